Context: an optimization exercise on an open-source flow, tuned for small area, a short achievable clock period and few clock cycles. The choices shown serve that exercise and are no tape-out recipe. RTL that was checked went through simulation tests only; none was proved equivalent to the original. Runs are listed by start time; runs that overlapped did not see each other's results, and the first one shown may already differ from the original design. The series may have gaps, and a smaller design here may also do less where the tests do not look. Only the layout flow was run in runs 5, 13 and 16; the RTL was not checked for function there. No activity file was given, so power comes from the tool's default toggle rates.

[flow/config.mk]
export PLATFORM = sky130hd
export DESIGN_NAME = tia_render
export DESIGN_NICKNAME = tia_render
export VERILOG_FILES = /design/flow/design.v
export SDC_FILE = /design/flow/constraint.sdc
export NUM_CORES = 4
export LEC_CHECK = 0
export CAP_MARGIN = 20
export CORE_MARGIN = 2
export CORE_UTILIZATION = 40
export SLEW_MARGIN = 20
[flow/design.v]
module tia_render (
    input  wire        clk,
    input  wire        rst,
    input  wire        cmd_valid,
    output wire        cmd_ready,
    input  wire [2:0]  cmd_op,
    input  wire [5:0]  cmd_addr,
    input  wire [7:0]  cmd_data,
    input  wire [8:0]  cmd_x,       
    input  wire [8:0]  cmd_y,       
    output reg         pix_valid,
    output reg  [8:0]  pix_y,
    output reg  [7:0]  pix_x,
    output reg  [6:0]  pix_color,
    output reg         rd_valid,
    output reg  [14:0] rd_data
);
    localparam LINE_WIDTH = 160;
    localparam FB_HEIGHT  = 262;
    localparam OP_WRITE  = 3'd0;
    localparam OP_SETPOS = 3'd1;
    localparam OP_RENDER = 3'd2;
    localparam OP_SETCUR = 3'd3;
    localparam OP_READCX = 3'd4;
    localparam S_IDLE  = 2'd0;
    localparam S_ROW   = 2'd1;
    localparam S_RUN   = 2'd2;
    localparam S_NEXT  = 2'd3;
    reg [7:0] vblank, nusiz0, nusiz1, colup0, colup1, colupf, colubk, ctrlpf;
    reg [7:0] refp0, refp1, pf0, pf1, pf2, grp0, grp1, enam0, enam1, enabl;
    reg [7:0] vdelp0, vdelp1, vdelbl, resmp0, resmp1;
    reg [7:0] prev_grp0, prev_grp1, prev_enabl;
    reg [7:0] pos_p0, pos_p1, pos_m0, pos_m1, pos_bl;
    reg [14:0] cx;
    reg signed [8:0] prev_x;
    reg        [8:0] prev_y;
    reg signed [8:0] tgt_x;
    reg        [8:0] tgt_y;
    reg        [8:0] row;
    reg        [7:0] col;
    reg        [7:0] col_end;
    reg        [1:0] state;
    assign cmd_ready = (state == S_IDLE);
    wire cmd_fire = cmd_valid && cmd_ready;
    function [7:0] clip160;
        input signed [8:0] v;
        begin
            if (v < 0)
                clip160 = 8'd0;
            else if (v > 9'sd160)
                clip160 = 8'd160;
            else
                clip160 = v[7:0];
        end
    endfunction
    function [7:0] bitrev8;
        input [7:0] v;
        integer k;
        begin
            for (k = 0; k < 8; k = k + 1)
                bitrev8[k] = v[7-k];
        end
    endfunction
    function [7:0] mod_diff;
        input [7:0] a;
        input [8:0] b;
        reg signed [9:0] d;
        begin
            d = $signed({2'b00, a}) - $signed({1'b0, b});
            if (d < 0)
                d = d + 10'sd160;
            if (d >= 10'sd160)
                d = d - 10'sd160;
            mod_diff = d[7:0];
        end
    endfunction
    function [7:0] copy_start;
        input [2:0] k;
        input [1:0] c;
        begin
            copy_start = 8'd255;
            case (k)
                3'd0: if (c == 0) copy_start = 8'd0;
                3'd1: if (c == 0) copy_start = 8'd0; else if (c == 1) copy_start = 8'd16;
                3'd2: if (c == 0) copy_start = 8'd0; else if (c == 1) copy_start = 8'd32;
                3'd3: if (c == 0) copy_start = 8'd0; else if (c == 1) copy_start = 8'd16;
                      else copy_start = 8'd32;
                3'd4: if (c == 0) copy_start = 8'd0; else if (c == 1) copy_start = 8'd64;
                3'd5: if (c == 0) copy_start = 8'd0;
                3'd6: if (c == 0) copy_start = 8'd0; else if (c == 1) copy_start = 8'd32;
                      else copy_start = 8'd64;
                3'd7: if (c == 0) copy_start = 8'd0;
            endcase
        end
    endfunction
    function [2:0] player_siz;
        input [2:0] k;
        begin
            if (k == 3'd5)
                player_siz = 3'd2;
            else if (k == 3'd7)
                player_siz = 3'd4;
            else
                player_siz = 3'd1;
        end
    endfunction
    function player_hit;
        input [7:0] d;
        input [2:0] k;
        input [7:0] g;
        reg   [2:0] siz;
        reg   [7:0] s;
        reg   [7:0] e;
        reg   [7:0] j;
        integer c;
        begin
            player_hit = 1'b0;
            siz = player_siz(k);
            for (c = 0; c < 3; c = c + 1) begin
                s = copy_start(k, c[1:0]);
                if (s != 8'd255 && d >= s) begin
                    e = d - s;
                    if (e < {2'b00, siz, 3'b000}) begin
                        if (siz == 3'd4)
                            j = e >> 2;
                        else if (siz == 3'd2)
                            j = e >> 1;
                        else
                            j = e;
                        if (g[7 - j[2:0]])
                            player_hit = 1'b1;
                    end
                end
            end
        end
    endfunction
    function missile_hit;
        input [7:0] d;
        input [2:0] k;
        input [3:0] w;
        reg   [7:0] s;
        integer c;
        begin
            missile_hit = 1'b0;
            for (c = 0; c < 3; c = c + 1) begin
                s = copy_start(k, c[1:0]);
                if (s != 8'd255 && d >= s && (d - s) < {4'd0, w})
                    missile_hit = 1'b1;
            end
        end
    endfunction
    wire [7:0] g0 = vdelp0[0] ? prev_grp0 : grp0;
    wire [7:0] g1 = vdelp1[0] ? prev_grp1 : grp1;
    wire [7:0] eb = vdelbl[0] ? prev_enabl : enabl;
    wire [7:0] g0r = refp0[3] ? bitrev8(g0) : g0;
    wire [7:0] g1r = refp1[3] ? bitrev8(g1) : g1;
    wire [8:0] h0 = {1'b0, pos_p0} + ((player_siz(nusiz0[2:0]) >= 3'd2) ? 9'd1 : 9'd0);
    wire [8:0] h1 = {1'b0, pos_p1} + ((player_siz(nusiz1[2:0]) >= 3'd2) ? 9'd1 : 9'd0);
    wire [7:0] d_p0 = mod_diff(col, h0);
    wire [7:0] d_p1 = mod_diff(col, h1);
    wire [7:0] d_m0 = mod_diff(col, {1'b0, pos_m0});
    wire [7:0] d_m1 = mod_diff(col, {1'b0, pos_m1});
    wire [7:0] d_bl = mod_diff(col, {1'b0, pos_bl});
    wire [3:0] w_m0 = 4'd1 << nusiz0[5:4];
    wire [3:0] w_m1 = 4'd1 << nusiz1[5:4];
    wire [3:0] w_bl = 4'd1 << ctrlpf[5:4];
    wire [19:0] pf_bits = {pf2[7], pf2[6], pf2[5], pf2[4], pf2[3], pf2[2], pf2[1], pf2[0],
                           pf1[0], pf1[1], pf1[2], pf1[3], pf1[4], pf1[5], pf1[6], pf1[7],
                           pf0[7], pf0[6], pf0[5], pf0[4]};    
    wire        right_half = (col >= 8'd80);
    wire [7:0]  pf_col     = right_half ? col - 8'd80 : col;
    wire [4:0]  pf_b       = pf_col[6:2];
    wire [4:0]  pf_idx     = (right_half && ctrlpf[0]) ? 5'd19 - pf_b : pf_b;
    wire blank = vblank[1];
    wire on_pf = !blank && pf_bits[pf_idx];
    wire on_p0 = !blank && player_hit(d_p0, nusiz0[2:0], g0r);
    wire on_p1 = !blank && player_hit(d_p1, nusiz1[2:0], g1r);
    wire on_m0 = !blank && enam0[1] && !resmp0[1] && missile_hit(d_m0, nusiz0[2:0], w_m0);
    wire on_m1 = !blank && enam1[1] && !resmp1[1] && missile_hit(d_m1, nusiz1[2:0], w_m1);
    wire on_bl = !blank && eb[1] && (d_bl < {4'd0, w_bl});
    wire [6:0] c_p0 = colup0[7:1];
    wire [6:0] c_p1 = colup1[7:1];
    wire [6:0] c_pf_ball = colupf[7:1];
    wire [6:0] c_pf = ctrlpf[1] ? (right_half ? colup1[7:1] : colup0[7:1]) : colupf[7:1];
    reg [6:0] comp;
    always @(*) begin
        if (blank) begin
            comp = 7'd0;
        end else begin
            comp = colubk[7:1];
            if (!ctrlpf[2]) begin
                if (on_pf) comp = c_pf;
                if (on_bl) comp = c_pf_ball;
                if (on_m1) comp = c_p1;
                if (on_p1) comp = c_p1;
                if (on_m0) comp = c_p0;
                if (on_p0) comp = c_p0;
            end else begin
                if (on_m1) comp = c_p1;
                if (on_p1) comp = c_p1;
                if (on_m0) comp = c_p0;
                if (on_p0) comp = c_p0;
                if (on_pf) comp = c_pf;
                if (on_bl) comp = c_pf_ball;
            end
        end
    end
    wire [14:0] hits = {
        on_m0 & on_m1,    
        on_p0 & on_p1,    
        on_bl & on_pf,    
        on_m1 & on_bl,    
        on_m1 & on_pf,    
        on_m0 & on_bl,    
        on_m0 & on_pf,    
        on_p1 & on_bl,    
        on_p1 & on_pf,    
        on_p0 & on_bl,    
        on_p0 & on_pf,    
        on_m1 & on_p1,    
        on_m1 & on_p0,    
        on_m0 & on_p0,    
        on_m0 & on_p1     
    };
    wire [7:0] row_start = (row == prev_y) ? clip160(prev_x) : 8'd0;
    wire [7:0] row_end   = (row == tgt_y)  ? clip160(tgt_x)  : 8'd160;
    wire tgt_ahead = ($unsigned(cmd_y) > prev_y) ||
                     (cmd_y == prev_y && $signed(cmd_x) > prev_x);
    function [7:0] mod160;
        input [7:0] v;
        begin
            mod160 = (v >= 8'd160) ? v - 8'd160 : v;
        end
    endfunction
    always @(posedge clk) begin
        if (rst) begin
            vblank <= 8'd0; nusiz0 <= 8'd0; nusiz1 <= 8'd0;
            colup0 <= 8'd0; colup1 <= 8'd0; colupf <= 8'd0; colubk <= 8'd0;
            ctrlpf <= 8'd0; refp0 <= 8'd0; refp1 <= 8'd0;
            pf0 <= 8'd0; pf1 <= 8'd0; pf2 <= 8'd0;
            grp0 <= 8'd0; grp1 <= 8'd0; enam0 <= 8'd0; enam1 <= 8'd0; enabl <= 8'd0;
            vdelp0 <= 8'd0; vdelp1 <= 8'd0; vdelbl <= 8'd0;
            resmp0 <= 8'd0; resmp1 <= 8'd0;
            prev_grp0 <= 8'd0; prev_grp1 <= 8'd0; prev_enabl <= 8'd0;
            pos_p0 <= 8'd0; pos_p1 <= 8'd0; pos_m0 <= 8'd0; pos_m1 <= 8'd0; pos_bl <= 8'd0;
            cx <= 15'd0;
            prev_x <= -9'sd68;
            prev_y <= 9'd0;
            tgt_x <= 9'sd0;
            tgt_y <= 9'd0;
            row <= 9'd0;
            col <= 8'd0;
            col_end <= 8'd0;
            state <= S_IDLE;
            pix_valid <= 1'b0;
            pix_y <= 9'd0;
            pix_x <= 8'd0;
            pix_color <= 7'd0;
            rd_valid <= 1'b0;
            rd_data <= 15'd0;
        end else begin
            pix_valid <= 1'b0;
            rd_valid  <= 1'b0;
            case (state)
                S_IDLE: begin
                    if (cmd_fire) begin
                        case (cmd_op)
                            OP_WRITE: begin
                                case (cmd_addr)
                                    6'h01: vblank <= cmd_data;
                                    6'h04: nusiz0 <= cmd_data;
                                    6'h05: nusiz1 <= cmd_data;
                                    6'h06: colup0 <= cmd_data;
                                    6'h07: colup1 <= cmd_data;
                                    6'h08: colupf <= cmd_data;
                                    6'h09: colubk <= cmd_data;
                                    6'h0A: ctrlpf <= cmd_data;
                                    6'h0B: refp0 <= cmd_data;
                                    6'h0C: refp1 <= cmd_data;
                                    6'h0D: pf0 <= cmd_data;
                                    6'h0E: pf1 <= cmd_data;
                                    6'h0F: pf2 <= cmd_data;
                                    6'h1B: begin prev_grp1 <= grp1; grp0 <= cmd_data; end
                                    6'h1C: begin prev_grp0 <= grp0; grp1 <= cmd_data; end
                                    6'h1D: enam0 <= cmd_data;
                                    6'h1E: enam1 <= cmd_data;
                                    6'h1F: begin prev_enabl <= enabl; enabl <= cmd_data; end
                                    6'h25: vdelp0 <= cmd_data;
                                    6'h26: vdelp1 <= cmd_data;
                                    6'h27: vdelbl <= cmd_data;
                                    6'h28: resmp0 <= cmd_data;
                                    6'h29: resmp1 <= cmd_data;
                                    6'h2C: cx <= 15'd0;
                                    default: ;
                                endcase
                            end
                            OP_SETPOS: begin
                                case (cmd_addr[2:0])
                                    3'd0: pos_p0 <= mod160(cmd_data);
                                    3'd1: pos_p1 <= mod160(cmd_data);
                                    3'd2: pos_m0 <= mod160(cmd_data);
                                    3'd3: pos_m1 <= mod160(cmd_data);
                                    3'd4: pos_bl <= mod160(cmd_data);
                                    default: ;
                                endcase
                            end
                            OP_RENDER: begin
                                if (tgt_ahead) begin
                                    tgt_x <= $signed(cmd_x);
                                    tgt_y <= cmd_y;
                                    row   <= prev_y;
                                    state <= S_ROW;
                                end
                            end
                            OP_SETCUR: begin
                                prev_x <= $signed(cmd_x);
                                prev_y <= cmd_y;
                            end
                            OP_READCX: begin
                                rd_valid <= 1'b1;
                                rd_data  <= cx;
                            end
                            default: ;
                        endcase
                    end
                end
                S_ROW: begin
                    if (row_start < row_end) begin
                        col     <= row_start;
                        col_end <= row_end;
                        state   <= S_RUN;
                    end else begin
                        state   <= S_NEXT;
                    end
                end
                S_RUN: begin
                    cx <= cx | hits;
                    if (row < FB_HEIGHT) begin
                        pix_valid <= 1'b1;
                        pix_y     <= row;
                        pix_x     <= col;
                        pix_color <= comp;
                    end
                    if (col + 8'd1 >= col_end)
                        state <= S_NEXT;
                    col <= col + 8'd1;
                end
                S_NEXT: begin
                    if (row == tgt_y) begin
                        prev_x <= tgt_x;
                        prev_y <= tgt_y;
                        state  <= S_IDLE;
                    end else begin
                        row   <= row + 9'd1;
                        state <= S_ROW;
                    end
                end
            endcase
        end
    end
endmodule
[flow/constraint.sdc]
create_clock -name core_clock -period 8.0 [get_ports {clk}]
set_input_delay 1.6000 -clock core_clock [delete_from_list [all_inputs] [get_ports {clk}]]
set_output_delay 1.6000 -clock core_clock [all_outputs]
set_load 0.01 [all_outputs]
[flow/run.sh]
#!/bin/bash
# synth_recipe.tcl (not shown) runs the flow's synth.tcl, then flattens the netlist and writes it again
# the make line also repeats each setting of config.mk as NAME=value (left out here)
make -C /OpenROAD-flow-scripts/flow DESIGN_CONFIG=/design/flow/config.mk WORK_HOME=/design/flow/orfs CLKGATE_MAP_FILE= SYNTH_SCRIPT=/design/flow/synth_recipe.tcl finish
==> impl_results.md, run 1 <==
* Status: timing/DRC/antenna clean
* Vias at ~19000
* Cell-internal power at ~2.4 mW
* Mapped cell area at ~21000 um2
* H-tree depth at 1
* TritonCTS buffer count at 31
* R2R depth at 28
* Worst Path Buf+Inv at 4
* Top_reg_cell synth: dfxtp_1
* Die area at 53800 um2
* WP depth at 28
* Tot Pwr at 3.22 mW
* Logic pwr share at between 10% and 20%
* Clock buffer depth at 3
* Hold_ws at 0.449 ns
* Post-synth cell types at 94
* CTS clk-pin slew, worst paths at 0.07 ns
* Overflow left after global routing at 0
* Starting density of the core at 40.5%
* Switching share of power at between 20% and 30%
* RSZ-0062 raised after global routing: false
* #FFs+latches synth at about 270
* CP max FO at 17
* Highest Clock Rate at 143 MHz
* Seq pwr share at 41.9%
* CP delay by family, top: compound AO/OA/AOI/OAI gates
* Async set or reset register ratio after synthesis at 0%
* Min Tclk post-route at 7.01 ns
* Clk sink count at 266
* Count of non-filler cells in the finished layout at 3327
* Final WL at 60900 um
* Required time of the critical path at 8.48 ns
* Slew Viols, Final at 0
* Final worst slack at 0.986 ns
* CP peak stage delay at 0.58 ns
* Root Buffer: clkbuf_16
* Vias in the first global route at about 18000
* Setup_tns at 0 ns
* Resized Gates After CTS at 0
* Cell row count at 83
* # hold bufs at CTS at 0
* Worst path most repeated cell: ha_1
* Worst VDD drop at a little under 0.0002 V
* Leak pwr at 9.35 nW
* First-pass GRT wire length at 98000 um
* Ant diodes at 0
* # IOs at 80
* Iter 0 DRT Violations at 1367
* Fillers at 5016
* Fin nets at approximately 2900
* Commonest non-fill, non-tap cell in the layout: nor2_1
* Cells on Worst Hold Path at 2
* Post-DP HPWL at 44800 um
* Average size of a mapped cell at 7.98 um2
* Final setup fails at 0
* Worst hold path type: register to register
* Switching Power at 0.860 mW
* Die Wd at 232 um
* Pwr/cell area at 139 nW/um2
* Vias per inst at roughly 5.7
* TritonRoute pass-1 iters at 7
* PortBufs at 79
* Number of synthesized flops with an enable pin at 0
* CTS tree: done
* Slew @ Worst Pin at between 1 and 1.5 ns
* Max_slew headroom at 21.3%
* Largest net degree at the start of global routing at 90
* Arrival time at the worst endpoint at between 7 and 8 ns
* Core footprint at 51400 um2
* Setup WS pre-CTS at 0.992 ns
* Synth Warn # at 1
* Final worst-path cycle share at 87.7%
* Clk Latency, worst-skew pair at approximately 0.6 ns
* Worst Setup Start Kind: register
* Drc violations at 0
* Placed cells at 3269
* Syn_nets at 2862
* Max-Cap Viols at 0
* Most frequent cells in the layout: nor2_1 (341), dfxtp_1 (266), nand2_1 (237), ha_1 (203), a21oi_1 (186)
* Setup Buffers After CTS at 0
* Clock share of power at 45.5%
* Remaining antenna violation count at 0
* Gr usage total at 22.3%
* Final number of hold-violating endpoints at 0
* Register area share after synthesis at roughly a quarter
* Synthesized instance count at ~2600
* DIE HEIGHT at 232 um
* Crit path kind: register to register
* Layout area overhead at 11.8%
* RePlAce Congestion at 0.878
* Crit end category: register
* Final Skew at 0.0241 ns
* Antenna violations before repair at 0
* Share of layout cells above drive strength 1 at under 10%
* DR WL/cell at between 15 and 20 um
* Slowest stage cell, crit path: a31oi_4
## cell usage after synthesis (18+ instances only)
| cell type | n | area, um2 |
|---|---|---|
| nor2b_1 | 30 | 188 |
| nand2_1 | 237 | 890 |
| a21o_1 | 35 | 263 |
| mux2i_1 | 172 | 1720 |
| a21oi_1 | 186 | 931 |
| inv_1 | 153 | 574 |
| ha_1 | 204 | 2550 |
| dfxtp_1 | 266 | 5330 |
| nand3_1 | 82 | 410 |
| o22ai_1 | 25 | 156 |
| nand2b_1 | 42 | 263 |
| or3_1 | 20 | 125 |
| a211oi_1 | 44 | 330 |
| nor3_1 | 41 | 205 |
| mux2_2 | 30 | 338 |
| o21a_1 | 35 | 263 |
| nor4_1 | 18 | 113 |
| xnor2_1 | 55 | 482 |
| clkbuf_1 | 96 | 360 |
| nand4_1 | 21 | 131 |
| xor2_1 | 48 | 420 |
| o21ai_0 | 91 | 455 |
| nor2_1 | 343 | 1290 |
## registers in the layout, summed over array words and instances (netlist names), 9 cells and up
name	cells
rd_data	15
pix_y	9
tgt_y	9
prev_y	9
cx	15
prev_x	9
tgt_x	9
row	9
## worst reg2reg max path: cells and delay by family, from the launching register on
family / cells / cell delay (ns)
simple gates: 6 / 1.58
compound gates: 10 / 2.16
buf+inv: 4 / 0.54
flops: 1 / 0.48
fa+ha+maj: 5 / 1.33
xor+xnor: 3 / 0.83
## per-stage QoR
stage               instance area (um2)  utilization, %
floorplan                         20800               -
global placement                  22200            43.1
detailed placement                22200            43.2
CTS                               23200            45.2
global route                      23200            45.2
finish                            23200            45.2
## power by group through the flow
stage | Combinational (mW) | Clock [mW] | Sequential, mW
floorplan | 0.287 | 0 | 1.37
global placement | 0.391 | 0 | 1.38
detailed placement | 0.401 | 0 | 1.38
CTS | 0.403 | 1.49 | 1.35
global route | 0.447 | 1.55 | 1.35
finish | 0.406 | 1.47 | 1.35
## metal layers
layer	GRT usage [%]	share of wire [%]
met5	0	0
met4	5.09	2.3
met3	2.54	4.6
met2	38.9	48
met1	29.3	46
## kinds of logic after synthesis
kind of cell	share of synthesized area, %
fa+ha+maj	13.7
simple gates	20.2
xor+xnor	4.52
compound gates	19.5
buf+inv	5.16
flops	25.6
mux	11.3
## area by class of cell
class / count / area (um2) / area share [%]
clock buffers: 46 / 932 / 4.01
clock inverters: 12 / 124 / 0.533
inverters: 158 / 593 / 2.55
multi-input cells: 2060 / 14400 / 62.1
flip-flops and latches: 266 / 5330 / 22.9
well taps: 680 / 851 / 3.66
repair buffers: 105 / 987 / 4.25
## final timing paths
check	startpoint	endpoint	slack, ns
setup / recovery	nusiz1[0]	pix_color[1]	0.99
hold reg to reg	cx[9]	rd_data[9]	0.45
setup reg to reg	nusiz1[0]	pix_color[1]	0.99
hold / removal	cx[9]	rd_data[9]	0.45
Testbench counts, summed over its fixed seeds: cycles 198,417.
==> inputs of run 2 (changes only) <==
==> flow/design.v (replaced) <==
module tia_render (
    input  wire        clk,
    input  wire        rst,
    input  wire        cmd_valid,
    output wire        cmd_ready,
    input  wire [2:0]  cmd_op,
    input  wire [5:0]  cmd_addr,
    input  wire [7:0]  cmd_data,
    input  wire [8:0]  cmd_x,       
    input  wire [8:0]  cmd_y,       
    output reg         pix_valid,
    output reg  [8:0]  pix_y,
    output reg  [7:0]  pix_x,
    output reg  [6:0]  pix_color,
    output reg         rd_valid,
    output reg  [14:0] rd_data
);
    localparam K_PW = 2'd0;    
    localparam K_R  = 2'd1;    
    localparam K_J  = 2'd2;    
    localparam S_W   = 2'd0;
    localparam S_RD  = 2'd1;
    localparam S_CLR = 2'd2;
    localparam R_VBLANK = 5'd0,  R_NUSIZ0 = 5'd1,  R_NUSIZ1 = 5'd2,  R_COLUP0 = 5'd3;
    localparam R_COLUP1 = 5'd4,  R_COLUPF = 5'd5,  R_COLUBK = 5'd6,  R_CTRLPF = 5'd7;
    localparam R_REFP0  = 5'd8,  R_REFP1  = 5'd9,  R_PF0    = 5'd10, R_PF1    = 5'd11;
    localparam R_PF2    = 5'd12, R_GRP0   = 5'd13, R_GRP1   = 5'd14, R_ENAM0  = 5'd15;
    localparam R_ENAM1  = 5'd16, R_ENABL  = 5'd17, R_VDELP0 = 5'd18, R_VDELP1 = 5'd19;
    localparam R_VDELBL = 5'd20, R_RESMP0 = 5'd21, R_RESMP1 = 5'd22;
    localparam R_POS    = 5'd24;  
    reg       in_ok;
    reg [1:0] in_k;
    reg [8:0] in_a;
    reg [7:0] in_b;
    reg [4:0] in_idx;
    reg       in_reg;
    wire [7:0] in_xc = cmd_x[8] ? 8'd0 : (cmd_x[7:0] > 8'd160 ? 8'd160 : cmd_x[7:0]);
    wire [7:0] in_sp = (cmd_data >= 8'd160) ? cmd_data - 8'd160 : cmd_data;
    always @(*) begin
        in_reg = 1'b1;
        in_idx = 5'd0;
        case (cmd_addr)
            6'h01: in_idx = R_VBLANK;
            6'h04: in_idx = R_NUSIZ0;
            6'h05: in_idx = R_NUSIZ1;
            6'h06: in_idx = R_COLUP0;
            6'h07: in_idx = R_COLUP1;
            6'h08: in_idx = R_COLUPF;
            6'h09: in_idx = R_COLUBK;
            6'h0A: in_idx = R_CTRLPF;
            6'h0B: in_idx = R_REFP0;
            6'h0C: in_idx = R_REFP1;
            6'h0D: in_idx = R_PF0;
            6'h0E: in_idx = R_PF1;
            6'h0F: in_idx = R_PF2;
            6'h1B: in_idx = R_GRP0;
            6'h1C: in_idx = R_GRP1;
            6'h1D: in_idx = R_ENAM0;
            6'h1E: in_idx = R_ENAM1;
            6'h1F: in_idx = R_ENABL;
            6'h25: in_idx = R_VDELP0;
            6'h26: in_idx = R_VDELP1;
            6'h27: in_idx = R_VDELBL;
            6'h28: in_idx = R_RESMP0;
            6'h29: in_idx = R_RESMP1;
            default: in_reg = 1'b0;
        endcase
    end
    always @(*) begin
        in_ok = 1'b0;
        in_k  = K_PW;
        in_a  = {S_W, 2'b00, in_idx};
        in_b  = cmd_data;
        case (cmd_op)
            3'd0: begin
                if (cmd_addr == 6'h2C) begin
                    in_ok = 1'b1;
                    in_a  = {S_CLR, 7'd0};
                end else begin
                    in_ok = in_reg;
                end
            end
            3'd1: begin
                in_ok = (cmd_addr[2:0] < 3'd5);
                in_a  = {S_W, 2'b00, R_POS + {2'b00, cmd_addr[2:0]}};
                in_b  = in_sp;
            end
            3'd2: begin
                in_ok = 1'b1;
                in_k  = K_R;
                in_a  = cmd_y;
                in_b  = in_xc;
            end
            3'd3: begin
                in_ok = 1'b1;
                in_k  = K_J;
                in_a  = cmd_y;
                in_b  = in_xc;
            end
            3'd4: begin
                in_ok = 1'b1;
                in_a  = {S_RD, 7'd0};
            end
            default: ;
        endcase
    end
    reg       ir_valid;
    reg [1:0] ir_k;
    reg [8:0] ir_a;
    reg [7:0] ir_b;
    reg       pw_valid, pw_ph2;
    reg [1:0] pw_sub;
    reg [4:0] pw_idx;
    reg [7:0] pw_d;
    reg [9:0] e_row;
    reg [7:0] e_col;
    reg [9:0] p_row;
    reg [7:0] p_col;
    reg       active, last;
    reg       vblank1;
    reg [5:0] nusiz0, nusiz1;      
    reg       ctrl_ref;
    reg [1:0] ctrl_bsz;
    reg       refp0, refp1;
    reg [3:0] pf0;
    reg [7:0] pf1, pf2;
    reg [7:0] grp0, grp1, pgrp0, pgrp1;
    reg       enam0, enam1, enabl, penabl;
    reg       vdelp0, vdelp1, vdelbl;
    reg       resmp0, resmp1;
    reg [7:0] pos0, pos1, pos2, pos3, pos4;
    reg [6:0] colup0, colup1, colupf, colubk;
    reg       ctrl_score, ctrl_prio;
    reg [14:0] cx;
    wire [9:0] ei_row = (e_col == 8'd159) ? e_row + 10'd1 : e_row;
    wire [7:0] ei_col = (e_col == 8'd159) ? 8'd0 : e_col + 8'd1;
    wire       ir_xz  = (ir_b == 8'd0);
    wire [9:0] bm_row = ir_xz ? {1'b0, ir_a} - 10'd1 : {1'b0, ir_a};
    wire [7:0] bm_col = ir_xz ? 8'd159 : ir_b - 8'd1;
    wire bm_gt = ($signed(bm_row) > $signed(p_row)) ||
                 (bm_row == p_row && bm_col > p_col);
    wire ir_R = ir_valid && (ir_k == K_R);
    wire ir_J = ir_valid && (ir_k == K_J);
    wire ir_P = ir_valid && (ir_k == K_PW);
    wire pw_free  = !pw_valid || pw_ph2;
    wire load     = ir_R && bm_gt && last;
    wire jump     = ir_J && last;
    wire advance  = active && !last;
    wire pw_apply = pw_valid && !pw_ph2 && last;
    wire ir_cons = ir_P ? pw_free : (ir_R ? (last || !bm_gt) : (ir_J ? last : 1'b0));
    assign cmd_ready = !ir_valid || ((ir_k == K_PW) ? pw_free : last);
    wire take = cmd_valid && cmd_ready;
    wire eq_bm = (ei_row == bm_row) && (ei_col == bm_col);
    wire eq_p  = (ei_row == p_row) && (ei_col == p_col);
    always @(posedge clk) begin
        if (rst) begin
            ir_valid <= 1'b0;
            pw_valid <= 1'b0;
            pw_ph2   <= 1'b0;
            e_row    <= 10'h3FF;
            e_col    <= 8'd159;
            p_row    <= 10'h3FF;
            p_col    <= 8'd159;
            active   <= 1'b0;
            last     <= 1'b1;
        end else begin
            if (take)
                ir_valid <= in_ok;
            else if (ir_cons)
                ir_valid <= 1'b0;
            if (ir_P && pw_free) begin
                pw_valid <= 1'b1;
                pw_ph2   <= 1'b0;
            end else if (pw_apply) begin
                pw_ph2 <= 1'b1;
            end else if (pw_ph2) begin
                pw_valid <= 1'b0;
                pw_ph2   <= 1'b0;
            end
            if (load || advance) begin
                e_row <= ei_row;
                e_col <= ei_col;
            end else if (jump) begin
                e_row <= bm_row;
                e_col <= bm_col;
            end
            if (load || jump) begin
                p_row <= bm_row;
                p_col <= bm_col;
            end
            active <= load || advance;
            last   <= load ? eq_bm : (advance ? eq_p : 1'b1);
        end
    end
    always @(posedge clk) begin
        if (take) begin
            ir_k <= in_k;
            ir_a <= in_a;
            ir_b <= in_b;
        end
        if (ir_P && pw_free) begin
            pw_sub <= ir_a[8:7];
            pw_idx <= ir_a[4:0];
            pw_d   <= ir_b;
        end
    end
    wire       w1  = pw_apply && (pw_sub == S_W);
    wire       w2  = pw_valid && pw_ph2 && (pw_sub == S_W);
    wire [7:0] wd  = rst ? 8'd0 : pw_d;
    always @(posedge clk) begin
        if (rst || (w1 && pw_idx == R_VBLANK)) vblank1 <= wd[1];
        if (rst || (w1 && pw_idx == R_NUSIZ0)) nusiz0 <= {wd[5:4], 1'b0, wd[2:0]};
        if (rst || (w1 && pw_idx == R_NUSIZ1)) nusiz1 <= {wd[5:4], 1'b0, wd[2:0]};
        if (rst || (w1 && pw_idx == R_CTRLPF)) begin ctrl_ref <= wd[0]; ctrl_bsz <= wd[5:4]; end
        if (rst || (w1 && pw_idx == R_REFP0))  refp0 <= wd[3];
        if (rst || (w1 && pw_idx == R_REFP1))  refp1 <= wd[3];
        if (rst || (w1 && pw_idx == R_PF0))    pf0 <= wd[7:4];
        if (rst || (w1 && pw_idx == R_PF1))    pf1 <= wd;
        if (rst || (w1 && pw_idx == R_PF2))    pf2 <= wd;
        if (rst || (w1 && pw_idx == R_GRP0))   grp0 <= wd;
        if (rst || (w1 && pw_idx == R_GRP1))   grp1 <= wd;
        if (rst || (w1 && pw_idx == R_GRP1))   pgrp0 <= rst ? 8'd0 : grp0;
        if (rst || (w1 && pw_idx == R_GRP0))   pgrp1 <= rst ? 8'd0 : grp1;
        if (rst || (w1 && pw_idx == R_ENAM0))  enam0 <= wd[1];
        if (rst || (w1 && pw_idx == R_ENAM1))  enam1 <= wd[1];
        if (rst || (w1 && pw_idx == R_ENABL))  enabl <= wd[1];
        if (rst || (w1 && pw_idx == R_ENABL))  penabl <= rst ? 1'b0 : enabl;
        if (rst || (w1 && pw_idx == R_VDELP0)) vdelp0 <= wd[0];
        if (rst || (w1 && pw_idx == R_VDELP1)) vdelp1 <= wd[0];
        if (rst || (w1 && pw_idx == R_VDELBL)) vdelbl <= wd[0];
        if (rst || (w1 && pw_idx == R_RESMP0)) resmp0 <= wd[1];
        if (rst || (w1 && pw_idx == R_RESMP1)) resmp1 <= wd[1];
        if (rst || (w1 && pw_idx == R_POS + 5'd0)) pos0 <= wd;
        if (rst || (w1 && pw_idx == R_POS + 5'd1)) pos1 <= wd;
        if (rst || (w1 && pw_idx == R_POS + 5'd2)) pos2 <= wd;
        if (rst || (w1 && pw_idx == R_POS + 5'd3)) pos3 <= wd;
        if (rst || (w1 && pw_idx == R_POS + 5'd4)) pos4 <= wd;
        if (rst || (w2 && pw_idx == R_COLUP0)) colup0 <= wd[7:1];
        if (rst || (w2 && pw_idx == R_COLUP1)) colup1 <= wd[7:1];
        if (rst || (w2 && pw_idx == R_COLUPF)) colupf <= wd[7:1];
        if (rst || (w2 && pw_idx == R_COLUBK)) colubk <= wd[7:1];
        if (rst || (w2 && pw_idx == R_CTRLPF)) begin ctrl_score <= wd[1]; ctrl_prio <= wd[2]; end
    end
    function [7:0] dmod;
        input [7:0] c;
        input [7:0] p;
        input       m;
        reg   [8:0] r;
        begin
            r = {1'b0, c} - {1'b0, p} - {8'd0, m};
            dmod = {r[8] ? r[7:5] + 3'd5 : r[7:5], r[4:0]};
        end
    endfunction
    function copy_blk;
        input [4:0] b;
        input [2:0] k;
        begin
            case (k)
                3'd1: copy_blk = (b == 5'd0) || (b == 5'd2);
                3'd2: copy_blk = (b == 5'd0) || (b == 5'd4);
                3'd3: copy_blk = (b == 5'd0) || (b == 5'd2) || (b == 5'd4);
                3'd4: copy_blk = (b == 5'd0) || (b == 5'd8);
                3'd6: copy_blk = (b == 5'd0) || (b == 5'd4) || (b == 5'd8);
                default: copy_blk = (b == 5'd0);
            endcase
        end
    endfunction
    function pl_hit;
        input [7:0] d;
        input [2:0] k;
        input [7:0] g;
        input       refl;
        reg         inr;
        reg   [2:0] j;
        begin
            if (k == 3'd5)
                inr = (d[7:4] == 4'd0);
            else if (k == 3'd7)
                inr = (d[7:5] == 3'd0);
            else
                inr = copy_blk(d[7:3], k);
            j = (k == 3'd5) ? d[3:1] : ((k == 3'd7) ? d[4:2] : d[2:0]);
            pl_hit = inr && g[refl ? j : ~j];
        end
    endfunction
    function narrow;
        input [2:0] lo;
        input [1:0] s;
        begin
            case (s)
                2'd0: narrow = (lo == 3'd0);
                2'd1: narrow = (lo[2:1] == 2'd0);
                2'd2: narrow = !lo[2];
                default: narrow = 1'b1;
            endcase
        end
    endfunction
    wire [7:0] d_p0 = dmod(e_col, pos0, nusiz0[2] & nusiz0[0]);
    wire [7:0] d_p1 = dmod(e_col, pos1, nusiz1[2] & nusiz1[0]);
    wire [7:0] d_m0 = dmod(e_col, pos2, 1'b0);
    wire [7:0] d_m1 = dmod(e_col, pos3, 1'b0);
    wire [7:0] d_bl = dmod(e_col, pos4, 1'b0);
    wire [7:0] g0 = vdelp0 ? pgrp0 : grp0;
    wire [7:0] g1 = vdelp1 ? pgrp1 : grp1;
    wire       eb = vdelbl ? penabl : enabl;
    wire [19:0] pf_bits = {pf2[7], pf2[6], pf2[5], pf2[4], pf2[3], pf2[2], pf2[1], pf2[0],
                           pf1[0], pf1[1], pf1[2], pf1[3], pf1[4], pf1[5], pf1[6], pf1[7],
                           pf0[3], pf0[2], pf0[1], pf0[0]};
    wire [5:0]  q      = e_col[7:2];
    wire        right  = (e_col >= 8'd80);
    wire [4:0]  pf_idx = !right ? q[4:0] : (ctrl_ref ? 6'd39 - q : q - 6'd20);
    wire vis = active && !vblank1 && !rst;
    wire on_pf = vis && pf_bits[pf_idx];
    wire on_p0 = vis && pl_hit(d_p0, nusiz0[2:0], g0, refp0);
    wire on_p1 = vis && pl_hit(d_p1, nusiz1[2:0], g1, refp1);
    wire on_m0 = vis && enam0 && !resmp0 && copy_blk(d_m0[7:3], nusiz0[2:0]) && narrow(d_m0[2:0], nusiz0[5:4]);
    wire on_m1 = vis && enam1 && !resmp1 && copy_blk(d_m1[7:3], nusiz1[2:0]) && narrow(d_m1[2:0], nusiz1[5:4]);
    wire on_bl = vis && eb && (d_bl[7:3] == 5'd0) && narrow(d_bl[2:0], ctrl_bsz);
    reg       s2_pe, s2_rd, s2_clr, s2_right, s2_blank;
    reg [8:0] s2_row;
    reg [7:0] s2_col;
    reg       s2_p0, s2_p1, s2_m0, s2_m1, s2_bl, s2_pf;
    always @(posedge clk) begin
        if (rst) begin
            s2_pe  <= 1'b0;
            s2_rd  <= 1'b0;
            s2_clr <= 1'b0;
        end else begin
            s2_pe  <= active && (e_row < 10'd262);
            s2_rd  <= pw_apply && (pw_sub == S_RD);
            s2_clr <= pw_apply && (pw_sub == S_CLR);
        end
        s2_row   <= e_row[8:0];
        s2_col   <= e_col;
        s2_right <= right;
        s2_blank <= vblank1;
        s2_p0 <= on_p0;
        s2_p1 <= on_p1;
        s2_m0 <= on_m0;
        s2_m1 <= on_m1;
        s2_bl <= on_bl;
        s2_pf <= on_pf;
    end
    wire [14:0] hits = {
        s2_m0 & s2_m1,    
        s2_p0 & s2_p1,    
        s2_bl & s2_pf,    
        s2_m1 & s2_bl,    
        s2_m1 & s2_pf,    
        s2_m0 & s2_bl,    
        s2_m0 & s2_pf,    
        s2_p1 & s2_bl,    
        s2_p1 & s2_pf,    
        s2_p0 & s2_bl,    
        s2_p0 & s2_pf,    
        s2_m1 & s2_p1,    
        s2_m1 & s2_p0,    
        s2_m0 & s2_p0,    
        s2_m0 & s2_p1     
    };
    wire [6:0] c_pf = ctrl_score ? (s2_right ? colup1 : colup0) : colupf;
    wire       a0   = s2_p0 | s2_m0;
    wire       a1   = s2_p1 | s2_m1;
    reg [6:0] comp;
    always @(*) begin
        if (s2_blank)
            comp = 7'd0;
        else if (!ctrl_prio) begin
            if (a0)         comp = colup0;
            else if (a1)    comp = colup1;
            else if (s2_bl) comp = colupf;
            else if (s2_pf) comp = c_pf;
            else            comp = colubk;
        end else begin
            if (s2_bl)      comp = colupf;
            else if (s2_pf) comp = c_pf;
            else if (a0)    comp = colup0;
            else if (a1)    comp = colup1;
            else            comp = colubk;
        end
    end
    always @(posedge clk) begin
        if (rst) begin
            pix_valid <= 1'b0;
            rd_valid  <= 1'b0;
            cx        <= 15'd0;
        end else begin
            pix_valid <= s2_pe;
            rd_valid  <= s2_rd;
            cx        <= s2_clr ? 15'd0 : (cx | hits);
        end
        pix_y     <= s2_row;
        pix_x     <= s2_col;
        pix_color <= comp;
        rd_data   <= cx | hits;
    end
endmodule
==> impl_results.md, run 2 <==
* Worst VDD drop at 0.000154 V
* Register area at 7940 um2
* Core footprint at 39900 um2
* DR WL/cell at 18.7 um
* Vias at 12000
* RR Startpoint: ir_b[0]
* PortBufs at 79
* Cells on Worst Hold Path at 0
* RePlAce Congestion at about 0.9
* CTS tree: done
* Hold_ws at 0.324 ns
* #FFs+latches synth at 306
* Post-DP HPWL at between 20000 and 30000 um
* # hold bufs at CTS at 0
* Min Tclk post-route at 5.40 ns
* Worst hold path type: register to register
* Die area at ~42000 um2
* Synth Warn # at 1
* Final setup fails at 0
* Layout area overhead at 15.5%
* CP startpoint: ir_b[0]
* CP max FO at 11
* Required time of the critical path at 8.47 ns
* Post-synth cell types at 82
* TritonCTS buffer count at 34
* Vias per inst at 5.53
* Async set or reset register ratio after synthesis at 0%
* Post-synth top area cell: edfxtp_1
* Final WL at between 40000 and 50000 um
* Starting density of the core at around two fifths
* Logic pwr share at 16.4%
* Iter 0 DRT Violations at 891
* Commonest non-fill, non-tap cell in the layout: edfxtp_1
* Count leader, synth: edfxtp_1
* Highest Clock Rate at 185 MHz
* Final number of hold-violating endpoints at 0
* Setup_tns at 0 ns
* Drc violations at 0
* Max-Cap Viols at 0
* # IOs at 80
* Slew @ Worst Pin at roughly 1.1 ns
* Final Skew at 0.0169 ns
* Crit path kind: register to register
* Clk Latency, worst-skew pair at 0.52 ns
* Syn_nets at 1680
* Internal reg-to-reg setup slack at around 2.6 ns
* Fin nets at approximately 1800
* Commonest cells post-synth: edfxtp_1 (181), inv_1 (126), dfxtp_1 (125)
* Gr usage total at 19.2%
* Share of layout cells above drive strength 1 at under 10%
* Synthesized instance count at ~1500
* CTS clk-pin slew, worst paths at 0.06 ns
* R2R depth at 14
* WHS Endpoint: pix_y[3]
* Dominant cells by area after synthesis: edfxtp_1 (33%), dfxtp_1 (15%), ha_1 (7.0%)
* Switching share of power at 26.2%
* Worst Setup Start Kind: register
* Root Buffer: clkbuf_16
* Cell row count at 73
* First-pass GRT wire length at 63200 um
* Overflow left after global routing at 0
* Slew Viols, Final at 0
* Seq pwr share at 44.8%
* Clk sink count at 306
* Most frequent cells in the layout: edfxtp_1 (181), inv_1 (127), dfxtp_1 (125), nand2_1 (110), ha_1 (91)
* DIE HEIGHT at 205 um
* Cell-internal power at 2.94 mW
* Pwr/cell area at 213 nW/um2
* Worst reg2reg path endpoint: e_col[2]
* Vias in the first global route at around 11000
* Fillers at 3622
* Setup Buffers After CTS at 0
* Status: timing/DRC/antenna clean
* Switching Power at 1.04 mW
* Arrival time at the worst endpoint at just under 6 ns
* Hold Crit Start: s2_row[3]
* Remaining antenna violation count at 0
* Antenna violations before repair at 0
* Max_slew headroom at between 20% and 30%
* Final worst-path cycle share at 67.5%
* H-tree depth at 2
* Top_reg_cell synth: edfxtp_1
* RSZ-0062 raised after global routing: false
* Clock share of power at roughly two fifths
* Ant diodes at 0
* Regs by FF count: cx: 15 flops, rd_data: 15 flops
* Register area share after synthesis at about half
* Largest net degree at the start of global routing at 52
* Average size of a mapped cell at roughly 11 um2
* Synth top area share at around a third
* Mapped cell area at approximately 16000 um2
* Crit end category: register
* Clock buffer depth at 3
* Area occupied by multi-input gates at roughly 7600 um2
* Leak pwr at 7.42 nW
* Die Wd at 205 um
* Resized Gates After CTS at 0
* TritonRoute pass-1 iters at 5
* Number of synthesized flops with an enable pin at about 180
-- run 2: cell count changes after synthesis, moves of 47 or more --
| cell | delta |
|---|---|
| a21oi_1 | -112 |
| nor2_1 | -258 |
| clkbuf_1 | -49 |
| edfxtp_1 | +181 |
| nand2_1 | -127 |
| nand3_1 | -47 |
| ha_1 | -113 |
| dfxtp_1 | -141 |
| mux2i_1 | -152 |
-- run 2: worst max path at each step --
stage                           to  cells past startpoint
after global placement    e_col[2]                     14
after detailed placement  e_col[2]                     14
after global routing      e_col[1]                     14
after floorplan           e_row[7]                     14
final                     e_col[2]                     14
after CTS                 e_col[2]                     14
-- run 2: critical path: stages (launching register included) --
cell	delay [ns]
edfxtp_1	0.50
inv_1	0.16
ha_1	0.23
nor4bb_1	0.29
or4b_2	0.64
xor2_1	0.36
inv_1	0.15
ha_1	0.31
nand4_1	0.11
or3_1	0.42
a2111oi_1	0.76
o31ai_1	0.22
buf_4	0.23
nor2_1	0.69
a221o_1	0.28
-- run 2: routing by layer --
layer	routed length (um)	vias up	track usage [%]
li1	-	5805	-
met1	17900	5808	24.8
met2	19900	327	33.4
met3	1740	70	2.61
met4	1080	0	6.12
met5	0	-	0
-- run 2: layout make-up --
class	instances	area share, %
Clock buffer	48	5.41
Clock inverter	13	0.581
Inverter	126	2.52
Multi-Input combinational cell	1057	40.7
Sequential cell	306	42.4
Tap cell	525	3.51
Timing Repair Buffer	96	4.87
-- run 2: cells by family (layout without fill, tap and decap cells) --
| logic type | after synthesis | in the layout | share of synthesized area [%] |
|---|---|---|---|
| AOI/OAI and AO/OA | 368 | 368 | 15.3 |
| xor gates and xnor gates | 101 | 101 | 5.86 |
| adders and majority gates | 98 | 98 | 7.88 |
| buffers and inverters | 181 | 283 | 4.23 |
| DFF | 306 | 306 | 48.9 |
| muxes | 35 | 35 | 3.11 |
| and+or+nand+nor | 455 | 455 | 14.7 |
-- run 2: metrics by stage --
step / util [%] / cell area, um2 / power [mW] / instances / setup slack (ns)
2_1_floorplan: - / 16200 / 2.28 / 1544 / 3.71
3_3_place_gp: 44.1 / 17600 / 2.46 / 2110 / 2.88
3_5_place_dp: 44.1 / 17600 / 2.47 / 2110 / 2.63
4_1_cts: 46.9 / 18700 / 4.02 / 2171 / 2.58
5_1_grt: 46.9 / 18700 / 4.16 / 2171 / 2.18
6_report: 46.9 / 18700 / 3.98 / 2171 / 2.60
-- run 2: power by group through the flow --
stage	logic (mW)	registers, mW	clock network, mW
2_1_floorplan	0.477	1.80	0
3_3_place_gp	0.640	1.82	0
3_5_place_dp	0.648	1.82	0
4_1_cts	0.652	1.79	1.58
5_1_grt	0.723	1.79	1.64
6_report	0.652	1.79	1.55
Testbench counts for the RTL of run 2, summed over its fixed seeds: cycles 173,416.
==> inputs of run 3 (changes only) <==
--- a/flow/config.mk
+++ b/flow/config.mk
@@ -5,7 +5,9 @@
 export SDC_FILE = /design/flow/constraint.sdc
 export NUM_CORES = 4
 export LEC_CHECK = 0
+export ABC_CLOCK_PERIOD_IN_PS = 2500
 export CAP_MARGIN = 20
 export CORE_MARGIN = 2
 export CORE_UTILIZATION = 40
+export SETUP_SLACK_MARGIN = 5
 export SLEW_MARGIN = 20
==> impl_results.md, run 3 <==
* Die Wd at 205 um
* Root Buffer: clkbuf_16
* Switching share of power at about 27%
* CP max FO at 6
* Vias in the first global route at 12300
* Drc violations at 0
* DIE HEIGHT at 205 um
* Antenna violations before repair at 0
* Cell row count at 73
* Slowest stage cell, crit path: or4_4
* Final worst-path cycle share at 50.9%
* # hold bufs at CTS at 0
* RePlAce Congestion at between 0.8 and 0.9
* Switching Power at 1.13 mW
* Worst Setup Start Kind: register
* Crit path kind: register to register
* Final number of hold-violating endpoints at 0
* Highest Clock Rate at 245 MHz
* CTS tree: done
* #FFs+latches synth at 306
* Largest net degree at the start of global routing at 53
* Commonest cells post-synth: edfxtp_1 (181), inv_1 (126), dfxtp_1 (125)
* RSZ-0062 raised after global routing: true
* PortBufs at 79
* Slew @ Worst Pin at 1.16 ns
* Share of layout cells above drive strength 1 at 22.1%
* Pwr/cell area at approximately 200 nW/um2
* Fin nets at ~1900
* Die area at 42200 um2
* CP peak stage delay at 0.58 ns
* Vias per inst at ~5.6
* Tot Pwr at 4.21 mW
* Remaining antenna violation count at 0
* Post-synth top area cell: edfxtp_1
* Required time of the critical path at 8.40 ns
* Vias at 12700
* Max-Cap Viols at 0
* Worst path most repeated cell: buf_6
* Fillers at 3485
* TritonCTS buffer count at 35
* Slew Viols, Final at 0
* Status: timing/DRC/antenna clean
* Worst VDD drop at around 0.00016 V
* Clock share of power at between 30% and 40%
* Most frequent cells in the layout: edfxtp_1 (181), dfxtp_1 (119), inv_1 (110), nand2_1 (106), buf_4 (101)
* Synthesized instance count at between 1500 and 2000
* Post-DP HPWL at between 20000 and 30000 um
* Leak pwr at 8.55 nW
* Crit end category: register
* First-pass GRT wire length at 67300 um
* Synth top area share at between 30% and 40%
* Overflow left after global routing at 0
* Post-synth cell types at ~80
* Clk Latency, worst-skew pair at 0.53 ns
* Worst hold path type: register to register
* Regs by FF count: cx: 15 flops, rd_data: 15 flops
* Syn_nets at roughly 1700
* Mapped cell area at 16200 um2
* CP cell instances: or4_4 -> or4b_4 -> xor2_4 -> inv_2 -> ha_4 -> nand4_1 -> buf_4 -> a211oi_4 -> o21ai_4 -> buf_6 -> buf_6 -> nor3_4 -> buf_6 -> nor4_1 -> or4_1
* Gr usage total at 20.6%
* Arrival time at the worst endpoint at ~4.5 ns
* Async set or reset register ratio after synthesis at 0%
* CTS clk-pin slew, worst paths at 0.06 ns
* Min Tclk post-route at 4.07 ns
* DR WL/cell at 19.3 um
* Layout area overhead at 28.7%
* Starting density of the core at 40.7%
* Final WL at 44100 um
* Dominant cells by area after synthesis: edfxtp_1 (33%), dfxtp_1 (15%), ha_1 (7.0%)
* Average size of a mapped cell at between 10 and 15 um2
* Ant diodes at 0
* Final setup fails at 0
* Logic pwr share at 18.9%
* Max_slew headroom at 22.5%
* # IOs at 80
* Number of synthesized flops with an enable pin at 181
* Core footprint at around 40000 um2
* H-tree depth at 2
* TritonRoute pass-1 iters at 7
* Count leader, synth: edfxtp_1
* Clock buffer depth at 3
* Synth Warn # at 1
* Commonest non-fill, non-tap cell in the layout: edfxtp_1
* Register area share after synthesis at 48.9%
* Final Skew at 0.0194 ns
* Seq pwr share at between 40% and 50%
* Top_reg_cell synth: edfxtp_1
* Cell-internal power at 3.08 mW
* Iter 0 DRT Violations at around 750
* Setup_tns at 0 ns
* Clk sink count at 306
run 3: path summary, 6_finish.rpt:
check / start / end / slack [ns] / cells past startpoint
min: s2_col[7] / pix_x[7] / 0.32 / 0
max reg2reg: ir_a[3] / last / 3.93 / 15
min reg2reg: s2_col[7] / pix_x[7] / 0.32 / 0
max: ir_a[3] / last / 3.93 / 15
run 3: critical path, delay by kind of cell, from the launching register on:
family | cells | cell delay [ns]
XOR/XNOR | 1 | 0.18
buffers and inverters | 5 | 0.68
adder cells (fa/ha/maj) | 1 | 0.27
AO/OA/AOI/OAI | 2 | 0.34
AND/OR/NAND/NOR | 6 | 2.06
flip-flops | 1 | 0.40
run 3: cell type report:
class / count / area [um2] / area share (%)
multi-input combinational: 1058 / 8530 / 40.9
sequential: 306 / 7960 / 38.1
timing repair buffer: 209 / 2030 / 9.73
clock buffer: 49 / 1010 / 4.84
tap: 525 / 657 / 3.15
inverter: 126 / 510 / 2.44
clock inverter: 15 / 174 / 0.833
timing repair inverter: 1 / 8.76 / 0.0419
run 3: per-stage QoR:
stage / setup WS [ns] / instances / instance area [um2] / hold slack, ns / utilization, %
after CTS: 4.03 / 2256 / 20200 / 0.323 / 50.7
after global routing: 3.84 / 2289 / 20900 / 0.330 / 52.3
after detailed placement: 3.26 / 2106 / 17800 / 0.312 / 44.7
after floorplan: 4.08 / 1544 / 16600 / 0.310 / -
after global placement: 3.40 / 2106 / 17800 / 0.312 / 44.7
final: 3.93 / 2289 / 20900 / 0.321 / 52.3
run 3: power by group through the flow:
stage	Clock, mW	Sequential [mW]	Combinational (mW)
after global routing	1.73	1.79	0.865
after global placement	0	1.82	0.654
after floorplan	0	1.80	0.493
after CTS	1.67	1.78	0.749
final	1.63	1.78	0.798
after detailed placement	0	1.82	0.662
run 3: cell families (layout without fill, tap and decap cells):
| kind of cell | Yosys count | after routing | synth area share, % |
|---|---|---|---|
| buffers and inverters | 181 | 400 | 4.23 |
| xor gates and xnor gates | 101 | 101 | 5.86 |
| adders and majority gates | 98 | 98 | 7.88 |
| AOI/OAI and AO/OA | 368 | 368 | 15.3 |
| muxes | 35 | 35 | 3.11 |
| DFF | 306 | 306 | 48.9 |
| and+or+nand+nor | 455 | 456 | 14.7 |
run 3: what timing repair did:
item / CTS / global route
pin swaps: 67 / 55
resized for setup: 143 / 91
cloned: 4 / 0
setup buffers: 82 / 32
endpoints found under the setup margin: 103 / 77
run 3: layer usage:
layer	part of all wire [%]	track usage, %
met5	0	0
met4	3.7	7.84
met3	4.9	2.80
met2	49	35.3
met1	43	26.4
==> inputs of run 4 (changes only) <==
--- a/flow/config.mk
+++ b/flow/config.mk
@@ -5,7 +5,6 @@
 export SDC_FILE = /design/flow/constraint.sdc
 export NUM_CORES = 4
 export LEC_CHECK = 0
-export ABC_CLOCK_PERIOD_IN_PS = 2500
 export CAP_MARGIN = 20
 export CORE_MARGIN = 2
 export CORE_UTILIZATION = 40
==> impl_results.md, run 4 <==
* # IOs at 80
* Seq pwr share at 42.3%
* Arrival time at the worst endpoint at 4.47 ns
* # hold bufs at CTS at 0
* Count leader, synth: edfxtp_1
* TritonRoute pass-1 iters at 7
* Synth top area share at roughly a third
* Most frequent cells in the layout: edfxtp_1 (181), dfxtp_1 (119), inv_1 (110), nand2_1 (106), buf_4 (101)
* Largest net degree at the start of global routing at 53
* Worst Setup Start Kind: register
* Iter 0 DRT Violations at 746
* Slew @ Worst Pin at 1.16 ns
* TritonCTS buffer count at 35
* Internal reg-to-reg setup slack at 3.93 ns
* Async set or reset register ratio after synthesis at 0%
* #FFs+latches synth at 306
* Share of layout cells above drive strength 1 at 22.1%
* Leak pwr at 8.55 nW
* Synth Warn # at 1
* Post-synth top area cell: edfxtp_1
* Number of synthesized flops with an enable pin at 181
* Worst VDD drop at 0.000164 V
* Overflow left after global routing at 0
* Commonest non-fill, non-tap cell in the layout: edfxtp_1
* RSZ-0062 raised after global routing: true
* Commonest cells post-synth: edfxtp_1 (181), inv_1 (126), dfxtp_1 (125)
* Crit end category: register
* Min Tclk post-route at 4.07 ns
* Simple-gate share of the synthesized area at 14.7%
* Regs by FF count: cx: 15 flops, rd_data: 15 flops
* Clk sink count at 306
* Die area at 42200 um2
* Slew Viols, Final at 0
* Post-DP HPWL at 29100 um
* Post-synthesis mux area share at 3.11%
* Worst hold path type: register to register
* CTS tree: done
* Fillers at 3485
* Vias in the first global route at about 12000
* Setup_tns at 0 ns
* Top_reg_cell synth: edfxtp_1
* Root Buffer: clkbuf_16
* Vias at 12700
* PortBufs at around 80
* Post-synth cell types at 82
* DIE HEIGHT at 205 um
* First-pass GRT wire length at 67300 um
* Cell row count at 73
* Drc violations at 0
* Clock buffer depth at 3
* Vias per inst at ~5.6
* CP max FO at 6
* Compound-Gate Fraction of Synth Area at 15.3%
* Crit path kind: register to register
* Setup WS pre-CTS at 3.26 ns
* CTS clk-pin slew, worst paths at 0.06 ns
* Fin nets at 1873
* Layout area overhead at 28.7%
* Required time of the critical path at 8.40 ns
* Max-Cap Viols at 0
* Largest family of logic cells by synthesized area: compound AO/OA/AOI/OAI gates
* Switching share of power at 26.9%
* Logic pwr share at 18.9%
* Status: timing/DRC/antenna clean
* Highest Clock Rate at 245 MHz
* Tot Pwr at 4.21 mW
* Ant diodes at 0
* DR WL/cell at 19.3 um
* Dominant cells by area after synthesis: edfxtp_1 (33%), dfxtp_1 (15%), ha_1 (7.0%)
* Final WL at about 44000 um
* Final Skew at roughly 0.019 ns
* Syn_nets at 1680
* Pwr/cell area at approximately 200 nW/um2
* Remaining antenna violation count at 0
* Final worst slack at approximately 3.9 ns
* Final worst-path cycle share at approximately half
* Synthesized instance count at 1544
* Gr usage total at 20.6%
* Clk Latency, worst-skew pair at approximately 0.53 ns
* Die Wd at 205 um
* RePlAce Congestion at 0.885
* Max_slew headroom at between 20% and 30%
* XOR/XNOR share of the synthesized area at 5.86%
* Antenna violations before repair at 0
* Mapped cell area at approximately 16000 um2
* Core footprint at 39900 um2
* Clock share of power at 38.7%
* Final setup fails at 0
* Cell-internal power at 3.08 mW
* Average size of a mapped cell at 10.5 um2
* Switching Power at 1.13 mW
* Adder-Cell Fraction of Synth Area at under 10%
* H-tree depth at 2
* Register area share after synthesis at 48.9%
* Final number of hold-violating endpoints at 0
* Starting density of the core at just over 40%
[run 4: cell counts after synthesis]
No cell type changed its count.
[run 4: worst paths after layout]
check	startpoint	end	cells after the start
worst max-delay path	ir_a[3]	last	15
worst min-delay path	s2_col[7]	pix_x[7]	0
worst max register to register	ir_a[3]	last	15
worst min register to register	s2_col[7]	pix_x[7]	0
[run 4: per-layer routing]
layer	track usage, %	vias up	part of all wire [%]
met1	26.4	6194	43
met2	35.3	373	49
met3	2.80	99	4.9
met5	0	-	0
li1	-	6043	-
met4	7.84	0	3.7
[run 4: power groups by stage]
stage	Combinational (mW)	Clock (mW)	Sequential [mW]
after floorplan	0.493	0	1.80
after global placement	0.654	0	1.82
after detailed placement	0.662	0	1.82
after CTS	0.749	1.67	1.78
after global routing	0.865	1.73	1.79
final	0.798	1.63	1.78
[run 4: through the flow]
step | cell area, um2 | utilization, % | hold WS, ns | std cells
6_report | 20900 | 52.3 | 0.321 | 2289
5_1_grt | 20900 | 52.3 | 0.330 | 2289
4_1_cts | 20200 | 50.7 | 0.323 | 2256
3_5_place_dp | 17800 | 44.7 | 0.312 | 2106
3_3_place_gp | 17800 | 44.7 | 0.312 | 2106
2_1_floorplan | 16600 | - | 0.310 | 1544
[run 4: cells by family (layout without fill, tap and decap cells)]
family	after synthesis	count (layout)
buf+inv	181	400
mux	35	35
compound gates	368	368
simple gates	455	456
xor+xnor	101	101
fa+ha+maj	98	98
flops	306	306
[run 4: cell type report]
cell class,instances,area [um2],share of cell area [%]
Tap cell,525,657,3.15
Timing Repair inverter,1,8.76,0.0419
Clock buffer,49,1010,4.84
Clock inverter,15,174,0.833
Multi-Input combinational cell,1058,8530,40.9
Timing Repair Buffer,209,2030,9.73
Inverter,126,510,2.44
Sequential cell,306,7960,38.1
[run 4: timing repair]
action,in CTS,in global routing
pin swaps,67,55
setup buffers,82,32
gates resized for setup,143,91
cloned,4,0
setup endpoints to repair,103,77
[run 4: worst max-delay path: stages, from the launching register on]
cell	delay, ns
edfxtp_1	0.40
or4_4	0.58
or4b_4	0.54
xor2_4	0.18
inv_2	0.08
ha_4	0.27
nand4_1	0.17
buf_4	0.20
a211oi_4	0.24
o21ai_4	0.10
buf_6	0.12
buf_6	0.10
nor3_4	0.20
buf_6	0.18
nor4_1	0.06
or4_1	0.51
==> inputs of run 5 (changes only) <==
--- a/flow/design.v
+++ b/flow/design.v
@@ -30,11 +30,14 @@
     localparam R_POS    = 5'd24;  
     reg       in_ok;
     reg [1:0] in_k;
-    reg [8:0] in_a;
+    reg [9:0] in_a;
     reg [7:0] in_b;
     reg [4:0] in_idx;
     reg       in_reg;
-    wire [7:0] in_xc = cmd_x[8] ? 8'd0 : (cmd_x[7:0] > 8'd160 ? 8'd160 : cmd_x[7:0]);
+    wire       in_xle0 = cmd_x[8] || (cmd_x[7:0] == 8'd0);
+    wire       in_xbig = !cmd_x[8] && (cmd_x[7:0] > 8'd160);
+    wire [7:0] in_bcol = (in_xle0 || in_xbig) ? 8'd159 : cmd_x[7:0] - 8'd1;
+    wire [9:0] in_brow = in_xle0 ? {1'b0, cmd_y} - 10'd1 : {1'b0, cmd_y};
     wire [7:0] in_sp = (cmd_data >= 8'd160) ? cmd_data - 8'd160 : cmd_data;
     always @(*) begin
         in_reg = 1'b1;
@@ -69,44 +72,45 @@
     always @(*) begin
         in_ok = 1'b0;
         in_k  = K_PW;
-        in_a  = {S_W, 2'b00, in_idx};
+        in_a  = {1'b0, S_W, 2'b00, in_idx};
         in_b  = cmd_data;
         case (cmd_op)
             3'd0: begin
                 if (cmd_addr == 6'h2C) begin
                     in_ok = 1'b1;
-                    in_a  = {S_CLR, 7'd0};
+                    in_a  = {1'b0, S_CLR, 7'd0};
                 end else begin
                     in_ok = in_reg;
                 end
             end
             3'd1: begin
                 in_ok = (cmd_addr[2:0] < 3'd5);
-                in_a  = {S_W, 2'b00, R_POS + {2'b00, cmd_addr[2:0]}};
+                in_a  = {1'b0, S_W, 2'b00, R_POS + {2'b00, cmd_addr[2:0]}};
                 in_b  = in_sp;
             end
             3'd2: begin
                 in_ok = 1'b1;
                 in_k  = K_R;
-                in_a  = cmd_y;
-                in_b  = in_xc;
+                in_a  = in_brow;
+                in_b  = in_bcol;
             end
             3'd3: begin
                 in_ok = 1'b1;
                 in_k  = K_J;
-                in_a  = cmd_y;
-                in_b  = in_xc;
+                in_a  = in_brow;
+                in_b  = in_bcol;
             end
             3'd4: begin
                 in_ok = 1'b1;
-                in_a  = {S_RD, 7'd0};
+                in_a  = {1'b0, S_RD, 7'd0};
             end
             default: ;
         endcase
     end
     reg       ir_valid;
     reg [1:0] ir_k;
-    reg [8:0] ir_a;
+    reg [9:0] ir_a;
+    reg       ready_r;
     reg [7:0] ir_b;
     reg       pw_valid, pw_ph2;
     reg [1:0] pw_sub;
@@ -134,9 +138,8 @@
     reg [14:0] cx;
     wire [9:0] ei_row = (e_col == 8'd159) ? e_row + 10'd1 : e_row;
     wire [7:0] ei_col = (e_col == 8'd159) ? 8'd0 : e_col + 8'd1;
-    wire       ir_xz  = (ir_b == 8'd0);
-    wire [9:0] bm_row = ir_xz ? {1'b0, ir_a} - 10'd1 : {1'b0, ir_a};
-    wire [7:0] bm_col = ir_xz ? 8'd159 : ir_b - 8'd1;
+    wire [9:0] bm_row = ir_a;
+    wire [7:0] bm_col = ir_b;
     wire bm_gt = ($signed(bm_row) > $signed(p_row)) ||
                  (bm_row == p_row && bm_col > p_col);
     wire ir_R = ir_valid && (ir_k == K_R);
@@ -148,13 +151,21 @@
     wire advance  = active && !last;
     wire pw_apply = pw_valid && !pw_ph2 && last;
     wire ir_cons = ir_P ? pw_free : (ir_R ? (last || !bm_gt) : (ir_J ? last : 1'b0));
-    assign cmd_ready = !ir_valid || ((ir_k == K_PW) ? pw_free : last);
-    wire take = cmd_valid && cmd_ready;
+    assign cmd_ready = ready_r;
+    wire take = cmd_valid && ready_r;
     wire eq_bm = (ei_row == bm_row) && (ei_col == bm_col);
     wire eq_p  = (ei_row == p_row) && (ei_col == p_col);
+    wire ir_valid_n = take ? in_ok : (ir_valid && !ir_cons);
+    wire ir_pw_n    = take ? (in_k == K_PW) : (ir_k == K_PW);
+    wire pw_fill    = ir_P && pw_free;
+    wire pw_valid_n = pw_fill || (pw_valid && !pw_ph2);
+    wire pw_ph2_n   = !pw_fill && pw_apply;
+    wire last_n     = load ? eq_bm : (advance ? eq_p : 1'b1);
+    wire ready_n    = !ir_valid_n || (ir_pw_n ? (!pw_valid_n || pw_ph2_n) : last_n);
     always @(posedge clk) begin
         if (rst) begin
             ir_valid <= 1'b0;
+            ready_r  <= 1'b1;
             pw_valid <= 1'b0;
             pw_ph2   <= 1'b0;
             e_row    <= 10'h3FF;
@@ -164,19 +175,10 @@
             active   <= 1'b0;
             last     <= 1'b1;
         end else begin
-            if (take)
-                ir_valid <= in_ok;
-            else if (ir_cons)
-                ir_valid <= 1'b0;
-            if (ir_P && pw_free) begin
-                pw_valid <= 1'b1;
-                pw_ph2   <= 1'b0;
-            end else if (pw_apply) begin
-                pw_ph2 <= 1'b1;
-            end else if (pw_ph2) begin
-                pw_valid <= 1'b0;
-                pw_ph2   <= 1'b0;
-            end
+            ir_valid <= ir_valid_n;
+            ready_r  <= ready_n;
+            pw_valid <= pw_valid_n;
+            pw_ph2   <= pw_ph2_n;
             if (load || advance) begin
                 e_row <= ei_row;
                 e_col <= ei_col;
@@ -189,7 +191,7 @@
                 p_col <= bm_col;
             end
             active <= load || advance;
-            last   <= load ? eq_bm : (advance ? eq_p : 1'b1);
+            last   <= last_n;
         end
     end
     always @(posedge clk) begin
@@ -198,7 +200,7 @@
             ir_a <= in_a;
             ir_b <= in_b;
         end
-        if (ir_P && pw_free) begin
+        if (pw_fill) begin
             pw_sub <= ir_a[8:7];
             pw_idx <= ir_a[4:0];
             pw_d   <= ir_b;
@@ -241,32 +243,37 @@
         if (rst || (w2 && pw_idx == R_COLUBK)) colubk <= wd[7:1];
         if (rst || (w2 && pw_idx == R_CTRLPF)) begin ctrl_score <= wd[1]; ctrl_prio <= wd[2]; end
     end
-    function [7:0] dmod;
+    function [8:0] dsub;
         input [7:0] c;
         input [7:0] p;
         input       m;
-        reg   [8:0] r;
         begin
-            r = {1'b0, c} - {1'b0, p} - {8'd0, m};
-            dmod = {r[8] ? r[7:5] + 3'd5 : r[7:5], r[4:0]};
+            dsub = {1'b0, c} - {1'b0, p} - {8'd0, m};
         end
     endfunction
-    function copy_blk;
+    function blk;
+        input [5:0] h;
         input [4:0] b;
+        begin
+            blk = (h == {1'b0, b}) || (h == {1'b0, b} + 6'd44);
+        end
+    endfunction
+    function copy_blk;
+        input [5:0] h;
         input [2:0] k;
         begin
             case (k)
-                3'd1: copy_blk = (b == 5'd0) || (b == 5'd2);
-                3'd2: copy_blk = (b == 5'd0) || (b == 5'd4);
-                3'd3: copy_blk = (b == 5'd0) || (b == 5'd2) || (b == 5'd4);
-                3'd4: copy_blk = (b == 5'd0) || (b == 5'd8);
-                3'd6: copy_blk = (b == 5'd0) || (b == 5'd4) || (b == 5'd8);
-                default: copy_blk = (b == 5'd0);
+                3'd1: copy_blk = blk(h, 5'd0) || blk(h, 5'd2);
+                3'd2: copy_blk = blk(h, 5'd0) || blk(h, 5'd4);
+                3'd3: copy_blk = blk(h, 5'd0) || blk(h, 5'd2) || blk(h, 5'd4);
+                3'd4: copy_blk = blk(h, 5'd0) || blk(h, 5'd8);
+                3'd6: copy_blk = blk(h, 5'd0) || blk(h, 5'd4) || blk(h, 5'd8);
+                default: copy_blk = blk(h, 5'd0);
             endcase
         end
     endfunction
     function pl_hit;
-        input [7:0] d;
+        input [8:0] r;
         input [2:0] k;
         input [7:0] g;
         input       refl;
@@ -274,12 +281,13 @@
         reg   [2:0] j;
         begin
             if (k == 3'd5)
-                inr = (d[7:4] == 4'd0);
+                inr = blk(r[8:3], 5'd0) || blk(r[8:3], 5'd1);
             else if (k == 3'd7)
-                inr = (d[7:5] == 3'd0);
+                inr = blk(r[8:3], 5'd0) || blk(r[8:3], 5'd1) ||
+                      blk(r[8:3], 5'd2) || blk(r[8:3], 5'd3);
             else
-                inr = copy_blk(d[7:3], k);
-            j = (k == 3'd5) ? d[3:1] : ((k == 3'd7) ? d[4:2] : d[2:0]);
+                inr = copy_blk(r[8:3], k);
+            j = (k == 3'd5) ? r[3:1] : ((k == 3'd7) ? r[4:2] : r[2:0]);
             pl_hit = inr && g[refl ? j : ~j];
         end
     endfunction
@@ -295,11 +303,11 @@
             endcase
         end
     endfunction
-    wire [7:0] d_p0 = dmod(e_col, pos0, nusiz0[2] & nusiz0[0]);
-    wire [7:0] d_p1 = dmod(e_col, pos1, nusiz1[2] & nusiz1[0]);
-    wire [7:0] d_m0 = dmod(e_col, pos2, 1'b0);
-    wire [7:0] d_m1 = dmod(e_col, pos3, 1'b0);
-    wire [7:0] d_bl = dmod(e_col, pos4, 1'b0);
+    wire [8:0] d_p0 = dsub(e_col, pos0, nusiz0[2] & nusiz0[0]);
+    wire [8:0] d_p1 = dsub(e_col, pos1, nusiz1[2] & nusiz1[0]);
+    wire [8:0] d_m0 = dsub(e_col, pos2, 1'b0);
+    wire [8:0] d_m1 = dsub(e_col, pos3, 1'b0);
+    wire [8:0] d_bl = dsub(e_col, pos4, 1'b0);
     wire [7:0] g0 = vdelp0 ? pgrp0 : grp0;
     wire [7:0] g1 = vdelp1 ? pgrp1 : grp1;
     wire       eb = vdelbl ? penabl : enabl;
@@ -313,9 +321,9 @@
     wire on_pf = vis && pf_bits[pf_idx];
     wire on_p0 = vis && pl_hit(d_p0, nusiz0[2:0], g0, refp0);
     wire on_p1 = vis && pl_hit(d_p1, nusiz1[2:0], g1, refp1);
-    wire on_m0 = vis && enam0 && !resmp0 && copy_blk(d_m0[7:3], nusiz0[2:0]) && narrow(d_m0[2:0], nusiz0[5:4]);
-    wire on_m1 = vis && enam1 && !resmp1 && copy_blk(d_m1[7:3], nusiz1[2:0]) && narrow(d_m1[2:0], nusiz1[5:4]);
-    wire on_bl = vis && eb && (d_bl[7:3] == 5'd0) && narrow(d_bl[2:0], ctrl_bsz);
+    wire on_m0 = vis && enam0 && !resmp0 && copy_blk(d_m0[8:3], nusiz0[2:0]) && narrow(d_m0[2:0], nusiz0[5:4]);
+    wire on_m1 = vis && enam1 && !resmp1 && copy_blk(d_m1[8:3], nusiz1[2:0]) && narrow(d_m1[2:0], nusiz1[5:4]);
+    wire on_bl = vis && eb && blk(d_bl[8:3], 5'd0) && narrow(d_bl[2:0], ctrl_bsz);
     reg       s2_pe, s2_rd, s2_clr, s2_right, s2_blank;
     reg [8:0] s2_row;
     reg [7:0] s2_col;
==> impl_results.md, run 5 <==
* Tot Pwr at 4.16 mW
* # IOs at 80
* Number of synthesized flops with an enable pin at 182
* Most frequent cells in the layout: edfxtp_1 (182), nand2_1 (125), dfxtp_1 (113), inv_1 (89), buf_4 (88)
* Worst VDD drop at 0.000112 V
* Max_slew headroom at 26.5%
* Setup_tns at 0 ns
* First-pass GRT wire length at 68200 um
* Min Tclk post-route at roughly 3.3 ns
* Worst path most repeated cell: or3_4
* PortBufs at 79
* Hold Crit Start: s2_row[7]
* Count of non-filler cells in the finished layout at 2242
* DIE HEIGHT at around 200 um
* Pwr/cell area at a little over 200 nW/um2
* Slowest stage cell, crit path: or4_4
* Async set or reset register ratio after synthesis at 0%
* Final number of hold-violating endpoints at 0
* Commonest cells post-synth: edfxtp_1 (182), nand2_1 (131), dfxtp_1 (126)
* Slew @ Worst Pin at 1.10 ns
* Remaining antenna violation count at 0
* Slew Viols, Final at 0
* CP max FO at 2
* Max-Cap Viols at 0
* Required time of the critical path at around 8.3 ns
* Worst Setup Start Kind: primary input
* Die area at 41900 um2
* Root Buffer: clkbuf_16
* Vias at between 10000 and 15000
* Die Wd at between 200 and 250 um
* Antenna violations before repair at 0
* RSZ-0062 raised after global routing: true
* Top_reg_cell synth: edfxtp_1
* Synth Warn # at 1
* Core footprint at 39700 um2
* Synthesized instance count at 1523
* Final worst-path cycle share at around two fifths
* DR WL/cell at about 20 um
* Clk sink count at 308
* Leak pwr at 8.31 nW
* CP startpoint: cmd_x[0]
* Cell row count at 73
* Regs by FF count: cx: 15 flops, rd_data: 15 flops
* Count leader, synth: edfxtp_1
* Final instance area at 20100 um2
* Final Skew at 0.0192 ns
* TritonCTS buffer count at 35
* CP cell instances: buf_12 -> inv_12 -> ha_4 -> nor4b_4 -> a21oi_4 -> or4_4 -> or3_4 -> or3_4 -> xor2_1 -> o21ai_1
* Placed cells at ~2100
* Starting density of the core at 40.5%
* Highest Clock Rate at 302 MHz
* Mapped cell area at 16100 um2
* Gr usage total at 21.1%
* Overflow left after global routing at 0
* Cells on Worst Hold Path at 0
* WHS Endpoint: pix_y[7]
* #FFs+latches synth at 308
* Largest net degree at the start of global routing at 56
* Final setup fails at 0
* Worst reg2reg path endpoint: s2_p0
* Dominant cells by area after synthesis: edfxtp_1 (34%), dfxtp_1 (16%), ha_1 (6.7%)
* RePlAce Congestion at 0.886
* Register area share after synthesis at around half
* R2R depth at 11
* Drc violations at 0
* H-tree depth at 2
* Worst Path Buf+Inv at 2
* Post-synth top area cell: edfxtp_1
* RR Startpoint: nusiz0[0]
* Vias per inst at 5.52
* CP peak stage delay at 0.43 ns
* Share of layout cells above drive strength 1 at 18.6%
* Synth top area share at 33.9%
* Internal reg-to-reg setup slack at 4.73 ns
* Ant diodes at 0
* Layout area overhead at 24.6%
* Placement Cell Area at 17600 um2
* Iter 0 DRT Violations at 841
* Clock buffer depth at 3
* CTS tree: done
* Post-DP HPWL at 30500 um
* Average size of a mapped cell at 10.6 um2
* Crit path kind: primary input to register
* CTS clk-pin slew, worst paths at around 0.070 ns
* Syn_nets at 1654
* Post-synth cell types at 88
* Crit end category: register
* # hold bufs at CTS at 0
* Arrival time at the worst endpoint at 3.59 ns
* Fin nets at about 1800
* Commonest non-fill, non-tap cell in the layout: edfxtp_1
* Vias in the first global route at 12000
* Clk Latency, worst-skew pair at 0.53 ns
* CP delay by family, top: simple AND/OR/NAND/NOR gates
* Status: timing/DRC/antenna clean
* TritonRoute pass-1 iters at 5
* Final WL at 44500 um
* Worst hold path type: register to register
[run 5: through the flow]
step	hold slack, ns	util, %	worst slack [ns]
after global routing	0.323	50.5	4.59
after detailed placement	0.314	44.2	3.50
after floorplan	0.310	-	4.36
after global placement	0.312	44.2	3.53
final	0.311	50.5	4.68
after CTS	0.313	48.9	4.61
[run 5: worst max path at each step]
stage / to / cells after the start
after floorplan: ir_a[7] / 9
after global placement: ir_a[7] / 10
after detailed placement: ir_a[7] / 10
after CTS: s2_p0 / 11
after global routing: s2_p0 / 11
final: ir_a[7] / 10
[run 5: timing repair]
action,CTS,global route
gates resized for setup,134,93
setup endpoints to repair,157,86
setup buffers,46,40
pin swaps,27,33
cloned,2,0
[run 5: report_power, final]
part | switching, mW | internal, mW
Sequential | 0.0511 | 1.75
Combinational | 0.423 | 0.319
Clock | 0.672 | 0.941
[run 5: cells by family (layout without fill, tap and decap cells)]
family          after synthesis  after routing  synth area share [%]
simple gates                456            456                  14.6
compound gates              380            380                  16.0
flops                       308            308                  49.6
buf+inv                     156            350                  3.80
fa+ha+maj                    95             95                  7.68
xor+xnor                     82             82                  4.59
mux                          46             46                  3.74
[run 5: layout make-up]
type                       count  area [um2]
clock buffer                  44         972
clock inverter                19         186
fill                        3530       19700
inverter                     102         427
multi-input combinational   1059        8090
sequential                   308        8010
tap                          525         657
timing repair buffer         183        1710
timing repair inverter         2        10.0
[run 5: worst register-to-register path: cells and delay by family (launching register included)]
kind | cells | cell delay (ns)
AND/OR/NAND/NOR | 3 | 0.50
multiplexers | 1 | 0.13
flip-flops | 1 | 0.42
adder cells (fa/ha/maj) | 2 | 0.80
AO/OA/AOI/OAI | 5 | 1.38
[run 5: metal layers]
layer / wire length (um) / part of all wire (%) / global-route usage (%) / vias up
met5: 0 / 0 / 0 / -
met2: 20500 / 46 / 34.2 / 376
met1: 19800 / 45 / 28.6 / 5961
met3: 2830 / 6.4 / 3.48 / 81
li1: - / - / - / 5961
met4: 1350 / 3.0 / 7.14 / 0
==> inputs of run 6 (changes only) <==
--- a/flow/design.v
+++ b/flow/design.v
@@ -145,7 +145,9 @@
     wire ir_R = ir_valid && (ir_k == K_R);
     wire ir_J = ir_valid && (ir_k == K_J);
     wire ir_P = ir_valid && (ir_k == K_PW);
-    wire pw_free  = !pw_valid || pw_ph2;
+    wire pw_col   = (pw_sub == S_W) && (pw_idx >= R_COLUP0) && (pw_idx <= R_CTRLPF);
+    wire ir_col   = (ir_a[8:7] == S_W) && (ir_a[4:0] >= R_COLUP0) && (ir_a[4:0] <= R_CTRLPF);
+    wire pw_free  = !pw_valid || pw_ph2 || (last && !pw_col);
     wire load     = ir_R && bm_gt && last;
     wire jump     = ir_J && last;
     wire advance  = active && !last;
@@ -158,10 +160,12 @@
     wire ir_valid_n = take ? in_ok : (ir_valid && !ir_cons);
     wire ir_pw_n    = take ? (in_k == K_PW) : (ir_k == K_PW);
     wire pw_fill    = ir_P && pw_free;
-    wire pw_valid_n = pw_fill || (pw_valid && !pw_ph2);
-    wire pw_ph2_n   = !pw_fill && pw_apply;
+    wire pw_valid_n = pw_fill || (pw_valid && !pw_ph2 && !(pw_apply && !pw_col));
+    wire pw_ph2_n   = !pw_fill && pw_apply && pw_col;
+    wire pw_col_n   = pw_fill ? ir_col : pw_col;
     wire last_n     = load ? eq_bm : (advance ? eq_p : 1'b1);
-    wire ready_n    = !ir_valid_n || (ir_pw_n ? (!pw_valid_n || pw_ph2_n) : last_n);
+    wire pw_free_n  = !pw_valid_n || pw_ph2_n || (last_n && !pw_col_n);
+    wire ready_n    = !ir_valid_n || (ir_pw_n ? pw_free_n : last_n);
     always @(posedge clk) begin
         if (rst) begin
             ir_valid <= 1'b0;
==> impl_results.md, run 6 <==
* Post-synth top area cell: edfxtp_1
* Die area at between 40000 and 50000 um2
* Status: timing/DRC/antenna clean
* Slew Viols, Final at 0
* #FFs+latches synth at 308
* Root Buffer: clkbuf_16
* Logic pwr share at 17.8%
* Post-synthesis mux area share at 3.21%
* Required time of the critical path at 8.39 ns
* Dominant cells by area after synthesis: edfxtp_1 (34%), dfxtp_1 (16%), ha_1 (6.7%)
* Post-DP HPWL at 28800 um
* Worst VDD drop at 0.000106 V
* Mapped cell area at 16100 um2
* Clk Latency, worst-skew pair at 0.52 ns
* TritonRoute pass-1 iters at 7
* H-tree depth at 2
* Adder-Cell Fraction of Synth Area at between 7 and 8%
* DIE HEIGHT at roughly 200 um
* Iter 0 DRT Violations at 960
* PortBufs at 79
* Count leader, synth: edfxtp_1
* # IOs at 80
* Clk sink count at 308
* Worst path most repeated cell: fa_2
* First-pass GRT wire length at 67500 um
* Setup_tns at 0 ns
* Max_slew headroom at 32.9%
* Final Skew at between 0.015 and 0.02 ns
* Worst Setup Start Kind: register
* Switching Power at 1.11 mW
* Most frequent cells in the layout: edfxtp_1 (182), nand2_1 (126), dfxtp_1 (117), inv_1 (102), nor2_1 (82)
* Layout area overhead at 24.0%
* Vias at roughly 12000
* Vias in the first global route at ~12000
* Top_reg_cell synth: edfxtp_1
* Highest Clock Rate at 306 MHz
* Simple-gate share of the synthesized area at roughly 16%
* Fillers at 3537
* Cell-internal power at 3.04 mW
* Compound-Gate Fraction of Synth Area at 15.3%
* Max-Cap Viols at 0
* Final worst-path cycle share at 40.8%
* Synth Warn # at 1
* Share of layout cells above drive strength 1 at 17.7%
* Overflow left after global routing at 0
* Largest family of logic cells by synthesized area: simple AND/OR/NAND/NOR gates
* CP cell instances: nand2_4 -> fa_2 -> fa_2 -> nand2b_4 -> a2111oi_4 -> nor2_2 -> o311ai_4 -> buf_4 -> and3b_1 -> o21ai_1 -> a21boi_2 -> o31ai_2 -> a2111oi_2
* Syn_nets at 1651
* Hold_ws at 0.326 ns
* CTS clk-pin slew, worst paths at 0.06 ns
* Post-synth cell types at 94
* Arrival time at the worst endpoint at 3.66 ns
* Worst hold path type: register to register
* Register area share after synthesis at 49.7%
* CP max FO at 3
* Largest net degree at the start of global routing at 39
* Leak pwr at 8.04 nW
* Commonest non-fill, non-tap cell in the layout: edfxtp_1
* Antenna violations before repair at 1
* Slowest stage cell, crit path: edfxtp_1
* RePlAce Congestion at 0.885
* Crit path kind: register to register
* Core footprint at 39700 um2
* Final WL at 43600 um
* Regs by FF count: cx: 15 flops, rd_data: 15 flops
* Clock share of power at 38.8%
* CTS tree: done
* DR WL/cell at 19.7 um
* Clock buffer depth at 3
* Synthesized instance count at 1520
* CP peak stage delay at ~0.4 ns
* Ant diodes at 0
* Min Tclk post-route at about 3.3 ns
* Synth top area share at between 30% and 40%
* Slew @ Worst Pin at 1.00 ns
* Average size of a mapped cell at 10.6 um2
* Switching share of power at a little over a quarter
* # hold bufs at CTS at 0
* Final setup fails at 0
* Crit end category: register
* Vias per inst at 5.57
* TritonCTS buffer count at 34
* Starting density of the core at 40.5%
* Async set or reset register ratio after synthesis at 0%
* Pwr/cell area at roughly 210 nW/um2
* Remaining antenna violation count at 0
* Commonest cells post-synth: edfxtp_1 (182), nand2_1 (129), dfxtp_1 (126)
* Seq pwr share at 43.4%
* Die Wd at around 200 um
* Number of synthesized flops with an enable pin at 182
* Fin nets at ~1800
* Gr usage total at between 20% and 30%
* RSZ-0062 raised after global routing: true
* XOR/XNOR share of the synthesized area at 4.40%
* Cell row count at 73
* Final number of hold-violating endpoints at 0
* Drc violations at 0
run 6: changes by cell type in the layout (fill, tap and decap cells not counted), moves of 12 or more:
cell | previous run | this run
dlymetal6s2s_1 | 26 | 14
nand3_1 | 24 | 40
inv_1 | 89 | 102
clkdlybuf4s50_1 | 29 | 46
buf_4 | 88 | 68
a21oi_1 | 81 | 68
run 6: kinds of logic (layout without fill, tap and decap cells):
kind of cell	Yosys count	count (layout)
XOR/XNOR	80	80
AND/OR/NAND/NOR	483	484
buffers and inverters	165	338
multiplexers	36	36
flip-flops	308	308
AO/OA/AOI/OAI	353	353
adder cells (fa/ha/maj)	95	95
run 6: repair_timing:
item                       in CTS  in global routing
setup buffers                  44                 27
cloned                          5                  0
resized for setup             111                 74
setup endpoints to repair     128                 41
pin swaps                      23                 34
run 6: power by group through the flow:
stage                     Sequential, mW  Clock [mW]  Combinational [mW]
after floorplan                     1.82           0               0.453
after global placement              1.84           0               0.600
after detailed placement            1.84           0               0.610
after CTS                           1.80        1.65               0.673
after global routing                1.81        1.72               0.805
final                               1.80        1.61               0.739
run 6: path summary, 6_finish.rpt:
check	from	endpoint	slack [ns]	cells after the start
hold / removal	s2_col[0]	pix_x[0]	0.33	0
hold reg to reg	s2_col[0]	pix_x[0]	0.33	0
setup / recovery	nusiz0[0]	s2_p0	4.73	13
setup reg to reg	nusiz0[0]	s2_p0	4.73	13
run 6: cell type report:
cell class / instances / area, um2 / area share (%)
repair buffers: 161 / 1590 / 7.97
repair inverters: 1 / 5.00 / 0.0251
clock buffers: 39 / 890 / 4.46
clock inverters: 23 / 270 / 1.35
flip-flops and latches: 308 / 8020 / 40.2
inverters: 114 / 480 / 2.41
multi-input cells: 1048 / 8040 / 40.3
well taps: 525 / 657 / 3.29
run 6: critical path, delay by kind of cell (launching register included):
kind | cells | cell delay [ns]
AO/OA/AOI/OAI | 6 | 1.29
adder cells (fa/ha/maj) | 2 | 0.76
AND/OR/NAND/NOR | 4 | 0.51
flip-flops | 1 | 0.40
buffers and inverters | 1 | 0.19
run 6: routing by layer:
metal	up-vias	track usage, %	wire, um
li1	5867	-	-
met1	5984	28.9	19700
met2	417	33.2	20000
met3	83	3.39	2710
met4	0	6.24	1180
met5	-	0	0
run 6: metrics by stage:
stage	util, %	power (mW)	area, um2	cells	setup slack (ns)
after CTS	48.8	4.13	19400	2191	4.79
final	50.2	4.15	19900	2219	4.73
after global routing	50.2	4.33	19900	2219	4.57
after floorplan	-	2.27	16200	1520	4.83
after detailed placement	44.0	2.45	17500	2080	3.63
after global placement	44.0	2.44	17500	2080	3.76
Testbench counts for the RTL of run 6, summed over its fixed seeds: cycles 172,451.
==> inputs of run 7 (changes only) <==
--- a/flow/config.mk
+++ b/flow/config.mk
@@ -5,6 +5,7 @@
 export SDC_FILE = /design/flow/constraint.sdc
 export NUM_CORES = 4
 export LEC_CHECK = 0
+export ABC_AREA = 1
 export CAP_MARGIN = 20
 export CORE_MARGIN = 2
 export CORE_UTILIZATION = 40
==> impl_results.md, run 7 <==
* Status: timing/DRC/antenna clean
* Post-synth top area cell: edfxtp_1
* #FFs+latches synth at 308
* Slew Viols, Final at 0
* Worst VDD drop at 0.000124 V
* Final instance area at 19600 um2
* CP max FO at 5
* Ant diodes at 0
* Required time of the critical path at 8.41 ns
* Post-synth cell types at 58
* Commonest non-fill, non-tap cell in the layout: nand2_1
* Iter 0 DRT Violations at 793
* CP cell instances: clkdlybuf4s50_1 -> inv_2 -> ha_1 -> inv_1 -> nor4_2 -> inv_1 -> nand3_1 -> o221ai_1 -> a21oi_1 -> nand3_2
* Clk sink count at slightly above 300
* DR WL/cell at 16.5 um
* # IOs at 80
* Count of non-filler cells in the finished layout at 2560
* Synth Warn # at 1
* Final Skew at roughly 0.021 ns
* Final setup fails at 0
* Dominant cells by area after synthesis: edfxtp_1 (34%), dfxtp_1 (16%), nand2_1 (9.0%)
* Min Tclk post-route at 3.00 ns
* # hold bufs at CTS at 0
* RSZ-0062 raised after global routing: true
* Syn_nets at 1993
* Worst hold path type: register to register
* Leak pwr at 8.97 nW
* CTS clk-pin slew, worst paths at 0.06 ns
* Arrival time at the worst endpoint at 3.41 ns
* Average size of a mapped cell at between 8 and 9 um2
* Drc violations at 0
* Register area share after synthesis at 49.3%
* Clock buffer depth at 3
* Async set or reset register ratio after synthesis at 0%
* TritonCTS buffer count at 35
* Slew @ Worst Pin at 1.14 ns
* Synth top area share at roughly 34%
* Regs by FF count: cx: 15 flops, rd_data: 15 flops
* Die area at 42200 um2
* Placed cells at 2441
* Pwr/cell area at 208 nW/um2
* Internal reg-to-reg setup slack at 5.10 ns
* Overflow left after global routing at 0
* Starting density of the core at 40.6%
* Placement Cell Area at roughly 18000 um2
* Mapped cell area at 16200 um2
* Vias per inst at 5.10
* Layout area overhead at 20.7%
* H-tree depth at 2
* Fin nets at 2139
* CTS tree: done
* Synthesized instance count at between 1500 and 2000
* Worst Path Buf+Inv at 4
* Slowest stage cell, crit path: clkdlybuf4s50_1
* PortBufs at 79
* Setup_tns at 0 ns
* RePlAce Congestion at 0.866
* Root Buffer: clkbuf_16
* Clk Latency, worst-skew pair at ~0.54 ns
* Count leader, synth: nand2_1
* CP peak stage delay at 0.49 ns
* Max-Cap Viols at 0
* Share of layout cells above drive strength 1 at 11.5%
* Die Wd at 205 um
* Final WL at 42100 um
* Core footprint at 39900 um2
* Worst path most repeated cell: inv_1
* Post-DP HPWL at 29500 um
* First-pass GRT wire length at around 65000 um
* Worst Setup Start Kind: primary input
* Vias at ~13000
* Largest net degree at the start of global routing at between 50 and 60
* Max_slew headroom at between 20% and 30%
* Cell row count at 73
* Crit path kind: primary input to register
* Final number of hold-violating endpoints at 0
* Top_reg_cell synth: edfxtp_1
* Final worst-path cycle share at 37.5%
* Highest Clock Rate at approximately 330 MHz
* Number of synthesized flops with an enable pin at 182
* Most frequent cells in the layout: nand2_1 (378), inv_1 (281), edfxtp_1 (182), nor2_1 (155), dfxtp_1 (119)
* Gr usage total at 19.7%
* DIE HEIGHT at 205 um
* Vias in the first global route at 12500
* Commonest cells post-synth: nand2_1 (389), inv_1 (296), edfxtp_1 (182)
* TritonRoute pass-1 iters at 7
* Crit end category: register
* Fillers at around 3700
* Antenna violations before repair at 0
* CP delay by family, top: buffers and inverters
* Remaining antenna violation count at 0
-- run 7: path summary, 6_finish.rpt --
check | start | to | cells past startpoint
worst min-delay path | s2_col[5] | pix_x[5] | 0
worst max-delay path | cmd_addr[1] | ready_r | 10
worst min register to register | s2_col[5] | pix_x[5] | 0
worst max register to register | e_col[5] | ready_r | 19
-- run 7: worst reg2reg max path: stages, from the launching register on --
cell and delay (ns):
dfxtp_4 0.37, clkinvlp_4 0.12, buf_4 0.15, ha_1 0.17, nand3_1 0.22, nor2_4 0.44
inv_2 0.22, nand2_1 0.13, nand2_1 0.11, nand2_1 0.08, nand2_1 0.04, a21oi_1 0.12
nand2_1 0.07, nor2_1 0.16, nand3_1 0.12, nand2_1 0.08, nand2_1 0.06, nand2_1 0.08
nand2_1 0.07, nand3_2 0.05
-- run 7: through the flow --
| step | setup slack (ns) | utilization (%) | total power [mW] | hold slack [ns] |
|---|---|---|---|---|
| finish | 5.00 | 49.0 | 4.07 | 0.325 |
| global route | 4.90 | 49.0 | 4.27 | 0.331 |
| CTS | 4.96 | 47.5 | 4.06 | 0.326 |
| detailed placement | 3.94 | 44.2 | 2.49 | 0.312 |
| global placement | 3.98 | 44.1 | 2.47 | 0.313 |
| floorplan | 4.99 | - | 2.31 | 0.310 |
-- run 7: final cells by class --
| cell class | instances | area, um2 | share of cell area, % |
|---|---|---|---|
| inverter | 302 | 1170 | 5.96 |
| clock buffer | 50 | 1030 | 5.28 |
| timing repair buffer | 145 | 1330 | 6.81 |
| sequential | 308 | 8010 | 40.9 |
| clock inverter | 14 | 108 | 0.550 |
| tap | 525 | 657 | 3.36 |
| multi-input combinational | 1216 | 7260 | 37.1 |
-- run 7: kinds of logic after synthesis --
| group | synth area share [%] |
|---|---|
| AOI/OAI and AO/OA | 12.0 |
| xor gates and xnor gates | 3.94 |
| adders and majority gates | 7.50 |
| buffers and inverters | 8.07 |
| DFF | 49.3 |
| muxes | 0.270 |
| and+or+nand+nor | 19.0 |
-- run 7: power breakdown --
part	total, mW	switching [mW]	internal [mW]
clock network	1.56	0.651	0.912
logic	0.703	0.438	0.265
registers	1.81	0.0521	1.75
total	4.07	1.14	2.93
-- run 7: what timing repair did --
| action | 4_1_cts | 5_1_grt |
|---|---|---|
| gates resized for setup | 64 | 80 |
| endpoints found under the setup margin | 106 | 96 |
| pin swaps | 5 | 14 |
| setup buffers | 12 | 41 |
| gates cloned | 0 | 1 |
-- run 7: metal layers --
layer  vias up  global-route usage, %  wire [um]
met5         -                      0          0
met1      6128                   25.3      18100
li1       6507                      -          -
met3        91                   2.72       2060
met4         0                   7.30       1330
met2       324                   33.9      20700
==> inputs of run 8 (changes only) <==
--- a/flow/design.v
+++ b/flow/design.v
@@ -13,7 +13,7 @@
     output reg  [7:0]  pix_x,
     output reg  [6:0]  pix_color,
     output reg         rd_valid,
-    output reg  [14:0] rd_data
+    output wire [14:0] rd_data
 );
     localparam K_PW = 2'd0;    
     localparam K_R  = 2'd1;    
@@ -391,6 +391,7 @@
             else            comp = colubk;
         end
     end
+    assign rd_data = cx;
     always @(posedge clk) begin
         if (rst) begin
             pix_valid <= 1'b0;
@@ -404,6 +405,5 @@
         pix_y     <= s2_row;
         pix_x     <= s2_col;
         pix_color <= comp;
-        rd_data   <= cx | hits;
     end
 endmodule
==> impl_results.md, run 8 <==
* RePlAce Congestion at 0.890
* PortBufs at 79
* Internal reg-to-reg setup slack at 5.10 ns
* Post-synth cell types at 56
* # hold bufs at CTS at 0
* Iter 0 DRT Violations at slightly below 900
* Vias in the first global route at 12900
* #FFs+latches synth at 293
* H-tree depth at 2
* Cell row count at 73
* Vias at ~13000
* Most frequent cells in the layout: nand2_1 (437), inv_1 (303), edfxtp_1 (182), nor2_1 (139), nand3_1 (126)
* CTS tree: done
* Number of flip-flops in the largest register at 15
* Largest net degree at the start of global routing at 53
* Gr usage total at 20.4%
* Count leader, synth: nand2_1
* Switching Power at 1.11 mW
* Largest Register: cx
* Switching share of power at 28.5%
* Commonest cells post-synth: nand2_1 (439), inv_1 (314), edfxtp_1 (182)
* Average size of a mapped cell at 8.40 um2
* Slew @ Worst Pin at around 1.1 ns
* Cell-internal power at 2.79 mW
* Slowest stage cell, crit path: clkdlybuf4s50_1
* Pwr/cell area at 204 nW/um2
* Synth top area share at between 30 and 40%
* Leak pwr at 9.03 nW
* TritonRoute pass-1 iters at 7
* Area occupied by multi-input gates at 7330 um2
* RSZ-0062 raised after global routing: true
* Overflow left after global routing at 0
* Count of non-filler cells in the finished layout at around 2600
* CTS clk-pin slew, worst paths at 0.06 ns
* Ant diodes at 0
* Fillers at 3798
* Max-Cap Viols at 0
* CP cell instances: clkdlybuf4s50_1
* Logic pwr share at 17.6%
* Clk Latency, worst-skew pair at 0.52 ns
* Arrival time at the worst endpoint at ~1.4 ns
* CP max FO at 1
* Worst VDD drop at 0.000129 V
* Placed cells at 2492
* Crit end category: output pin
* Syn_nets at 2043
* Register area share after synthesis at 47.9%
* Root Buffer: clkbuf_16
* Highest Clock Rate at ~340 MHz
* Final number of hold-violating endpoints at 0
* Post-synth top area cell: edfxtp_1
* Remaining antenna violation count at 0
* Register area at 7710 um2
* Top_reg_cell synth: edfxtp_1
* Status: timing/DRC/antenna clean
* Worst Path Buf+Inv at 1
* Layout area overhead at 19.3%
* Synthesized instance count at 1912
* Clk sink count at 293
* First-pass GRT wire length at around 67000 um
* CP delay by family, top: buffers and inverters
* Commonest non-fill, non-tap cell in the layout: nand2_1
* Final Skew at 0.0127 ns
* # IOs at 80
* Clock share of power at 38.0%
* Mapped cell area at 16100 um2
* Crit path kind: register to output pin
* Min Tclk post-route at 2.97 ns
* TritonCTS buffer count at 35
* Required time of the critical path at 6.40 ns
* Clock buffer depth at 3
* Vias per inst at 5.10
* Dominant cells by area after synthesis: edfxtp_1 (34%), dfxtp_1 (14%), nand2_1 (10%)
* Die Wd at 204 um
* Seq pwr share at 44.4%
* Fin nets at 2163
* Share of layout cells above drive strength 1 at 9.28%
* CP peak stage delay at about 0.54 ns
* DR WL/cell at between 15 and 20 um
* Starting density of the core at 40.5%
* Setup_tns at 0 ns
* Antenna violations before repair at 0
* Worst hold path type: register to register
* Worst Setup Start Kind: register
* Drc violations at 0
* DIE HEIGHT at 204 um
* Number of synthesized flops with an enable pin at 182
* Async set or reset register ratio after synthesis at 0%
* Final setup fails at 0
* Final worst-path cycle share at 37.1%
* Synth Warn # at 1
* Post-DP HPWL at 30300 um
* Max_slew headroom at around a quarter
* Core footprint at between 30000 and 40000 um2
* Slew Viols, Final at 0
* Final WL at 42500 um
* Die area at approximately 42000 um2
## run 8: cell families after synthesis
logic type      after synthesis  share of synthesized area [%]
simple gates                801                           21.3
buf+inv                     360                           8.64
compound gates              307                           11.3
flops                       293                           47.9
fa+ha+maj                    93                           7.57
xor+xnor                     49                           2.67
mux                           9                          0.592
## run 8: timing repair
item / in CTS / in global routing
cloned: 0 / 2
setup buffers: 9 / 17
setup endpoints to repair: 198 / 115
gates resized for setup: 50 / 71
pin swaps: 5 / 11
## run 8: per-stage QoR
step	power (mW)	utilization, %	hold WS [ns]	setup slack, ns	cell area (um2)
floorplan	2.21	-	0.310	4.97	16100
global placement	2.39	44.1	0.311	3.95	17500
detailed placement	2.40	44.1	0.312	3.89	17500
CTS	3.90	47.2	0.325	4.95	18700
global route	4.08	48.3	0.329	4.93	19200
finish	3.90	48.3	0.325	5.03	19200
## run 8: final timing paths
| path | cells after the start | to | startpoint |
|---|---|---|---|
| worst min register to register | 0 | pix_x[7] | s2_col[7] |
| worst max register to register | 14 | ready_r | e_col[5] |
| worst max-delay path | 1 | pix_y[3] | pix_y[3] |
| worst min-delay path | 0 | pix_x[7] | s2_col[7] |
## run 8: final cells by class
| cell class | count | share of cell area, % |
|---|---|---|
| inverters | 321 | 6.44 |
| flip-flops and latches | 293 | 40.2 |
| clock inverters | 18 | 0.777 |
| repair buffers | 120 | 6.04 |
| well taps | 525 | 3.43 |
| multi-input cells | 1260 | 38.2 |
| clock buffers | 45 | 4.82 |
| repair inverters | 1 | 0.0261 |
## run 8: power by group through the flow
stage               Combinational, mW  Sequential, mW  Clock [mW]
finish                          0.686            1.73        1.48
global route                    0.775            1.74        1.57
CTS                             0.653            1.74        1.51
detailed placement              0.632            1.77           0
global placement                0.620            1.77           0
floorplan                       0.464            1.74           0
## run 8: layer usage
layer / vias to the layer above / wire length, um / share of wire, % / track usage [%]
met2: 356 / 20800 / 49 / 36.2
met5: - / 0 / 0 / 0
li1: 6625 / - / - / -
met3: 88 / 1890 / 4.4 / 2.46
met4: 0 / 1490 / 3.5 / 7.87
met1: 6109 / 18300 / 43 / 25.4
Testbench counts for the RTL of run 8, summed over its fixed seeds: cycles 172,451.
==> inputs of run 9 (changes only) <==
--- a/flow/design.v
+++ b/flow/design.v
@@ -18,9 +18,6 @@
     localparam K_PW = 2'd0;    
     localparam K_R  = 2'd1;    
     localparam K_J  = 2'd2;    
-    localparam S_W   = 2'd0;
-    localparam S_RD  = 2'd1;
-    localparam S_CLR = 2'd2;
     localparam R_VBLANK = 5'd0,  R_NUSIZ0 = 5'd1,  R_NUSIZ1 = 5'd2,  R_COLUP0 = 5'd3;
     localparam R_COLUP1 = 5'd4,  R_COLUPF = 5'd5,  R_COLUBK = 5'd6,  R_CTRLPF = 5'd7;
     localparam R_REFP0  = 5'd8,  R_REFP1  = 5'd9,  R_PF0    = 5'd10, R_PF1    = 5'd11;
@@ -28,6 +25,8 @@
     localparam R_ENAM1  = 5'd16, R_ENABL  = 5'd17, R_VDELP0 = 5'd18, R_VDELP1 = 5'd19;
     localparam R_VDELBL = 5'd20, R_RESMP0 = 5'd21, R_RESMP1 = 5'd22;
     localparam R_POS    = 5'd24;  
+    localparam R_RD     = 5'd30;  
+    localparam R_CLR    = 5'd31;  
     reg       in_ok;
     reg [1:0] in_k;
     reg [9:0] in_a;
@@ -72,20 +71,20 @@
     always @(*) begin
         in_ok = 1'b0;
         in_k  = K_PW;
-        in_a  = {1'b0, S_W, 2'b00, in_idx};
+        in_a  = {5'd0, in_idx};
         in_b  = cmd_data;
         case (cmd_op)
             3'd0: begin
                 if (cmd_addr == 6'h2C) begin
                     in_ok = 1'b1;
-                    in_a  = {1'b0, S_CLR, 7'd0};
+                    in_a  = {5'd0, R_CLR};
                 end else begin
                     in_ok = in_reg;
                 end
             end
             3'd1: begin
                 in_ok = (cmd_addr[2:0] < 3'd5);
-                in_a  = {1'b0, S_W, 2'b00, R_POS + {2'b00, cmd_addr[2:0]}};
+                in_a  = {5'd0, R_POS + {2'b00, cmd_addr[2:0]}};
                 in_b  = in_sp;
             end
             3'd2: begin
@@ -102,7 +101,7 @@
             end
             3'd4: begin
                 in_ok = 1'b1;
-                in_a  = {1'b0, S_RD, 7'd0};
+                in_a  = {5'd0, R_RD};
             end
             default: ;
         endcase
@@ -113,7 +112,6 @@
     reg       ready_r;
     reg [7:0] ir_b;
     reg       pw_valid, pw_ph2;
-    reg [1:0] pw_sub;
     reg [4:0] pw_idx;
     reg [7:0] pw_d;
     reg [9:0] e_row;
@@ -145,8 +143,8 @@
     wire ir_R = ir_valid && (ir_k == K_R);
     wire ir_J = ir_valid && (ir_k == K_J);
     wire ir_P = ir_valid && (ir_k == K_PW);
-    wire pw_col   = (pw_sub == S_W) && (pw_idx >= R_COLUP0) && (pw_idx <= R_CTRLPF);
-    wire ir_col   = (ir_a[8:7] == S_W) && (ir_a[4:0] >= R_COLUP0) && (ir_a[4:0] <= R_CTRLPF);
+    wire pw_col   = (pw_idx >= R_COLUP0) && (pw_idx <= R_CTRLPF);
+    wire ir_col   = (ir_a[4:0] >= R_COLUP0) && (ir_a[4:0] <= R_CTRLPF);
     wire pw_free  = !pw_valid || pw_ph2 || (last && !pw_col);
     wire load     = ir_R && bm_gt && last;
     wire jump     = ir_J && last;
@@ -205,13 +203,12 @@
             ir_b <= in_b;
         end
         if (pw_fill) begin
-            pw_sub <= ir_a[8:7];
             pw_idx <= ir_a[4:0];
             pw_d   <= ir_b;
         end
     end
-    wire       w1  = pw_apply && (pw_sub == S_W);
-    wire       w2  = pw_valid && pw_ph2 && (pw_sub == S_W);
+    wire       w1  = pw_apply;
+    wire       w2  = pw_valid && pw_ph2;
     wire [7:0] wd  = rst ? 8'd0 : pw_d;
     always @(posedge clk) begin
         if (rst || (w1 && pw_idx == R_VBLANK)) vblank1 <= wd[1];
@@ -339,8 +336,8 @@
             s2_clr <= 1'b0;
         end else begin
             s2_pe  <= active && (e_row < 10'd262);
-            s2_rd  <= pw_apply && (pw_sub == S_RD);
-            s2_clr <= pw_apply && (pw_sub == S_CLR);
+            s2_rd  <= pw_apply && (pw_idx == R_RD);
+            s2_clr <= pw_apply && (pw_idx == R_CLR);
         end
         s2_row   <= e_row[8:0];
         s2_col   <= e_col;
--- a/flow/config.mk
+++ b/flow/config.mk
@@ -9,5 +9,8 @@
 export CAP_MARGIN = 20
 export CORE_MARGIN = 2
 export CORE_UTILIZATION = 40
+export CTS_BUF_LIST = sky130_fd_sc_hd__clkbuf_4 sky130_fd_sc_hd__clkbuf_8
+export CTS_CLUSTER_DIAMETER = 40
+export CTS_CLUSTER_SIZE = 8
 export SETUP_SLACK_MARGIN = 5
 export SLEW_MARGIN = 20
==> impl_results.md, run 9 <==
* Status: timing/DRC/antenna clean
* Compound-Gate Fraction of Synth Area at 11.9%
* Min Tclk post-route at 2.87 ns
* Top_reg_cell synth: edfxtp_1
* Final setup fails at 0
* Logic pwr share at 16.6%
* Slew Viols, Final at 0
* Syn_nets at 2001
* First-pass GRT wire length at between 60000 and 70000 um
* Layout area overhead at 17.8%
* Vias at around 13000
* DR WL/cell at 15.9 um
* Core Util, Final at 47.4%
* Remaining antenna violation count at 0
* TritonRoute pass-1 iters at 5
* DIE HEIGHT at 203 um
* Die area at 41300 um2
* Switching share of power at between 20% and 30%
* Synth Warn # at 1
* H-tree depth at 2
* Die Wd at 203 um
* Final worst slack at 5.13 ns
* Number of flip-flops in the largest register at 15
* Crit end category: register
* Fin nets at around 2100
* Cell row count at 73
* # IOs at 80
* Core footprint at around 40000 um2
* Adder-Cell Fraction of Synth Area at 7.73%
* Antenna violations before repair at 0
* Setup WS pre-CTS at 4.05 ns
* Final number of hold-violating endpoints at 0
* Commonest cells post-synth: nand2_1 (426), inv_1 (302), edfxtp_1 (180)
* Largest Register: cx
* Synthesized instance count at 1869
* Register area share after synthesis at 48.0%
* RSZ-0062 raised after global routing: true
* Post-synth cell types at 57
* TritonCTS buffer count at 51
* Vias per inst at 5.00
* Final worst-path cycle share at 35.9%
* CTS tree: done
* Vias in the first global route at 12400
* Crit path kind: register to register
* Post-synthesis mux area share at 1.13%
* Placement Cell Area at 17300 um2
* Leak pwr at 8.65 nW
* Dominant cells by area after synthesis: edfxtp_1 (34%), dfxtp_1 (14%), nand2_1 (10%)
* Count leader, synth: nand2_1
* Switching Power at 1.09 mW
* Final WL at 40800 um
* RePlAce Congestion at a little under 0.9
* Gr usage total at 19.8%
* Fillers at 3828
* Mapped cell area at 15900 um2
* Starting density of the core at 40.3%
* Seq pwr share at 44.0%
* Pwr/cell area at approximately 210 nW/um2
* Share of layout cells above drive strength 1 at 10.4%
* Post-synth top area cell: edfxtp_1
* Worst VDD drop at 0.0000987 V
* Largest family of logic cells by synthesized area: simple AND/OR/NAND/NOR gates
* Required time of the critical path at 8.52 ns
* Highest Clock Rate at 348 MHz
* Clock buffer depth at 3
* Final Skew at roughly 0.014 ns
* Async set or reset register ratio after synthesis at 0%
* Clk Latency, worst-skew pair at 0.60 ns
* Overflow left after global routing at 0
* Max-Cap Viols at 0
* Largest net degree at the start of global routing at 55
* Setup_tns at 0 ns
* Slew @ Worst Pin at 1.07 ns
* XOR/XNOR share of the synthesized area at 3.13%
* Synth top area share at 34.0%
* # hold bufs at CTS at 0
* CTS clk-pin slew, worst paths at 0.06 ns
* Worst Setup Start Kind: register
* Arrival time at the worst endpoint at between 3 and 4 ns
* Number of synthesized flops with an enable pin at 180
* Drc violations at 0
* Clock share of power at 39.4%
* Simple-gate share of the synthesized area at 19.7%
* Final instance area at approximately 19000 um2
* PortBufs at a little under 80
* Iter 0 DRT Violations at 964
* Clk sink count at 291
* Average size of a mapped cell at 8.50 um2
* CP max FO at 8
* Ant diodes at 0
* #FFs+latches synth at 291
* Commonest non-fill, non-tap cell in the layout: nand2_1
* Worst hold path type: register to register
* Root Buffer: clkbuf_8
* Most frequent cells in the layout: nand2_1 (419), inv_1 (294), edfxtp_1 (180), nor2_1 (148), o21ai_0 (120)
* Cell-internal power at 2.82 mW
* Max_slew headroom at 28.3%
* Hold_ws at 0.321 ns
* Post-DP HPWL at between 20000 and 30000 um
==> run 9: timing repair <==
item / in CTS / in global routing
setup buffers: 1 / 15
gates cloned: 1 / 0
resized for setup: 60 / 46
endpoints found under the setup margin: 210 / 43
pin swaps: 1 / 7
==> run 9: kinds of logic (layout without fill, tap and decap cells) <==
group | Yosys count | count (layout)
AOI/OAI and AO/OA | 322 | 322
xor gates and xnor gates | 56 | 56
adders and majority gates | 94 | 94
buffers and inverters | 342 | 507
DFF | 291 | 291
muxes | 16 | 16
and+or+nand+nor | 748 | 748
==> run 9: area by class of cell <==
type,count,area (um2),area share [%]
repair inverters,1,7.51,0.0401
repair buffers,103,930,4.97
flip-flops and latches,291,7650,40.9
clock buffers,74,893,4.77
inverters,311,1190,6.36
multi-input cells,1236,7120,38.1
clock inverters,18,264,1.41
well taps,525,657,3.51
==> run 9: worst max-delay path: stages (launching register included) <==
cell      delay, ns
dfxtp_2        0.51
inv_2          0.19
ha_1           0.32
inv_1          0.04
ha_1           0.34
nand2_1        0.09
nand2_1        0.07
or2_2          0.29
nand2_1        0.13
nand2_1        0.07
nand3_1        0.13
xor2_1         0.21
nand3_1        0.09
o21ai_1        0.11
nand3b_1       0.09
a21oi_1        0.11
==> run 9: power groups by stage <==
stage | sequential, mW | clock [mW] | combinational (mW)
2_1_floorplan | 1.73 | 0 | 0.465
3_3_place_gp | 1.75 | 0 | 0.615
3_5_place_dp | 1.75 | 0 | 0.626
4_1_cts | 1.72 | 1.58 | 0.626
5_1_grt | 1.73 | 1.64 | 0.736
6_report | 1.72 | 1.54 | 0.648
==> run 9: worst paths after layout <==
kind                  start       end  slack, ns  cells after the start
setup / recovery   e_col[3]     s2_p1       5.13                     15
setup reg to reg   e_col[3]     s2_p1       5.13                     15
hold reg to reg   s2_row[1]  pix_y[1]       0.32                      0
hold / removal    s2_row[1]  pix_y[1]       0.32                      0
==> run 9: stage by stage <==
step	total power, mW	std cells
final	3.91	2559
after global routing	4.11	2559
after CTS	3.93	2544
after detailed placement	2.38	2450
after global placement	2.37	2449
after floorplan	2.20	1869
==> run 9: per-layer routing <==
layer | GRT usage (%) | vias up | part of all wire (%)
li1 | - | 6469 | -
met1 | 26.1 | 5887 | 44
met2 | 33.6 | 366 | 47
met3 | 2.67 | 67 | 5.9
met4 | 6.44 | 0 | 2.3
met5 | 0 | - | 0
Testbench counts for the RTL of run 9, summed over its fixed seeds: cycles 172,451.
==> inputs of run 10 (changes only) <==
--- a/flow/config.mk
+++ b/flow/config.mk
@@ -9,8 +9,8 @@
 export CAP_MARGIN = 20
 export CORE_MARGIN = 2
 export CORE_UTILIZATION = 40
-export CTS_BUF_LIST = sky130_fd_sc_hd__clkbuf_4 sky130_fd_sc_hd__clkbuf_8
-export CTS_CLUSTER_DIAMETER = 40
-export CTS_CLUSTER_SIZE = 8
+export CTS_BUF_LIST = sky130_fd_sc_hd__clkbuf_8
+export CTS_CLUSTER_DIAMETER = 50
+export CTS_CLUSTER_SIZE = 12
 export SETUP_SLACK_MARGIN = 5
 export SLEW_MARGIN = 20
==> impl_results.md, run 10 <==
* Remaining antenna violation count at 0
* Clk Latency, worst-skew pair at around 0.57 ns
* WHS Endpoint: pix_x[3]
* Placed cells at 2450
* Cell-internal power at ~2.4 mW
* Count of non-filler cells in the finished layout at around 2500
* Final WL at slightly above 40000 um
* Hold Crit Start: s2_col[3]
* Slew Viols, Final at 0
* CTS clk-pin slew, worst paths at 0.08 ns
* # IOs at 80
* Worst VDD drop at roughly 0.00011 V
* Required time of the critical path at 8.30 ns
* Syn_nets at 2001
* Worst hold path type: register to register
* RSZ-0062 raised after global routing: true
* Cells on Worst Hold Path at 0
* Final setup fails at 0
* Commonest non-fill, non-tap cell in the layout: nand2_1
* Mapped cell area at 15900 um2
* Setup_tns at 0 ns
* CP max FO at 5
* Root Buffer: clkbuf_8
* Cell row count at 73
* # hold bufs at CTS at 0
* Most frequent cells in the layout: nand2_1 (418), inv_1 (301), edfxtp_1 (180), nor2_1 (147), o21ai_0 (122)
* Clock buffer depth at 3
* Average size of a mapped cell at 8.50 um2
* Final worst-path cycle share at around 36%
* Vias in the first global route at 12400
* Starting density of the core at 40.3%
* Status: timing/DRC/antenna clean
* Post-synth top area cell: edfxtp_1
* First-pass GRT wire length at 64500 um
* Gr usage total at between 15 and 20%
* Internal reg-to-reg setup slack at 5.21 ns
* Top_reg_cell synth: edfxtp_1
* Synth Warn # at 1
* Switching share of power at 29.9%
* Worst reg2reg path endpoint: ready_r
* R2R depth at 18
* Vias per inst at approximately 5.0
* Core footprint at 39500 um2
* Crit path kind: primary input to register
* Iter 0 DRT Violations at 965
* Layout area overhead at 15.7%
* Slew @ Worst Pin at 1.04 ns
* RePlAce Congestion at 0.881
* Async set or reset register ratio after synthesis at 0%
* Worst Setup Start Kind: primary input
* Final number of hold-violating endpoints at 0
* Final Skew at 0.0139 ns
* Overflow left after global routing at 0
* Largest Register: cx
* RR Startpoint: e_col[5]
* Min Tclk post-route at between 2 and 3 ns
* Synthesized instance count at 1869
* TritonCTS buffer count at 35
* Drc violations at 0
* Post-DP HPWL at 28900 um
* Number of synthesized flops with an enable pin at 180
* Highest Clock Rate at 348 MHz
* Logic pwr share at 18.9%
* Synth top area share at approximately a third
* CTS tree: done
* Max-Cap Viols at 0
* Switching Power at 1.03 mW
* Seq pwr share at roughly 50%
* Number of flip-flops in the largest register at 15
* DR WL/cell at 15.9 um
* Die area at about 41000 um2
* Die Wd at a little over 200 um
* Arrival time at the worst endpoint at between 3 and 4 ns
* Vias at 12800
* Leak pwr at 8.50 nW
* Register area share after synthesis at between 40% and 50%
* Largest net degree at the start of global routing at 55
* Dominant cells by area after synthesis: edfxtp_1 (34%), dfxtp_1 (14%), nand2_1 (10%)
* H-tree depth at 2
* #FFs+latches synth at 291
* Share of layout cells above drive strength 1 at 9.29%
* Count leader, synth: nand2_1
* DIE HEIGHT at 203 um
* Fillers at 3832
* Clock share of power at 31.4%
* Ant diodes at 0
* Fin nets at 2120
* Commonest cells post-synth: nand2_1 (426), inv_1 (302), edfxtp_1 (180)
* Antenna violations before repair at 0
* PortBufs at 79
* Post-synth cell types at 57
* Crit end category: register
* Pwr/cell area at approximately 190 nW/um2
* TritonRoute pass-1 iters at 5
* Clk sink count at 291
* Max_slew headroom at between 30 and 40%
## run 10: final cells by class
cell class	count	area (um2)	area share, %
timing repair buffer	112	1010	5.49
multi-input combinational	1236	7130	38.8
tap	525	657	3.58
clock buffer	38	523	2.85
inverter	311	1200	6.52
timing repair inverter	1	3.75	0.0204
sequential	291	7660	41.7
clock inverter	25	193	1.05
## run 10: how the worst max path moves through the flow
stage,from,to,slack [ns],depth (start not counted)
floorplan,rst,grp0[0],4.97,4
CTS,e_col[0],s2_m0,4.96,16
global placement,rst,pos1[6],4.07,4
detailed placement,rst,pf1[1],4.05,4
global route,e_col[0],s2_m0,4.95,16
finish,cmd_x[3],ir_a[2],5.13,8
## run 10: per-stage QoR
stage                     total power [mW]  worst slack (ns)  utilization, %  hold WS (ns)  area (um2)
after floorplan                       2.20              4.97               -         0.310       15900
after global placement                2.37              4.07            43.7         0.311       17300
after detailed placement              2.38              4.05            43.8         0.312       17300
after CTS                             3.47              4.96            45.8         0.325       18100
after global routing                  3.65              4.95            46.6         0.327       18400
final                                 3.45              5.13            46.6         0.321       18400
## run 10: cells by family (layout without fill, tap and decap cells)
group,count (synthesis),in the layout,share of synthesized area (%)
xor+xnor,56,56,3.13
compound gates,322,322,11.9
buf+inv,342,487,8.36
simple gates,748,748,19.7
fa+ha+maj,94,94,7.73
mux,16,16,1.13
flops,291,291,48.0
## run 10: power groups by stage
stage | combinational (mW) | sequential, mW | clock, mW
CTS | 0.630 | 1.72 | 1.12
finish | 0.652 | 1.72 | 1.08
global route | 0.742 | 1.73 | 1.18
global placement | 0.615 | 1.75 | 0
floorplan | 0.465 | 1.73 | 0
detailed placement | 0.626 | 1.75 | 0
## run 10: critical path, stage by stage
cell and delay [ns]:
clkdlybuf4s50_1 0.48, nor3b_2 0.28, a21oi_2 0.10, clkinv_2 0.11, nand2_2 0.06, xor2_1 0.14, a221oi_1 0.28, a21oi_1 0.12
## run 10: timing repair
action | in CTS | in global routing
setup buffers | 10 | 15
pin swaps | 4 | 5
gates cloned | 1 | 0
resized for setup | 65 | 50
endpoints found under the setup margin | 217 | 44
## run 10: per-layer routing
layer / wire length (um) / vias up / part of all wire [%] / GRT usage (%)
met4: 1050 / 0 / 2.6 / 6.23
li1: - / 6437 / - / -
met5: 0 / - / 0 / 0
met3: 2070 / 66 / 5.1 / 2.78
met1: 18200 / 5933 / 45 / 25.9
met2: 19200 / 338 / 47 / 33.5
==> inputs of run 11 (changes only) <==
--- a/flow/config.mk
+++ b/flow/config.mk
@@ -10,7 +10,7 @@
 export CORE_MARGIN = 2
 export CORE_UTILIZATION = 40
 export CTS_BUF_LIST = sky130_fd_sc_hd__clkbuf_8
-export CTS_CLUSTER_DIAMETER = 50
-export CTS_CLUSTER_SIZE = 12
+export CTS_CLUSTER_DIAMETER = 60
+export CTS_CLUSTER_SIZE = 20
 export SETUP_SLACK_MARGIN = 5
 export SLEW_MARGIN = 20
==> impl_results.md, run 11 <==
* Highest Clock Rate at ~340 MHz
* Fin nets at 2107
* Mapped cell area at 15900 um2
* Final worst-path cycle share at 36.9%
* Status: timing/DRC/antenna clean
* Pwr/cell area at 182 nW/um2
* # IOs at 80
* Die area at 41300 um2
* Hold Crit Start: s2_row[7]
* Vias in the first global route at 12200
* Largest Register: cx
* Iter 0 DRT Violations at between 900 and 1000
* Post-DP HPWL at 28900 um
* CTS tree: done
* CTS clk-pin slew, worst paths at 0.11 ns
* Slew @ Worst Pin at 1.12 ns
* Vias at 12700
* Cells on Worst Hold Path at 0
* Min Tclk post-route at 2.95 ns
* Share of layout cells above drive strength 1 at 8.63%
* Async set or reset register ratio after synthesis at 0%
* CP max FO at 5
* RePlAce Congestion at 0.881
* Max_slew headroom at between 20% and 30%
* DIE HEIGHT at approximately 200 um
* RSZ-0062 raised after global routing: true
* Final Skew at 0.0242 ns
* Dominant cells by area after synthesis: edfxtp_1 (34%), dfxtp_1 (14%), nand2_1 (10%)
* Synth Warn # at 1
* Most frequent cells in the layout: nand2_1 (419), inv_1 (298), edfxtp_1 (180), nor2_1 (148), o21ai_0 (121)
* Required time of the critical path at 8.33 ns
* Vias per inst at slightly above 5
* Register area share after synthesis at 48.0%
* Crit path kind: primary input to register
* R2R depth at 16
* Worst hold path type: register to register
* Ant diodes at 0
* Commonest non-fill, non-tap cell in the layout: nand2_1
* Final setup fails at 0
* RR Startpoint: nusiz1[0]
* Largest net degree at the start of global routing at 55
* Overflow left after global routing at 0
* Clk sink count at a little under 300
* DR WL/cell at about 16 um
* Clock buffer depth at 3
* Starting density of the core at 40.3%
* Post-synth cell types at 57
* Die Wd at 203 um
* Number of synthesized flops with an enable pin at 180
* Count leader, synth: nand2_1
* WHS Endpoint: pix_y[7]
* H-tree depth at 1
* Leak pwr at roughly 8.4 nW
* Fillers at 3846
* Root Buffer: clkbuf_8
* Gr usage total at 19.4%
* #FFs+latches synth at 291
* Worst Setup Start Kind: primary input
* Remaining antenna violation count at 0
* PortBufs at 79
* Setup_tns at 0 ns
* Drc violations at 0
* TritonRoute pass-1 iters at 6
* TritonCTS buffer count at 24
* Worst reg2reg path endpoint: s2_p1
* Internal reg-to-reg setup slack at 5.22 ns
* Number of flip-flops in the largest register at 15
* Clock share of power at around 28%
* Arrival time at the worst endpoint at roughly 3.3 ns
* Crit end category: register
* Slew Viols, Final at 0
* Clk Latency, worst-skew pair at 0.60 ns
* Final number of hold-violating endpoints at 0
* Layout area overhead at 14.5%
* Syn_nets at ~2000
* Antenna violations before repair at 0
* Core footprint at 39500 um2
* Top_reg_cell synth: edfxtp_1
* Synth top area share at 34.0%
* Final WL at 40200 um
* First-pass GRT wire length at approximately 64000 um
* Switching Power at 1.03 mW
* Logic pwr share at 19.7%
* Placed cells at 2450
* # hold bufs at CTS at 0
* Post-synth top area cell: edfxtp_1
* Synthesized instance count at 1869
* Seq pwr share at 51.8%
* Cell row count at 73
* Max-Cap Viols at 0
* Worst VDD drop at 0.000110 V
* Commonest cells post-synth: nand2_1 (426), inv_1 (302), edfxtp_1 (180)
* Cell-internal power at 2.28 mW
* Count of non-filler cells in the finished layout at approximately 2500
* Switching share of power at 31.1%
* Average size of a mapped cell at 8.50 um2
==> run 11: cell types whose count changed in the layout (fill, tap and decap cells not counted), moves of 2 or more <==
cell and delta:
clkinv_2 -2, clkbuf_8 -11, dlymetal6s2s_1 -3, clkinvlp_4 -7
clkinv_8 +2, clkdlybuf4s50_1 +4, clkinv_1 -3, inv_1 -3
inv_12 +3, inv_6 +3
==> run 11: worst max path at each step <==
stage             start  slack (ns)       to  depth (start not counted)
2_1_floorplan       rst        4.97  grp0[0]                          4
3_3_place_gp        rst        4.07  pos1[6]                          4
3_5_place_dp        rst        4.05   pf1[1]                          4
4_1_cts        e_col[1]        4.86    s2_m0                         15
5_1_grt        cmd_x[1]        4.94  ir_b[7]                          8
6_report       cmd_x[1]        5.05  ir_b[7]                          8
==> run 11: power groups by stage <==
stage	clock network (mW)	registers (mW)	logic, mW
4_1_cts	0.970	1.72	0.627
6_report	0.942	1.72	0.653
3_3_place_gp	0	1.75	0.615
2_1_floorplan	0	1.73	0.465
3_5_place_dp	0	1.75	0.626
5_1_grt	1.03	1.73	0.743
==> run 11: logic make-up (layout without fill, tap and decap cells) <==
family	after synthesis	in the layout	synth area share, %
compound gates	322	322	11.9
simple gates	748	748	19.7
mux	16	16	1.13
buf+inv	342	466	8.36
xor+xnor	56	56	3.13
fa+ha+maj	94	94	7.73
flops	291	291	48.0
==> run 11: per-stage QoR <==
| stage | power, mW | cell area (um2) | hold slack (ns) | setup WS [ns] | util [%] |
|---|---|---|---|---|---|
| after global placement | 2.37 | 17300 | 0.311 | 4.07 | 43.7 |
| after global routing | 3.50 | 18200 | 0.340 | 4.94 | 46.1 |
| after CTS | 3.32 | 17800 | 0.333 | 4.86 | 45.2 |
| after detailed placement | 2.38 | 17300 | 0.312 | 4.05 | 43.8 |
| after floorplan | 2.20 | 15900 | 0.310 | 4.97 | - |
| final | 3.31 | 18200 | 0.330 | 5.05 | 46.1 |
==> run 11: layout make-up <==
cell class | count | area (um2) | area share [%]
flip-flops and latches | 291 | 7660 | 42.1
clock inverters | 17 | 190 | 1.05
inverters | 311 | 1190 | 6.54
well taps | 525 | 657 | 3.61
repair buffers | 110 | 983 | 5.41
repair inverters | 1 | 3.75 | 0.0206
clock buffers | 27 | 372 | 2.04
multi-input cells | 1236 | 7130 | 39.2
==> run 11: timing repair <==
item	4_1_cts	5_1_grt
pin swaps	1	4
cloned	1	0
gates resized for setup	59	49
endpoints found under the setup margin	210	43
setup buffers	1	22
==> run 11: routing by layer <==
metal / up-vias / share of wire [%] / GRT usage, % / wire length [um]
met5: - / 0 / 0 / 0
met2: 337 / 48 / 33.5 / 19300
met4: 0 / 1.9 / 4.93 / 747
li1: 6408 / - / - / -
met3: 52 / 4.5 / 1.84 / 1800
met1: 5907 / 46 / 26.2 / 18400
==> run 11: critical path: stages <==
cell,delay [ns]
clkdlybuf4s50_1,0.48
inv_1,0.06
ha_1,0.17
nor3b_2,0.17
a21oi_2,0.18
clkinv_2,0.15
a2111oi_1,0.32
o221ai_1,0.16
==> inputs of run 12 (changes only) <==
--- a/flow/config.mk
+++ b/flow/config.mk
@@ -8,9 +8,9 @@
 export ABC_AREA = 1
 export CAP_MARGIN = 20
 export CORE_MARGIN = 2
-export CORE_UTILIZATION = 40
+export CORE_UTILIZATION = 60
 export CTS_BUF_LIST = sky130_fd_sc_hd__clkbuf_8
-export CTS_CLUSTER_DIAMETER = 60
-export CTS_CLUSTER_SIZE = 20
+export CTS_CLUSTER_DIAMETER = 50
+export CTS_CLUSTER_SIZE = 12
 export SETUP_SLACK_MARGIN = 5
 export SLEW_MARGIN = 20
==> impl_results.md, run 12 <==
* Dominant cells by area after synthesis: edfxtp_1 (34%), dfxtp_1 (14%), nand2_1 (10%)
* Status: timing/DRC/antenna clean
* CP max FO at 5
* Post-synthesis mux area share at under 10%
* Internal reg-to-reg setup slack at 5.11 ns
* Iter 0 DRT Violations at around 1100
* H-tree depth at 2
* Post-DP HPWL at 28100 um
* #FFs+latches synth at 291
* # IOs at 80
* Largest Register: cx
* Max-Cap Viols at 0
* Final number of hold-violating endpoints at 0
* Worst VDD drop at between 0.00015 and 0.0002 V
* Remaining antenna violation count at 0
* RSZ-0062 raised after global routing: true
* RePlAce Congestion at 0.933
* Core footprint at approximately 26000 um2
* Top_reg_cell synth: edfxtp_1
* Synth top area share at about 34%
* Largest family of logic cells by synthesized area: simple AND/OR/NAND/NOR gates
* RR Startpoint: nusiz1[0]
* Average size of a mapped cell at 8.50 um2
* Commonest cells post-synth: nand2_1 (426), inv_1 (302), edfxtp_1 (180)
* Worst hold path type: register to register
* Final worst slack at 5.02 ns
* XOR/XNOR share of the synthesized area at 3.13%
* Root Buffer: clkbuf_8
* R2R depth at 16
* Layout area overhead at 13.6%
* Required time of the critical path at about 8.3 ns
* Pwr/cell area at about 180 nW/um2
* First-pass GRT wire length at about 62000 um
* DIE HEIGHT at 167 um
* Crit end category: register
* Cells on Worst Hold Path at 0
* Die Wd at 167 um
* CTS clk-pin slew, worst paths at approximately 0.08 ns
* Setup WS pre-CTS at just over 4 ns
* Leak pwr at approximately 8.5 nW
* Drc violations at 0
* Number of flip-flops in the largest register at 15
* Die area at 27800 um2
* DR WL/cell at 16.8 um
* CTS tree: done
* TritonRoute pass-1 iters at 6
* Compound-Gate Fraction of Synth Area at 11.9%
* Vias in the first global route at 12500
* Worst Setup Start Kind: primary input
* Syn_nets at 2001
* Register area share after synthesis at 48.0%
* Highest Clock Rate at 336 MHz
* # hold bufs at CTS at 0
* Final Skew at 0.0210 ns
* Starting density of the core at 61.0%
* Crit path kind: primary input to register
* Fin nets at 2110
* Fillers at 2136
* Overflow left after global routing at 0
* Mapped cell area at 15900 um2
* Hold Crit Start: s2_row[7]
* Min Tclk post-route at 2.98 ns
* Adder-Cell Fraction of Synth Area at 7.73%
* Setup_tns at 0 ns
* WHS Endpoint: pix_y[7]
* Clock buffer depth at 3
* Largest net degree at the start of global routing at 55
* Slew Viols, Final at 0
* Synth Warn # at 1
* Final worst-path cycle share at 37.3%
* Commonest non-fill, non-tap cell in the layout: nand2_1
* Antenna violations before repair at 0
* Async set or reset register ratio after synthesis at 0%
* Ant diodes at 0
* Final setup fails at 0
* Gr usage total at 27.9%
* Final WL at 39400 um
* Arrival time at the worst endpoint at 3.24 ns
* TritonCTS buffer count at 34
* Share of layout cells above drive strength 1 at under 10%
* Most frequent cells in the layout: nand2_1 (421), inv_1 (306), edfxtp_1 (180), nor2_1 (147), o21ai_0 (116)
* Post-synth cell types at 57
* Cell row count at 59
* Tot Pwr at 3.34 mW
* Worst reg2reg path endpoint: s2_p1
* Vias at between 10000 and 15000
* Clk sink count at 291
* Vias per inst at 5.56
* Count leader, synth: nand2_1
* Synthesized instance count at between 1500 and 2000
* Number of synthesized flops with an enable pin at 180
* Max_slew headroom at 28.0%
* Clk Latency, worst-skew pair at 0.53 ns
* Slew @ Worst Pin at 1.08 ns
* Post-synth top area cell: edfxtp_1
* Simple-gate share of the synthesized area at 19.7%
* PortBufs at 79
[run 12: kinds of logic (layout without fill, tap and decap cells)]
group                      count (synthesis)  after routing
DFF                                      291            291
AOI/OAI and AO/OA                        322            322
xor gates and xnor gates                  56             56
muxes                                     16             16
adders and majority gates                 94             94
and+or+nand+nor                          748            748
buffers and inverters                    342            476
[run 12: power breakdown]
group          total (mW)  internal [mW]  switching [mW]
Combinational       0.663          0.239           0.423
Clock               0.962          0.429           0.534
Sequential           1.71           1.67          0.0487
Total                3.34           2.33            1.01
[run 12: cell type report]
cell class	instances	area (um2)	area share, %
Clock buffer	36	495	2.74
Clock inverter	25	126	0.700
Inverter	311	1190	6.61
Multi-Input combinational cell	1236	7180	39.7
Sequential cell	291	7650	42.4
Tap cell	335	419	2.32
Timing Repair Buffer	102	982	5.44
Timing Repair inverter	2	10.0	0.0554
[run 12: layer usage]
metal / GRT usage [%] / wire (um) / vias up
met3: 3.33 / 2260 / 96
met5: 0 / 0 / -
met4: 9.00 / 1110 / 0
met1: 36.7 / 16800 / 6055
li1: - / - / 6417
met2: 48.4 / 19200 / 438
[run 12: worst max-delay path, stage by stage]
cell	delay [ns]
clkdlybuf4s50_1	0.58
nor2_2	0.06
nand3_1	0.09
inv_1	0.07
a21oi_4	0.18
clkinv_2	0.12
nand2_1	0.09
xor2_1	0.06
a221oi_1	0.25
a21oi_1	0.13
[run 12: worst max path at each step]
stage / slack, ns / to / start / cells after the start
global placement: 4.10 / ready_r / cmd_addr[1] / 10
CTS: 5.00 / pix_y[8] / pix_y[8] / 1
detailed placement: 4.11 / ready_r / cmd_addr[1] / 10
finish: 5.02 / ir_a[2] / cmd_x[5] / 10
floorplan: 4.97 / grp0[0] / rst / 4
global route: 4.93 / s2_p1 / nusiz1[2] / 16
[run 12: metrics by stage]
| stage | utilization (%) | instances | hold slack (ns) | instance area (um2) |
|---|---|---|---|---|
| after floorplan | - | 1869 | 0.310 | 15900 |
| after global placement | 65.3 | 2260 | 0.310 | 17000 |
| after detailed placement | 65.3 | 2260 | 0.314 | 17000 |
| after CTS | 68.1 | 2327 | 0.321 | 17700 |
| after global routing | 69.3 | 2338 | 0.316 | 18100 |
| final | 69.3 | 2338 | 0.313 | 18100 |
[run 12: repair_timing]
action | CTS | global route
cloned | 1 | 1
endpoints found under the setup margin | 147 | 109
setup buffers | 5 | 8
resized for setup | 56 | 62
pin swaps | 4 | 7
endpoints found under the hold margin | 0 | 0
==> inputs of run 13 (changes only) <==
--- a/flow/design.v
+++ b/flow/design.v
@@ -248,8 +248,15 @@
         input [7:0] c;
         input [7:0] p;
         input       m;
+        reg         cy;
+        integer     i;
         begin
-            dsub = {1'b0, c} - {1'b0, p} - {8'd0, m};
+            cy = !m;
+            for (i = 0; i < 8; i = i + 1) begin
+                dsub[i] = c[i] ^ ~p[i] ^ cy;
+                cy = (c[i] & ~p[i]) | (c[i] & cy) | (~p[i] & cy);
+            end
+            dsub[8] = !cy;
         end
     endfunction
     function blk;
--- a/flow/config.mk
+++ b/flow/config.mk
@@ -8,7 +8,7 @@
 export ABC_AREA = 1
 export CAP_MARGIN = 20
 export CORE_MARGIN = 2
-export CORE_UTILIZATION = 60
+export CORE_UTILIZATION = 40
 export CTS_BUF_LIST = sky130_fd_sc_hd__clkbuf_8
 export CTS_CLUSTER_DIAMETER = 50
 export CTS_CLUSTER_SIZE = 12
==> impl_results.md, run 13 <==
* Logic pwr share at 15.5%
* Mapped cell area at between 10000 and 15000 um2
* Cell-internal power at roughly 2.4 mW
* Commonest cells post-synth: nand2_1 (358), inv_1 (264), edfxtp_1 (180)
* Drc violations at 0
* Worst Path Buf+Inv at 1
* Arrival time at the worst endpoint at 4.62 ns
* Fin nets at 1882
* TritonCTS buffer count at 36
* Synthesized instance count at 1649
* Cell row count at 70
* Die Wd at 196 um
* Min Tclk post-route at 4.13 ns
* Synth Warn # at 1
* Switching share of power at 28.2%
* Setup_tns at 0 ns
* Crit path kind: register to register
* DIE HEIGHT at 196 um
* Final worst-path cycle share at around half
* Clk Latency, worst-skew pair at 0.57 ns
* RSZ-0062 raised after global routing: true
* Gr usage total at 19.3%
* Worst Setup Start Kind: register
* Layout area overhead at 17.1%
* Clock share of power at roughly a third
* Most frequent cells in the layout: nand2_1 (357), inv_1 (260), edfxtp_1 (180), nor2_1 (133), o21ai_0 (116)
* Post-DP HPWL at ~26000 um
* Async set or reset register ratio after synthesis at 0%
* CP max FO at 2
* Leak pwr at about 7.8 nW
* Die area at 38600 um2
* Ant diodes at 0
* DR WL/cell at 16.4 um
* Remaining antenna violation count at 0
* Final number of hold-violating endpoints at 0
* Count leader, synth: nand2_1
* Starting density of the core at 40.5%
* Seq pwr share at 50.8%
* Vias in the first global route at 11200
* Status: timing/DRC/antenna clean
* Vias per inst at 5.11
* CP peak stage delay at 0.44 ns
* Tot Pwr at 3.38 mW
* CP cell instances: nand2_4 -> fa_2 -> fa_2 -> fa_2 -> fa_2 -> fa_2 -> fa_2 -> fa_1 -> inv_1 -> fa_1 -> nand3_1 -> nand4_1 -> nor2_1 -> o221ai_1 -> nor3_1
* Overflow left after global routing at 0
* Fillers at about 3500
* Antenna violations before repair at 0
* Final WL at 37100 um
* Largest net degree at the start of global routing at 40
* Pwr/cell area at 195 nW/um2
* Register area share after synthesis at about half
* Dominant cells by area after synthesis: edfxtp_1 (37%), dfxtp_1 (15%), nand2_1 (9.1%)
* Final Skew at 0.0218 ns
* Average size of a mapped cell at 8.98 um2
* Worst VDD drop at between 0.00008 and 0.00009 V
* Syn_nets at 1762
* Worst path most repeated cell: fa_2
* Worst hold path type: register to register
* # IOs at 80
* H-tree depth at 2
* Crit end category: register
* Number of synthesized flops with an enable pin at 180
* CP delay by family, top: adder cells
* Synth top area share at ~37%
* Switching Power at 0.954 mW
* Post-synth cell types at 55
* Root Buffer: clkbuf_8
* PortBufs at 79
* Required time of the critical path at 8.49 ns
* Number of flip-flops in the largest register at 15
* Slew @ Worst Pin at roughly 1.1 ns
* First-pass GRT wire length at 58800 um
* Slowest stage cell, crit path: fa_1
* Highest Clock Rate at 242 MHz
* Largest Register: cx
* Post-synth top area cell: edfxtp_1
* Max-Cap Viols at 0
* Iter 0 DRT Violations at 771
* Vias at 11600
* Clk sink count at 291
* CTS clk-pin slew, worst paths at 0.08 ns
* Commonest non-fill, non-tap cell in the layout: nand2_1
* Share of layout cells above drive strength 1 at 12.7%
* CTS tree: done
* #FFs+latches synth at 291
* Slew Viols, Final at 0
* TritonRoute pass-1 iters at 6
* Top_reg_cell synth: edfxtp_1
* Clock buffer depth at 3
* Final setup fails at 0
* Core footprint at 36500 um2
* RePlAce Congestion at 0.889
* Max_slew headroom at around 25%
run 13: changes by cell type after synthesis, sizes merged, moves of 27 or more:
cell	previous run	this run
nand2	430	365
a21oi	92	64
inv	309	269
o211ai	40	13
fa	7	37
ha	87	38
run 13: kinds of logic (layout without fill, tap and decap cells):
logic type	after synthesis	in the layout	synth area share [%]
AND/OR/NAND/NOR	681	682	19.7
AO/OA/AOI/OAI	260	260	9.95
adder cells (fa/ha/maj)	75	75	8.21
flip-flops	291	291	51.5
multiplexers	16	16	1.19
XOR/XNOR	24	24	1.42
buffers and inverters	302	448	7.97
run 13: path summary, 6_finish.rpt:
check | from | end | slack [ns] | cells past startpoint
setup / recovery | nusiz1[2] | s2_p1 | 3.87 | 15
hold / removal | s2_row[7] | pix_y[7] | 0.33 | 0
setup reg to reg | nusiz1[2] | s2_p1 | 3.87 | 15
hold reg to reg | s2_row[7] | pix_y[7] | 0.33 | 0
run 13: through the flow:
stage                     worst slack (ns)  hold WS [ns]  cells  utilization (%)  cell area [um2]
after detailed placement              3.80         0.312   2171             44.3            16200
after CTS                             3.86         0.329   2255             47.0            17200
final                                 3.87         0.329   2264             47.5            17300
after global routing                  3.74         0.339   2264             47.5            17300
after floorplan                       4.02         0.310   1649                -            14900
after global placement                3.89         0.311   2171             44.3            16200
run 13: layer usage:
metal | routed length, um | part of all wire (%) | global-route usage (%)
met1 | 16200 | 44 | 24.6
met2 | 18000 | 49 | 34.0
met3 | 1970 | 5.3 | 2.75
met4 | 847 | 2.3 | 6.17
met5 | 0 | 0 | 0
run 13: timing repair:
item / 4_1_cts / 5_1_grt
pin swaps: 31 / 19
gates cloned: 0 / 2
hold buffers: 0 / 0
resized for setup: 100 / 34
endpoints found under the setup margin: 215 / 41
setup buffers: 19 / 7
run 13: layout make-up:
| type | count | area (um2) | area share [%] |
|---|---|---|---|
| repair inverters | 1 | 5.00 | 0.0289 |
| clock inverters | 26 | 228 | 1.31 |
| multi-input cells | 1057 | 6300 | 36.3 |
| inverters | 269 | 1030 | 5.92 |
| well taps | 468 | 586 | 3.38 |
| repair buffers | 113 | 1020 | 5.86 |
| flip-flops and latches | 291 | 7640 | 44.1 |
| clock buffers | 39 | 537 | 3.10 |
run 13: power groups by stage:
stage | Clock [mW] | Sequential [mW] | Combinational, mW
2_1_floorplan | 0 | 1.73 | 0.367
3_3_place_gp | 0 | 1.75 | 0.490
3_5_place_dp | 0 | 1.75 | 0.499
4_1_cts | 1.17 | 1.72 | 0.510
5_1_grt | 1.22 | 1.73 | 0.593
6_report | 1.14 | 1.72 | 0.524
==> inputs of run 14 (changes only) <==
--- a/flow/design.v
+++ b/flow/design.v
@@ -248,15 +248,8 @@
         input [7:0] c;
         input [7:0] p;
         input       m;
-        reg         cy;
-        integer     i;
         begin
-            cy = !m;
-            for (i = 0; i < 8; i = i + 1) begin
-                dsub[i] = c[i] ^ ~p[i] ^ cy;
-                cy = (c[i] & ~p[i]) | (c[i] & cy) | (~p[i] & cy);
-            end
-            dsub[8] = !cy;
+            dsub = {1'b0, c} - {1'b0, p} - {8'd0, m};
         end
     endfunction
     function blk;
--- a/flow/config.mk
+++ b/flow/config.mk
@@ -10,7 +10,7 @@
 export CORE_MARGIN = 2
 export CORE_UTILIZATION = 40
 export CTS_BUF_LIST = sky130_fd_sc_hd__clkbuf_8
-export CTS_CLUSTER_DIAMETER = 50
-export CTS_CLUSTER_SIZE = 12
+export CTS_CLUSTER_DIAMETER = 40
+export CTS_CLUSTER_SIZE = 10
 export SETUP_SLACK_MARGIN = 5
 export SLEW_MARGIN = 20
==> impl_results.md, run 14 <==
* Most frequent cells in the layout: nand2_1 (418), inv_1 (306), edfxtp_1 (180), nor2_1 (148), o21ai_0 (121)
* Mapped cell area at 15900 um2
* # hold bufs at CTS at 0
* Cells on Worst Hold Path at 0
* # IOs at 80
* Post-synth top area cell: edfxtp_1
* Setup WS pre-CTS at around 4.0 ns
* Largest net degree at the start of global routing at 55
* Internal reg-to-reg setup slack at 5.21 ns
* Count of non-filler cells in the finished layout at roughly 2600
* DR WL/cell at approximately 16 um
* H-tree depth at 2
* Commonest non-fill, non-tap cell in the layout: nand2_1
* CP cell instances: clkdlybuf4s50_1 -> inv_1 -> ha_1 -> nor3b_2 -> a21oi_2 -> clkinv_2 -> a2111oi_1 -> o221ai_1
* Synth top area share at 34.0%
* DIE HEIGHT at 203 um
* Slew @ Worst Pin at 1.13 ns
* Post-DP HPWL at 28900 um
* Die area at 41300 um2
* Highest Clock Rate at 338 MHz
* Tot Pwr at around 3.8 mW
* First-pass GRT wire length at 64500 um
* Setup_tns at 0 ns
* Hold Crit Start: s2_col[1]
* Synthesized instance count at 1869
* Share of layout cells above drive strength 1 at 9.98%
* Worst reg2reg path endpoint: ready_r
* RSZ-0062 raised after global routing: true
* Average size of a mapped cell at between 8 and 9 um2
* Worst hold path type: register to register
* Required time of the critical path at 8.33 ns
* Commonest cells post-synth: nand2_1 (426), inv_1 (302), edfxtp_1 (180)
* CTS tree: done
* Count leader, synth: nand2_1
* Remaining antenna violation count at 0
* TritonCTS buffer count at 47
* Dominant cells by area after synthesis: edfxtp_1 (34%), dfxtp_1 (14%), nand2_1 (10%)
* Die Wd at 203 um
* RePlAce Congestion at 0.881
* Max_slew headroom at 24.6%
* Placement Cell Area at 17300 um2
* Core Util, Final at 47.3%
* Vias at approximately 13000
* Layout area overhead at 17.5%
* Leak pwr at 8.64 nW
* Clk Latency, worst-skew pair at just over 0.6 ns
* Antenna violations before repair at 0
* Final worst-path cycle share at a little under two fifths
* Post-synth cell types at 57
* Crit path kind: primary input to register
* WHS Endpoint: pix_x[1]
* Iter 0 DRT Violations at 1039
* Synth Warn # at 1
* Arrival time at the worst endpoint at ~3.3 ns
* Gr usage total at a little under 20%
* Register area share after synthesis at 48.0%
* PortBufs at between 70 and 80
* Clk sink count at 291
* Root Buffer: clkbuf_8
* Number of flip-flops in the largest register at 15
* Final worst slack at a little over 5 ns
* Final setup fails at 0
* Cell row count at between 70 and 80
* TritonRoute pass-1 iters at 6
* Final WL at 40700 um
* Drc violations at 0
* Top_reg_cell synth: edfxtp_1
* Core footprint at approximately 39000 um2
* Fin nets at 2128
* CP max FO at 5
* Async set or reset register ratio after synthesis at 0%
* Clock buffer depth at 3
* CTS clk-pin slew, worst paths at about 0.06 ns
* Final Skew at 0.0288 ns
* Vias per inst at 5.04
* Syn_nets at 2001
* Worst Setup Start Kind: primary input
* Pwr/cell area at 205 nW/um2
* Final instance area at about 19000 um2
* Status: timing/DRC/antenna clean
* RR Startpoint: e_col[5]
* Slowest stage cell, crit path: clkdlybuf4s50_1
* Min Tclk post-route at 2.96 ns
* Slew Viols, Final at 0
* R2R depth at 18
* Ant diodes at 0
* Placed cells at 2450
* #FFs+latches synth at 291
* CP peak stage delay at 0.48 ns
* Crit end category: register
* Largest Register: cx
* Starting density of the core at 40.3%
* Final number of hold-violating endpoints at 0
* Number of synthesized flops with an enable pin at 180
* Max-Cap Viols at 0
* Vias in the first global route at around 12000
* Worst VDD drop at approximately 0.0001 V
* Overflow left after global routing at 0
* Hold_ws at 0.324 ns
[run 14: changes by cell type in the layout (fill, tap and decap cells not counted), moves of 25 or more]
cell / previous run / this run
a21oi_1: 63 / 88
o211ai_1: 13 / 38
inv_1: 260 / 306
ha_1: 34 / 86
nand2_1: 357 / 418
fa_2: 29 / 3
[run 14: layer usage]
metal	up-vias	routed length [um]	global-route usage, %
met1	5964	18000	26.0
li1	6469	-	-
met5	-	0	0
met4	0	1180	6.75
met2	386	19100	33.3
met3	75	2420	2.72
[run 14: kinds of logic (layout without fill, tap and decap cells)]
kind of cell             count (synthesis)  count (layout)  share of synthesized area (%)
AO/OA/AOI/OAI                          322             322                           11.9
adder cells (fa/ha/maj)                 94              94                           7.73
multiplexers                            16              16                           1.13
XOR/XNOR                                56              56                           3.13
buffers and inverters                  342             507                           8.36
AND/OR/NAND/NOR                        748             748                           19.7
flip-flops                             291             291                           48.0
[run 14: layout make-up]
type	instances	area, um2
clock buffers	50	688
clock inverters	37	382
fillers	3830	20800
inverters	311	1190
multi-input cells	1236	7120
flip-flops and latches	291	7650
well taps	525	657
repair buffers	108	965
repair inverters	1	3.75
[run 14: worst max-delay path, delay by kind of cell]
kind / cells / cell delay [ns]
buf+inv: 3 / 0.69
compound gates: 3 / 0.66
fa+ha+maj: 1 / 0.17
simple gates: 1 / 0.17
[run 14: power by group]
part / total [mW] / internal (mW) / switching (mW)
sequential: 1.72 / 1.67 / 0.0519
clock: 1.46 / 0.799 / 0.659
combinational: 0.650 / 0.236 / 0.415
total: 3.83 / 2.70 / 1.13
[run 14: worst max path at each step]
| stage | startpoint | end | slack (ns) | cells after the start |
|---|---|---|---|---|
| floorplan | rst | grp0[0] | 4.97 | 4 |
| global placement | rst | pos1[6] | 4.07 | 4 |
| finish | cmd_x[1] | ir_b[7] | 5.04 | 8 |
| CTS | e_col[1] | s2_m0 | 4.90 | 15 |
| detailed placement | rst | pf1[1] | 4.05 | 4 |
| global route | cmd_x[1] | ir_a[7] | 4.95 | 11 |
[run 14: repair_timing]
action,CTS,global route
pin swaps,1,4
setup buffers,1,20
endpoints found under the setup margin,211,43
resized for setup,60,48
cloned,1,0
Testbench counts for the RTL of run 14, summed over its fixed seeds: cycles 172,451.
==> inputs of run 15 (changes only) <==
--- a/flow/config.mk
+++ b/flow/config.mk
@@ -10,7 +10,8 @@
 export CORE_MARGIN = 2
 export CORE_UTILIZATION = 40
 export CTS_BUF_LIST = sky130_fd_sc_hd__clkbuf_8
-export CTS_CLUSTER_DIAMETER = 40
-export CTS_CLUSTER_SIZE = 10
+export CTS_CLUSTER_DIAMETER = 50
+export CTS_CLUSTER_SIZE = 12
+export PLACE_DENSITY = 0.75
 export SETUP_SLACK_MARGIN = 5
 export SLEW_MARGIN = 20
==> impl_results.md, run 15 <==
* Number of synthesized flops with an enable pin at 180
* Vias in the first global route at 12800
* Pwr/cell area at 190 nW/um2
* Share of layout cells above drive strength 1 at ~7.8%
* Leak pwr at approximately 8.5 nW
* H-tree depth at 2
* Final worst-path cycle share at 37.7%
* Slew Viols, Final at 0
* Switching share of power at 29.8%
* DR WL/cell at 15.4 um
* Largest net degree at the start of global routing at 55
* Required time of the critical path at 8.20 ns
* Arrival time at the worst endpoint at roughly 3.2 ns
* Most frequent cells in the layout: nand2_1 (422), inv_1 (303), edfxtp_1 (180), nor2_1 (149), o21ai_0 (116)
* R2R depth at 13
* Adder-Cell Fraction of Synth Area at 7.73%
* CP max FO at 54
* Remaining antenna violation count at 0
* WHS Endpoint: pix_x[2]
* Die area at 41300 um2
* Max_slew headroom at 24.0%
* # hold bufs at CTS at 0
* Largest Register: cx
* Synth Warn # at 1
* Post-DP HPWL at 27700 um
* Switching Power at 1.03 mW
* Hold_ws at about 0.32 ns
* Mapped cell area at 15900 um2
* Fin nets at 2106
* Largest family of logic cells by synthesized area: simple AND/OR/NAND/NOR gates
* Average size of a mapped cell at 8.50 um2
* Worst Setup Start Kind: primary input
* Seq pwr share at 49.8%
* Register area share after synthesis at 48.0%
* RR Startpoint: nusiz1[0]
* Crit end category: register
* Core footprint at a little under 40000 um2
* # IOs at 80
* Antenna violations before repair at 0
* Slew @ Worst Pin at 1.14 ns
* CTS clk-pin slew, worst paths at 0.08 ns
* Status: timing/DRC/antenna clean
* Clock buffer depth at 3
* DIE HEIGHT at 203 um
* Gr usage total at a little under a fifth
* RSZ-0062 raised after global routing: true
* Clk sink count at about 290
* PortBufs at 79
* Async set or reset register ratio after synthesis at 0%
* Cell-internal power at 2.42 mW
* Highest Clock Rate at 332 MHz
* Internal reg-to-reg setup slack at 5.12 ns
* Slowest stage cell, crit path: o21ai_0
* Min Tclk post-route at about 3 ns
* Hold Crit Start: s2_col[2]
* Synthesized instance count at between 1500 and 2000
* Commonest non-fill, non-tap cell in the layout: nand2_1
* Iter 0 DRT Violations at 1223
* Overflow left after global routing at 0
* Post-synth cell types at 57
* Worst Path Buf+Inv at 4
* Ant diodes at 0
* First-pass GRT wire length at around 62000 um
* Cell row count at 73
* Starting density of the core at 40.3%
* Vias per inst at 5.21
* CP peak stage delay at 0.45 ns
* Commonest cells post-synth: nand2_1 (426), inv_1 (302), edfxtp_1 (180)
* CTS tree: done
* Setup_tns at 0 ns
* Placed cells at 2449
* Final setup fails at 0
* Simple-gate share of the synthesized area at 19.7%
* Clock share of power at 31.3%
* Post-synth top area cell: edfxtp_1
* Synth top area share at 34.0%
* Die Wd at 203 um
* Number of flip-flops in the largest register at 15
* Max-Cap Viols at 0
* Root Buffer: clkbuf_8
* Syn_nets at between 2000 and 2500
* TritonCTS buffer count at 35
* CP cell instances: buf_2 -> buf_6 -> clkinv_1 -> buf_4 -> o21ai_0
* RePlAce Congestion at 0.938
* Logic pwr share at 18.9%
* CP delay by family, top: buffers and inverters
* Post-synthesis mux area share at 1.13%
* Cells on Worst Hold Path at 0
* Tot Pwr at 3.45 mW
* Vias at around 13000
* Final WL at 38800 um
* TritonRoute pass-1 iters at 6
* Worst VDD drop at 0.0000938 V
* Compound-Gate Fraction of Synth Area at 11.9%
* Drc violations at 0
* XOR/XNOR share of the synthesized area at 3.13%
* Dominant cells by area after synthesis: edfxtp_1 (34%), dfxtp_1 (14%), nand2_1 (10%)
* Count leader, synth: nand2_1
* Final number of hold-violating endpoints at 0
* #FFs+latches synth at 291
* Layout area overhead at 14.4%
* Count of non-filler cells in the finished layout at 2523
* Final Skew at 0.0299 ns
* Top_reg_cell synth: edfxtp_1
* Worst reg2reg path endpoint: s2_p1
* Clk Latency, worst-skew pair at 0.57 ns
* Crit path kind: primary input to register
* Worst hold path type: register to register
==> run 15: cell counts after synthesis <==
Identical to the previous run, type by type.
==> run 15: through the flow <==
| stage | util, % | instance area, um2 | setup WS (ns) |
|---|---|---|---|
| CTS | 45.6 | 18000 | 4.99 |
| floorplan | - | 15900 | 4.97 |
| global placement | 43.7 | 17300 | 4.28 |
| detailed placement | 43.7 | 17300 | 4.04 |
| finish | 46.0 | 18200 | 4.99 |
| global route | 46.0 | 18200 | 4.87 |
==> run 15: worst max-delay path by stage <==
stage | startpoint | to | slack, ns | cells past startpoint
after CTS | cmd_addr[2] | ready_r | 4.99 | 10
after global placement | cmd_addr[1] | ready_r | 4.28 | 10
after global routing | rst | pos0[7] | 4.87 | 5
after floorplan | rst | grp0[0] | 4.97 | 4
after detailed placement | cmd_addr[1] | ready_r | 4.04 | 10
final | rst | pos1[0] | 4.99 | 5
==> run 15: kinds of logic after synthesis <==
group | after synthesis
AO/OA/AOI/OAI | 322
XOR/XNOR | 56
adder cells (fa/ha/maj) | 94
buffers and inverters | 342
flip-flops | 291
multiplexers | 16
AND/OR/NAND/NOR | 748
==> run 15: final cells by class <==
cell class	instances	area (um2)
Tap cell	525	657
Fill cell	3697	21300
Clock inverter	23	184
Inverter	311	1190
Clock buffer	38	523
Timing Repair Buffer	98	888
Sequential cell	291	7640
Multi-Input combinational cell	1237	7080
==> run 15: routing by layer <==
layer  vias to the layer above  track usage [%]  part of all wire [%]
met5                         -                0                     0
met3                       110             3.05                   7.9
met1                      6051             22.7                    40
li1                       6428                -                     -
met4                         0             8.00                   3.8
met2                       554             32.6                    48
==> run 15: power groups by stage <==
stage	clock network, mW	registers [mW]	logic, mW
floorplan	0	1.73	0.465
global placement	0	1.75	0.604
detailed placement	0	1.75	0.625
CTS	1.10	1.72	0.628
global route	1.16	1.72	0.738
finish	1.08	1.72	0.651
==> run 15: what timing repair did <==
| action | 4_1_cts | 5_1_grt |
|---|---|---|
| gates resized for setup | 62 | 36 |
| setup buffers | 1 | 11 |
| pin swaps | 2 | 9 |
| gates cloned | 0 | 1 |
| endpoints found under the setup margin | 171 | 110 |
==> run 15: worst register-to-register path, cell delays in order, from the launching register on <==
cell and delay, ns:
edfxtp_1 0.40, nand2_2 0.11, fa_1 0.42, fa_1 0.42
xnor2_1 0.30, nand2_1 0.12, o211ai_2 0.12, xor2_1 0.34
nand2_1 0.09, nand3_1 0.09, nand2_1 0.06, o21ai_1 0.13
nand3b_1 0.10, a21oi_1 0.12
==> inputs of run 16 (changes only) <==
--- a/flow/design.v
+++ b/flow/design.v
@@ -248,8 +248,36 @@
         input [7:0] c;
         input [7:0] p;
         input       m;
+        reg   [7:0] g, t, gg, tt;
+        integer     i;
         begin
-            dsub = {1'b0, c} - {1'b0, p} - {8'd0, m};
+            for (i = 0; i < 8; i = i + 1) begin
+                g[i] = c[i] & ~p[i];
+                t[i] = ~(c[i] ^ p[i]);
+            end
+            g[0] = g[0] | (t[0] & !m);
+            gg = g;
+            tt = t;
+            for (i = 1; i < 8; i = i + 2) begin
+                gg[i] = g[i] | (t[i] & g[i-1]);
+                tt[i] = t[i] & t[i-1];
+            end
+            g = gg;
+            t = tt;
+            for (i = 2; i < 8; i = i + 4) begin
+                gg[i]   = g[i]   | (t[i]   & g[i-1]);
+                tt[i]   = t[i]   & t[i-1];
+                gg[i+1] = g[i+1] | (t[i+1] & g[i-1]);
+                tt[i+1] = t[i+1] & t[i-1];
+            end
+            g = gg;
+            t = tt;
+            for (i = 4; i < 8; i = i + 1)
+                gg[i] = g[i] | (t[i] & g[3]);
+            dsub[0] = ~(c[0] ^ p[0]) ^ !m;
+            for (i = 1; i < 8; i = i + 1)
+                dsub[i] = ~(c[i] ^ p[i]) ^ gg[i-1];
+            dsub[8] = !gg[7];
         end
     endfunction
     function blk;
--- a/flow/config.mk
+++ b/flow/config.mk
@@ -12,6 +12,5 @@
 export CTS_BUF_LIST = sky130_fd_sc_hd__clkbuf_8
 export CTS_CLUSTER_DIAMETER = 50
 export CTS_CLUSTER_SIZE = 12
-export PLACE_DENSITY = 0.75
 export SETUP_SLACK_MARGIN = 5
 export SLEW_MARGIN = 20
==> impl_results.md, run 16 <==
* Status: timing/DRC/antenna clean
* Starting density of the core at about two fifths
* Syn_nets at 1896
* Slew Viols, Final at 0
* Max_slew headroom at a little over a quarter
* Synthesized instance count at 1775
* Setup_tns at 0 ns
* Ant diodes at 0
* Worst VDD drop at ~0.00009 V
* Tot Pwr at 3.44 mW
* Core footprint at 38500 um2
* Share of layout cells above drive strength 1 at 11.2%
* Final number of hold-violating endpoints at 0
* Arrival time at the worst endpoint at 3.44 ns
* Final setup fails at 0
* TritonRoute pass-1 iters at 5
* Die area at about 40000 um2
* Final Skew at 0.0275 ns
* Clock buffer depth at 3
* Crit end category: register
* Layout area overhead at 16.6%
* DR WL/cell at 16.0 um
* Count leader, synth: nand2_1
* Dominant cells by area after synthesis: edfxtp_1 (35%), dfxtp_1 (14%), nand2_1 (9.2%)
* RePlAce Congestion at approximately 0.86
* Register area share after synthesis at 49.2%
* Die Wd at 201 um
* First-pass GRT wire length at 61800 um
* Iter 0 DRT Violations at 685
* # hold bufs at CTS at 0
* Register area at 7630 um2
* Post-synth top area cell: edfxtp_1
* Cell row count at 72
* Root Buffer: clkbuf_8
* H-tree depth at 2
* Hold_ws at 0.318 ns
* Number of synthesized flops with an enable pin at 180
* Leak pwr at 8.34 nW
* Crit path kind: register to register
* Largest Register: cx
* CTS tree: done
* Synth Warn # at 1
* Worst Setup Start Kind: register
* Core Util, Final at a little under half
* Count of non-filler cells in the finished layout at 2444
* RSZ-0062 raised after global routing: true
* Placed cells at 2347
* #FFs+latches synth at 291
* Vias per inst at 5.06
* Number of flip-flops in the largest register at 15
* Post-DP HPWL at 27700 um
* Clk sink count at 291
* Clk Latency, worst-skew pair at between 0.5 and 0.6 ns
* Post-synth cell types at 64
* CP max FO at 4
* Vias in the first global route at 11900
* TritonCTS buffer count at 37
* Fin nets at 2020
* Mapped cell area at 15500 um2
* Most frequent cells in the layout: nand2_1 (376), inv_1 (286), edfxtp_1 (180), nor2_1 (146), dfxtp_1 (108)
* Synth top area share at 34.9%
* Largest net degree at the start of global routing at 54
* Overflow left after global routing at 0
* Remaining antenna violation count at 0
* Final WL at just under 40000 um
* Max-Cap Viols at 0
* Antenna violations before repair at 0
* Pwr/cell area at 190 nW/um2
* Worst hold path type: register to register
* Slew @ Worst Pin at 1.10 ns
* Fillers at around 3800
* Top_reg_cell synth: edfxtp_1
* Required time of the critical path at around 8.5 ns
* PortBufs at just under 80
* Async set or reset register ratio after synthesis at 0%
* Final worst-path cycle share at between 30% and 40%
* Area occupied by multi-input gates at ~6800 um2
* CTS clk-pin slew, worst paths at 0.09 ns
* Min Tclk post-route at 2.95 ns
* Vias at 12400
* Highest Clock Rate at 339 MHz
* Internal reg-to-reg setup slack at 5.05 ns
* Commonest cells post-synth: nand2_1 (381), inv_1 (287), edfxtp_1 (180)
* Commonest non-fill, non-tap cell in the layout: nand2_1
* DIE HEIGHT at 201 um
* # IOs at 80
* Average size of a mapped cell at 8.73 um2
* Gr usage total at 19.2%
* Drc violations at 0
-- run 16: changes by cell type in the layout (fill, tap and decap cells not counted), sizes merged, moves of 8 or more --
cell    change
o211ai     -21
nand3       +8
nand2      -36
buf        +22
a21oi      -18
fa          +8
nor3       +11
xor2       -17
o21ai      -12
inv        -21
ha         -19
-- run 16: timing repair --
| item | CTS | global route |
|---|---|---|
| gates cloned | 1 | 1 |
| pin swaps | 5 | 26 |
| resized for setup | 69 | 45 |
| endpoints found under the setup margin | 110 | 57 |
| setup buffers | 4 | 24 |
-- run 16: where the power goes --
part	switching (mW)	internal [mW]	leakage, nW
clock	0.581	0.534	0.417
sequential	0.0526	1.67	2.72
combinational	0.380	0.227	5.21
total	1.01	2.43	8.34
-- run 16: through the flow --
stage	setup slack [ns]	cell area (um2)
2_1_floorplan	4.98	15500
3_3_place_gp	4.14	16800
3_5_place_dp	4.12	16900
4_1_cts	4.89	17700
5_1_grt	4.88	18100
6_report	5.05	18100
-- run 16: logic make-up after synthesis --
kind of cell	after synthesis	synth area share, %
multiplexers	16	1.15
buffers and inverters	331	8.59
flip-flops	291	49.2
AO/OA/AOI/OAI	274	10.3
AND/OR/NAND/NOR	735	20.5
XOR/XNOR	45	2.77
adder cells (fa/ha/maj)	83	7.42
-- run 16: critical path, cell delays in order, from the launching register on --
cell and delay, ns:
edfxtp_1 0.40, nand2_2 0.10, fa_2 0.37, fa_2 0.39, fa_1 0.57, inv_2 0.06
a22oi_2 0.17, nand2_1 0.12, xor2_2 0.21, nand3b_1 0.13, nand2_1 0.05, nand2_1 0.06
nand4_1 0.10, nor2_1 0.15
-- run 16: cell type report --
cell class | instances | area share [%]
Sequential cell | 291 | 42.2
Multi-Input combinational cell | 1155 | 37.9
Inverter | 294 | 6.23
Timing Repair Buffer | 120 | 5.92
Tap cell | 518 | 3.58
Clock buffer | 42 | 3.20
Clock inverter | 24 | 0.976
-- run 16: routing by layer --
metal	track usage, %	part of all wire (%)	up-vias
li1	-	-	6143
met1	23.4	43	5830
met2	33.8	49	293
met3	3.07	4.6	93
met4	7.33	3.7	0
met5	0	0	-
-- run 16: final timing paths --
check	endpoint	cells after the start	start
max	s2_p1	13	nusiz1[0]
min	pix_x[0]	0	s2_col[0]
max reg2reg	s2_p1	13	nusiz1[0]
min reg2reg	pix_x[0]	0	s2_col[0]
==> inputs of run 17 (changes only) <==
--- a/flow/design.v
+++ b/flow/design.v
@@ -27,6 +27,25 @@
     localparam R_POS    = 5'd24;  
     localparam R_RD     = 5'd30;  
     localparam R_CLR    = 5'd31;  
+    function gt18;
+        input [17:0] a;
+        input [17:0] b;
+        reg   [17:0] g, e;
+        integer      w, i;
+        begin
+            for (i = 0; i < 18; i = i + 1) begin
+                g[i] = a[i] & ~b[i];
+                e[i] = ~(a[i] ^ b[i]);
+            end
+            for (w = 1; w < 18; w = w * 2)
+                for (i = 17; i >= w; i = i - 1)
+                    if (((17 - i) % (2 * w)) == 0) begin
+                        g[i] = g[i] | (e[i] & g[i-w]);
+                        e[i] = e[i] & e[i-w];
+                    end
+            gt18 = g[17];
+        end
+    endfunction
     reg       in_ok;
     reg [1:0] in_k;
     reg [9:0] in_a;
@@ -138,8 +157,7 @@
     wire [7:0] ei_col = (e_col == 8'd159) ? 8'd0 : e_col + 8'd1;
     wire [9:0] bm_row = ir_a;
     wire [7:0] bm_col = ir_b;
-    wire bm_gt = ($signed(bm_row) > $signed(p_row)) ||
-                 (bm_row == p_row && bm_col > p_col);
+    wire bm_gt = gt18({~bm_row[9], bm_row[8:0], bm_col}, {~p_row[9], p_row[8:0], p_col});
     wire ir_R = ir_valid && (ir_k == K_R);
     wire ir_J = ir_valid && (ir_k == K_J);
     wire ir_P = ir_valid && (ir_k == K_PW);
==> impl_results.md, run 17 <==
* Slew @ Worst Pin at 1.09 ns
* Highest Clock Rate at 337 MHz
* Max-Cap Viols at 0
* RSZ-0062 raised after global routing: true
* Final Skew at 0.0406 ns
* Worst VDD drop at 0.0000949 V
* Number of flip-flops in the largest register at 15
* Root Buffer: clkbuf_8
* Clock buffer depth at 3
* Commonest cells post-synth: nand2_1 (365), inv_1 (285), edfxtp_1 (180)
* Min Tclk post-route at between 2 and 3 ns
* Top_reg_cell synth: edfxtp_1
* Synthesized instance count at between 1500 and 2000
* Post-DP HPWL at approximately 26000 um
* Crit path kind: register to register
* Max_slew headroom at a little over a quarter
* Final instance area at 17600 um2
* Final setup fails at 0
* Ant diodes at 0
* Largest net degree at the start of global routing at 55
* Final worst-path cycle share at 37.1%
* CP max FO at 4
* TritonRoute pass-1 iters at 5
* Number of synthesized flops with an enable pin at 180
* TritonCTS buffer count at 37
* CTS clk-pin slew, worst paths at 0.09 ns
* Placement Cell Area at ~16000 um2
* Clk sink count at between 200 and 300
* Drc violations at 0
* DIE HEIGHT at 198 um
* Starting density of the core at 40.8%
* Die Wd at 198 um
* Mapped cell area at 15000 um2
* Share of layout cells above drive strength 1 at 10.2%
* Post-synth top area cell: edfxtp_1
* Setup_tns at 0 ns
* Cell row count at 70
* Leak pwr at 8.13 nW
* Crit end category: register
* Worst Setup Start Kind: register
* Final number of hold-violating endpoints at 0
* Slew Viols, Final at 0
* Synth Warn # at 1
* Syn_nets at 1844
* Count leader, synth: nand2_1
* Register area share after synthesis at 50.8%
* Iter 0 DRT Violations at 869
* Gr usage total at 18.8%
* Most frequent cells in the layout: nand2_1 (359), inv_1 (284), edfxtp_1 (180), nor2_1 (156), o21ai_0 (114)
* Placed cells at 2245
* Antenna violations before repair at 0
* Fin nets at 1958
* Vias per inst at 5.02
* #FFs+latches synth at 291
* Synth top area share at 36.0%
* Overflow left after global routing at 0
* Pwr/cell area at between 150 and 200 nW/um2
* DR WL/cell at 15.9 um
* Remaining antenna violation count at 0
* Average size of a mapped cell at 8.71 um2
* Largest Register: cx
* Arrival time at the worst endpoint at 3.46 ns
* Required time of the critical path at roughly 8.5 ns
* RePlAce Congestion at 0.885
* Post-synth cell types at roughly 50
* Vias in the first global route at 11100
* # IOs at 80
* Commonest non-fill, non-tap cell in the layout: nand2_1
* CTS tree: done
* Vias at 11700
* Internal reg-to-reg setup slack at 5.04 ns
* Status: timing/DRC/antenna clean
* Clk Latency, worst-skew pair at approximately 0.57 ns
* H-tree depth at 2
* First-pass GRT wire length at 58000 um
* Count of non-filler cells in the finished layout at around 2300
* Layout area overhead at 16.9%
* Die area at 39100 um2
* Worst hold path type: register to register
* Dominant cells by area after synthesis: edfxtp_1 (36%), dfxtp_1 (15%), nand2_1 (9.1%)
* Final WL at ~37000 um
* PortBufs at 79
* Fillers at 3541
* Core footprint at 36800 um2
* Async set or reset register ratio after synthesis at 0%
[run 17: stage by stage]
| stage | setup slack (ns) | util, % | hold WS (ns) | power [mW] |
|---|---|---|---|---|
| after floorplan | 4.93 | - | 0.310 | 2.11 |
| after global placement | 4.10 | 44.4 | 0.311 | 2.25 |
| after detailed placement | 4.09 | 44.4 | 0.312 | 2.26 |
| after CTS | 4.91 | 46.9 | 0.326 | 3.45 |
| after global routing | 4.84 | 47.7 | 0.331 | 3.62 |
| final | 5.04 | 47.7 | 0.325 | 3.44 |
[run 17: kinds of logic (layout without fill, tap and decap cells)]
kind of cell	count (synthesis)	in the layout	synth area share [%]
XOR/XNOR	48	48	2.80
AND/OR/NAND/NOR	698	700	19.3
AO/OA/AOI/OAI	270	270	10.2
flip-flops	291	291	50.8
buffers and inverters	320	459	8.14
adder cells (fa/ha/maj)	81	81	7.50
multiplexers	17	17	1.26
[run 17: worst paths after layout]
path / cells past startpoint / to / start
worst max-delay path: 14 / s2_p1 / nusiz1[0]
worst min-delay path: 0 / pix_x[7] / s2_col[7]
worst min register to register: 0 / pix_x[7] / s2_col[7]
worst max register to register: 14 / s2_p1 / nusiz1[0]
[run 17: critical path, cell delays in order, from the launching register on]
cell      delay (ns)
edfxtp_1        0.44
nand2_4         0.08
fa_2            0.35
fa_2            0.38
fa_1            0.45
inv_2           0.08
nand2_1         0.05
o211ai_1        0.15
xor2_1          0.30
nand2_1         0.10
nand3_1         0.09
nand2_1         0.07
a211oi_2        0.22
nand2_1         0.09
inv_1           0.06
[run 17: layer usage]
layer | GRT usage [%] | up-vias | part of all wire (%) | wire length, um
met3 | 2.33 | 59 | 4.0 | 1480
met1 | 23.9 | 5462 | 44 | 16400
met5 | 0 | - | 0 | 0
met4 | 6.66 | 0 | 3.0 | 1110
li1 | - | 5920 | - | -
met2 | 32.9 | 267 | 49 | 18100
[run 17: report_power, final]
part	switching (mW)	total [mW]	internal, mW
registers	0.0506	1.72	1.67
clock network	0.587	1.18	0.595
logic	0.345	0.545	0.200
[run 17: cell type report]
| cell class | instances | area [um2] | share of cell area [%] |
|---|---|---|---|
| repair inverters | 1 | 5.00 | 0.0285 |
| repair buffers | 104 | 942 | 5.36 |
| well taps | 468 | 586 | 3.33 |
| multi-input cells | 1116 | 6500 | 37.0 |
| clock inverters | 28 | 272 | 1.55 |
| clock buffers | 38 | 523 | 2.98 |
| flip-flops and latches | 291 | 7640 | 43.5 |
| inverters | 288 | 1090 | 6.23 |
[run 17: repair_timing]
action | in CTS | in global routing
hold buffers | 0 | 0
resized for setup | 76 | 57
cloned | 1 | 2
endpoints found under the setup margin | 202 | 57
pin swaps | 9 | 26
setup buffers | 6 | 13
Testbench counts for the RTL of run 17, summed over its fixed seeds: cycles 172,451.

## static timing again, ports no longer ideal
How much do the figures lean on ideal ports? The routed layouts below were timed once more, with nothing changed but the port constraints. Step 1 (the two cells are an assumption about what drives the block):
set clk [get_ports {clk}]
set_driving_cell -lib_cell sky130_fd_sc_hd__clkbuf_16 $clk
set_driving_cell -lib_cell sky130_fd_sc_hd__buf_2 [delete_from_list [all_inputs] $clk]
Step 2 adds t to the input delays and takes it off the output delays; t is the mean of the earliest and latest rising clock arrival at the registers after step 1. Input paths then give back, and output paths get back, about the clock's delay inside the block. Slacks: ideal ports / drivers / drivers and shift; pairs: ideal ports / drivers.
| run | t (ns) | slack for setup (ns) | worst setup path after step 2 | worst slew at a driven data input, ns | pins driven straight from the clock port |
|---|---|---|---|---|---|
| run 1 | 0.631 | 0.986 / 0.986 / 0.986 | register to register | 0.07 | 1 |
| run 2 | 0.564 | 2.600 / 2.600 / 2.600 | register to register | 0.05 | 1 |
| run 3 | 0.573 | 3.927 / 3.927 / 3.927 | register to register | 0.04 | 1 |
| run 4 | 0.573 | 3.927 / 3.927 / 3.927 | register to register | 0.04 | 1 |
| run 5 | 0.575 | 4.685 / 4.682 / 4.107 | input to register | 0.07 | 1 |
| run 6 | 0.565 | 4.733 / 4.733 / 4.437 | input to register | 0.06 | 1 |
| run 7 | 0.583 | 5.004 / 4.979 / 4.452 | input to register | 0.06 | 1 |
| run 8 | 0.564 | 5.035 / 4.987 / 4.510 | input to register | 0.04 | 1 |
| run 9 | 0.635 | 5.127 / 5.119 / 4.518 | input to register | 0.04 | 1 |
| run 10 | 0.601 | 5.130 / 5.141 / 4.552 | input to register | 0.04 | 1 |
| run 11 | 0.637 | 5.049 / 5.072 / 4.435 | input to register | 0.04 | 1 |
| run 12 | 0.566 | 5.020 / 4.992 / 4.475 | input to register | 0.04 | 1 |
| run 13 | 0.604 | 3.873 / 3.873 / 3.873 | register to register | 0.04 | 1 |
| run 14 | 0.639 | 5.042 / 5.063 / 4.424 | input to register | 0.04 | 1 |
| run 15 | 0.602 | 4.987 / 5.018 / 4.416 | input to register | 0.03 | 1 |
| run 16 | 0.601 | 5.053 / 5.053 / 4.481 | input to register | 0.05 | 1 |
| run 17 | 0.597 | 5.035 / 5.035 / 4.529 | input to register | 0.04 | 1 |
After both steps every run listed still meets setup and hold. The setup slack of run 14, which loses most, moves by +0.021 ns with the drivers and by -0.618 ns with both steps.
